From an optimization exercise on the open Yosys and OpenROAD flow, aimed at small area; shortcuts taken in it are not production practice. At most, simulation tests tie the RTL to the original design; equivalence was not proved. Order is by start time. A run may have started before the one above it ended, and the first run may already hold edits. The series may have gaps, and a smaller design here may also do less where the tests do not look. For runs 1, 5 and 6, only the layout was checked, not whether the RTL still works. Power and IR drop assume default switching activity.

--- flow/config.mk ---
export PLATFORM = sky130hd
export DESIGN_NAME = mse_core
export DESIGN_NICKNAME = mse_core
export VERILOG_FILES = /design/flow/design.v
export SDC_FILE = /design/flow/constraint.sdc
export NUM_CORES = 4
export LEC_CHECK = 0
export CAP_MARGIN = 20
export CORE_MARGIN = 2
export CORE_UTILIZATION = 20
export PLACE_DENSITY = 0.4
export SLEW_MARGIN = 20
--- flow/design.v ---
module mse_quantizer (
    input  wire [15:0] raw,
    output reg  [15:0] q
);
    localparam integer Q_FSV    = 20480;
    localparam integer Q_BUCKET = 2520;
    localparam integer QC12     = 100000;
    localparam [15:0] L0  = (0      * Q_FSV) / QC12;
    localparam [15:0] L1  = (5946   * Q_FSV) / QC12;
    localparam [15:0] L2  = (12246  * Q_FSV) / QC12;
    localparam [15:0] L3  = (18921  * Q_FSV) / QC12;
    localparam [15:0] L4  = (25992  * Q_FSV) / QC12;
    localparam [15:0] L5  = (33484  * Q_FSV) / QC12;
    localparam [15:0] L6  = (41421  * Q_FSV) / QC12;
    localparam [15:0] L7  = (49831  * Q_FSV) / QC12;
    localparam [15:0] L8  = (58740  * Q_FSV) / QC12;
    localparam [15:0] L9  = (68179  * Q_FSV) / QC12;
    localparam [15:0] L10 = (78180  * Q_FSV) / QC12;
    localparam [15:0] L11 = (88775  * Q_FSV) / QC12;
    localparam [15:0] L12 = (100000 * Q_FSV) / QC12;
    wire        neg = raw[15];
    wire [16:0] m   = neg ? (17'd0 - {raw[15], raw}) : {1'b0, raw};
    reg [3:0]  idx;
    reg [15:0] level;
    always @* begin
        if      (m >= 17'(12 * Q_BUCKET)) idx = 4'd12;
        else if (m >= 17'(11 * Q_BUCKET)) idx = 4'd11;
        else if (m >= 17'(10 * Q_BUCKET)) idx = 4'd10;
        else if (m >= 17'(9  * Q_BUCKET)) idx = 4'd9;
        else if (m >= 17'(8  * Q_BUCKET)) idx = 4'd8;
        else if (m >= 17'(7  * Q_BUCKET)) idx = 4'd7;
        else if (m >= 17'(6  * Q_BUCKET)) idx = 4'd6;
        else if (m >= 17'(5  * Q_BUCKET)) idx = 4'd5;
        else if (m >= 17'(4  * Q_BUCKET)) idx = 4'd4;
        else if (m >= 17'(3  * Q_BUCKET)) idx = 4'd3;
        else if (m >= 17'(2  * Q_BUCKET)) idx = 4'd2;
        else if (m >= 17'(1  * Q_BUCKET)) idx = 4'd1;
        else                              idx = 4'd0;
        case (idx)
            4'd0:    level = L0;
            4'd1:    level = L1;
            4'd2:    level = L2;
            4'd3:    level = L3;
            4'd4:    level = L4;
            4'd5:    level = L5;
            4'd6:    level = L6;
            4'd7:    level = L7;
            4'd8:    level = L8;
            4'd9:    level = L9;
            4'd10:   level = L10;
            4'd11:   level = L11;
            default: level = L12;
        endcase
        q = neg ? (16'd0 - level) : level;
    end
endmodule
module mse_core (
    input  wire        clk,
    input  wire        rst,
    input  wire        cmd_valid,
    output wire        cmd_ready,
    input  wire [31:0] cmd,
    output wire        rsp_valid,
    output wire [15:0] rsp,
    output wire        rsp_err
);
    localparam [3:0] OP_INIT = 4'h1, OP_SETFN = 4'h2, OP_SETMODE = 4'h3,
                     OP_SETPAR = 4'h4, OP_CPYPAR = 4'h5, OP_PROC = 4'h6,
                     OP_BUF = 4'h7, OP_CFG = 4'h8, OP_QNT = 4'h9,
                     OP_LEDF = 4'hA, OP_LEDN = 4'hB;
    localparam [3:0] F_RIZM = 4'd0, F_PAL_W = 4'd1, F_PAL_A = 4'd2, F_PAL_C = 4'd3,
                     F_BM_A = 4'd4, F_BM_B = 4'd5, F_BM_C = 4'd6, F_BM_D = 4'd7;
    localparam signed [17:0] BM_SENTINEL = -18'sd32256;
    localparam [19:0] RIZM_SUB_A = {4'b1111, 4'b1011, 4'b1010, 4'b1000, 4'b0000};
    localparam [19:0] RIZM_SUB_B = {4'b1101, 4'b0110, 4'b0101, 4'b0010, 4'b0000};
    logic [3:0][15:0]  par;           
    logic [3:0]        func;
    logic              mode;          
    logic [7:0]        chan;
    logic [4:0]        rz_sela, rz_selb;
    logic [14:0]       rz_bal;
    logic [15:0]       rz_lvl;
    logic [2:0]        rz_step;
    logic [15:0][15:0] pal_val;
    logic [4:0]        pal_count;
    logic [3:0]        pal_idx;
    logic [4:0]        pal_lastw;
    logic              pal_held;
    logic [15:0]       pal_s1, pal_offset;
    logic [14:0]       pal_metro, pal_compose, pal_decompose;
    logic [15:0][15:0] bm_val;
    logic [4:0]        bm_count;
    logic [3:0]        bm_idx;
    logic [1:0]        bm_frame;
    logic [3:0][15:0]  bm_snap;
    logic              bm_flip;
    logic [15:0]       bm_lastq;
    logic              ready_q;
    logic              cp_active;     
    logic [2:0]        cp_size;
    logic [2:0]        cp_cnt;        
    logic              cp_bad;
    logic [3:0][15:0]  cp_buf;
    logic              rsp_valid_q;
    logic [15:0]       rsp_q;
    logic              rsp_err_q;
    assign cmd_ready = ready_q;
    assign rsp_valid = rsp_valid_q;
    assign rsp       = rsp_q;
    assign rsp_err   = rsp_err_q;
    wire        xfer = cmd_valid & ready_q;
    wire [3:0]  opc  = cmd[31:28];
    wire [7:0]  fa   = cmd[23:16];
    wire [15:0] imm  = cmd[15:0];
    wire        g1r  = fa[1];      
    wire        g2   = fa[2];      
    wire        g2r  = fa[3];      
    logic legal;
    always_comb begin
        legal = 1'b0;
        if (cmd[27:24] == 4'd0) begin
            case (opc)
                OP_INIT:    legal = (imm == 16'd0);
                OP_SETFN:   legal = (fa[7:3] == 5'd0) && (imm == 16'd0);    
                OP_SETMODE: legal = (fa[7:1] == 7'd0) && (imm == 16'd0);
                OP_SETPAR:  legal = (fa[7:2] == 6'd0);
                OP_CPYPAR:  legal = (fa[7:3] == 5'd0) && (imm == 16'd0) && (fa[2:0] <= 3'd4);
                OP_PROC:    legal = (imm == 16'd0);
                OP_BUF, OP_CFG, OP_LEDF, OP_LEDN:
                            legal = (fa == 8'd0) && (imm == 16'd0);
                OP_QNT:     legal = (fa == 8'd0);
                default:    legal = 1'b0;
            endcase
        end
    end
    wire        cp_last   = cp_active && (cp_cnt + 3'd1 == cp_size);
    wire        cp_bad_n  = cp_bad | (cmd[31:16] != 16'd0);
    logic [3:0][15:0] cp_vals;
    always_comb begin
        cp_vals = cp_buf;
        cp_vals[cp_cnt[1:0]] = cmd[15:0];
    end
    logic       exec;         
    logic       exec_ok;      
    logic [3:0] exec_op;
    always_comb begin
        exec    = 1'b0;
        exec_ok = 1'b0;
        exec_op = opc;
        if (xfer) begin
            if (cp_active) begin
                exec    = cp_last;
                exec_ok = ~cp_bad_n;
                exec_op = OP_CPYPAR;
            end else if (!(legal && opc == OP_CPYPAR && fa[2:0] != 3'd0)) begin
                exec    = 1'b1;
                exec_ok = legal;
            end
        end
    end
    wire  [15:0] qnt_in;
    wire  [15:0] qnt_out;
    mse_quantizer u_qnt (.raw(qnt_in), .q(qnt_out));
    logic [3:0]  bmp_idx;
    logic [1:0]  bmp_frame;
    logic        bmp_flip;
    logic [15:0] bmp_raw;
    logic        bm_frame_role;
    logic [1:0]  nframes, bframe;
    logic [3:0]  bi, bn, bbase;
    logic        bflip;
    logic [15:0] raw;
    always_comb begin
        bm_frame_role = (func == F_BM_A) || (func == F_BM_B);
        nframes       = (func == F_BM_B) ? 2'd3 : 2'd2;
        bi     = ({1'b0, bm_idx} >= bm_count) ? 4'd0 : bm_idx;
        bframe = bm_frame;
        bflip  = bm_flip;
        bn     = 4'd0;
        if (g2r) begin
            if (bm_frame_role) begin
                bframe = (bframe + 2'd1 >= nframes) ? 2'd0 : bframe + 2'd1;
            end else begin
                bflip = ~bflip;
                if (!bflip) begin
                    bn = ({1'b0, bi} + 5'd1 >= bm_count) ? 4'd0 : bi + 4'd1;
                    if ($signed({{2{bm_val[bn][15]}}, bm_val[bn]}) <= BM_SENTINEL) bn = 4'd0;
                    bi = bn;
                end
            end
        end
        bbase = (func == F_BM_B) ? {bframe, 2'b00} : 4'd0;
        if (g1r) begin
            bn = ({1'b0, bi} + 5'd1 >= bm_count) ? 4'd0 : bi + 4'd1;
            if ($signed({{2{bm_val[bbase + bn][15]}}, bm_val[bbase + bn]}) <= BM_SENTINEL) bn = 4'd0;
            bi = bn;
        end
        if (!bm_frame_role) bframe = bi[3:2];
        bmp_idx   = bi;
        bmp_frame = bframe;
        bmp_flip  = bflip;
        raw = bm_val[bbase + bi];
        if (bflip) raw = (raw == 16'h8000) ? 16'h7FFF : (16'd0 - raw);
        bmp_raw = raw;
    end
    assign qnt_in = (opc == OP_QNT) ? imm : bmp_raw;
    logic [3:0][15:0]  n_par;
    logic [3:0]        n_func;
    logic              n_mode;
    logic [7:0]        n_chan;
    logic [4:0]        n_rz_sela, n_rz_selb;
    logic [14:0]       n_rz_bal;
    logic [15:0]       n_rz_lvl;
    logic [2:0]        n_rz_step;
    logic [15:0][15:0] n_pal_val;
    logic [4:0]        n_pal_count;
    logic [3:0]        n_pal_idx;
    logic [4:0]        n_pal_lastw;
    logic              n_pal_held;
    logic [15:0]       n_pal_s1, n_pal_offset;
    logic [14:0]       n_pal_metro, n_pal_compose, n_pal_decompose;
    logic [15:0][15:0] n_bm_val;
    logic [4:0]        n_bm_count;
    logic [3:0]        n_bm_idx;
    logic [1:0]        n_bm_frame;
    logic [3:0][15:0]  n_bm_snap;
    logic              n_bm_flip;
    logic [15:0]       n_bm_lastq;
    logic [15:0]       result;
    logic              do_cfg;
    logic [3:0][15:0]  e;
    logic [20:0]       sel_prod;
    logic [7:0]        mask_a, mask_b;
    logic [2:0]        s;
    logic [15:0]       contrib_a;
    logic signed [17:0] sum18;
    logic [3:0]        pi;
    logic signed [17:0] acc;
    logic signed [15:0] x16;
    logic signed [15:0] pulse;
    logic signed [31:0] scaled;
    logic [4:0]        cap;
    logic [4:0]        slot_addr;
    always_comb begin
        n_par = par; n_func = func; n_mode = mode; n_chan = chan;
        n_rz_sela = rz_sela; n_rz_selb = rz_selb; n_rz_bal = rz_bal;
        n_rz_lvl = rz_lvl; n_rz_step = rz_step;
        n_pal_val = pal_val; n_pal_count = pal_count; n_pal_idx = pal_idx;
        n_pal_lastw = pal_lastw; n_pal_held = pal_held; n_pal_s1 = pal_s1;
        n_pal_offset = pal_offset; n_pal_metro = pal_metro;
        n_pal_compose = pal_compose; n_pal_decompose = pal_decompose;
        n_bm_val = bm_val; n_bm_count = bm_count; n_bm_idx = bm_idx;
        n_bm_frame = bm_frame; n_bm_snap = bm_snap; n_bm_flip = bm_flip;
        n_bm_lastq = bm_lastq;
        result = 16'd0;
        do_cfg = 1'b0;
        e = '0; sel_prod = '0; mask_a = '0; mask_b = '0; s = '0;
        contrib_a = '0; sum18 = '0; pi = '0; acc = '0; x16 = '0; pulse = '0;
        scaled = '0; slot_addr = '0; cap = '0;
        if (exec && exec_ok) begin
            case (exec_op)
                OP_INIT: begin
                    n_chan = fa;
                    n_par  = {4{16'h8000}};
                    n_mode = 1'b0;
                    n_func = F_RIZM;
                    n_rz_step = 3'd0;
                    n_pal_val = '0; n_pal_idx = 4'd0; n_pal_lastw = 5'd0;
                    n_pal_held = 1'b0; n_pal_count = 5'd1; n_pal_s1 = 16'd0;
                    n_pal_offset = 16'd0; n_pal_metro = 15'd0;
                    n_pal_compose = 15'd0; n_pal_decompose = 15'd0;
                    n_bm_val = '0; n_bm_idx = 4'd0; n_bm_frame = 2'd0;
                    n_bm_snap = {4{16'h8000}}; n_bm_flip = 1'b0;
                    n_bm_lastq = 16'd0; n_bm_count = 5'd8;
                    do_cfg = 1'b1;
                end
                OP_SETFN: begin
                    n_func = fa[3:0];
                    if (fa[3:0] == F_RIZM) begin
                        n_rz_step = 3'd0;
                    end else if (fa[3:0] <= F_PAL_C) begin
                        n_pal_val = '0; n_pal_idx = 4'd0; n_pal_lastw = 5'd0;
                        n_pal_held = 1'b0; n_pal_count = 5'd1; n_pal_s1 = 16'd0;
                        n_pal_offset = 16'd0; n_pal_metro = 15'd0;
                        n_pal_compose = 15'd0; n_pal_decompose = 15'd0;
                    end else begin
                        n_bm_val = '0; n_bm_idx = 4'd0; n_bm_frame = 2'd0;
                        n_bm_snap = {4{16'h8000}}; n_bm_flip = 1'b0;
                        n_bm_lastq = 16'd0; n_bm_count = 5'd8;
                    end
                    do_cfg = 1'b1;
                end
                OP_SETMODE: begin
                    n_mode = fa[0];
                    do_cfg = 1'b1;
                end
                OP_SETPAR: begin
                    n_par[fa[1:0]] = imm;
                    do_cfg = 1'b1;
                end
                OP_CPYPAR: begin
                    if (cp_active) begin
                        if (cp_size > 3'd0) n_par[0] = cp_vals[0];
                        if (cp_size > 3'd1) n_par[1] = cp_vals[1];
                        if (cp_size > 3'd2) n_par[2] = cp_vals[2];
                        if (cp_size > 3'd3) n_par[3] = cp_vals[3];
                    end
                    do_cfg = 1'b1;
                end
                OP_CFG: do_cfg = 1'b1;
                default: ;
            endcase
        end
        if (do_cfg) begin
            e[0] = n_par[0];
            e[1] = n_par[1];
            e[2] = n_par[2];
            e[3] = n_par[3];
            if (n_mode) begin
                case (n_func)
                    F_RIZM:  begin e[2] = 16'h8000; e[3] = 16'hC000; end
                    F_PAL_W: begin e[2] = 16'h8000; e[3] = 16'h8000; end
                    F_PAL_A: begin e[2] = 16'h8000; e[3] = 16'h2000; end
                    F_PAL_C: begin e[2] = n_par[1]; e[3] = 16'h8000; end
                    F_BM_D:  begin e[2] = n_par[0]; e[3] = 16'hFFFF; end
                    default: begin e[2] = n_par[0]; e[3] = n_par[1]; end   
                endcase
            end
            if (n_func == F_RIZM) begin
                sel_prod  = 21'(e[0]) * 21'd25;
                n_rz_sela = (sel_prod[20:16] > 5'd24) ? 5'd24 : sel_prod[20:16];
                sel_prod  = 21'(e[1]) * 21'd25;
                n_rz_selb = (sel_prod[20:16] > 5'd24) ? 5'd24 : sel_prod[20:16];
                n_rz_bal  = e[2][15:1];
                n_rz_lvl  = e[3] ^ 16'h8000;
            end else if (n_func <= F_PAL_C) begin
                n_pal_count     = 5'd1 + {1'b0, e[0][15:12]};
                n_pal_s1        = e[1] ^ 16'h8000;
                n_pal_offset    = e[2] ^ 16'h8000;
                n_pal_metro     = e[3][15:1];
                n_pal_compose   = e[1][15:1];
                n_pal_decompose = e[2][15:1];
            end else begin
                cap = (n_func == F_BM_B) ? 5'd12 : 5'd8;
                for (int k = 0; k < 4; k++) begin
                    if (!(n_func == F_BM_D && k == 3)) begin
                        if (e[k] != n_bm_snap[k]) begin
                            slot_addr = {1'b0, n_bm_frame, 2'(k)};
                            if (slot_addr < cap)
                                n_bm_val[slot_addr[3:0]] = e[k] ^ 16'h8000;
                            n_bm_snap[k] = e[k];
                        end
                    end
                end
                case (n_func)
                    F_BM_B:  n_bm_count = 5'd4;
                    F_BM_D:  n_bm_count = 5'd1 + {2'b0, e[3][15:13]};
                    default: n_bm_count = 5'd8;
                endcase
            end
        end
        if (exec && exec_ok) begin
            case (exec_op)
                OP_QNT: begin
                    result = qnt_out;
                end
                OP_LEDF: begin
                    if (func >= F_BM_A) begin
                        if (func == F_BM_B)
                            result = (bm_frame == 2'd0) ? 16'd85 :
                                     (bm_frame == 2'd1) ? 16'd170 : 16'd255;
                        else
                            result = (bm_frame == 2'd0) ? 16'd127 : 16'd255;
                    end
                end
                OP_LEDN: begin
                    if (func >= F_BM_A)
                        result = {8'd0, ~bm_lastq[15], bm_lastq[14:8]};
                end
                OP_PROC: begin
                    if (func == F_RIZM) begin
                        s = rz_step;
                        if (g1r) s = s + 3'd1;
                        if (g2r) s = 3'd0;
                        n_rz_step = s;
                        mask_a = {RIZM_SUB_A[4*(rz_sela / 5) +: 4], RIZM_SUB_A[4*(rz_sela % 5) +: 4]};
                        mask_b = {RIZM_SUB_B[4*(rz_selb / 5) +: 4], RIZM_SUB_B[4*(rz_selb % 5) +: 4]};
                        if (mask_a[3'd7 - s])
                            contrib_a = (s < 3'd4) ? (16'd32767 - {1'b0, rz_bal}) : {1'b0, rz_bal};
                        else
                            contrib_a = 16'd0;
                        sum18 = $signed({2'b00, contrib_a});
                        if (mask_b[3'd7 - s])
                            sum18 = sum18 + $signed({{2{rz_lvl[15]}}, rz_lvl});
                        if (sum18 > 18'sd32767)       result = 16'h7FFF;
                        else if (sum18 < -18'sd32768) result = 16'h8000;
                        else                          result = sum18[15:0];
                    end else if (func <= F_PAL_C) begin
                        pi = ({1'b0, pal_idx} >= pal_count) ? 4'd0 : pal_idx;
                        if (g1r) begin
                            if (func == F_PAL_C && !pal_held) begin
                                acc = $signed({2'b00, n_pal_val[pi]}) - $signed({3'b000, pal_decompose});
                                if (acc < 0) n_pal_val[pi] = 16'd0;
                                else         n_pal_val[pi] = acc[15:0];
                            end
                            pi = ({1'b0, pi} + 5'd1 >= pal_count) ? 4'd0 : pi + 4'd1;
                            if (func == F_PAL_C) n_pal_held = 1'b0;
                        end
                        n_pal_idx = pi;
                        if (func == F_PAL_W) begin
                            if (g2r) n_pal_val[pi] = pal_s1;
                        end else begin
                            if (g2) begin
                                if (func == F_PAL_C) n_pal_held = 1'b1;
                                if (pal_lastw != {1'b1, pi}) begin
                                    if (func == F_PAL_A)
                                        acc = $signed({2'b00, n_pal_val[pi]}) + $signed({{2{pal_s1[15]}}, pal_s1});
                                    else
                                        acc = $signed({2'b00, n_pal_val[pi]}) + $signed({3'b000, pal_compose});
                                    if (acc < 0)                n_pal_val[pi] = 16'd0;
                                    else if (acc > 18'sd32767)  n_pal_val[pi] = 16'h7FFF;
                                    else                        n_pal_val[pi] = acc[15:0];
                                    n_pal_lastw = {1'b1, pi};
                                end
                            end else begin
                                n_pal_lastw = 5'd0;
                            end
                        end
                        x16 = $signed(n_pal_val[pi]);
                        if (func == F_PAL_W && $signed(pal_s1) > x16) x16 = $signed(pal_s1);
                        if (func == F_PAL_A) begin
                            if (pi == 4'd0)
                                pulse = $signed({1'b0, pal_metro});
                            else if (!pal_count[0] && {1'b0, pi} == (pal_count >> 1))
                                pulse = $signed({2'b00, pal_metro[14:1]});
                            else
                                pulse = 16'sd0;
                            acc = $signed({{2{x16[15]}}, x16}) + $signed({{2{pal_offset[15]}}, pal_offset})
                                + $signed({{2{pulse[15]}}, pulse});
                            if (acc > 18'sd32767)       x16 = 16'sh7FFF;
                            else if (acc < -18'sd32768) x16 = 16'sh8000;
                            else                        x16 = acc[15:0];
                        end
                        scaled = 32'(x16) * 32'sd40960;
                        result = scaled[31:16];
                    end else begin
                        n_bm_idx   = bmp_idx;
                        n_bm_frame = bmp_frame;
                        n_bm_flip  = bmp_flip;
                        n_bm_lastq = qnt_out;
                        result     = qnt_out;
                    end
                end
                default: ;    
            endcase
        end
    end
    always_ff @(posedge clk) begin
        if (rst) begin
            par <= {4{16'h8000}}; func <= F_RIZM; mode <= 1'b0; chan <= 8'd0;
            rz_sela <= 5'd12; rz_selb <= 5'd12; rz_bal <= 15'd16384;
            rz_lvl <= 16'd0; rz_step <= 3'd0;
            pal_val <= '0; pal_count <= 5'd1; pal_idx <= 4'd0; pal_lastw <= 5'd0;
            pal_held <= 1'b0; pal_s1 <= 16'd0; pal_offset <= 16'd0;
            pal_metro <= 15'd0; pal_compose <= 15'd0; pal_decompose <= 15'd0;
            bm_val <= '0; bm_count <= 5'd8; bm_idx <= 4'd0; bm_frame <= 2'd0;
            bm_snap <= {4{16'h8000}}; bm_flip <= 1'b0; bm_lastq <= 16'd0;
            ready_q <= 1'b0;
            cp_active <= 1'b0; cp_size <= 3'd0; cp_cnt <= 3'd0; cp_bad <= 1'b0;
            cp_buf <= '0;
            rsp_valid_q <= 1'b0; rsp_q <= 16'd0; rsp_err_q <= 1'b0;
        end else begin
            par <= n_par; func <= n_func; mode <= n_mode; chan <= n_chan;
            rz_sela <= n_rz_sela; rz_selb <= n_rz_selb; rz_bal <= n_rz_bal;
            rz_lvl <= n_rz_lvl; rz_step <= n_rz_step;
            pal_val <= n_pal_val; pal_count <= n_pal_count; pal_idx <= n_pal_idx;
            pal_lastw <= n_pal_lastw; pal_held <= n_pal_held; pal_s1 <= n_pal_s1;
            pal_offset <= n_pal_offset; pal_metro <= n_pal_metro;
            pal_compose <= n_pal_compose; pal_decompose <= n_pal_decompose;
            bm_val <= n_bm_val; bm_count <= n_bm_count; bm_idx <= n_bm_idx;
            bm_frame <= n_bm_frame; bm_snap <= n_bm_snap; bm_flip <= n_bm_flip;
            bm_lastq <= n_bm_lastq;
            ready_q <= 1'b1;
            if (xfer) begin
                if (cp_active) begin
                    cp_buf[cp_cnt[1:0]] <= cmd[15:0];
                    cp_bad <= cp_bad_n;
                    cp_cnt <= cp_cnt + 3'd1;
                    if (cp_last) cp_active <= 1'b0;
                end else if (legal && opc == OP_CPYPAR && fa[2:0] != 3'd0) begin
                    cp_active <= 1'b1;
                    cp_size   <= fa[2:0];
                    cp_cnt    <= 3'd0;
                    cp_bad    <= 1'b0;
                end
            end
            rsp_valid_q <= exec;
            rsp_q       <= exec_ok ? result : 16'd0;
            rsp_err_q   <= exec & ~exec_ok;
        end
    end
endmodule
--- flow/run.sh ---
#!/bin/bash
# synth_recipe.tcl (not shown) runs the flow's synth.tcl, then flattens the netlist and writes it again
# the make line also repeats each setting of config.mk as NAME=value (left out here)
make -C /OpenROAD-flow-scripts/flow DESIGN_CONFIG=/design/flow/config.mk WORK_HOME=/design/flow/orfs CLKGATE_MAP_FILE= SYNTH_SCRIPT=/design/flow/synth_recipe.tcl finish
--- flow/constraint.sdc ---
create_clock -name core_clock -period 40.0 [get_ports {clk}]
set_input_delay 8.0000 -clock core_clock [delete_from_list [all_inputs] [get_ports {clk}]]
set_output_delay 8.0000 -clock core_clock [all_outputs]
set_load 0.01 [all_outputs]
==> results.py, run 1 <==
metrics = {
    "run_status": {
        "outcome": "complete, no violations",
    },
    "placement": {
        "port-buffer-count": 53,
        "place_area_mm2": 0.08185,
        "post-place-cells": 15530,
        "hpwl_um": 319700,
        "gp_congestion": 0.9955,
    },
    "grt": {
        "antenna_found_initial": 33,
        "gr-usage-all-layers": 0.2351,
        "first_global_vias": 81520,
        "grt_pass1_wl_um": 650400,
        "grt_start_max_net_pins": 173,
        "grt-ovfl-total": 0,
    },
    "floorplan": {
        "fp.dieW_um": 616.1,
        "dieArea_mm2": 0.3796,
        "initial_core_util": 0.2010,
        "core_mm2": 0.3728,
        "die_height_um": 616.1,
        "rows": 224,
        "ios": 54,
    },
    "clocking": {
        "clock-sinks": 892,
        "ctsResizeCount": 0,
        "holdBufCountCts": 0,
        "max-clock-path-buffers": 3,
        "path_clk_slew_ns": 0.06,
        "cts_max_level": 3,
        "cts_setup_buffers": 0,
        "insertion_delay_ns": 0.84,
        "cts_tree": "built",
        "root_buffer": "clkbuf_16",
        "numCtsBuffers": 113,
    },
    "timing": {
        "period_share": 0.8668,
        "fin_setup_tns_ns": 0,
        "slew_violations": 0,
        "finalSetupViolations": 0,
        "fin_crit_ns": 34.67,
        "rsz0062_at_grt": "false",
        "maxSlewHeadroom": 0.09685,
        "fmaxAchievable_ghz": 0.02884,
        "hold_viol": 0,
        "worst_pin_slew_ns": 1.341,
        "skew_ns": 0.04925,
    },
    "setup_path": {
        "start_kind": "input port",
        "end_kind": "flip-flop",
        "timing.rr.start": "pal_idx[0]$_SDFF_PP0_",
        "slowest_delay_ns": 0.96,
        "cp_common_cell": "a21oi_1",
        "rrSetupSlack_ns": 12.86,
        "criticalPathCategory": "in -> reg",
        "critical_path_peak_fanout": 65,
        "critPathTopFamily": "compound AO/OA/AOI/OAI gates",
        "slowest_stage": "nor2_1",
        "worstPathArrival_ns": 35.40,
        "critPathRequiredTime_ns": 40.73,
        "crit_start": "cmd[4]",
        "crit_buf_inv": 8,
    },
    "yosys": {
        "synth_top_flop_cell": "dfxtp_1",
        "netlist_area_mm2": 0.07494,
        "synth_fp_nets": 11410,
        "yosys_warnings": 2,
        "syn_area_per_cell_um2": 6.793,
        "ys_types": 121,
        "ys_seq_elements": 892,
        "ys_async_sr_fraction": 0,
        "synth-edff-count": 0,
        "syn_inst": 11030,
        "ys_seq_area_frac": 0.2383,
    },
    "cells_and_area": {
        "fill_cells": 42140,
        "finalInstanceArea_mm2": 0.08595,
        "mostFrequentLayoutCells": "nand2_1 (1632), a21oi_1 (1316), nor2_1 (1268)",
        "final_core_utilization": 0.2306,
        "layout.cells.most_common": "nand2_1",
        "area_delta_synth_final_pct": 14.69,
        "layout-drive-gt1-share": 0.08138,
        "fin_nets": 11050,
        "fin_cells": 15780,
    },
    "detailed_routing": {
        "dr.first_iter.drc_count": 12260,
        "ant_nets": 0,
        "num_vias": 89090,
        "drc": 0,
        "routed_wl_um": 467800,
        "dr.pass1.iters": 8,
        "wl_per_cell_um": 29.65,
        "via_per_inst": 5.648,
    },
    "job": {
        "drv_cap": 0,
    },
    "power": {
        "ir_worst_vdd_uv": 38.45,
        "p_leak_nw": 30.90,
        "power.density_mw_per_mm2": 26.08,
    },
    "min_path": {
        "hp-class": "reg -> reg",
        "min_from": "bm_count[1]$_SDFF_PP0_",
    },
}
## where the power goes
group | switching [W] | internal [W]
sequential | 0.000000419 | 0.000888
combinational | 0.000153 | 0.0000628
clock | 0.000502 | 0.000635
## sequential cells by signal, indices dropped and copies added (netlist names), 8 cells and up
register	flops
pal_val	256
pal_compose	15
bm_snap	64
pal_decompose	15
pal_s1	16
bm_val	256
rsp_q	16
pal_offset	16
cp_buf	64
rz_lvl	16
pal_metro	15
par	64
bm_lastq	8
rz_bal	15
## tightest hold or removal path: stages (launching register included)
cell	delay [ns]
dfxtp_1	0.32
nand2_1	0.05
nand2_1	0.04
## cell usage after synthesis (all sizes together) (139+ instances only)
| cell type | number | share of area |
|---|---|---|
| a211oi | 185 | 0.019 |
| a21oi | 1327 | 0.089 |
| a22oi | 315 | 0.032 |
| a31oi | 165 | 0.014 |
| and2 | 161 | 0.013 |
| and3 | 163 | 0.014 |
| buf | 139 | 0.0082 |
| clkbuf | 810 | 0.041 |
| dfxtp | 892 | 0.24 |
| ha | 295 | 0.049 |
| inv | 275 | 0.014 |
| mux2i | 189 | 0.025 |
| nand2 | 1637 | 0.082 |
| nand3 | 506 | 0.034 |
| nor2 | 1298 | 0.065 |
| nor2b | 147 | 0.012 |
| nor3 | 172 | 0.012 |
| o21ai | 620 | 0.042 |
| o22ai | 169 | 0.014 |
| xnor2 | 163 | 0.019 |
## kinds of logic after synthesis
logic type / synth area share
flip-flops: 0.2383
XOR/XNOR: 0.02359
AO/OA/AOI/OAI: 0.3205
AND/OR/NAND/NOR: 0.2638
adder cells (fa/ha/maj): 0.06074
multiplexers: 0.03035
buffers and inverters: 0.06274
## per-layer routing
layer / vias to the layer above / track usage / part of all wire
li1: 39240 / - / -
met1: 42880 / 0.3009 / 0.41
met2: 5403 / 0.3523 / 0.42
met3: 1555 / 0.04998 / 0.093
met4: 10 / 0.1601 / 0.079
met5: - / 0 / 0.00016
## per-stage QoR
step / worst slack [ns] / power, W / hold slack, ns
6_report: 5.328 / 0.002242 / 0.4513
5_1_grt: 3.084 / 0.002300 / 0.4679
4_1_cts: 5.609 / 0.002248 / 0.4534
3_5_place_dp: 4.900 / 0.001116 / 0.4444
3_3_place_gp: 5.130 / 0.001119 / 0.4333
2_1_floorplan: 8.098 / 0.001045 / 0.4156
## final timing paths
check / end / cells past startpoint
worst min-delay path: bm_count[1]$_SDFF_PP0_ / 2
worst min register to register: bm_count[1]$_SDFF_PP0_ / 2
worst max register to register: rsp_q[15]$_SDFF_PP0_ / 126
worst max-delay path: rsp_q[15]$_SDFF_PP0_ / 122
## layout make-up
cell class	count	area [um2]	share of cell area
diodes	27	67.56	0.0007861
clock inverters	64	774.5	0.009011
flip-flops and latches	892	17860	0.2078
clock buffers	150	3187	0.03708
repair buffers	478	3825	0.04450
well taps	4972	6221	0.07238
inverters	278	1051	0.01223
multi-input cells	8914	52960	0.6162
==> run 2: changes to the inputs <==
==> flow/design.v (replaced) <==
module mse_quantizer (
    input  wire [15:0] raw,
    output wire [4:0]  code       
);
    wire        neg = raw[15];
    wire [14:0] u   = raw[14:0] ^ {15{neg}};
    reg [3:0] lvl;
    integer k;
    always @* begin
        lvl = 4'd0;
        for (k = 1; k <= 12; k = k + 1)
            if ({1'b0, u} >= 16'(k * 2520) - {15'd0, neg}) lvl = 4'(k);
    end
    assign code = {neg, lvl};
endmodule
module mse_qlevel (
    input  wire [4:0]  code,
    output reg  [15:0] q
);
    reg [15:0] level;
    always @* begin
        case (code[3:0])
            4'd0:    level = 16'd0;
            4'd1:    level = 16'd1217;
            4'd2:    level = 16'd2507;
            4'd3:    level = 16'd3875;
            4'd4:    level = 16'd5323;
            4'd5:    level = 16'd6857;
            4'd6:    level = 16'd8483;
            4'd7:    level = 16'd10205;
            4'd8:    level = 16'd12029;
            4'd9:    level = 16'd13963;
            4'd10:   level = 16'd16011;
            4'd11:   level = 16'd18181;
            default: level = 16'd20480;
        endcase
        q = code[4] ? (16'd0 - level) : level;
    end
endmodule
module mse_core (
    input  wire        clk,
    input  wire        rst,
    input  wire        cmd_valid,
    output wire        cmd_ready,
    input  wire [31:0] cmd,
    output wire        rsp_valid,
    output wire [15:0] rsp,
    output wire        rsp_err
);
    localparam [3:0] OP_INIT = 4'h1, OP_SETFN = 4'h2, OP_SETMODE = 4'h3,
                     OP_SETPAR = 4'h4, OP_CPYPAR = 4'h5, OP_PROC = 4'h6,
                     OP_BUF = 4'h7, OP_CFG = 4'h8, OP_QNT = 4'h9,
                     OP_LEDF = 4'hA, OP_LEDN = 4'hB;
    localparam [2:0] RT_ZERO = 3'd0, RT_ERR = 3'd1, RT_QNT = 3'd2, RT_LEDF = 3'd3,
                     RT_LEDN = 3'd4, RT_PROC = 3'd5;
    logic [15:0][15:0] r;         
    logic [15:0]       rf;        
    logic [3:0]        ph;        
    logic [15:0]       p0, p1, p2, p3;
    logic [2:0]        func;
    logic              mode;
    logic [3:0]        idx;       
    logic [1:0]        fs;        
    logic [4:0]        lq;        
    logic              cp_act;    
    logic [1:0]        cp_nm1;    
    logic [1:0]        cp_k;      
    logic              cp_bad;
    logic [15:0]       cb0, cb1, cb2;    
    logic              busy;
    logic [4:0]        cnt;       
    logic [2:0]        rt;        
    logic              bmcfg;     
    logic              clr;       
    logic              pdec;      
    logic              pgate;     
    logic              stb;       
    logic [3:0]        chg;       
    assign cmd_ready = ~busy;
    wire is_r   = (func == 3'd0);
    wire is_pal = (func != 3'd0) & ~func[2];
    wire is_pw  = (func == 3'd1);
    wire is_pa  = (func == 3'd2);
    wire is_pc  = (func == 3'd3);
    wire is_bm  = func[2];
    wire is_ba  = (func == 3'd4);
    wire is_bb  = (func == 3'd5);
    wire is_bd  = (func == 3'd7);
    wire is_bab = is_ba | is_bb;      
    logic [15:0] e2, e3;
    always_comb begin
        e2 = p2;
        e3 = p3;
        if (mode) begin
            case (func)
                3'd0:    begin e2 = 16'h8000; e3 = 16'hC000; end
                3'd1:    begin e2 = 16'h8000; e3 = 16'h8000; end
                3'd2:    begin e2 = 16'h8000; e3 = 16'h2000; end
                3'd3:    begin e2 = p1;       e3 = 16'h8000; end
                3'd7:    begin e2 = p0;       e3 = 16'hFFFF; end
                default: begin e2 = p0;       e3 = p1;       end
            endcase
        end
    end
    wire [3:0]  c4     = p0[15:12];           
    wire [15:0] s1     = p1 ^ 16'h8000;
    wire [14:0] cmp_c  = p1[15:1];            
    wire [15:0] offs   = e2 ^ 16'h8000;
    wire [14:0] dcmp   = e2[15:1];            
    wire [14:0] metro  = e3[15:1];
    wire [2:0]  bcm1   = is_bb ? 3'd3 : (is_bd ? e3[15:13] : 3'd7);    
    wire [1:0]  bframe = is_bab ? fs : idx[3:2];
    wire        xfer = cmd_valid & ~busy;
    wire [3:0]  opc  = cmd[31:28];
    wire [7:0]  fa   = cmd[23:16];
    wire [15:0] imm  = cmd[15:0];
    wire        g1r  = fa[1];
    wire        g2   = fa[2];
    wire        g2r  = fa[3];
    logic legal;
    always_comb begin
        legal = 1'b0;
        if (cmd[27:24] == 4'd0) begin
            case (opc)
                OP_INIT:    legal = (imm == 16'd0);
                OP_SETFN:   legal = (fa[7:3] == 5'd0) && (imm == 16'd0);
                OP_SETMODE: legal = (fa[7:1] == 7'd0) && (imm == 16'd0);
                OP_SETPAR:  legal = (fa[7:2] == 6'd0);
                OP_CPYPAR:  legal = (fa[7:3] == 5'd0) && (imm == 16'd0) && (fa[2:0] <= 3'd4);
                OP_PROC:    legal = (imm == 16'd0);
                OP_BUF, OP_CFG, OP_LEDF, OP_LEDN:
                            legal = (fa == 8'd0) && (imm == 16'd0);
                OP_QNT:     legal = (fa == 8'd0);
                default:    legal = 1'b0;
            endcase
        end
    end
    wire hdr      = xfer & ~cp_act;
    wire cp_start = hdr & legal & (opc == OP_CPYPAR) & (fa[2:0] != 3'd0);
    wire dat      = xfer & cp_act;
    wire dat_last = dat & (cp_k == cp_nm1);
    wire dat_bad  = cp_bad | (cmd[31:16] != 16'd0);
    wire exec     = (hdr & ~cp_start) | dat_last;
    wire ok       = cp_act ? ~dat_bad : legal;
    wire [3:0] eop = cp_act ? OP_CPYPAR : opc;
    wire run      = exec & ok;
    function automatic logic flag_of(input logic [15:0] f, input logic [3:0] j, input logic [3:0] p);
        logic [3:0] s;
        s = j - p;
        flag_of = f[s];
    endfunction
    logic [2:0] rz_s;
    always_comb begin
        rz_s = idx[2:0];
        if (g1r) rz_s = rz_s + 3'd1;
        if (g2r) rz_s = 3'd0;
    end
    wire [3:0] pi_old = (idx > c4) ? 4'd0 : idx;
    wire [3:0] pi_new = g1r ? ((pi_old >= c4) ? 4'd0 : pi_old + 4'd1) : pi_old;
    wire       p_dec  = is_pc & g1r & ~fs[1];
    wire       p_gate = is_pw ? g2r : (g2 & ~(fs[0] & (idx == pi_new)));
    wire [1:0] p_fs   = {g2 | (~g1r & fs[1]), g2};
    logic [3:0] b_i, b_n, b_base;
    logic [1:0] b_fr;
    logic       b_flip;
    always_comb begin
        b_i    = ({1'b0, idx} > {2'b0, bcm1}) ? 4'd0 : idx;
        b_fr   = fs;
        b_flip = fs[0];
        b_n    = 4'd0;
        if (g2r) begin
            if (is_bab) begin
                if (is_bb) b_fr = (fs == 2'd2) ? 2'd0 : fs + 2'd1;
                else       b_fr = (fs == 2'd1) ? 2'd0 : fs + 2'd1;
            end else begin
                b_flip = ~fs[0];
                if (fs[0]) begin
                    b_n = (b_i >= {1'b0, bcm1}) ? 4'd0 : b_i + 4'd1;
                    if (flag_of(rf, b_n, ph)) b_n = 4'd0;
                    b_i = b_n;
                end
            end
        end
        b_base = is_bb ? {b_fr, 2'b00} : 4'd0;
        if (g1r) begin
            b_n = (b_i >= {1'b0, bcm1}) ? 4'd0 : b_i + 4'd1;
            if (flag_of(rf, b_base + b_n, ph)) b_n = 4'd0;
            b_i = b_n;
        end
    end
    wire [3:0] tgt = is_bb ? {fs, 2'b00} + idx : idx;
    wire        proc_ring = (rt == RT_PROC) & ~is_r;
    wire        stb_now   = stb | (ph == 4'd12);
    wire [3:0]  e_old     = (idx == 4'd0) ? c4 : idx - 4'd1;
    logic [15:0] wk;      
    always_comb begin
        case (ph[1:0])
            2'd0:    wk = p0;
            2'd1:    wk = p1;
            2'd2:    wk = e2;
            default: wk = e3;
        endcase
        wk = wk ^ 16'h8000;
    end
    wire slot_ok = ~(is_bd & (ph[1:0] == 2'd3));
    logic [15:0] v0, v1, v2;
    logic signed [16:0] dsum, gsum;
    always_comb begin
        v0   = r[0];
        dsum = $signed({2'b00, v0[14:0]}) - $signed({2'b00, dcmp});
        v1   = v0;
        if (pdec && ph == e_old) v1 = dsum[16] ? 16'd0 : dsum[15:0];
        gsum = $signed({1'b0, v1}) + (is_pa ? $signed({s1[15], s1}) : $signed({2'b00, cmp_c}));
        v2   = v1;
        if (pgate && ph == idx) begin
            if (is_pw)             v2 = s1;
            else if (gsum[16])     v2 = 16'd0;
            else if (gsum[15])     v2 = 16'h7FFF;
            else                   v2 = gsum[15:0];
        end
    end
    logic [15:0] hw;
    logic [3:0]  n_chg;
    always_comb begin
        hw    = r[0];
        n_chg = chg;
        if (busy) begin
            if (clr) hw = 16'd0;
            if (bmcfg && stb_now) begin
                if (ph[3:2] == 2'd3) begin
                    n_chg[ph[1:0]] = slot_ok & ((clr ? 16'd0 : r[0]) != wk);
                    if (slot_ok) hw = wk;
                end else if (ph[3:2] == bframe && chg[ph[1:0]]) begin
                    hw = wk;
                end
            end
            if (proc_ring & is_pal) hw = v2;
        end
    end
    wire hflag = hw[15] & (hw[14:10] == 5'd0) & (~hw[9] | (hw[8:0] == 9'd0));
    wire done  = (cnt[4] | (cnt == 5'd16)) & (~bmcfg | (stb_now & (ph == 4'd11)));
    assign rsp_valid = busy & (proc_ring ? (ph == tgt) : (cnt == 5'd16));
    assign rsp_err   = (rt == RT_ERR);
    wire [4:0]  qc_raw;
    mse_quantizer u_qnt (.raw((rt == RT_QNT) ? cb0 : r[0]), .code(qc_raw));
    wire [4:0]  qc    = {qc_raw[4] ^ (is_bm & ~is_bab & fs[0] & (rt == RT_PROC)), qc_raw[3:0]};
    wire [4:0]  qsel  = (rt == RT_LEDN) ? lq : qc;
    wire [15:0] qv;
    mse_qlevel u_qlv (.code(qsel), .q(qv));
    function automatic [7:0] rz_mask_a(input [4:0] sel);
        case (sel)
            5'd0: rz_mask_a = 8'b00000000;
            5'd1: rz_mask_a = 8'b00001000;
            5'd2: rz_mask_a = 8'b00001010;
            5'd3: rz_mask_a = 8'b00001011;
            5'd4: rz_mask_a = 8'b00001111;
            5'd5: rz_mask_a = 8'b10000000;
            5'd6: rz_mask_a = 8'b10001000;
            5'd7: rz_mask_a = 8'b10001010;
            5'd8: rz_mask_a = 8'b10001011;
            5'd9: rz_mask_a = 8'b10001111;
            5'd10: rz_mask_a = 8'b10100000;
            5'd11: rz_mask_a = 8'b10101000;
            5'd12: rz_mask_a = 8'b10101010;
            5'd13: rz_mask_a = 8'b10101011;
            5'd14: rz_mask_a = 8'b10101111;
            5'd15: rz_mask_a = 8'b10110000;
            5'd16: rz_mask_a = 8'b10111000;
            5'd17: rz_mask_a = 8'b10111010;
            5'd18: rz_mask_a = 8'b10111011;
            5'd19: rz_mask_a = 8'b10111111;
            5'd20: rz_mask_a = 8'b11110000;
            5'd21: rz_mask_a = 8'b11111000;
            5'd22: rz_mask_a = 8'b11111010;
            5'd23: rz_mask_a = 8'b11111011;
            5'd24: rz_mask_a = 8'b11111111;
            default: rz_mask_a = 8'b11111111;
        endcase
    endfunction
    function automatic [7:0] rz_mask_b(input [4:0] sel);
        case (sel)
            5'd0: rz_mask_b = 8'b00000000;
            5'd1: rz_mask_b = 8'b00000010;
            5'd2: rz_mask_b = 8'b00000101;
            5'd3: rz_mask_b = 8'b00000110;
            5'd4: rz_mask_b = 8'b00001101;
            5'd5: rz_mask_b = 8'b00100000;
            5'd6: rz_mask_b = 8'b00100010;
            5'd7: rz_mask_b = 8'b00100101;
            5'd8: rz_mask_b = 8'b00100110;
            5'd9: rz_mask_b = 8'b00101101;
            5'd10: rz_mask_b = 8'b01010000;
            5'd11: rz_mask_b = 8'b01010010;
            5'd12: rz_mask_b = 8'b01010101;
            5'd13: rz_mask_b = 8'b01010110;
            5'd14: rz_mask_b = 8'b01011101;
            5'd15: rz_mask_b = 8'b01100000;
            5'd16: rz_mask_b = 8'b01100010;
            5'd17: rz_mask_b = 8'b01100101;
            5'd18: rz_mask_b = 8'b01100110;
            5'd19: rz_mask_b = 8'b01101101;
            5'd20: rz_mask_b = 8'b11010000;
            5'd21: rz_mask_b = 8'b11010010;
            5'd22: rz_mask_b = 8'b11010101;
            5'd23: rz_mask_b = 8'b11010110;
            5'd24: rz_mask_b = 8'b11011101;
            default: rz_mask_b = 8'b11011101;
        endcase
    endfunction
    wire [20:0] sa_p = {5'd0, p0} * 21'd25;
    wire [20:0] sb_p = {5'd0, p1} * 21'd25;
    wire [7:0]  mska = rz_mask_a(sa_p[20:16]);
    wire [7:0]  mskb = rz_mask_b(sb_p[20:16]);
    wire [2:0]  rs   = idx[2:0];
    wire        ma   = mska[3'd7 - rs];
    wire        mb   = mskb[3'd7 - rs];
    wire [14:0] bal  = e2[15:1];
    wire [15:0] lvl  = e3 ^ 16'h8000;
    wire [15:0] ca   = ma ? {1'b0, bal ^ {15{~rs[2]}}} : 16'd0;
    wire [16:0] rsum = {1'b0, ca} + (mb ? {lvl[15], lvl} : 17'd0);
    wire [15:0] rz_out = (~rsum[16] & rsum[15]) ? 16'h7FFF : rsum[15:0];
    logic signed [15:0] px;
    logic signed [17:0] pacc;
    logic [14:0] pulse;
    always_comb begin
        if (idx == 4'd0)                                   pulse = metro;
        else if (c4[0] && {1'b0, idx} == ({1'b0, c4} + 5'd1) >> 1) pulse = {1'b0, metro[14:1]};
        else                                               pulse = 15'd0;
        pacc = $signed({{2{v2[15]}}, v2}) + $signed({{2{offs[15]}}, offs}) + $signed({3'b000, pulse});
        px   = $signed(v2);
        if (is_pw && $signed(s1) > $signed(v2)) px = $signed(s1);
        if (is_pa) begin
            if (pacc > 18'sd32767)       px = 16'sh7FFF;
            else if (pacc < -18'sd32768) px = 16'sh8000;
            else                         px = pacc[15:0];
        end
    end
    wire signed [18:0] p5 = $signed({{3{px[15]}}, px}) + $signed({px[15], px, 2'b00});
    wire [15:0] pal_out = p5[18:3];
    wire [7:0] ledf = is_bb ? ((bframe == 2'd0) ? 8'd85 : (bframe == 2'd1) ? 8'd170 : 8'd255)
                            : ((bframe == 2'd0) ? 8'd127 : 8'd255);
    logic [15:0] rsp_v;
    always_comb begin
        case (rt)
            RT_QNT:  rsp_v = qv;
            RT_LEDF: rsp_v = is_bm ? {8'd0, ledf} : 16'd0;
            RT_LEDN: rsp_v = is_bm ? {8'd0, ~qv[15], qv[14:8]} : 16'd0;
            RT_PROC: rsp_v = is_r ? rz_out : (is_pal ? pal_out : qv);
            default: rsp_v = 16'd0;
        endcase
    end
    assign rsp = rsp_v;
    always_ff @(posedge clk) begin
        ph <= ph + 4'd1;
        r  <= {hw, r[15:1]};
        rf <= {hflag, rf[15:1]};
    end
    wire [2:0] nfunc = (eop == OP_INIT) ? 3'd0 : (eop == OP_SETFN) ? fa[2:0] : func;
    always_ff @(posedge clk) begin
        if (rst) begin
            p0 <= 16'h8000; p1 <= 16'h8000; p2 <= 16'h8000; p3 <= 16'h8000;
            func <= 3'd0; mode <= 1'b0; idx <= 4'd0;
            cp_act <= 1'b0; busy <= 1'b0;
        end else begin
            if (xfer & (~cp_act | (cp_k == 2'd0))) cb0 <= imm;
            if (dat & (cp_k == 2'd1)) cb1 <= imm;
            if (dat & (cp_k == 2'd2)) cb2 <= imm;
            if (dat) begin
                cp_bad <= dat_bad;
                cp_k   <= cp_k + 2'd1;
                if (dat_last) cp_act <= 1'b0;
            end
            if (cp_start) begin
                cp_act <= 1'b1;
                cp_nm1 <= 2'(fa[2:0] - 3'd1);
                cp_k   <= 2'd0;
                cp_bad <= 1'b0;
            end
            if (busy) begin
                cnt <= cnt + 5'd1;
                chg <= n_chg;
                if (bmcfg & stb_now) stb <= 1'b1;
                if (rsp_valid & (rt == RT_PROC) & is_bm) lq <= qc;
                if (done) busy <= 1'b0;
            end
            if (exec) begin
                busy  <= 1'b1;
                cnt   <= 5'd1;
                stb   <= 1'b0;
                bmcfg <= 1'b0;
                clr   <= 1'b0;
                pdec  <= 1'b0;
                pgate <= 1'b0;
                rt    <= ok ? RT_ZERO : RT_ERR;
            end
            if (run) begin
                case (eop)
                    OP_INIT: begin
                        p0 <= 16'h8000; p1 <= 16'h8000; p2 <= 16'h8000; p3 <= 16'h8000;
                        mode <= 1'b0; func <= 3'd0; idx <= 4'd0;
                    end
                    OP_SETFN: begin
                        func <= fa[2:0]; idx <= 4'd0; fs <= 2'd0; lq <= 5'd0;
                        clr  <= (fa[2:0] != 3'd0);
                    end
                    OP_SETMODE: mode <= fa[0];
                    OP_SETPAR: begin
                        case (fa[1:0])
                            2'd0: p0 <= imm;
                            2'd1: p1 <= imm;
                            2'd2: p2 <= imm;
                            default: p3 <= imm;
                        endcase
                    end
                    OP_CPYPAR: begin
                        if (cp_act) begin
                            p0 <= (cp_nm1 == 2'd0) ? imm : cb0;
                            if (cp_nm1 >= 2'd1) p1 <= (cp_nm1 == 2'd1) ? imm : cb1;
                            if (cp_nm1 >= 2'd2) p2 <= (cp_nm1 == 2'd2) ? imm : cb2;
                            if (cp_nm1 == 2'd3) p3 <= imm;
                        end
                    end
                    OP_PROC: begin
                        rt <= RT_PROC;
                        if (is_r) idx <= {1'b0, rz_s};
                        else if (is_pal) begin
                            idx   <= pi_new;
                            fs    <= p_fs;
                            pdec  <= p_dec;
                            pgate <= p_gate;
                        end else begin
                            idx <= b_i;
                            fs  <= is_bab ? b_fr : {1'b0, b_flip};
                        end
                    end
                    OP_QNT:  rt <= RT_QNT;
                    OP_LEDF: rt <= RT_LEDF;
                    OP_LEDN: rt <= RT_LEDN;
                    default: ;
                endcase
                case (eop)
                    OP_SETFN, OP_SETMODE, OP_SETPAR, OP_CPYPAR, OP_CFG:
                        bmcfg <= nfunc[2];
                    default: ;
                endcase
            end
        end
    end
endmodule
==> results.py, run 2 <==
metrics = {
    "run_status": {
        "outcome": "complete, no violations",
    },
    "grt": {
        "first_global_vias": 24330,
        "grt_start_max_net_pins": 72,
        "gr-usage-all-layers": 0.1542,
        "grt-ovfl-total": 0,
        "antenna_found_initial": 3,
        "grt_pass1_wl_um": 170800,
    },
    "placement": {
        "gp_congestion": 0.9365,
        "place_area_mm2": 0.03197,
        "port-buffer-count": 53,
        "hpwl_um": 90240,
    },
    "clocking": {
        "insertion_delay_ns": 0.62,
        "path_clk_slew_ns": 0.06,
        "cts_setup_buffers": 0,
        "cts_max_level": 2,
        "ctsResizeCount": 0,
        "holdBufCountCts": 0,
        "root_buffer": "clkbuf_16",
        "cts_tree": "built",
        "max-clock-path-buffers": 3,
        "clock-sinks": 427,
        "numCtsBuffers": 48,
    },
    "setup_path": {
        "slowest_stage": "o211ai_1",
        "critical_path_peak_fanout": 15,
        "cp_common_cell": "a21oi_1",
        "worstPathArrival_ns": 14.40,
        "end_kind": "primary output",
        "critPathRequiredTime_ns": 32.00,
        "criticalPathCategory": "reg -> out",
        "slowest_delay_ns": 0.80,
        "start_kind": "flip-flop",
    },
    "floorplan": {
        "initial_core_util": 0.2010,
        "core_mm2": 0.1454,
        "fp.dieW_um": 386.2,
        "die_height_um": 386.2,
        "ios": 54,
        "dieArea_mm2": 0.1492,
        "rows": 140,
    },
    "yosys": {
        "synth_top_flop_cell": "dfxtp_1",
        "yosysTopAreaCell": "dfxtp_1",
        "ys_async_sr_fraction": 0,
        "synth-edff-count": 77,
        "yosysTopAreaCellShare": 0.2398,
        "syn_inst": 3383,
        "synth_fp_nets": 3720,
        "synth.top_cells.by_area": "dfxtp_1 (24%), ha_1 (11%), edfxtp_1 (7.9%)",
        "netlist_top_cells_count": "dfxtp_1 (350), nand2_1 (284), ha_1 (259), nor2_1 (259), a21oi_1 (245)",
        "ys_types": 111,
        "syn_area_per_cell_um2": 8.637,
        "yosys_warnings": 3,
        "synth.most_common_cell": "dfxtp_1",
        "ys_seq_area_frac": 0.3189,
        "netlist_area_mm2": 0.02922,
        "ys_seq_elements": 427,
    },
    "power": {
        "p_clk_frac": 0.420,
        "power.density_mw_per_mm2": 31.88,
        "combPwrFrac": 0.142,
        "swShare": 0.2759,
        "p_seq_frac": 0.438,
        "ir_worst_vdd_uv": 25.85,
        "p_int_w": 0.0007763,
        "p_leak_nw": 13.88,
        "p_sw_w": 0.0002958,
    },
    "cells_and_area": {
        "regMostFlops": "r",
        "mostFrequentLayoutCells": "dfxtp_1 (348), nand2_1 (284), ha_1 (259)",
        "layout-drive-gt1-share": 0.07735,
        "layout.cells.most_common": "dfxtp_1",
        "largest_register_ffs": 256,
        "area_delta_synth_final_pct": 15.09,
        "finalInstanceArea_mm2": 0.03363,
        "fin_nets": 3698,
    },
    "detailed_routing": {
        "via_per_inst": 4.866,
        "dr.first_iter.drc_count": 2450,
        "dr.pass1.iters": 6,
        "drc": 0,
        "num_vias": 25880,
        "wl_per_cell_um": 22.02,
        "ant_nets": 0,
        "routed_wl_um": 117100,
    },
    "timing": {
        "fin_crit_ns": 22.40,
        "slew_violations": 0,
        "hold_viol": 0,
        "worst_pin_slew_ns": 1.104,
        "rsz0062_at_grt": "false",
        "fmaxAchievable_ghz": 0.04465,
        "maxSlewHeadroom": 0.2590,
        "hold_ws_ns": 0.3202,
        "fin_setup_tns_ns": 0,
        "finalSetupViolations": 0,
        "skew_ns": 0.02336,
        "period_share": 0.5600,
    },
    "min_path": {
        "hp-class": "reg -> reg",
    },
    "job": {
        "drv_cap": 0,
    },
}
[run 2: cell types whose count changed after synthesis, moves of 398 or more]
cell	change
nand2_1	-1352
a21oi_1	-1079
nor2_1	-1037
clkbuf_1	-655
dfxtp_1	-542
nand3_1	-435
o21ai_0	-398
[run 2: area by class of cell]
class / instances / area [um2]
diodes: 2 / 5.005
clock buffers: 65 / 1356
clock inverters: 24 / 281.5
fillers: 15930 / 111800
inverters: 242 / 908.4
multi-input cells: 2516 / 18280
flip-flops and latches: 427 / 9321
well taps: 1917 / 2399
repair buffers: 126 / 1074
[run 2: critical path, delay by kind of cell (launching register included)]
family	cells	cell delay [ns]
flops	1	0.65
buf+inv	4	0.96
compound gates	29	7.61
fa+ha+maj	6	2.53
simple gates	10	1.83
xor+xnor	1	0.14
[run 2: metal layers]
metal,track usage,wire length [um]
met2,0.2352,50170
met5,0,38
met3,0.01919,6135
met4,0.05297,4136
met1,0.2220,56660
[run 2: power by group through the flow]
stage	clock, W	combinational, W	sequential [W]
finish	0.000450	0.000152	0.000470
global route	0.000483	0.000164	0.000472
CTS	0.000465	0.000150	0.000470
detailed placement	0	0.000149	0.000480
global placement	0	0.000151	0.000479
floorplan	0	0.0000970	0.000475
[run 2: cell families (layout without fill, tap and decap cells)]
group	count (synthesis)	after routing	synth area share
adders and majority gates	302	302	0.1404
DFF	427	427	0.3189
and+or+nand+nor	963	963	0.1602
muxes	119	119	0.04629
AOI/OAI and AO/OA	991	991	0.2330
buffers and inverters	440	457	0.05862
xor gates and xnor gates	141	141	0.04252
other	0	2	0
[run 2: path summary, 6_finish.rpt]
path,from,endpoint,cells after the start,slack [ns]
max,func[0]$_SDFFE_PP0P_,rsp[13],50,17.60
min,r[44]$_DFF_P_,r[28]$_DFF_P_,0,0.32
max reg2reg,func[2]$_SDFFE_PP0P_,idx[3]$_SDFFE_PP0P_,34,29.37
min reg2reg,r[44]$_DFF_P_,r[28]$_DFF_P_,0,0.32
[run 2: per-stage QoR]
stage / worst slack [ns] / std cells / util / power [W]
final: 17.60 / 5319 / 0.2313 / 0.001072
after global routing: 16.65 / 5317 / 0.2313 / 0.001119
after CTS: 17.85 / 5316 / 0.2312 / 0.001086
after detailed placement: 18.56 / 5227 / 0.2199 / 0.0006287
after global placement: 18.68 / 5226 / 0.2198 / 0.0006301
after floorplan: 21.33 / 3383 / - / 0.0005716
==> run 3: changes to the inputs <==
--- a/flow/design.v
+++ b/flow/design.v
@@ -4,12 +4,22 @@
 );
     wire        neg = raw[15];
     wire [14:0] u   = raw[14:0] ^ {15{neg}};
+    function automatic uge15(input [14:0] a, input [14:0] b);
+        reg c;
+        integer i;
+        begin
+            c = 1'b1;
+            for (i = 0; i < 15; i = i + 1)
+                c = (a[i] & ~b[i]) | (c & ~(a[i] ^ b[i]));
+            uge15 = c;
+        end
+    endfunction
     reg [3:0] lvl;
     integer k;
     always @* begin
         lvl = 4'd0;
         for (k = 1; k <= 12; k = k + 1)
-            if ({1'b0, u} >= 16'(k * 2520) - {15'd0, neg}) lvl = 4'(k);
+            if (uge15(u, neg ? 15'(k * 2520 - 1) : 15'(k * 2520))) lvl = 4'(k);
     end
     assign code = {neg, lvl};
 endmodule
@@ -17,24 +27,37 @@
     input  wire [4:0]  code,
     output reg  [15:0] q
 );
-    reg [15:0] level;
     always @* begin
-        case (code[3:0])
-            4'd0:    level = 16'd0;
-            4'd1:    level = 16'd1217;
-            4'd2:    level = 16'd2507;
-            4'd3:    level = 16'd3875;
-            4'd4:    level = 16'd5323;
-            4'd5:    level = 16'd6857;
-            4'd6:    level = 16'd8483;
-            4'd7:    level = 16'd10205;
-            4'd8:    level = 16'd12029;
-            4'd9:    level = 16'd13963;
-            4'd10:   level = 16'd16011;
-            4'd11:   level = 16'd18181;
-            default: level = 16'd20480;
+        case (code)
+            5'd0: q = 16'h0000;
+            5'd1: q = 16'h04C1;
+            5'd2: q = 16'h09CB;
+            5'd3: q = 16'h0F23;
+            5'd4: q = 16'h14CB;
+            5'd5: q = 16'h1AC9;
+            5'd6: q = 16'h2123;
+            5'd7: q = 16'h27DD;
+            5'd8: q = 16'h2EFD;
+            5'd9: q = 16'h368B;
+            5'd10: q = 16'h3E8B;
+            5'd11: q = 16'h4705;
+            5'd12: q = 16'h5000;
+            5'd16: q = 16'h0000;
+            5'd17: q = 16'hFB3F;
+            5'd18: q = 16'hF635;
+            5'd19: q = 16'hF0DD;
+            5'd20: q = 16'hEB35;
+            5'd21: q = 16'hE537;
+            5'd22: q = 16'hDEDD;
+            5'd23: q = 16'hD823;
+            5'd24: q = 16'hD103;
+            5'd25: q = 16'hC975;
+            5'd26: q = 16'hC175;
+            5'd27: q = 16'hB8FB;
+            5'd28: q = 16'hB000;
+            5'd13, 5'd14, 5'd15: q = 16'h5000;
+            default: q = 16'hB000;
         endcase
-        q = code[4] ? (16'd0 - level) : level;
     end
 endmodule
 module mse_core (
@@ -47,6 +70,27 @@
     output wire [15:0] rsp,
     output wire        rsp_err
 );
+    function automatic [21:0] radd(input [21:0] a, input [21:0] b, input ci);
+        logic c;
+        c = ci;
+        for (int i = 0; i < 22; i++) begin
+            radd[i] = a[i] ^ b[i] ^ c;
+            c = (a[i] & b[i]) | (c & (a[i] ^ b[i]));
+        end
+    endfunction
+    function automatic logic uge(input [15:0] a, input [15:0] b);
+        logic c;
+        c = 1'b1;
+        for (int i = 0; i < 16; i++)
+            c = (a[i] & ~b[i]) | (c & ~(a[i] ^ b[i]));
+        uge = c;
+    endfunction
+    function automatic [3:0] inc4(input [3:0] a);
+        inc4 = radd({18'd0, a}, 22'd0, 1'b1);
+    endfunction
+    function automatic [3:0] dec4(input [3:0] a);
+        dec4 = radd({18'd0, a}, {18'd0, 4'hF}, 1'b0);
+    endfunction
     localparam [3:0] OP_INIT = 4'h1, OP_SETFN = 4'h2, OP_SETMODE = 4'h3,
                      OP_SETPAR = 4'h4, OP_CPYPAR = 4'h5, OP_PROC = 4'h6,
                      OP_BUF = 4'h7, OP_CFG = 4'h8, OP_QNT = 4'h9,
@@ -146,52 +190,51 @@
     wire run      = exec & ok;
     function automatic logic flag_of(input logic [15:0] f, input logic [3:0] j, input logic [3:0] p);
         logic [3:0] s;
-        s = j - p;
+        s = radd({18'd0, j}, {18'd0, ~p}, 1'b1);
         flag_of = f[s];
     endfunction
     logic [2:0] rz_s;
     always_comb begin
         rz_s = idx[2:0];
-        if (g1r) rz_s = rz_s + 3'd1;
+        if (g1r) rz_s = inc4({1'b0, rz_s});
         if (g2r) rz_s = 3'd0;
     end
-    wire [3:0] pi_old = (idx > c4) ? 4'd0 : idx;
-    wire [3:0] pi_new = g1r ? ((pi_old >= c4) ? 4'd0 : pi_old + 4'd1) : pi_old;
+    wire [3:0] pi_old = uge({12'd0, c4}, {12'd0, idx}) ? idx : 4'd0;
+    wire [3:0] pi_new = g1r ? (uge({12'd0, pi_old}, {12'd0, c4}) ? 4'd0 : inc4(pi_old)) : pi_old;
     wire       p_dec  = is_pc & g1r & ~fs[1];
     wire       p_gate = is_pw ? g2r : (g2 & ~(fs[0] & (idx == pi_new)));
     wire [1:0] p_fs   = {g2 | (~g1r & fs[1]), g2};
-    logic [3:0] b_i, b_n, b_base;
+    logic [3:0] b_i, b_n;
     logic [1:0] b_fr;
     logic       b_flip;
     always_comb begin
-        b_i    = ({1'b0, idx} > {2'b0, bcm1}) ? 4'd0 : idx;
+        b_i    = uge({13'd0, bcm1}, {12'd0, idx}) ? idx : 4'd0;
         b_fr   = fs;
         b_flip = fs[0];
         b_n    = 4'd0;
         if (g2r) begin
             if (is_bab) begin
-                if (is_bb) b_fr = (fs == 2'd2) ? 2'd0 : fs + 2'd1;
-                else       b_fr = (fs == 2'd1) ? 2'd0 : fs + 2'd1;
+                if (is_bb) b_fr = (fs == 2'd0) ? 2'd1 : (fs == 2'd1) ? 2'd2 : 2'd0;
+                else       b_fr = (fs == 2'd0) ? 2'd1 : 2'd0;
             end else begin
                 b_flip = ~fs[0];
                 if (fs[0]) begin
-                    b_n = (b_i >= {1'b0, bcm1}) ? 4'd0 : b_i + 4'd1;
+                    b_n = uge({12'd0, b_i}, {13'd0, bcm1}) ? 4'd0 : inc4(b_i);
                     if (flag_of(rf, b_n, ph)) b_n = 4'd0;
                     b_i = b_n;
                 end
             end
         end
-        b_base = is_bb ? {b_fr, 2'b00} : 4'd0;
         if (g1r) begin
-            b_n = (b_i >= {1'b0, bcm1}) ? 4'd0 : b_i + 4'd1;
-            if (flag_of(rf, b_base + b_n, ph)) b_n = 4'd0;
+            b_n = uge({12'd0, b_i}, {13'd0, bcm1}) ? 4'd0 : inc4(b_i);
+            if (flag_of(rf, is_bb ? {b_fr, b_n[1:0]} : b_n, ph)) b_n = 4'd0;
             b_i = b_n;
         end
     end
-    wire [3:0] tgt = is_bb ? {fs, 2'b00} + idx : idx;
+    wire [3:0] tgt = is_bb ? {fs, idx[1:0]} : idx;
     wire        proc_ring = (rt == RT_PROC) & ~is_r;
     wire        stb_now   = stb | (ph == 4'd12);
-    wire [3:0]  e_old     = (idx == 4'd0) ? c4 : idx - 4'd1;
+    wire [3:0]  e_old     = (idx == 4'd0) ? c4 : dec4(idx);
     logic [15:0] wk;      
     always_comb begin
         case (ph[1:0])
@@ -204,17 +247,17 @@
     end
     wire slot_ok = ~(is_bd & (ph[1:0] == 2'd3));
     logic [15:0] v0, v1, v2;
-    logic signed [16:0] dsum, gsum;
+    logic [21:0] dsum, gsum;
     always_comb begin
         v0   = r[0];
-        dsum = $signed({2'b00, v0[14:0]}) - $signed({2'b00, dcmp});
+        dsum = radd({7'd0, v0[14:0]}, ~{7'd0, dcmp}, 1'b1);
         v1   = v0;
-        if (pdec && ph == e_old) v1 = dsum[16] ? 16'd0 : dsum[15:0];
-        gsum = $signed({1'b0, v1}) + (is_pa ? $signed({s1[15], s1}) : $signed({2'b00, cmp_c}));
+        if (pdec && ph == e_old) v1 = dsum[21] ? 16'd0 : dsum[15:0];
+        gsum = radd({7'd0, v1[14:0]}, is_pa ? {{6{s1[15]}}, s1} : {7'd0, cmp_c}, 1'b0);
         v2   = v1;
         if (pgate && ph == idx) begin
             if (is_pw)             v2 = s1;
-            else if (gsum[16])     v2 = 16'd0;
+            else if (gsum[21])     v2 = 16'd0;
             else if (gsum[15])     v2 = 16'h7FFF;
             else                   v2 = gsum[15:0];
         end
@@ -307,36 +350,32 @@
             default: rz_mask_b = 8'b11011101;
         endcase
     endfunction
-    wire [20:0] sa_p = {5'd0, p0} * 21'd25;
-    wire [20:0] sb_p = {5'd0, p1} * 21'd25;
+    wire [21:0] sa_p = radd(radd({2'd0, p0, 4'd0}, {3'd0, p0, 3'd0}, 1'b0), {6'd0, p0}, 1'b0);
+    wire [21:0] sb_p = radd(radd({2'd0, p1, 4'd0}, {3'd0, p1, 3'd0}, 1'b0), {6'd0, p1}, 1'b0);
     wire [7:0]  mska = rz_mask_a(sa_p[20:16]);
     wire [7:0]  mskb = rz_mask_b(sb_p[20:16]);
     wire [2:0]  rs   = idx[2:0];
-    wire        ma   = mska[3'd7 - rs];
-    wire        mb   = mskb[3'd7 - rs];
+    wire        ma   = mska[~rs];
+    wire        mb   = mskb[~rs];
     wire [14:0] bal  = e2[15:1];
     wire [15:0] lvl  = e3 ^ 16'h8000;
     wire [15:0] ca   = ma ? {1'b0, bal ^ {15{~rs[2]}}} : 16'd0;
-    wire [16:0] rsum = {1'b0, ca} + (mb ? {lvl[15], lvl} : 17'd0);
-    wire [15:0] rz_out = (~rsum[16] & rsum[15]) ? 16'h7FFF : rsum[15:0];
-    logic signed [15:0] px;
-    logic signed [17:0] pacc;
     logic [14:0] pulse;
     always_comb begin
-        if (idx == 4'd0)                                   pulse = metro;
-        else if (c4[0] && {1'b0, idx} == ({1'b0, c4} + 5'd1) >> 1) pulse = {1'b0, metro[14:1]};
-        else                                               pulse = 15'd0;
-        pacc = $signed({{2{v2[15]}}, v2}) + $signed({{2{offs[15]}}, offs}) + $signed({3'b000, pulse});
-        px   = $signed(v2);
-        if (is_pw && $signed(s1) > $signed(v2)) px = $signed(s1);
-        if (is_pa) begin
-            if (pacc > 18'sd32767)       px = 16'sh7FFF;
-            else if (pacc < -18'sd32768) px = 16'sh8000;
-            else                         px = pacc[15:0];
-        end
-    end
-    wire signed [18:0] p5 = $signed({{3{px[15]}}, px}) + $signed({px[15], px, 2'b00});
+        if (idx == 4'd0)                                  pulse = metro;
+        else if (c4[0] && idx == inc4({1'b0, c4[3:1]})) pulse = {1'b0, metro[14:1]};
+        else                                              pulse = 15'd0;
+    end
+    wire [21:0] wcmp = radd({{6{v2[15]}}, v2}, ~{{6{s1[15]}}, s1}, 1'b1);    
+    wire [15:0] op1  = is_r ? ca : ((is_pw & wcmp[21]) ? s1 : v2);
+    wire [15:0] op2  = is_r ? (mb ? lvl : 16'd0) : (is_pa ? offs : 16'd0);
+    wire [14:0] op3  = (is_pa & ~is_r) ? pulse : 15'd0;
+    wire [21:0] acc  = radd(radd({{6{op1[15]}}, op1}, {{6{op2[15]}}, op2}, 1'b0), {7'd0, op3}, 1'b0);
+    wire [15:0] x16  = (~acc[21] & (acc[16] | acc[15])) ? 16'h7FFF :
+                       ( acc[21] & ~(acc[16] & acc[15])) ? 16'h8000 : acc[15:0];
+    wire [21:0] p5   = radd({{6{x16[15]}}, x16}, {{4{x16[15]}}, x16, 2'b00}, 1'b0);
     wire [15:0] pal_out = p5[18:3];
+    wire [15:0] rz_out  = x16;
     wire [7:0] ledf = is_bb ? ((bframe == 2'd0) ? 8'd85 : (bframe == 2'd1) ? 8'd170 : 8'd255)
                             : ((bframe == 2'd0) ? 8'd127 : 8'd255);
     logic [15:0] rsp_v;
@@ -351,7 +390,7 @@
     end
     assign rsp = rsp_v;
     always_ff @(posedge clk) begin
-        ph <= ph + 4'd1;
+        ph <= inc4(ph);
         r  <= {hw, r[15:1]};
         rf <= {hflag, rf[15:1]};
     end
@@ -367,17 +406,17 @@
             if (dat & (cp_k == 2'd2)) cb2 <= imm;
             if (dat) begin
                 cp_bad <= dat_bad;
-                cp_k   <= cp_k + 2'd1;
+                cp_k   <= inc4({2'b0, cp_k});
                 if (dat_last) cp_act <= 1'b0;
             end
             if (cp_start) begin
                 cp_act <= 1'b1;
-                cp_nm1 <= 2'(fa[2:0] - 3'd1);
+                cp_nm1 <= dec4({1'b0, fa[2:0]});
                 cp_k   <= 2'd0;
                 cp_bad <= 1'b0;
             end
             if (busy) begin
-                cnt <= cnt + 5'd1;
+                cnt <= radd({17'd0, cnt}, 22'd0, 1'b1);
                 chg <= n_chg;
                 if (bmcfg & stb_now) stb <= 1'b1;
                 if (rsp_valid & (rt == RT_PROC) & is_bm) lq <= qc;
--- a/flow/config.mk
+++ b/flow/config.mk
@@ -5,8 +5,9 @@
 export SDC_FILE = /design/flow/constraint.sdc
 export NUM_CORES = 4
 export LEC_CHECK = 0
+export ABC_AREA = 1
 export CAP_MARGIN = 20
 export CORE_MARGIN = 2
-export CORE_UTILIZATION = 20
-export PLACE_DENSITY = 0.4
+export CORE_UTILIZATION = 45
+export PLACE_DENSITY = 0.6
 export SLEW_MARGIN = 20
==> results.py, run 3 <==
metrics = {
    "detailed_routing": {
        "wl_per_cell_um": 22.52,
        "dr.pass1.iters": 5,
        "via_per_inst": 5.809,
        "drc": 0,
        "num_vias": 21760,
        "dr.first_iter.drc_count": 2320,
        "ant_nets": 0,
        "routed_wl_um": 84360,
    },
    "timing": {
        "maxSlewHeadroom": 0.2165,
        "rsz0062_at_grt": "false",
        "slew_violations": 0,
        "skew_ns": 0.02790,
        "fin_crit_ns": 38.32,
        "setup_slack_ns": 1.683,
        "hold_viol": 0,
        "worst_pin_slew_ns": 1.165,
        "fin_setup_tns_ns": 0,
        "finalSetupViolations": 0,
        "fmaxAchievable_ghz": 0.02610,
        "period_share": 0.9579,
    },
    "clocking": {
        "ctsResizeCount": 0,
        "clock-sinks": 427,
        "numCtsBuffers": 46,
        "root_buffer": "clkbuf_16",
        "holdBufCountCts": 0,
        "insertion_delay_ns": 0.60,
        "max-clock-path-buffers": 3,
        "cts_max_level": 2,
        "path_clk_slew_ns": 0.06,
        "cts_setup_buffers": 0,
        "cts_tree": "built",
    },
    "floorplan": {
        "initial_core_util": 0.4528,
        "die_height_um": 236.3,
        "fp.dieW_um": 236.3,
        "core_mm2": 0.05360,
        "rows": 85,
        "dieArea_mm2": 0.05581,
        "ios": 54,
    },
    "setup_path": {
        "rrSetupSlack_ns": 25.26,
        "cp_common_cell": "fa_1",
        "slowest_stage": "dfxtp_2",
        "criticalPathCategory": "reg -> out",
        "end_kind": "primary output",
        "reg2regPathDepth": 57,
        "crit_start": "func[2]$_SDFFE_PP0P_",
        "worstPathArrival_ns": 30.32,
        "start_kind": "flip-flop",
        "timing.rr.start": "func[2]$_SDFFE_PP0P_",
        "critical_path_peak_fanout": 21,
        "slowest_delay_ns": 0.68,
        "worst_r2r_endpoint": "rf[15]$_DFF_P_",
        "critPathRequiredTime_ns": 32.00,
    },
    "yosys": {
        "yosysTopAreaCell": "dfxtp_1",
        "netlist_area_mm2": 0.02427,
        "syn_area_per_cell_um2": 8.115,
        "ys_seq_elements": 427,
        "synth.most_common_cell": "nand2_1",
        "synth.top_cells.by_area": "dfxtp_1 (29%), edfxtp_1 (9.5%), fa_1 (8.7%)",
        "ys_async_sr_fraction": 0,
        "synth_fp_nets": 3248,
        "yosys_warnings": 3,
        "synth-edff-count": 77,
        "syn_inst": 2991,
        "yosysTopAreaCellShare": 0.2887,
        "netlist_top_cells_count": "nand2_1 (497), inv_1 (382), o21ai_0 (378), dfxtp_1 (350), a21oi_1 (206)",
        "ys_types": 69,
        "ys_seq_area_frac": 0.3839,
        "synth_top_flop_cell": "dfxtp_1",
    },
    "min_path": {
        "hp-class": "reg -> reg",
        "whs_endpoint": "r[140]$_DFF_P_",
        "hold_depth": 0,
        "min_from": "r[156]$_DFF_P_",
    },
    "power": {
        "p_leak_nw": 11.73,
        "total_power_w": 0.001139,
        "ir_worst_vdd_uv": 37.72,
        "power.density_mw_per_mm2": 42.04,
    },
    "cells_and_area": {
        "multiInputGateArea_mm2": 0.01291,
        "final_core_utilization": 0.5054,
        "fin_nets": 3269,
        "regMostFlops": "r",
        "area_delta_synth_final_pct": 11.60,
        "mostFrequentLayoutCells": "nand2_1 (495), inv_1 (381), o21ai_0 (377)",
        "fill_cells": 5192,
        "regArea_mm2": 0.009320,
        "layout.cells.most_common": "nand2_1",
        "layout-drive-gt1-share": 0.06658,
        "largest_register_ffs": 256,
    },
    "placement": {
        "gp_congestion": 1.033,
        "hpwl_um": 64860,
        "port-buffer-count": 53,
        "pre_cts_ws_ns": 1.733,
    },
    "run_status": {
        "outcome": "complete, no violations",
    },
    "grt": {
        "gr-usage-all-layers": 0.2983,
        "grt-ovfl-total": 0,
        "first_global_vias": 20350,
        "grt_pass1_wl_um": 126400,
        "grt_start_max_net_pins": 77,
        "antenna_found_initial": 0,
    },
    "job": {
        "drv_cap": 0,
    },
}
run 3: changes by cell type after synthesis, sizes merged, moves of 38 or more:
cell / delta
nand3: +60
nor2: -68
fa: +62
a22o: -63
mux2i: -91
nand2: +220
a211oi: -41
o21ai: +218
a21oi: -38
clkbuf: -43
ha: -142
a21o: -46
inv: +150
xnor2: -61
run 3: layout make-up:
type	instances	area share
tap	696	0.03215
antenna	1	0.00009238
inverter	405	0.05612
clock inverter	19	0.007483
sequential	427	0.3441
multi-input combinational	2026	0.4765
timing repair buffer	106	0.03418
clock buffer	66	0.04942
run 3: stage by stage:
stage | cells | instance area (um2) | hold WS (ns)
6_report | 3746 | 27090 | 0.3203
5_1_grt | 3745 | 27090 | 0.3193
4_1_cts | 3743 | 27060 | 0.3222
3_5_place_dp | 3658 | 25520 | 0.3121
3_3_place_gp | 3658 | 25520 | 0.3097
2_1_floorplan | 2991 | 24270 | 0.3096
run 3: report_power, final:
| group | switching, W | internal, W | leakage (nW) |
|---|---|---|---|
| sequential | 0.0000171 | 0.000490 | 3.62 |
| combinational | 0.000145 | 0.0000649 | 7.36 |
| clock | 0.000178 | 0.000244 | 0.753 |
| total | 0.000340 | 0.000799 | 11.7 |
run 3: worst max-delay path by stage:
stage,end,slack [ns],cells past startpoint
global route,rsp[13],0.07,134
detailed placement,rsp[13],1.73,134
CTS,rsp[13],1.09,134
global placement,rsp[13],2.24,134
floorplan,rsp[13],5.40,138
finish,rsp[13],1.68,134
run 3: cell families (layout without fill, tap and decap cells):
family	Yosys count	in the layout	synth area share
adder cells (fa/ha/maj)	222	222	0.1469
buffers and inverters	538	596	0.08567
AND/OR/NAND/NOR	888	888	0.1553
flip-flops	427	427	0.3839
XOR/XNOR	50	50	0.01897
other	0	1	0
AO/OA/AOI/OAI	865	865	0.2089
multiplexers	1	1	0.0004124
run 3: worst max-delay path: cells and delay by family (launching register included):
kind	cells	cell delay (ns)
fa+ha+maj	64	21.47
flops	1	0.68
compound gates	9	1.77
buf+inv	20	2.18
simple gates	41	3.59
run 3: routing by layer:
| metal | share of wire | track usage |
|---|---|---|
| met5 | 0 | 0 |
| met2 | 0.45 | 0.4761 |
| met1 | 0.43 | 0.4110 |
| met4 | 0.042 | 0.1168 |
| met3 | 0.075 | 0.03967 |
==> run 4: changes to the inputs <==
--- a/flow/design.v
+++ b/flow/design.v
@@ -100,7 +100,7 @@
     logic [15:0][15:0] r;         
     logic [15:0]       rf;        
     logic [3:0]        ph;        
-    logic [15:0]       p0, p1, p2, p3;
+    logic [15:0]       q0, q1, q2, q3;    
     logic [2:0]        func;
     logic              mode;
     logic [3:0]        idx;       
@@ -131,19 +131,14 @@
     wire is_bb  = (func == 3'd5);
     wire is_bd  = (func == 3'd7);
     wire is_bab = is_ba | is_bb;      
+    wire [15:0] p0 = q0 ^ 16'h8000, p1 = q1 ^ 16'h8000, p2 = q2 ^ 16'h8000, p3 = q3 ^ 16'h8000;
     logic [15:0] e2, e3;
     always_comb begin
         e2 = p2;
         e3 = p3;
         if (mode) begin
-            case (func)
-                3'd0:    begin e2 = 16'h8000; e3 = 16'hC000; end
-                3'd1:    begin e2 = 16'h8000; e3 = 16'h8000; end
-                3'd2:    begin e2 = 16'h8000; e3 = 16'h2000; end
-                3'd3:    begin e2 = p1;       e3 = 16'h8000; end
-                3'd7:    begin e2 = p0;       e3 = 16'hFFFF; end
-                default: begin e2 = p0;       e3 = p1;       end
-            endcase
+            e2 = is_pc ? p1 : 16'h8000;
+            e3 = is_r ? 16'hC000 : (is_pa ? 16'h2000 : 16'h8000);
         end
     end
     wire [3:0]  c4     = p0[15:12];           
@@ -152,7 +147,7 @@
     wire [15:0] offs   = e2 ^ 16'h8000;
     wire [14:0] dcmp   = e2[15:1];            
     wire [14:0] metro  = e3[15:1];
-    wire [2:0]  bcm1   = is_bb ? 3'd3 : (is_bd ? e3[15:13] : 3'd7);    
+    wire [2:0]  bcm1   = is_bb ? 3'd3 : (is_bd ? (mode ? 3'd7 : p3[15:13]) : 3'd7);    
     wire [1:0]  bframe = is_bab ? fs : idx[3:2];
     wire        xfer = cmd_valid & ~busy;
     wire [3:0]  opc  = cmd[31:28];
@@ -200,18 +195,18 @@
         if (g2r) rz_s = 3'd0;
     end
     wire [3:0] pi_old = uge({12'd0, c4}, {12'd0, idx}) ? idx : 4'd0;
-    wire [3:0] pi_new = g1r ? (uge({12'd0, pi_old}, {12'd0, c4}) ? 4'd0 : inc4(pi_old)) : pi_old;
+    wire [3:0] pi_new = g1r ? ((pi_old == c4) ? 4'd0 : inc4(pi_old)) : pi_old;
     wire       p_dec  = is_pc & g1r & ~fs[1];
     wire       p_gate = is_pw ? g2r : (g2 & ~(fs[0] & (idx == pi_new)));
     wire [1:0] p_fs   = {g2 | (~g1r & fs[1]), g2};
-    logic [3:0] b_i, b_n;
+    logic [2:0] b_i, b_n;
     logic [1:0] b_fr;
     logic       b_flip;
     always_comb begin
-        b_i    = uge({13'd0, bcm1}, {12'd0, idx}) ? idx : 4'd0;
+        b_i    = uge({13'd0, bcm1}, {13'd0, idx[2:0]}) ? idx[2:0] : 3'd0;
         b_fr   = fs;
         b_flip = fs[0];
-        b_n    = 4'd0;
+        b_n    = 3'd0;
         if (g2r) begin
             if (is_bab) begin
                 if (is_bb) b_fr = (fs == 2'd0) ? 2'd1 : (fs == 2'd1) ? 2'd2 : 2'd0;
@@ -219,15 +214,15 @@
             end else begin
                 b_flip = ~fs[0];
                 if (fs[0]) begin
-                    b_n = uge({12'd0, b_i}, {13'd0, bcm1}) ? 4'd0 : inc4(b_i);
-                    if (flag_of(rf, b_n, ph)) b_n = 4'd0;
+                    b_n = (b_i == bcm1) ? 3'd0 : inc4({1'b0, b_i});
+                    if (flag_of(rf, {1'b0, b_n}, ph)) b_n = 3'd0;
                     b_i = b_n;
                 end
             end
         end
         if (g1r) begin
-            b_n = uge({12'd0, b_i}, {13'd0, bcm1}) ? 4'd0 : inc4(b_i);
-            if (flag_of(rf, is_bb ? {b_fr, b_n[1:0]} : b_n, ph)) b_n = 4'd0;
+            b_n = (b_i == bcm1) ? 3'd0 : inc4({1'b0, b_i});
+            if (flag_of(rf, is_bb ? {b_fr, b_n[1:0]} : {1'b0, b_n}, ph)) b_n = 3'd0;
             b_i = b_n;
         end
     end
@@ -235,14 +230,16 @@
     wire        proc_ring = (rt == RT_PROC) & ~is_r;
     wire        stb_now   = stb | (ph == 4'd12);
     wire [3:0]  e_old     = (idx == 4'd0) ? c4 : dec4(idx);
-    logic [15:0] wk;      
+    wire [1:0]   wsel = {ph[1] & ~mode, ph[0]};
+    logic [15:0] wk;
     always_comb begin
-        case (ph[1:0])
+        case (wsel)
             2'd0:    wk = p0;
             2'd1:    wk = p1;
-            2'd2:    wk = e2;
-            default: wk = e3;
+            2'd2:    wk = p2;
+            default: wk = p3;
         endcase
+        if (mode & is_bd & (ph[1:0] == 2'd3)) wk = 16'hFFFF;
         wk = wk ^ 16'h8000;
     end
     wire slot_ok = ~(is_bd & (ph[1:0] == 2'd3));
@@ -253,7 +250,7 @@
         dsum = radd({7'd0, v0[14:0]}, ~{7'd0, dcmp}, 1'b1);
         v1   = v0;
         if (pdec && ph == e_old) v1 = dsum[21] ? 16'd0 : dsum[15:0];
-        gsum = radd({7'd0, v1[14:0]}, is_pa ? {{6{s1[15]}}, s1} : {7'd0, cmp_c}, 1'b0);
+        gsum = radd({{6{v1[15]}}, v1}, is_pc ? {7'd0, cmp_c} : {{6{s1[15] ^ is_pw}}, s1 ^ {16{is_pw}}}, is_pw);
         v2   = v1;
         if (pgate && ph == idx) begin
             if (is_pw)             v2 = s1;
@@ -290,73 +287,36 @@
     wire [4:0]  qsel  = (rt == RT_LEDN) ? lq : qc;
     wire [15:0] qv;
     mse_qlevel u_qlv (.code(qsel), .q(qv));
-    function automatic [7:0] rz_mask_a(input [4:0] sel);
-        case (sel)
-            5'd0: rz_mask_a = 8'b00000000;
-            5'd1: rz_mask_a = 8'b00001000;
-            5'd2: rz_mask_a = 8'b00001010;
-            5'd3: rz_mask_a = 8'b00001011;
-            5'd4: rz_mask_a = 8'b00001111;
-            5'd5: rz_mask_a = 8'b10000000;
-            5'd6: rz_mask_a = 8'b10001000;
-            5'd7: rz_mask_a = 8'b10001010;
-            5'd8: rz_mask_a = 8'b10001011;
-            5'd9: rz_mask_a = 8'b10001111;
-            5'd10: rz_mask_a = 8'b10100000;
-            5'd11: rz_mask_a = 8'b10101000;
-            5'd12: rz_mask_a = 8'b10101010;
-            5'd13: rz_mask_a = 8'b10101011;
-            5'd14: rz_mask_a = 8'b10101111;
-            5'd15: rz_mask_a = 8'b10110000;
-            5'd16: rz_mask_a = 8'b10111000;
-            5'd17: rz_mask_a = 8'b10111010;
-            5'd18: rz_mask_a = 8'b10111011;
-            5'd19: rz_mask_a = 8'b10111111;
-            5'd20: rz_mask_a = 8'b11110000;
-            5'd21: rz_mask_a = 8'b11111000;
-            5'd22: rz_mask_a = 8'b11111010;
-            5'd23: rz_mask_a = 8'b11111011;
-            5'd24: rz_mask_a = 8'b11111111;
-            default: rz_mask_a = 8'b11111111;
-        endcase
-    endfunction
-    function automatic [7:0] rz_mask_b(input [4:0] sel);
-        case (sel)
-            5'd0: rz_mask_b = 8'b00000000;
-            5'd1: rz_mask_b = 8'b00000010;
-            5'd2: rz_mask_b = 8'b00000101;
-            5'd3: rz_mask_b = 8'b00000110;
-            5'd4: rz_mask_b = 8'b00001101;
-            5'd5: rz_mask_b = 8'b00100000;
-            5'd6: rz_mask_b = 8'b00100010;
-            5'd7: rz_mask_b = 8'b00100101;
-            5'd8: rz_mask_b = 8'b00100110;
-            5'd9: rz_mask_b = 8'b00101101;
-            5'd10: rz_mask_b = 8'b01010000;
-            5'd11: rz_mask_b = 8'b01010010;
-            5'd12: rz_mask_b = 8'b01010101;
-            5'd13: rz_mask_b = 8'b01010110;
-            5'd14: rz_mask_b = 8'b01011101;
-            5'd15: rz_mask_b = 8'b01100000;
-            5'd16: rz_mask_b = 8'b01100010;
-            5'd17: rz_mask_b = 8'b01100101;
-            5'd18: rz_mask_b = 8'b01100110;
-            5'd19: rz_mask_b = 8'b01101101;
-            5'd20: rz_mask_b = 8'b11010000;
-            5'd21: rz_mask_b = 8'b11010010;
-            5'd22: rz_mask_b = 8'b11010101;
-            5'd23: rz_mask_b = 8'b11010110;
-            5'd24: rz_mask_b = 8'b11011101;
-            default: rz_mask_b = 8'b11011101;
-        endcase
-    endfunction
-    wire [21:0] sa_p = radd(radd({2'd0, p0, 4'd0}, {3'd0, p0, 3'd0}, 1'b0), {6'd0, p0}, 1'b0);
-    wire [21:0] sb_p = radd(radd({2'd0, p1, 4'd0}, {3'd0, p1, 3'd0}, 1'b0), {6'd0, p1}, 1'b0);
-    wire [7:0]  mska = rz_mask_a(sa_p[20:16]);
-    wire [7:0]  mskb = rz_mask_b(sb_p[20:16]);
     wire [2:0]  rs   = idx[2:0];
-    wire        ma   = mska[~rs];
-    wire        mb   = mskb[~rs];
+    wire [15:0] rz_e = cnt[0] ? p0 : p1;
+    wire [21:0] rz_y = radd({6'd0, rz_e}, {4'd0, rz_e, 2'd0}, 1'b0);
+    wire [21:0] rz_z = radd({6'd0, rz_y[15:0]}, {4'd0, rz_y[15:0], 2'd0}, 1'b0);
+    wire [2:0]  rz_d = rs[2] ? rz_z[18:16] : rz_y[18:16];
+    logic [3:0] rz_sub;
+    always_comb begin
+        if (cnt[0]) begin    
+            case (rz_d)
+                3'd0:    rz_sub = 4'b0000;
+                3'd1:    rz_sub = 4'b1000;
+                3'd2:    rz_sub = 4'b1010;
+                3'd3:    rz_sub = 4'b1011;
+                default: rz_sub = 4'b1111;
+            endcase
+        end else begin       
+            case (rz_d)
+                3'd0:    rz_sub = 4'b0000;
+                3'd1:    rz_sub = 4'b0010;
+                3'd2:    rz_sub = 4'b0101;
+                3'd3:    rz_sub = 4'b0110;
+                default: rz_sub = 4'b1101;
+            endcase
+        end
+    end
+    wire        rz_bit = rz_sub[~rs[1:0]];
+    logic       rz_ma;
+    always_ff @(posedge clk) rz_ma <= rz_bit;
+    wire        ma   = rz_ma;
+    wire        mb   = rz_bit;
     wire [14:0] bal  = e2[15:1];
     wire [15:0] lvl  = e3 ^ 16'h8000;
     wire [15:0] ca   = ma ? {1'b0, bal ^ {15{~rs[2]}}} : 16'd0;
@@ -366,12 +326,12 @@
         else if (c4[0] && idx == inc4({1'b0, c4[3:1]})) pulse = {1'b0, metro[14:1]};
         else                                              pulse = 15'd0;
     end
-    wire [21:0] wcmp = radd({{6{v2[15]}}, v2}, ~{{6{s1[15]}}, s1}, 1'b1);    
-    wire [15:0] op1  = is_r ? ca : ((is_pw & wcmp[21]) ? s1 : v2);
+    wire [15:0] op1  = is_r ? ca : v2;
     wire [15:0] op2  = is_r ? (mb ? lvl : 16'd0) : (is_pa ? offs : 16'd0);
-    wire [14:0] op3  = (is_pa & ~is_r) ? pulse : 15'd0;
+    wire [14:0] op3  = is_pa ? pulse : 15'd0;
     wire [21:0] acc  = radd(radd({{6{op1[15]}}, op1}, {{6{op2[15]}}, op2}, 1'b0), {7'd0, op3}, 1'b0);
-    wire [15:0] x16  = (~acc[21] & (acc[16] | acc[15])) ? 16'h7FFF :
+    wire [15:0] x16  = is_pw ? ((pgate | gsum[21]) ? s1 : v1) :
+                       (~acc[21] & (acc[16] | acc[15])) ? 16'h7FFF :
                        ( acc[21] & ~(acc[16] & acc[15])) ? 16'h8000 : acc[15:0];
     wire [21:0] p5   = radd({{6{x16[15]}}, x16}, {{4{x16[15]}}, x16, 2'b00}, 1'b0);
     wire [15:0] pal_out = p5[18:3];
@@ -394,10 +354,29 @@
         r  <= {hw, r[15:1]};
         rf <= {hflag, rf[15:1]};
     end
+    wire par_clr = rst | (run & (eop == OP_INIT));
+    wire ld_sp   = run & (eop == OP_SETPAR);
+    wire ld_cp   = run & (eop == OP_CPYPAR) & cp_act;
+    wire ld0 = (ld_sp & (fa[1:0] == 2'd0)) | ld_cp;
+    wire ld1 = (ld_sp & (fa[1:0] == 2'd1)) | (ld_cp & (cp_nm1 != 2'd0));
+    wire ld2 = (ld_sp & (fa[1:0] == 2'd2)) | (ld_cp & cp_nm1[1]);
+    wire ld3 = (ld_sp & (fa[1:0] == 2'd3)) | (ld_cp & (cp_nm1 == 2'd3));
+    wire [15:0] src0 = (cp_act & (cp_nm1 != 2'd0)) ? cb0 : imm;
+    wire [15:0] src1 = (cp_act & (cp_nm1 != 2'd1)) ? cb1 : imm;
+    wire [15:0] src2 = (cp_act & (cp_nm1 != 2'd2)) ? cb2 : imm;
+    always_ff @(posedge clk) begin
+        if (par_clr) begin
+            q0 <= 16'd0; q1 <= 16'd0; q2 <= 16'd0; q3 <= 16'd0;
+        end else begin
+            if (ld0) q0 <= src0 ^ 16'h8000;
+            if (ld1) q1 <= src1 ^ 16'h8000;
+            if (ld2) q2 <= src2 ^ 16'h8000;
+            if (ld3) q3 <= imm ^ 16'h8000;
+        end
+    end
     wire [2:0] nfunc = (eop == OP_INIT) ? 3'd0 : (eop == OP_SETFN) ? fa[2:0] : func;
     always_ff @(posedge clk) begin
         if (rst) begin
-            p0 <= 16'h8000; p1 <= 16'h8000; p2 <= 16'h8000; p3 <= 16'h8000;
             func <= 3'd0; mode <= 1'b0; idx <= 4'd0;
             cp_act <= 1'b0; busy <= 1'b0;
         end else begin
@@ -435,7 +414,6 @@
             if (run) begin
                 case (eop)
                     OP_INIT: begin
-                        p0 <= 16'h8000; p1 <= 16'h8000; p2 <= 16'h8000; p3 <= 16'h8000;
                         mode <= 1'b0; func <= 3'd0; idx <= 4'd0;
                     end
                     OP_SETFN: begin
@@ -443,22 +421,6 @@
                         clr  <= (fa[2:0] != 3'd0);
                     end
                     OP_SETMODE: mode <= fa[0];
-                    OP_SETPAR: begin
-                        case (fa[1:0])
-                            2'd0: p0 <= imm;
-                            2'd1: p1 <= imm;
-                            2'd2: p2 <= imm;
-                            default: p3 <= imm;
-                        endcase
-                    end
-                    OP_CPYPAR: begin
-                        if (cp_act) begin
-                            p0 <= (cp_nm1 == 2'd0) ? imm : cb0;
-                            if (cp_nm1 >= 2'd1) p1 <= (cp_nm1 == 2'd1) ? imm : cb1;
-                            if (cp_nm1 >= 2'd2) p2 <= (cp_nm1 == 2'd2) ? imm : cb2;
-                            if (cp_nm1 == 2'd3) p3 <= imm;
-                        end
-                    end
                     OP_PROC: begin
                         rt <= RT_PROC;
                         if (is_r) idx <= {1'b0, rz_s};
@@ -468,7 +430,7 @@
                             pdec  <= p_dec;
                             pgate <= p_gate;
                         end else begin
-                            idx <= b_i;
+                            idx <= {1'b0, b_i};
                             fs  <= is_bab ? b_fr : {1'b0, b_flip};
                         end
                     end
--- a/flow/config.mk
+++ b/flow/config.mk
@@ -6,8 +6,9 @@
 export NUM_CORES = 4
 export LEC_CHECK = 0
 export ABC_AREA = 1
-export CAP_MARGIN = 20
+export CAP_MARGIN = 0
 export CORE_MARGIN = 2
 export CORE_UTILIZATION = 45
+export CTS_BUF_LIST = sky130_fd_sc_hd__clkbuf_4
 export PLACE_DENSITY = 0.6
-export SLEW_MARGIN = 20
+export SLEW_MARGIN = 0
==> results.py, run 4 <==
metrics = {
    "run_status": {
        "outcome": "complete, no violations",
    },
    "placement": {
        "gp_congestion": 1.040,
        "post-place-cells": 3187,
        "port-buffer-count": 53,
        "place_area_mm2": 0.02300,
        "hpwl_um": 60140,
    },
    "timing": {
        "fin_setup_tns_ns": 0,
        "hold_ws_ns": 0.3181,
        "worst_pin_slew_ns": 1.199,
        "period_share": 0.9417,
        "slew_violations": 0,
        "rsz0062_at_grt": "false",
        "fmaxAchievable_ghz": 0.02655,
        "skew_ns": 0.08636,
        "maxSlewHeadroom": 0.2006,
        "hold_viol": 0,
        "finalSetupViolations": 0,
        "fin_crit_ns": 37.67,
    },
    "clocking": {
        "holdBufCountCts": 0,
        "cts_max_level": 3,
        "insertion_delay_ns": 0.92,
        "ctsResizeCount": 0,
        "numCtsBuffers": 105,
        "cts_setup_buffers": 0,
        "max-clock-path-buffers": 3,
        "clock-sinks": 428,
        "path_clk_slew_ns": 0.08,
        "cts_tree": "built",
        "root_buffer": "clkbuf_4",
    },
    "floorplan": {
        "initial_core_util": 0.4571,
        "die_height_um": 224.7,
        "ios": 54,
        "fp.dieW_um": 224.7,
        "dieArea_mm2": 0.05048,
        "rows": 80,
        "core_mm2": 0.04795,
    },
    "setup_path": {
        "start_kind": "flip-flop",
        "crit_buf_inv": 17,
        "critical_path_peak_fanout": 18,
        "critPathTopFamily": "adder cells",
        "slowest_delay_ns": 0.88,
        "cp_common_cell": "fa_1",
        "worstPathArrival_ns": 29.67,
        "critPathRequiredTime_ns": 32.00,
        "slowest_stage": "fa_1",
        "end_kind": "primary output",
        "criticalPathCategory": "reg -> out",
    },
    "cells_and_area": {
        "largest_register_ffs": 256,
        "final_core_utilization": 0.5093,
        "finalInstanceArea_mm2": 0.02442,
        "regMostFlops": "r",
        "mostFrequentLayoutCells": "nand2_1 (459), dfxtp_1 (351), inv_1 (289)",
        "layout.cells.most_common": "nand2_1",
        "multiInputGateArea_mm2": 0.01094,
        "fin_nets": 2870,
        "area_delta_synth_final_pct": 11.43,
        "fill_cells": 4707,
        "fin_cells": 3388,
        "layout-drive-gt1-share": 0.1023,
        "regArea_mm2": 0.009339,
    },
    "detailed_routing": {
        "ant_nets": 0,
        "via_per_inst": 5.658,
        "drc": 0,
        "num_vias": 19170,
        "routed_wl_um": 77290,
        "wl_per_cell_um": 22.81,
        "dr.pass1.iters": 5,
        "dr.first_iter.drc_count": 1931,
    },
    "yosys": {
        "synth_top_flop_cell": "dfxtp_1",
        "yosys_warnings": 3,
        "yosysTopAreaCellShare": 0.3206,
        "synth.most_common_cell": "nand2_1",
        "syn_inst": 2589,
        "ys_async_sr_fraction": 0,
        "ys_seq_area_frac": 0.4261,
        "yosysTopAreaCell": "dfxtp_1",
        "netlist_area_mm2": 0.02191,
        "synth.top_cells.by_area": "dfxtp_1 (32%), edfxtp_1 (11%), fa_1 (8.3%)",
        "ys_types": 66,
        "synth_fp_nets": 2780,
        "netlist_top_cells_count": "nand2_1 (459), dfxtp_1 (351), inv_1 (289), o21ai_0 (288), nor2_1 (202)",
        "synth-edff-count": 77,
        "ys_seq_elements": 428,
        "syn_area_per_cell_um2": 8.465,
    },
    "grt": {
        "first_global_vias": 18320,
        "grt-ovfl-total": 0,
        "gr-usage-all-layers": 0.3076,
        "grt_start_max_net_pins": 65,
        "antenna_found_initial": 4,
        "grt_pass1_wl_um": 115100,
    },
    "power": {
        "combPwrFrac": 0.207,
        "p_int_w": 0.0007547,
        "p_leak_nw": 10.64,
        "p_seq_frac": 0.461,
        "p_sw_w": 0.0003491,
        "p_clk_frac": 0.333,
        "power.density_mw_per_mm2": 45.20,
        "ir_worst_vdd_uv": 38.52,
        "swShare": 0.3163,
    },
    "job": {
        "drv_cap": 0,
    },
    "min_path": {
        "hp-class": "reg -> reg",
    },
}
==> run 4: changes by cell type after synthesis, moves of 18 or more <==
cell      before  now
a21oi_1      206  151
clkbuf_1     112   62
ha_1         117   65
inv_1        382  289
mux2i_1        1   43
nand2_1      497  459
nand3_1      118   81
nor2_1       184  202
o21ai_0      378  288
o221ai_1      33   11
==> run 4: stage by stage <==
| step | setup slack [ns] | power [W] |
|---|---|---|
| floorplan | 6.557 | 0.0006662 |
| global placement | 3.893 | 0.0007393 |
| detailed placement | 3.582 | 0.0007412 |
| CTS | 2.567 | 0.001112 |
| global route | 1.223 | 0.001168 |
| finish | 2.331 | 0.001104 |
==> run 4: cell type report <==
type | count | area share
flip-flops and latches | 428 | 0.3824
clock buffers | 162 | 0.04980
inverters | 316 | 0.04868
multi-input cells | 1743 | 0.4478
clock inverters | 33 | 0.007583
repair buffers | 85 | 0.03156
diodes | 6 | 0.0006148
well taps | 615 | 0.03151
==> run 4: logic make-up (layout without fill, tap and decap cells) <==
group                    count (synthesis)  in the layout  synth area share
XOR/XNOR                                54             54           0.02295
flip-flops                             428            428            0.4261
AND/OR/NAND/NOR                        813            813            0.1542
buffers and inverters                  418            596           0.07588
multiplexers                            43             43           0.01964
other                                    0              6                 0
adder cells (fa/ha/maj)                156            156            0.1202
AO/OA/AOI/OAI                          677            677            0.1810
==> run 4: power by group through the flow <==
stage / Sequential [W] / Combinational (W) / Clock [W]
finish: 0.000508 / 0.000228 / 0.000367
global route: 0.000513 / 0.000255 / 0.000400
CTS: 0.000509 / 0.000224 / 0.000379
detailed placement: 0.000518 / 0.000223 / 0
global placement: 0.000517 / 0.000222 / 0
floorplan: 0.000509 / 0.000158 / 0
==> run 4: path summary, 6_finish.rpt <==
kind                                        to  slack (ns)  cells after the start            startpoint
worst max-delay path                   rsp[13]        2.33                     96  func[2]$_SDFFE_PP0P_
worst min-delay path            r[155]$_DFF_P_        0.32                      0        r[171]$_DFF_P_
worst min register to register  r[155]$_DFF_P_        0.32                      0        r[171]$_DFF_P_
worst max register to register  rf[15]$_DFF_P_       23.68                     51  func[2]$_SDFFE_PP0P_
==> run 4: routing by layer <==
layer  global-route usage  part of all wire
met1               0.4250              0.44
met2               0.4805              0.44
met3              0.05343             0.078
met4               0.1211             0.040
met5                    0           0.00017
==> run 5: changes to the inputs <==
--- a/flow/design.v
+++ b/flow/design.v
@@ -120,7 +120,8 @@
     logic              pgate;     
     logic              stb;       
     logic [3:0]        chg;       
-    assign cmd_ready = ~busy;
+    logic pk;                     
+    assign cmd_ready = ~busy & pk;
     wire is_r   = (func == 3'd0);
     wire is_pal = (func != 3'd0) & ~func[2];
     wire is_pw  = (func == 3'd1);
@@ -149,7 +150,8 @@
     wire [14:0] metro  = e3[15:1];
     wire [2:0]  bcm1   = is_bb ? 3'd3 : (is_bd ? (mode ? 3'd7 : p3[15:13]) : 3'd7);    
     wire [1:0]  bframe = is_bab ? fs : idx[3:2];
-    wire        xfer = cmd_valid & ~busy;
+    wire        xfer = cmd_valid & ~busy & pk;
+    wire        peek = cmd_valid & ~pk;
     wire [3:0]  opc  = cmd[31:28];
     wire [7:0]  fa   = cmd[23:16];
     wire [15:0] imm  = cmd[15:0];
@@ -188,44 +190,26 @@
         s = radd({18'd0, j}, {18'd0, ~p}, 1'b1);
         flag_of = f[s];
     endfunction
-    logic [2:0] rz_s;
-    always_comb begin
-        rz_s = idx[2:0];
-        if (g1r) rz_s = inc4({1'b0, rz_s});
-        if (g2r) rz_s = 3'd0;
-    end
-    wire [3:0] pi_old = uge({12'd0, c4}, {12'd0, idx}) ? idx : 4'd0;
-    wire [3:0] pi_new = g1r ? ((pi_old == c4) ? 4'd0 : inc4(pi_old)) : pi_old;
-    wire       p_dec  = is_pc & g1r & ~fs[1];
-    wire       p_gate = is_pw ? g2r : (g2 & ~(fs[0] & (idx == pi_new)));
-    wire [1:0] p_fs   = {g2 | (~g1r & fs[1]), g2};
-    logic [2:0] b_i, b_n;
+    wire       is_cd  = is_bm & ~is_bab;
+    wire [3:0] cm1    = is_pal ? c4 : {1'b0, bcm1};
+    wire [3:0] x0     = uge({12'd0, cm1}, {12'd0, idx}) ? idx : 4'd0;
+    wire       a1     = is_bm ? (is_cd & g2r & fs[0]) : g1r;
+    wire [3:0] n1     = (x0 == cm1) ? 4'd0 : inc4(x0);
+    wire [3:0] y1     = a1 ? ((is_bm & flag_of(rf, n1, ph)) ? 4'd0 : n1) : x0;
     logic [1:0] b_fr;
-    logic       b_flip;
     always_comb begin
-        b_i    = uge({13'd0, bcm1}, {13'd0, idx[2:0]}) ? idx[2:0] : 3'd0;
-        b_fr   = fs;
-        b_flip = fs[0];
-        b_n    = 3'd0;
+        b_fr = fs;
         if (g2r) begin
-            if (is_bab) begin
-                if (is_bb) b_fr = (fs == 2'd0) ? 2'd1 : (fs == 2'd1) ? 2'd2 : 2'd0;
-                else       b_fr = (fs == 2'd0) ? 2'd1 : 2'd0;
-            end else begin
-                b_flip = ~fs[0];
-                if (fs[0]) begin
-                    b_n = (b_i == bcm1) ? 3'd0 : inc4({1'b0, b_i});
-                    if (flag_of(rf, {1'b0, b_n}, ph)) b_n = 3'd0;
-                    b_i = b_n;
-                end
-            end
-        end
-        if (g1r) begin
-            b_n = (b_i == bcm1) ? 3'd0 : inc4({1'b0, b_i});
-            if (flag_of(rf, is_bb ? {b_fr, b_n[1:0]} : {1'b0, b_n}, ph)) b_n = 3'd0;
-            b_i = b_n;
+            if (is_bb) b_fr = (fs == 2'd0) ? 2'd1 : (fs == 2'd1) ? 2'd2 : 2'd0;
+            else       b_fr = (fs == 2'd0) ? 2'd1 : 2'd0;
         end
     end
+    wire [3:0] n2     = (y1 == cm1) ? 4'd0 : inc4(y1);
+    wire [3:0] y2     = (is_bm & g1r) ? (flag_of(rf, is_bb ? {b_fr, n2[1:0]} : n2, ph) ? 4'd0 : n2) : y1;
+    wire [3:0] n_idx  = (is_r & g2r) ? 4'd0 : y2;
+    wire       p_dec  = is_pc & g1r & ~fs[1];
+    wire       p_gate = is_pw ? g2r : (g2 & ~(fs[0] & (idx == y1)));
+    wire [1:0] p_fs   = {g2 | (~g1r & fs[1]), g2};
     wire [3:0] tgt = is_bb ? {fs, idx[1:0]} : idx;
     wire        proc_ring = (rt == RT_PROC) & ~is_r;
     wire        stb_now   = stb | (ph == 4'd12);
@@ -361,28 +345,25 @@
     wire ld1 = (ld_sp & (fa[1:0] == 2'd1)) | (ld_cp & (cp_nm1 != 2'd0));
     wire ld2 = (ld_sp & (fa[1:0] == 2'd2)) | (ld_cp & cp_nm1[1]);
     wire ld3 = (ld_sp & (fa[1:0] == 2'd3)) | (ld_cp & (cp_nm1 == 2'd3));
-    wire [15:0] src0 = (cp_act & (cp_nm1 != 2'd0)) ? cb0 : imm;
-    wire [15:0] src1 = (cp_act & (cp_nm1 != 2'd1)) ? cb1 : imm;
-    wire [15:0] src2 = (cp_act & (cp_nm1 != 2'd2)) ? cb2 : imm;
     always_ff @(posedge clk) begin
         if (par_clr) begin
             q0 <= 16'd0; q1 <= 16'd0; q2 <= 16'd0; q3 <= 16'd0;
         end else begin
-            if (ld0) q0 <= src0 ^ 16'h8000;
-            if (ld1) q1 <= src1 ^ 16'h8000;
-            if (ld2) q2 <= src2 ^ 16'h8000;
+            if (ld0) q0 <= cb0 ^ 16'h8000;
+            if (ld1) q1 <= cb1 ^ 16'h8000;
+            if (ld2) q2 <= cb2 ^ 16'h8000;
             if (ld3) q3 <= imm ^ 16'h8000;
         end
     end
     wire [2:0] nfunc = (eop == OP_INIT) ? 3'd0 : (eop == OP_SETFN) ? fa[2:0] : func;
     always_ff @(posedge clk) begin
         if (rst) begin
-            func <= 3'd0; mode <= 1'b0; idx <= 4'd0;
+            func <= 3'd0; mode <= 1'b0; idx <= 4'd0; pk <= 1'b0;
             cp_act <= 1'b0; busy <= 1'b0;
         end else begin
-            if (xfer & (~cp_act | (cp_k == 2'd0))) cb0 <= imm;
-            if (dat & (cp_k == 2'd1)) cb1 <= imm;
-            if (dat & (cp_k == 2'd2)) cb2 <= imm;
+            if (peek & (~cp_act | (cp_k == 2'd0))) cb0 <= imm;
+            if (peek & (cp_act ? (cp_k == 2'd1) : (opc == OP_SETPAR) & (fa[1:0] == 2'd1))) cb1 <= imm;
+            if (peek & (cp_act ? (cp_k == 2'd2) : (opc == OP_SETPAR) & (fa[1:0] == 2'd2))) cb2 <= imm;
             if (dat) begin
                 cp_bad <= dat_bad;
                 cp_k   <= inc4({2'b0, cp_k});
@@ -394,6 +375,7 @@
                 cp_k   <= 2'd0;
                 cp_bad <= 1'b0;
             end
+            pk <= cmd_valid & ~xfer;
             if (busy) begin
                 cnt <= radd({17'd0, cnt}, 22'd0, 1'b1);
                 chg <= n_chg;
@@ -422,16 +404,14 @@
                     end
                     OP_SETMODE: mode <= fa[0];
                     OP_PROC: begin
-                        rt <= RT_PROC;
-                        if (is_r) idx <= {1'b0, rz_s};
-                        else if (is_pal) begin
-                            idx   <= pi_new;
+                        rt  <= RT_PROC;
+                        idx <= n_idx;
+                        if (is_pal) begin
                             fs    <= p_fs;
                             pdec  <= p_dec;
                             pgate <= p_gate;
-                        end else begin
-                            idx <= {1'b0, b_i};
-                            fs  <= is_bab ? b_fr : {1'b0, b_flip};
+                        end else if (is_bm) begin
+                            fs  <= is_bab ? b_fr : {1'b0, fs[0] ^ g2r};
                         end
                     end
                     OP_QNT:  rt <= RT_QNT;
==> flow/flow/run.sh (new file) <==
#!/bin/bash
# The standard layout (standard.sh), with three changes in how it is made:
#  - ABC maps the logic for area (flow/abc_area.script replaces ORFS's area script;
#    registers are untouched, so they keep the standard synthesis's names and cells);
#  - CTS without dummy loads, clustered onto clkbuf_8 leaf buffers;
#  - port buffers made with the smallest buffer.
# Every ORFS step writes its own log under orfs/logs; make's output goes to flow_make.log.
set -euo pipefail
rm -rf scripts_local
cp -r "$FLOW_HOME/scripts" scripts_local
cp flow/abc_area.script scripts_local/abc_area.script
export SCRIPTS_DIR="$PWD/scripts_local"
export CTS_ARGS="-sink_clustering_enable -repair_clock_nets -dont_use_dummy_load -buf_list sky130_fd_sc_hd__clkbuf_8 -sink_clustering_size 16 -sink_clustering_max_diameter 60"
export BUFFER_PORTS_ARGS="-buffer_cell sky130_fd_sc_hd__buf_1"
bash standard.sh > flow_make.log 2>&1
==> flow/flow/abc_area.script (new file) <==
strash
dch
map -a
amap
==> flow/standard.sh (new file) <==
#!/bin/bash
# synth_recipe.tcl (not shown) runs the flow's synth.tcl, then flattens the netlist and writes it again
# the make line also repeats each setting of config.mk as NAME=value (left out here)
make -C /OpenROAD-flow-scripts/flow DESIGN_CONFIG=/design/flow/config.mk WORK_HOME=/design/flow/orfs CLKGATE_MAP_FILE= SYNTH_SCRIPT=/design/flow/synth_recipe.tcl "${@:-finish}"
removed: flow/run.sh
==> results.py, run 5 <==
metrics = {
    "run_status": {
        "outcome": "complete, no violations",
    },
    "setup_path": {
        "slowest_delay_ns": 0.71,
        "rrSetupSlack_ns": 23.88,
        "cp_common_cell": "fa_1",
        "criticalPathCategory": "reg -> out",
        "timing.rr.start": "func[2]$_SDFFE_PP0P_",
        "crit_buf_inv": 16,
        "worst_r2r_endpoint": "rf[15]$_DFF_P_",
        "critPathTopFamily": "adder cells",
        "start_kind": "flip-flop",
        "reg2regPathDepth": 53,
        "worstPathArrival_ns": 28.38,
        "worstSetupEndpoint": "rsp[13]",
        "crit_start": "func[2]$_SDFFE_PP0P_",
        "path_depth": 97,
        "critPathRequiredTime_ns": 32.00,
        "critical_path_peak_fanout": 18,
        "slowest_stage": "nor2_1",
        "end_kind": "primary output",
    },
    "floorplan": {
        "rows": 77,
        "dieArea_mm2": 0.04635,
        "die_height_um": 215.3,
        "initial_core_util": 0.4553,
        "core_mm2": 0.04412,
        "fp.dieW_um": 215.3,
        "ios": 54,
    },
    "yosys": {
        "ys_seq_area_frac": 0.4659,
        "syn_area_per_cell_um2": 9.644,
        "synth.area.mux_share": 0,
        "synth-edff-count": 77,
        "synth_comb_area_leader": "compound AO/OA/AOI/OAI gates",
        "ys_seq_elements": 429,
        "syn_inst": 2083,
        "yosysTopAreaCellShare": 0.3508,
        "synth.most_common_cell": "dfxtp_1",
        "netlist_top_cells_count": "dfxtp_1 (352), clkinv_1 (338), o21ai_0 (207), nor2_1 (184), o22ai_1 (145)",
        "yosys.area_share.xor_xnor": 0,
        "ys_async_sr_fraction": 0,
        "synth.top_cells.by_area": "dfxtp_1 (35%), edfxtp_1 (12%), fa_1 (9.1%)",
        "yosysTopAreaCell": "dfxtp_1",
        "synth_top_flop_cell": "dfxtp_1",
        "yosys_warnings": 3,
        "yosys.area_share.simple": 0.09604,
        "synth_adder_area_share": 0.1293,
        "ys_types": 52,
        "synth_compound_area_frac": 0.2456,
        "synth_fp_nets": 2271,
        "netlist_area_mm2": 0.02009,
    },
    "clocking": {
        "holdBufCountCts": 0,
        "root_buffer": "clkbuf_8",
        "numCtsBuffers": 38,
        "ctsResizeCount": 0,
        "max-clock-path-buffers": 3,
        "path_clk_slew_ns": 0.09,
        "insertion_delay_ns": 0.61,
        "cts_max_level": 2,
        "cts_setup_buffers": 0,
        "cts_tree": "built",
        "clock-sinks": 429,
    },
    "placement": {
        "hpwl_um": 51200,
        "post-place-cells": 2774,
        "pre_cts_ws_ns": 4.413,
        "gp_congestion": 0.9699,
        "port-buffer-count": 53,
    },
    "timing": {
        "rsz0062_at_grt": "false",
        "maxSlewHeadroom": 0.2547,
        "period_share": 0.9096,
        "fin_crit_ns": 36.38,
        "fin_setup_tns_ns": 0,
        "slew_violations": 0,
        "fmaxAchievable_ghz": 0.02748,
        "skew_ns": 0.05001,
        "setup_slack_ns": 3.616,
        "hold_viol": 0,
        "worst_pin_slew_ns": 1.108,
        "finalSetupViolations": 0,
    },
    "cells_and_area": {
        "layout.cells.most_common": "dfxtp_1",
        "area_delta_synth_final_pct": 9.180,
        "layout-drive-gt1-share": 0.04052,
        "fin_nets": 2411,
        "mostFrequentLayoutCells": "dfxtp_1 (352), clkinv_1 (338), o21ai_0 (206)",
        "regMostFlops": "r",
        "diodes": 0,
        "fin_cells": 2813,
        "largest_register_ffs": 256,
    },
    "detailed_routing": {
        "dr.pass1.iters": 8,
        "num_vias": 16980,
        "ant_nets": 0,
        "wl_met1_um": 30350,
        "drc": 0,
        "top_layer": "met5",
        "dr.first_iter.drc_count": 1769,
        "via_per_inst": 6.036,
        "routed_wl_um": 65460,
        "wl_met3_um": 5619,
        "dr_wl_met2_um": 27580,
        "wl_per_cell_um": 23.27,
    },
    "min_path": {
        "hp-class": "reg -> reg",
    },
    "grt": {
        "gr-usage-all-layers": 0.2823,
        "grt-ovfl-total": 0,
        "first_global_vias": 16070,
        "grt_start_max_net_pins": 65,
        "antenna_found_initial": 3,
        "grt_pass1_wl_um": 100200,
    },
    "job": {
        "drv_cap": 0,
    },
    "power": {
        "ir_worst_vdd_uv": 38.36,
        "power.density_mw_per_mm2": 37.93,
        "p_leak_nw": 7.721,
    },
}
## run 5: per-layer routing
layer  vias up  GRT usage
met4         4    0.09103
met1      8226     0.4158
met3       112    0.05888
li1       7874          -
met5         -          0
met2       763     0.4126
## run 5: worst min path at each step
stage | from | to | cells past startpoint
floorplan | r[16]$_DFF_P_ | r[0]$_DFF_P_ | 0
finish | r[200]$_DFF_P_ | r[184]$_DFF_P_ | 0
CTS | r[200]$_DFF_P_ | r[184]$_DFF_P_ | 0
detailed placement | r[120]$_DFF_P_ | r[104]$_DFF_P_ | 0
global placement | r[164]$_DFF_P_ | r[148]$_DFF_P_ | 0
global route | r[200]$_DFF_P_ | r[184]$_DFF_P_ | 0
## run 5: layout make-up
class                   instances  area (um2)
flip-flops and latches        429        9359
inverters                     338        1269
clock buffers                  38       523.0
fillers                      4261       22190
well taps                     592       740.7
multi-input cells            1316        9490
repair buffers                100       551.8
## run 5: cell families (layout without fill, tap and decap cells)
kind of cell | count (synthesis) | count (layout)
simple gates | 431 | 431
fa+ha+maj | 153 | 153
flops | 429 | 429
compound gates | 732 | 732
buf+inv | 338 | 476
## run 5: where the power goes
| part | internal, W | switching, W | total (W) | leakage (nW) |
|---|---|---|---|---|
| sequential | 0.000471 | 0.0000106 | 0.000481 | 3.61 |
| combinational | 0.0000425 | 0.0000930 | 0.000135 | 3.84 |
| clock | 0.0000851 | 0.000130 | 0.000215 | 0.273 |
## run 5: metrics by stage
step,util,instance area [um2],hold WS (ns),power (W)
2_1_floorplan,-,20090,0.3096,0.0005754
3_3_place_gp,0.4851,21400,0.3096,0.0006237
3_5_place_dp,0.4851,21400,0.3121,0.0006239
4_1_cts,0.4969,21930,0.2759,0.0008389
5_1_grt,0.4971,21930,0.2747,0.0008734
6_report,0.4971,21930,0.2767,0.0008320
==> run 6: changes to the inputs <==
==> flow/run.sh (new file) <==
#!/bin/bash
# synth_recipe.tcl (not shown) runs the flow's synth.tcl, then flattens the netlist and writes it again
# the make line also repeats each setting of config.mk as NAME=value (left out here)
make -C /OpenROAD-flow-scripts/flow DESIGN_CONFIG=/design/flow/config.mk WORK_HOME=/design/flow/orfs CLKGATE_MAP_FILE= SYNTH_SCRIPT=/design/flow/synth_recipe.tcl finish
--- a/flow/config.mk
+++ b/flow/config.mk
@@ -9,6 +9,8 @@
 export CAP_MARGIN = 0
 export CORE_MARGIN = 2
 export CORE_UTILIZATION = 45
-export CTS_BUF_LIST = sky130_fd_sc_hd__clkbuf_4
+export CTS_BUF_LIST = sky130_fd_sc_hd__clkbuf_8
+export CTS_CLUSTER_DIAMETER = 60
+export CTS_CLUSTER_SIZE = 16
 export PLACE_DENSITY = 0.6
 export SLEW_MARGIN = 0
removed: flow/flow/run.sh
removed: flow/flow/abc_area.script
removed: flow/standard.sh
==> results.py, run 6 <==
metrics = {
    "grt": {
        "gr-usage-all-layers": 0.2954,
        "grt_start_max_net_pins": 65,
        "first_global_vias": 16890,
        "grt_pass1_wl_um": 108500,
        "grt-ovfl-total": 0,
        "antenna_found_initial": 3,
    },
    "timing": {
        "hold_viol": 0,
        "skew_ns": 0.04134,
        "hold_ws_ns": 0.3196,
        "maxSlewHeadroom": 0.1282,
        "finalSetupViolations": 0,
        "period_share": 0.9161,
        "worst_pin_slew_ns": 1.294,
        "slew_violations": 0,
        "fmaxAchievable_ghz": 0.02729,
        "rsz0062_at_grt": "false",
        "fin_crit_ns": 36.64,
        "fin_setup_tns_ns": 0,
        "setup_slack_ns": 3.358,
    },
    "placement": {
        "hpwl_um": 58130,
        "place_area_mm2": 0.02250,
        "gp_congestion": 1.037,
        "port-buffer-count": 53,
        "pre_cts_ws_ns": 4.388,
    },
    "yosys": {
        "ys_seq_elements": 429,
        "ys_types": 63,
        "synth.most_common_cell": "nand2_1",
        "yosysTopAreaCell": "dfxtp_1",
        "synth_top_flop_cell": "dfxtp_1",
        "syn_inst": 2537,
        "ys_seq_area_frac": 0.4376,
        "ys_async_sr_fraction": 0,
        "yosysTopAreaCellShare": 0.3295,
        "synth-edff-count": 77,
        "netlist_area_mm2": 0.02139,
        "synth.top_cells.by_area": "dfxtp_1 (33%), edfxtp_1 (11%), fa_1 (8.5%)",
        "syn_area_per_cell_um2": 8.430,
        "yosys_warnings": 3,
        "synth_fp_nets": 2725,
        "netlist_top_cells_count": "nand2_1 (408), dfxtp_1 (352), inv_1 (314), o21ai_0 (273), nor2_1 (230)",
    },
    "cells_and_area": {
        "fin_nets": 2753,
        "area_delta_synth_final_pct": 8.741,
        "finalInstanceArea_mm2": 0.02326,
        "layout.cells.most_common": "nand2_1",
        "largest_register_ffs": 256,
        "layout-drive-gt1-share": 0.05957,
        "mostFrequentLayoutCells": "nand2_1 (408), dfxtp_1 (352), inv_1 (322)",
        "regMostFlops": "r",
    },
    "clocking": {
        "numCtsBuffers": 39,
        "ctsResizeCount": 0,
        "cts_tree": "built",
        "insertion_delay_ns": 0.64,
        "cts_max_level": 2,
        "holdBufCountCts": 0,
        "path_clk_slew_ns": 0.10,
        "root_buffer": "clkbuf_8",
        "clock-sinks": 429,
        "cts_setup_buffers": 0,
        "max-clock-path-buffers": 3,
    },
    "setup_path": {
        "critical_path_peak_fanout": 21,
        "criticalPathCategory": "reg -> out",
        "critPathRequiredTime_ns": 32.00,
        "slowest_delay_ns": 0.91,
        "slowest_stage": "dfxtp_1",
        "worstPathArrival_ns": 28.64,
        "start_kind": "flip-flop",
        "end_kind": "primary output",
        "cp_common_cell": "fa_1",
    },
    "run_status": {
        "outcome": "complete, no violations",
    },
    "detailed_routing": {
        "dr.pass1.iters": 6,
        "drc": 0,
        "wl_per_cell_um": 23.00,
        "ant_nets": 0,
        "routed_wl_um": 73470,
        "dr.first_iter.drc_count": 1949,
        "via_per_inst": 5.631,
        "num_vias": 17990,
    },
    "floorplan": {
        "initial_core_util": 0.4574,
        "die_height_um": 222.0,
        "rows": 79,
        "core_mm2": 0.04675,
        "fp.dieW_um": 222.0,
        "ios": 54,
        "dieArea_mm2": 0.04929,
    },
    "power": {
        "power.density_mw_per_mm2": 38.23,
        "p_leak_nw": 9.911,
        "ir_worst_vdd_uv": 34.30,
    },
    "min_path": {
        "hp-class": "reg -> reg",
    },
    "job": {
        "drv_cap": 0,
    },
}
run 6: per-layer routing:
metal / global-route usage / share of wire / vias up
met3: 0.05367 / 0.078 / 126
met2: 0.4420 / 0.43 / 772
met4: 0.1188 / 0.039 / 0
met5: 0 / 0 / -
met1: 0.4220 / 0.46 / 8595
li1: - / - / 8499
run 6: worst max-delay path, delay by kind of cell (launching register included):
| family | cells | cell delay (ns) |
|---|---|---|
| compound gates | 8 | 1.62 |
| fa+ha+maj | 63 | 22.38 |
| buf+inv | 17 | 1.98 |
| flops | 1 | 0.91 |
| simple gates | 8 | 1.04 |
run 6: layout make-up:
type	count	area, um2
fill	4593	23500
multi-input combinational	1677	10380
sequential	429	9359
inverter	337	1265
tap	607	759.5
timing repair buffer	81	740.7
clock buffer	40	550.5
clock inverter	21	193.9
antenna	3	7.507
run 6: cell families (layout without fill, tap and decap cells):
family | after synthesis | count (layout) | synth area share
multiplexers | 1 | 1 | 0.0004680
buffers and inverters | 431 | 479 | 0.07705
AO/OA/AOI/OAI | 663 | 663 | 0.1814
XOR/XNOR | 55 | 55 | 0.02323
AND/OR/NAND/NOR | 805 | 805 | 0.1588
other | 0 | 3 | 0
adder cells (fa/ha/maj) | 153 | 153 | 0.1215
flip-flops | 429 | 429 | 0.4376
run 6: path summary, 6_finish.rpt:
kind	startpoint	endpoint	slack, ns	depth (start not counted)
worst max-delay path	func[2]$_SDFFE_PP0P_	rsp[13]	3.36	96
worst min-delay path	r[79]$_DFF_P_	r[63]$_DFF_P_	0.32	0
worst max register to register	func[2]$_SDFFE_PP0P_	rf[15]$_DFF_P_	23.86	53
worst min register to register	r[79]$_DFF_P_	r[63]$_DFF_P_	0.32	0
run 6: power by group:
| group | switching [W] | leakage (nW) | internal, W |
|---|---|---|---|
| clock | 0.000154 | 0.408 | 0.000100 |
| combinational | 0.000110 | 5.91 | 0.0000481 |
| sequential | 0.00000900 | 3.59 | 0.000468 |
| total | 0.000273 | 9.91 | 0.000616 |
run 6: metrics by stage:
step,power (W),std cells,util
3_3_place_gp,0.0006424,3131,0.4813
5_1_grt,0.0009319,3192,0.4973
2_1_floorplan,0.0005847,2537,-
4_1_cts,0.0008968,3192,0.4973
3_5_place_dp,0.0006428,3131,0.4813
6_report,0.0008892,3195,0.4974
==> run 7: changes to the inputs <==
--- a/flow/design.v
+++ b/flow/design.v
@@ -25,40 +25,27 @@
 endmodule
 module mse_qlevel (
     input  wire [4:0]  code,
-    output reg  [15:0] q
+    output wire [15:0] q
 );
+    reg [15:0] l, lm;
     always @* begin
-        case (code)
-            5'd0: q = 16'h0000;
-            5'd1: q = 16'h04C1;
-            5'd2: q = 16'h09CB;
-            5'd3: q = 16'h0F23;
-            5'd4: q = 16'h14CB;
-            5'd5: q = 16'h1AC9;
-            5'd6: q = 16'h2123;
-            5'd7: q = 16'h27DD;
-            5'd8: q = 16'h2EFD;
-            5'd9: q = 16'h368B;
-            5'd10: q = 16'h3E8B;
-            5'd11: q = 16'h4705;
-            5'd12: q = 16'h5000;
-            5'd16: q = 16'h0000;
-            5'd17: q = 16'hFB3F;
-            5'd18: q = 16'hF635;
-            5'd19: q = 16'hF0DD;
-            5'd20: q = 16'hEB35;
-            5'd21: q = 16'hE537;
-            5'd22: q = 16'hDEDD;
-            5'd23: q = 16'hD823;
-            5'd24: q = 16'hD103;
-            5'd25: q = 16'hC975;
-            5'd26: q = 16'hC175;
-            5'd27: q = 16'hB8FB;
-            5'd28: q = 16'hB000;
-            5'd13, 5'd14, 5'd15: q = 16'h5000;
-            default: q = 16'hB000;
+        case (code[3:0])
+            4'd0: begin l = 16'd0; lm = 16'hFFFF; end
+            4'd1: begin l = 16'd1217; lm = 16'h04C0; end
+            4'd2: begin l = 16'd2507; lm = 16'h09CA; end
+            4'd3: begin l = 16'd3875; lm = 16'h0F22; end
+            4'd4: begin l = 16'd5323; lm = 16'h14CA; end
+            4'd5: begin l = 16'd6857; lm = 16'h1AC8; end
+            4'd6: begin l = 16'd8483; lm = 16'h2122; end
+            4'd7: begin l = 16'd10205; lm = 16'h27DC; end
+            4'd8: begin l = 16'd12029; lm = 16'h2EFC; end
+            4'd9: begin l = 16'd13963; lm = 16'h368A; end
+            4'd10: begin l = 16'd16011; lm = 16'h3E8A; end
+            4'd11: begin l = 16'd18181; lm = 16'h4704; end
+            default: begin l = 16'd20480; lm = 16'd20479; end
         endcase
     end
+    assign q = code[4] ? ~lm : l;
 endmodule
 module mse_core (
     input  wire        clk,
@@ -98,7 +85,6 @@
     localparam [2:0] RT_ZERO = 3'd0, RT_ERR = 3'd1, RT_QNT = 3'd2, RT_LEDF = 3'd3,
                      RT_LEDN = 3'd4, RT_PROC = 3'd5;
     logic [15:0][15:0] r;         
-    logic [15:0]       rf;        
     logic [3:0]        ph;        
     logic [15:0]       q0, q1, q2, q3;    
     logic [2:0]        func;
@@ -195,6 +181,8 @@
     wire [3:0] x0     = uge({12'd0, cm1}, {12'd0, idx}) ? idx : 4'd0;
     wire       a1     = is_bm ? (is_cd & g2r & fs[0]) : g1r;
     wire [3:0] n1     = (x0 == cm1) ? 4'd0 : inc4(x0);
+    logic [15:0] rf;      
+    always_comb for (int i = 0; i < 16; i++) rf[i] = r[i][5];
     wire [3:0] y1     = a1 ? ((is_bm & flag_of(rf, n1, ph)) ? 4'd0 : n1) : x0;
     logic [1:0] b_fr;
     always_comb begin
@@ -255,20 +243,20 @@
                     n_chg[ph[1:0]] = slot_ok & ((clr ? 16'd0 : r[0]) != wk);
                     if (slot_ok) hw = wk;
                 end else if (ph[3:2] == bframe && chg[ph[1:0]]) begin
-                    hw = wk;
+                    hw = {10'd0, wflag, wcode};
                 end
             end
             if (proc_ring & is_pal) hw = v2;
         end
     end
-    wire hflag = hw[15] & (hw[14:10] == 5'd0) & (~hw[9] | (hw[8:0] == 9'd0));
     wire done  = (cnt[4] | (cnt == 5'd16)) & (~bmcfg | (stb_now & (ph == 4'd11)));
     assign rsp_valid = busy & (proc_ring ? (ph == tgt) : (cnt == 5'd16));
     assign rsp_err   = (rt == RT_ERR);
-    wire [4:0]  qc_raw;
-    mse_quantizer u_qnt (.raw((rt == RT_QNT) ? cb0 : r[0]), .code(qc_raw));
-    wire [4:0]  qc    = {qc_raw[4] ^ (is_bm & ~is_bab & fs[0] & (rt == RT_PROC)), qc_raw[3:0]};
-    wire [4:0]  qsel  = (rt == RT_LEDN) ? lq : qc;
+    wire [4:0]  wcode;
+    mse_quantizer u_qnt (.raw((rt == RT_QNT) ? cb0 : wk), .code(wcode));
+    wire        wflag = wk[15] & (wk[14:10] == 5'd0) & (~wk[9] | (wk[8:0] == 9'd0));
+    wire [4:0]  qc    = {r[0][4] ^ (~is_bab & fs[0]), r[0][3:0]};
+    wire [4:0]  qsel  = (rt == RT_LEDN) ? lq : ((rt == RT_QNT) ? wcode : qc);
     wire [15:0] qv;
     mse_qlevel u_qlv (.code(qsel), .q(qv));
     wire [2:0]  rs   = idx[2:0];
@@ -336,7 +324,6 @@
     always_ff @(posedge clk) begin
         ph <= inc4(ph);
         r  <= {hw, r[15:1]};
-        rf <= {hflag, rf[15:1]};
     end
     wire par_clr = rst | (run & (eop == OP_INIT));
     wire ld_sp   = run & (eop == OP_SETPAR);
==> results.py, run 7 <==
metrics = {
    "min_path": {
        "hp-class": "reg -> reg",
    },
    "grt": {
        "antenna_found_initial": 1,
        "grt_pass1_wl_um": 112100,
        "grt_start_max_net_pins": 65,
        "first_global_vias": 17920,
        "gr-usage-all-layers": 0.3002,
        "grt-ovfl-total": 0,
    },
    "cells_and_area": {
        "multiInputGateArea_mm2": 0.01099,
        "mostFrequentLayoutCells": "nand2_1 (542), dfxtp_1 (336), inv_1 (305)",
        "regMostFlops": "r",
        "layout-drive-gt1-share": 0.06965,
        "largest_register_ffs": 256,
        "fill_cells": 4628,
        "area_delta_synth_final_pct": 8.410,
        "diodes": 0,
        "fin_nets": 2851,
        "regArea_mm2": 0.009039,
        "fin_cells": 3300,
        "layout.cells.most_common": "nand2_1",
    },
    "power": {
        "combPwrFrac": 0.124,
        "p_seq_frac": 0.565,
        "power.density_mw_per_mm2": 35.05,
        "ir_worst_vdd_uv": 36.98,
        "swShare": 0.2792,
        "p_int_w": 0.0005942,
        "p_leak_nw": 10.02,
        "p_sw_w": 0.0002302,
        "p_clk_frac": 0.311,
    },
    "setup_path": {
        "criticalPathCategory": "reg -> out",
        "worstPathArrival_ns": 28.59,
        "end_kind": "primary output",
        "start_kind": "flip-flop",
        "critical_path_peak_fanout": 29,
        "critPathRequiredTime_ns": 32.00,
        "cp_common_cell": "fa_1",
        "slowest_delay_ns": 0.92,
        "slowest_stage": "fa_1",
    },
    "timing": {
        "fmaxAchievable_ghz": 0.02733,
        "skew_ns": 0.04409,
        "fin_crit_ns": 36.59,
        "maxSlewHeadroom": 0.3072,
        "slew_violations": 0,
        "worst_pin_slew_ns": 1.026,
        "rsz0062_at_grt": "false",
        "hold_viol": 0,
        "fin_setup_tns_ns": 0,
        "finalSetupViolations": 0,
        "period_share": 0.9147,
        "setup_slack_ns": 3.412,
    },
    "clocking": {
        "root_buffer": "clkbuf_8",
        "path_clk_slew_ns": 0.09,
        "cts_setup_buffers": 0,
        "cts_tree": "built",
        "numCtsBuffers": 37,
        "ctsResizeCount": 0,
        "cts_max_level": 2,
        "max-clock-path-buffers": 3,
        "clock-sinks": 413,
        "insertion_delay_ns": 0.65,
        "holdBufCountCts": 0,
    },
    "floorplan": {
        "ios": 54,
        "fp.dieW_um": 223.6,
        "core_mm2": 0.04765,
        "die_height_um": 223.6,
        "initial_core_util": 0.4553,
        "rows": 80,
        "dieArea_mm2": 0.04997,
    },
    "detailed_routing": {
        "dr.pass1.iters": 8,
        "routed_wl_um": 75190,
        "wl_per_cell_um": 22.79,
        "ant_nets": 0,
        "drc": 0,
        "num_vias": 18710,
        "via_per_inst": 5.671,
        "dr.first_iter.drc_count": 2020,
    },
    "yosys": {
        "ys_async_sr_fraction": 0,
        "netlist_top_cells_count": "nand2_1 (542), dfxtp_1 (336), inv_1 (298), nor2_1 (222), o21ai_0 (220)",
        "yosysTopAreaCellShare": 0.3101,
        "synth-edff-count": 77,
        "yosysTopAreaCell": "dfxtp_1",
        "yosys_warnings": 3,
        "synth_top_flop_cell": "dfxtp_1",
        "ys_seq_elements": 413,
        "syn_inst": 2641,
        "ys_seq_area_frac": 0.4167,
        "synth.most_common_cell": "nand2_1",
        "synth.top_cells.by_area": "dfxtp_1 (31%), edfxtp_1 (11%), nand2_1 (9.4%)",
        "ys_types": 67,
        "netlist_area_mm2": 0.02169,
        "synth_fp_nets": 2830,
        "syn_area_per_cell_um2": 8.213,
    },
    "placement": {
        "pre_cts_ws_ns": 4.258,
        "post-place-cells": 3238,
        "hpwl_um": 58180,
        "gp_congestion": 1.010,
        "port-buffer-count": 53,
    },
    "job": {
        "drv_cap": 0,
    },
    "run_status": {
        "outcome": "complete, no violations",
    },
}
## run 7: cell count changes after synthesis, sizes merged, moves of 16 or more
cell / before / now
dfxtp: 352 / 336
nand2: 429 / 578
a21oi: 166 / 149
a211oi: 19 / 41
o21ai: 299 / 235
nand3: 87 / 149
## run 7: cell families (layout without fill, tap and decap cells)
family | Yosys count | count (layout) | synth area share
fa+ha+maj | 154 | 154 | 0.1203
mux | 3 | 3 | 0.001500
simple gates | 1015 | 1015 | 0.2061
xor+xnor | 52 | 52 | 0.02100
flops | 413 | 413 | 0.4167
compound gates | 582 | 582 | 0.1572
buf+inv | 422 | 466 | 0.07718
## run 7: final timing paths
check / end / slack (ns) / cells after the start / from
worst min-delay path: r[139]$_DFF_P_ / 0.33 / 0 / r[155]$_DFF_P_
worst max-delay path: rsp[13] / 3.41 / 98 / func[2]$_SDFFE_PP0P_
worst max register to register: r[251]$_DFF_P_ / 25.36 / 52 / func[2]$_SDFFE_PP0P_
worst min register to register: r[139]$_DFF_P_ / 0.33 / 0 / r[155]$_DFF_P_
## run 7: final cells by class
class / instances / share of cell area
inverter: 320 / 0.05135
multi-input combinational: 1806 / 0.4674
timing repair buffer: 84 / 0.03246
clock buffer: 38 / 0.02224
clock inverter: 24 / 0.009418
tap: 615 / 0.03272
sequential: 413 / 0.3844
## run 7: power by group through the flow
stage               Clock [W]  Combinational, W  Sequential (W)
finish               0.000257          0.000102        0.000465
global route         0.000278          0.000112        0.000469
CTS                  0.000264          0.000101        0.000466
detailed placement          0          0.000101        0.000475
global placement            0         0.0000999        0.000475
floorplan                   0         0.0000655        0.000470
## run 7: layer usage
| metal | up-vias | GRT usage | wire length, um |
|---|---|---|---|
| met5 | - | 0 | 0 |
| met1 | 8873 | 0.4004 | 31610 |
| met3 | 194 | 0.05784 | 6298 |
| met2 | 879 | 0.4670 | 33060 |
| li1 | 8767 | - | - |
| met4 | 0 | 0.1516 | 4221 |
## run 7: critical path: cells and delay by family (launching register included)
family	cells	cell delay, ns
flip-flops	1	0.32
adder cells (fa/ha/maj)	62	22.44
AND/OR/NAND/NOR	10	1.15
buffers and inverters	16	2.44
AO/OA/AOI/OAI	10	1.59
## run 7: stage by stage
step                      total power, W  instance area, um2  utilization  hold slack [ns]
after floorplan                0.0005358               21690            -           0.3096
after global placement         0.0005749               22770       0.4779           0.3099
after detailed placement       0.0005758               22770       0.4779           0.3121
after CTS                      0.0008308               23520       0.4935           0.3295
after global routing           0.0008591               23520       0.4935           0.3313
final                          0.0008243               23520       0.4935           0.3259
==> run 8: changes to the inputs <==
==> flow/flow/run.sh (new file) <==
#!/bin/bash
# The standard layout (standard.sh), with three changes in how it is made:
#  - ABC maps the logic for area with amap (flow/abc_area.script replaces ORFS's area script;
#    registers are untouched, so they keep the standard synthesis's names and cells);
#  - CTS without dummy loads, clustered onto clkbuf_8 leaf buffers;
#  - port buffers made with the smallest buffer.
# Every ORFS step writes its own log under orfs/logs; make's output goes to flow_make.log.
set -euo pipefail
rm -rf scripts_local
cp -r "$FLOW_HOME/scripts" scripts_local
cp flow/abc_area.script scripts_local/abc_area.script
export SCRIPTS_DIR="$PWD/scripts_local"
export CTS_ARGS="-sink_clustering_enable -repair_clock_nets -dont_use_dummy_load -buf_list sky130_fd_sc_hd__clkbuf_8 -sink_clustering_size 16 -sink_clustering_max_diameter 60"
export BUFFER_PORTS_ARGS="-buffer_cell sky130_fd_sc_hd__buf_1"
bash standard.sh > flow_make.log 2>&1
==> flow/flow/abc_area.script (new file) <==
strash
dch
amap
strash
dch
amap
==> flow/standard.sh (new file) <==
#!/bin/bash
# synth_recipe.tcl (not shown) runs the flow's synth.tcl, then flattens the netlist and writes it again
# the make line also repeats each setting of config.mk as NAME=value (left out here)
make -C /OpenROAD-flow-scripts/flow DESIGN_CONFIG=/design/flow/config.mk WORK_HOME=/design/flow/orfs CLKGATE_MAP_FILE= SYNTH_SCRIPT=/design/flow/synth_recipe.tcl "${@:-finish}"
removed: flow/run.sh
==> results.py, run 8 <==
metrics = {
    "timing": {
        "finalSetupViolations": 0,
        "fin_setup_tns_ns": 0,
        "fin_crit_ns": 37.30,
        "rsz0062_at_grt": "false",
        "period_share": 0.9324,
        "fmaxAchievable_ghz": 0.02681,
        "hold_ws_ns": 0.2670,
        "maxSlewHeadroom": 0.1406,
        "slew_violations": 0,
        "worst_pin_slew_ns": 1.276,
        "hold_viol": 0,
        "skew_ns": 0.08372,
    },
    "grt": {
        "antenna_found_initial": 0,
        "grt_start_max_net_pins": 62,
        "grt_pass1_wl_um": 106300,
        "first_global_vias": 15970,
        "grt-ovfl-total": 0,
        "gr-usage-all-layers": 0.3215,
    },
    "power": {
        "p_clk_frac": 0.283,
        "p_seq_frac": 0.601,
        "p_int_w": 0.0005696,
        "combPwrFrac": 0.116,
        "swShare": 0.2613,
        "p_sw_w": 0.0002014,
        "p_leak_nw": 7.571,
        "ir_worst_vdd_uv": 31.42,
        "power.density_mw_per_mm2": 35.85,
        "total_power_w": 0.0007710,
    },
    "placement": {
        "port-buffer-count": 53,
        "gp_congestion": 1.079,
        "hpwl_um": 56770,
        "post-place-cells": 2729,
        "place_area_mm2": 0.02096,
    },
    "cells_and_area": {
        "fill_cells": 4090,
        "layout-drive-gt1-share": 0.04121,
        "largest_register_ffs": 256,
        "fin_nets": 2375,
        "fin_cells": 2769,
        "regMostFlops": "r",
        "diodes": 0,
        "regArea_mm2": 0.009039,
        "finalInstanceArea_mm2": 0.02151,
        "layout.cells.most_common": "dfxtp_1",
        "area_delta_synth_final_pct": 9.443,
        "multiInputGateArea_mm2": 0.009724,
        "mostFrequentLayoutCells": "dfxtp_1 (336), nor2_1 (260), clkinv_1 (248)",
    },
    "yosys": {
        "netlist_area_mm2": 0.01965,
        "syn_area_per_cell_um2": 9.599,
        "synth-edff-count": 77,
        "netlist_top_cells_count": "dfxtp_1 (336), nor2_1 (263), clkinv_1 (248), o22ai_1 (199), a21oi_1 (144)",
        "yosysTopAreaCellShare": 0.3423,
        "synth_top_flop_cell": "dfxtp_1",
        "synth_fp_nets": 2236,
        "yosys_warnings": 3,
        "ys_seq_elements": 413,
        "ys_types": 50,
        "yosysTopAreaCell": "dfxtp_1",
        "ys_async_sr_fraction": 0,
        "ys_seq_area_frac": 0.4600,
        "synth.most_common_cell": "dfxtp_1",
        "syn_inst": 2047,
        "synth.top_cells.by_area": "dfxtp_1 (34%), edfxtp_1 (12%), fa_1 (9.3%)",
    },
    "setup_path": {
        "slowest_stage": "dfxtp_1",
        "cp_common_cell": "fa_1",
        "worstPathArrival_ns": 29.30,
        "end_kind": "primary output",
        "critPathRequiredTime_ns": 32.00,
        "crit_start": "func[2]$_SDFFE_PP0P_",
        "criticalPathCategory": "reg -> out",
        "critical_path_peak_fanout": 16,
        "rrSetupSlack_ns": 24.10,
        "start_kind": "flip-flop",
        "timing.rr.start": "func[2]$_SDFFE_PP0P_",
        "slowest_delay_ns": 0.72,
    },
    "floorplan": {
        "ios": 54,
        "dieArea_mm2": 0.04535,
        "rows": 76,
        "initial_core_util": 0.4562,
        "fp.dieW_um": 213.0,
        "core_mm2": 0.04308,
        "die_height_um": 213.0,
    },
    "clocking": {
        "root_buffer": "clkbuf_8",
        "clock-sinks": 413,
        "insertion_delay_ns": 0.62,
        "cts_tree": "built",
        "cts_setup_buffers": 0,
        "cts_max_level": 2,
        "ctsResizeCount": 0,
        "max-clock-path-buffers": 3,
        "path_clk_slew_ns": 0.10,
        "numCtsBuffers": 40,
        "holdBufCountCts": 0,
    },
    "detailed_routing": {
        "drc": 0,
        "dr.first_iter.drc_count": 2073,
        "wl_per_cell_um": 26.16,
        "num_vias": 17370,
        "via_per_inst": 6.272,
        "dr.pass1.iters": 6,
        "ant_nets": 0,
        "routed_wl_um": 72440,
    },
    "job": {
        "drv_cap": 0,
    },
    "min_path": {
        "min_from": "r[242]$_DFF_P_",
        "hp-class": "reg -> reg",
    },
    "run_status": {
        "outcome": "complete, no violations",
    },
}
==> run 8: cell count changes after synthesis, moves of 46 or more <==
cell / change
xor2_1: -46
nand3_1: -118
inv_1: -298
o22ai_1: +138
nand2_1: -432
clkinv_1: +243
o221a_1: +46
o21ai_0: -103
clkbuf_1: -73
==> run 8: worst max-delay path, delay by kind of cell, from the launching register on <==
| kind | cells | cell delay, ns |
|---|---|---|
| buf+inv | 17 | 2.31 |
| simple gates | 8 | 1.71 |
| compound gates | 10 | 1.83 |
| flops | 1 | 0.72 |
| fa+ha+maj | 63 | 22.05 |
==> run 8: path summary, 6_finish.rpt <==
path                     to  cells past startpoint
max                 rsp[13]                     98
min reg2reg  r[226]$_DFF_P_                      0
max reg2reg  r[245]$_DFF_P_                     51
min          r[226]$_DFF_P_                      0
==> run 8: layout make-up <==
cell class,instances,share of cell area
multi-input cells,1386,0.4522
flip-flops and latches,413,0.4203
inverters,248,0.04329
well taps,585,0.03404
clock buffers,40,0.02560
repair buffers,97,0.02461
==> run 8: kinds of logic after synthesis <==
| logic type | count (synthesis) | share of synthesized area |
|---|---|---|
| fa+ha+maj | 154 | 0.1328 |
| buf+inv | 248 | 0.04737 |
| simple gates | 515 | 0.1146 |
| compound gates | 717 | 0.2453 |
| flops | 413 | 0.4600 |
==> run 8: per-layer routing <==
layer  GRT usage  vias to the layer above  wire, um
li1            -                     7831         -
met1      0.4594                     8411     31260
met2      0.4782                      975     31140
met3     0.06266                      151      6852
met4      0.1268                        0      3186
met5           0                        -         0
==> run 8: power by group through the flow <==
stage | clock, W | sequential [W] | combinational (W)
after detailed placement | 0 | 0.000473 | 0.0000868
after CTS | 0.000226 | 0.000464 | 0.0000872
after floorplan | 0 | 0.000468 | 0.0000546
final | 0.000218 | 0.000464 | 0.0000892
after global routing | 0.000242 | 0.000467 | 0.0000972
after global placement | 0 | 0.000473 | 0.0000872
==> run 8: metrics by stage <==
stage	util	setup WS, ns
2_1_floorplan	-	5.271
6_report	0.4992	2.702
5_1_grt	0.4992	1.306
4_1_cts	0.4992	2.889
3_3_place_gp	0.4865	4.167
3_5_place_dp	0.4865	3.612
==> run 9: changes to the inputs <==
--- a/flow/design.v
+++ b/flow/design.v
@@ -261,9 +261,15 @@
     mse_qlevel u_qlv (.code(qsel), .q(qv));
     wire [2:0]  rs   = idx[2:0];
     wire [15:0] rz_e = cnt[0] ? p0 : p1;
-    wire [21:0] rz_y = radd({6'd0, rz_e}, {4'd0, rz_e, 2'd0}, 1'b0);
-    wire [21:0] rz_z = radd({6'd0, rz_y[15:0]}, {4'd0, rz_y[15:0], 2'd0}, 1'b0);
-    wire [2:0]  rz_d = rs[2] ? rz_z[18:16] : rz_y[18:16];
+    function automatic [2:0] dig5(input [15:0] v);
+        if      (uge(v, 16'd52429)) dig5 = 3'd4;
+        else if (uge(v, 16'd39322)) dig5 = 3'd3;
+        else if (uge(v, 16'd26215)) dig5 = 3'd2;
+        else if (uge(v, 16'd13108)) dig5 = 3'd1;
+        else                        dig5 = 3'd0;
+    endfunction
+    wire [21:0] rz_y = radd({6'd0, rz_e}, {4'd0, rz_e, 2'd0}, 1'b0);    
+    wire [2:0]  rz_d = dig5(rs[2] ? rz_y[15:0] : rz_e);
     logic [3:0] rz_sub;
     always_comb begin
         if (cnt[0]) begin    
==> results.py, run 9 <==
metrics = {
    "yosys": {
        "synth.most_common_cell": "dfxtp_1",
        "yosysTopAreaCell": "dfxtp_1",
        "synth_fp_nets": 2207,
        "synth_top_flop_cell": "dfxtp_1",
        "synth.top_cells.by_area": "dfxtp_1 (34%), edfxtp_1 (12%), fa_1 (9.2%)",
        "syn_area_per_cell_um2": 9.583,
        "ys_seq_elements": 413,
        "syn_inst": 2037,
        "yosysTopAreaCellShare": 0.3446,
        "ys_types": 50,
        "yosys_warnings": 3,
        "ys_seq_area_frac": 0.4630,
        "netlist_top_cells_count": "dfxtp_1 (336), nor2_1 (291), clkinv_1 (255), o22ai_1 (182), nand2_1 (109)",
        "ys_async_sr_fraction": 0,
        "netlist_area_mm2": 0.01952,
        "synth-edff-count": 77,
    },
    "cells_and_area": {
        "area_delta_synth_final_pct": 9.205,
        "final_core_utilization": 0.4960,
        "layout-drive-gt1-share": 0.03921,
        "mostFrequentLayoutCells": "dfxtp_1 (336), nor2_1 (289), clkinv_1 (255)",
        "largest_register_ffs": 256,
        "layout.cells.most_common": "dfxtp_1",
        "regMostFlops": "r",
        "finalInstanceArea_mm2": 0.02132,
        "fin_nets": 2340,
        "diodes": 0,
    },
    "clocking": {
        "cts_tree": "built",
        "clock-sinks": 413,
        "holdBufCountCts": 0,
        "cts_max_level": 2,
        "root_buffer": "clkbuf_8",
        "cts_setup_buffers": 0,
        "numCtsBuffers": 38,
        "path_clk_slew_ns": 0.08,
        "insertion_delay_ns": 0.64,
        "max-clock-path-buffers": 3,
        "ctsResizeCount": 0,
    },
    "setup_path": {
        "slowest_stage": "fa_1",
        "worstPathArrival_ns": 29.56,
        "end_kind": "primary output",
        "cp_common_cell": "fa_1",
        "criticalPathCategory": "reg -> out",
        "reg2regPathDepth": 53,
        "slowest_delay_ns": 0.79,
        "critPathRequiredTime_ns": 32.00,
        "start_kind": "flip-flop",
        "critical_path_peak_fanout": 15,
    },
    "power": {
        "p_seq_frac": 0.608,
        "power.density_mw_per_mm2": 35.62,
        "swShare": 0.2589,
        "p_leak_nw": 7.452,
        "p_clk_frac": 0.280,
        "ir_worst_vdd_uv": 32.99,
        "p_sw_w": 0.0001966,
        "p_int_w": 0.0005627,
        "combPwrFrac": 0.112,
    },
    "placement": {
        "pre_cts_ws_ns": 3.317,
        "port-buffer-count": 53,
        "place_area_mm2": 0.02079,
        "gp_congestion": 0.9779,
        "hpwl_um": 55620,
    },
    "timing": {
        "fin_crit_ns": 37.56,
        "hold_ws_ns": 0.3119,
        "slew_violations": 0,
        "finalSetupViolations": 0,
        "hold_viol": 0,
        "fmaxAchievable_ghz": 0.02662,
        "maxSlewHeadroom": 0.2221,
        "rsz0062_at_grt": "false",
        "period_share": 0.9391,
        "skew_ns": 0.07940,
        "fin_setup_tns_ns": 0,
        "worst_pin_slew_ns": 1.164,
        "setup_slack_ns": 2.436,
    },
    "grt": {
        "gr-usage-all-layers": 0.3167,
        "antenna_found_initial": 1,
        "first_global_vias": 16040,
        "grt-ovfl-total": 0,
        "grt_pass1_wl_um": 105100,
        "grt_start_max_net_pins": 61,
    },
    "detailed_routing": {
        "ant_nets": 0,
        "routed_wl_um": 71370,
        "drc": 0,
        "num_vias": 17260,
        "dr.first_iter.drc_count": 2017,
        "dr.pass1.iters": 8,
        "wl_per_cell_um": 25.92,
        "via_per_inst": 6.268,
    },
    "job": {
        "drv_cap": 0,
    },
    "min_path": {
        "hp-class": "reg -> reg",
        "hold_depth": 0,
    },
    "floorplan": {
        "rows": 76,
        "fp.dieW_um": 212.3,
        "initial_core_util": 0.4542,
        "core_mm2": 0.04298,
        "dieArea_mm2": 0.04506,
        "ios": 54,
        "die_height_um": 212.3,
    },
    "run_status": {
        "outcome": "complete, no violations",
    },
}
==> run 9: cell types whose count changed after synthesis, sizes merged, moves of 10 or more <==
cell	previous run	this run
o32ai	29	41
o22ai	199	182
a311oi	0	10
a32oi	12	2
ha	63	45
nor3	23	41
o221ai	11	23
nor2b	33	16
a221oi	39	27
nor2	263	291
a22oi	13	37
a21oi	144	104
==> run 9: logic make-up (layout without fill, tap and decap cells) <==
logic type	count (synthesis)	in the layout	synth area share
adders and majority gates	135	135	0.1211
DFF	413	413	0.4630
buffers and inverters	255	386	0.04904
and+or+nand+nor	534	534	0.1163
AOI/OAI and AO/OA	700	700	0.2504
==> run 9: area by class of cell <==
type	count	area (um2)
fillers	4114	21660
multi-input cells	1369	9567
repair buffers	93	499.2
well taps	585	732.0
inverters	255	957.2
clock buffers	38	523.0
flip-flops and latches	413	9039
==> run 9: worst paths after layout <==
| path | startpoint | end | slack [ns] |
|---|---|---|---|
| min | r[82]$_DFF_P_ | r[66]$_DFF_P_ | 0.31 |
| max reg2reg | func[0]$_SDFFE_PP0P_ | r[248]$_DFF_P_ | 24.04 |
| min reg2reg | r[82]$_DFF_P_ | r[66]$_DFF_P_ | 0.31 |
| max | func[0]$_SDFFE_PP0P_ | rsp[13] | 2.44 |
==> run 9: power by group through the flow <==
stage	registers [W]	logic, W	clock network (W)
2_1_floorplan	0.000467	0.0000526	0
3_3_place_gp	0.000471	0.0000835	0
3_5_place_dp	0.000472	0.0000831	0
4_1_cts	0.000463	0.0000835	0.000220
5_1_grt	0.000465	0.0000930	0.000236
6_report	0.000462	0.0000851	0.000212
==> run 9: stage by stage <==
stage / std cells / power (W)
global placement: 2715 / 0.0005548
CTS: 2753 / 0.0007656
detailed placement: 2715 / 0.0005548
finish: 2753 / 0.0007593
global route: 2753 / 0.0007938
floorplan: 2037 / 0.0005201
==> run 9: per-layer routing <==
| layer | global-route usage | up-vias | routed length, um |
|---|---|---|---|
| met5 | 0 | - | 0 |
| met4 | 0.1155 | 0 | 2623 |
| met3 | 0.07223 | 135 | 7026 |
| met2 | 0.4701 | 891 | 30430 |
| met1 | 0.4513 | 8396 | 31290 |
| li1 | - | 7834 | - |
==> run 9: critical path, delay by kind of cell (launching register included) <==
family | cells | cell delay, ns
adder cells (fa/ha/maj) | 62 | 22.57
buffers and inverters | 19 | 2.49
AO/OA/AOI/OAI | 10 | 2.20
AND/OR/NAND/NOR | 6 | 1.37
flip-flops | 1 | 0.34
==> run 10: changes to the inputs <==
==> flow/config.mk (replaced) <==
export PLATFORM = sky130hd
export DESIGN_NAME = mse_core
export DESIGN_NICKNAME = mse_core
export VERILOG_FILES = /design/flow/design.v
export SDC_FILE = /design/flow/constraint.sdc
export NUM_CORES = 4
export LEC_CHECK = 0
export ABC_AREA = 1
export CAP_MARGIN = 10
export CORE_MARGIN = 2
export CORE_UTILIZATION = 55
export PLACE_DENSITY = 0.7
export SLEW_MARGIN = 10
==> results.py, run 10 <==
metrics = {
    "timing": {
        "slew_violations": 0,
        "maxSlewHeadroom": 0.2989,
        "fin_setup_tns_ns": 0,
        "period_share": 0.9539,
        "worst_pin_slew_ns": 1.041,
        "fin_crit_ns": 38.16,
        "rsz0062_at_grt": "false",
        "fmaxAchievable_ghz": 0.02621,
        "hold_viol": 0,
        "skew_ns": 0.09947,
        "finalSetupViolations": 0,
        "setup_slack_ns": 1.843,
    },
    "cells_and_area": {
        "area_delta_synth_final_pct": 8.076,
        "final_core_utilization": 0.6077,
        "layout-drive-gt1-share": 0.03699,
        "largest_register_ffs": 256,
        "finalInstanceArea_mm2": 0.02110,
        "fin_cells": 2618,
        "diodes": 0,
        "fin_nets": 2335,
        "mostFrequentLayoutCells": "dfxtp_1 (336), nor2_1 (289), clkinv_1 (255)",
        "regMostFlops": "r",
        "layout.cells.most_common": "dfxtp_1",
    },
    "yosys": {
        "syn_area_per_cell_um2": 9.583,
        "synth_compound_area_frac": 0.2504,
        "ys_seq_elements": 413,
        "synth.top_cells.by_area": "dfxtp_1 (34%), edfxtp_1 (12%), fa_1 (9.2%)",
        "synth_fp_nets": 2207,
        "netlist_top_cells_count": "dfxtp_1 (336), nor2_1 (291), clkinv_1 (255), o22ai_1 (182), nand2_1 (109)",
        "ys_async_sr_fraction": 0,
        "synth.most_common_cell": "dfxtp_1",
        "synth_comb_area_leader": "compound AO/OA/AOI/OAI gates",
        "yosysTopAreaCell": "dfxtp_1",
        "yosys_warnings": 3,
        "yosys.area_share.xor_xnor": 0,
        "synth-edff-count": 77,
        "synth_top_flop_cell": "dfxtp_1",
        "syn_inst": 2037,
        "ys_seq_area_frac": 0.4630,
        "synth_adder_area_share": 0.1211,
        "netlist_area_mm2": 0.01952,
        "synth.area.mux_share": 0,
        "ys_types": 50,
        "yosysTopAreaCellShare": 0.3446,
        "yosys.area_share.simple": 0.1163,
    },
    "grt": {
        "grt_start_max_net_pins": 64,
        "antenna_found_initial": 1,
        "grt-ovfl-total": 0,
        "first_global_vias": 16430,
        "grt_pass1_wl_um": 99930,
        "gr-usage-all-layers": 0.3636,
    },
    "power": {
        "p_leak_nw": 7.420,
        "ir_worst_vdd_uv": 41.91,
        "combPwrFrac": 0.113,
        "swShare": 0.2572,
        "p_clk_frac": 0.270,
        "p_int_w": 0.0005567,
        "p_sw_w": 0.0001927,
        "p_seq_frac": 0.617,
        "power.density_mw_per_mm2": 35.53,
    },
    "floorplan": {
        "initial_core_util": 0.5623,
        "fp.dieW_um": 192.4,
        "die_height_um": 192.4,
        "ios": 54,
        "core_mm2": 0.03471,
        "rows": 68,
        "dieArea_mm2": 0.03701,
    },
    "clocking": {
        "holdBufCountCts": 0,
        "insertion_delay_ns": 0.63,
        "numCtsBuffers": 35,
        "cts_setup_buffers": 0,
        "clock-sinks": 413,
        "cts_tree": "built",
        "root_buffer": "clkbuf_8",
        "ctsResizeCount": 0,
        "max-clock-path-buffers": 3,
        "path_clk_slew_ns": 0.08,
        "cts_max_level": 2,
    },
    "detailed_routing": {
        "num_vias": 17410,
        "drc": 0,
        "dr.pass1.iters": 7,
        "wl_per_cell_um": 25.52,
        "via_per_inst": 6.652,
        "dr.first_iter.drc_count": 2121,
        "ant_nets": 0,
        "routed_wl_um": 66820,
    },
    "setup_path": {
        "slowest_delay_ns": 0.82,
        "slowest_stage": "dfxtp_1",
        "cp_common_cell": "fa_1",
        "criticalPathCategory": "reg -> out",
        "worstPathArrival_ns": 30.16,
        "critical_path_peak_fanout": 15,
        "end_kind": "primary output",
        "critPathRequiredTime_ns": 32.00,
        "start_kind": "flip-flop",
        "rrSetupSlack_ns": 23.45,
    },
    "placement": {
        "hpwl_um": 51410,
        "port-buffer-count": 53,
        "pre_cts_ws_ns": 2.820,
        "post-place-cells": 2583,
        "place_area_mm2": 0.02061,
        "gp_congestion": 1.050,
    },
    "job": {
        "drv_cap": 0,
    },
    "run_status": {
        "outcome": "complete, no violations",
    },
    "min_path": {
        "hp-class": "reg -> reg",
    },
}
[run 10: final timing paths]
kind,startpoint,end,cells past startpoint
worst max-delay path,func[2]$_SDFFE_PP0P_,rsp[13],96
worst min-delay path,r[228]$_DFF_P_,r[212]$_DFF_P_,0
worst min register to register,r[228]$_DFF_P_,r[212]$_DFF_P_,0
worst max register to register,func[2]$_SDFFE_PP0P_,r[248]$_DFF_P_,52
[run 10: power by group through the flow]
stage / clock network [W] / registers, W / logic, W
2_1_floorplan: 0 / 0.000467 / 0.0000526
3_5_place_dp: 0 / 0.000472 / 0.0000817
4_1_cts: 0.000207 / 0.000463 / 0.0000821
3_3_place_gp: 0 / 0.000471 / 0.0000811
5_1_grt: 0.000220 / 0.000465 / 0.0000920
6_report: 0.000202 / 0.000462 / 0.0000850
[run 10: layout make-up]
type	instances	area, um2
flip-flops and latches	413	9039
clock buffers	35	481.7
inverters	255	957.2
multi-input cells	1369	9565
well taps	455	569.3
repair buffers	91	484.2
fillers	3004	13620
[run 10: logic make-up after synthesis]
group	Yosys count
compound gates	700
fa+ha+maj	135
buf+inv	255
flops	413
simple gates	534
[run 10: critical path: cells and delay by family, from the launching register on]
kind,cells,cell delay [ns]
buffers and inverters,18,2.46
adders and majority gates,62,22.51
DFF,1,0.82
AOI/OAI and AO/OA,10,2.24
and+or+nand+nor,6,1.50
[run 10: per-stage QoR]
step / total power (W) / hold WS (ns)
final: 0.0007495 / 0.3031
after global routing: 0.0007772 / 0.2982
after CTS: 0.0007516 / 0.3024
after detailed placement: 0.0005536 / 0.3121
after global placement: 0.0005517 / 0.3096
after floorplan: 0.0005201 / 0.3096
[run 10: layer usage]
metal  global-route usage  wire length (um)  vias to the layer above
met5                    0                 0                        -
met4               0.1265              2476                        0
met3              0.09693              8397                      197
met2               0.5564             28800                     1141
met1               0.4988             27150                     8261
li1                     -                 -                     7815
==> run 11: changes to the inputs <==
==> flow/flow/run.sh (replaced) <==
#!/bin/bash
# The standard layout (standard.sh), with three changes in how it is made:
#  - ABC maps the logic for area with amap (flow/abc_area.script replaces ORFS's area script;
#    registers are untouched, so they keep the standard synthesis's names and cells);
#  - CTS without dummy loads, clustered onto clkbuf_4 leaf buffers;
#  - port buffers made with the smallest buffer.
# Every ORFS step writes its own log under orfs/logs; make's output goes to flow_make.log.
set -euo pipefail
rm -rf scripts_local
cp -r "$FLOW_HOME/scripts" scripts_local
cp flow/abc_area.script scripts_local/abc_area.script
export SCRIPTS_DIR="$PWD/scripts_local"
export CTS_ARGS="-sink_clustering_enable -repair_clock_nets -dont_use_dummy_load -buf_list sky130_fd_sc_hd__clkbuf_4 -sink_clustering_size 12 -sink_clustering_max_diameter 35"
export BUFFER_PORTS_ARGS="-buffer_cell sky130_fd_sc_hd__buf_1"
bash standard.sh > flow_make.log 2>&1
==> flow/flow/abc_area.script (replaced) <==
strash
dch
amap
strash
dch
amap
strash
dch
amap
==> results.py, run 11 <==
metrics = {
    "clocking": {
        "root_buffer": "clkbuf_4",
        "numCtsBuffers": 57,
        "insertion_delay_ns": 0.84,
        "path_clk_slew_ns": 0.10,
        "ctsResizeCount": 0,
        "cts_tree": "built",
        "clock-sinks": 413,
        "holdBufCountCts": 0,
        "cts_setup_buffers": 0,
        "cts_max_level": 2,
        "max-clock-path-buffers": 3,
    },
    "grt": {
        "grt_start_max_net_pins": 61,
        "grt-ovfl-total": 0,
        "gr-usage-all-layers": 0.3939,
        "grt_pass1_wl_um": 105700,
        "first_global_vias": 16870,
        "antenna_found_initial": 3,
    },
    "yosys": {
        "netlist_top_cells_count": "dfxtp_1 (336), nor2_1 (293), clkinv_1 (276), o22ai_1 (206), a21oi_1 (142)",
        "ys_seq_area_frac": 0.4640,
        "synth-edff-count": 77,
        "synth.top_cells.by_area": "dfxtp_1 (35%), edfxtp_1 (12%), fa_1 (9.2%)",
        "yosysTopAreaCellShare": 0.3453,
        "netlist_area_mm2": 0.01948,
        "synth.most_common_cell": "dfxtp_1",
        "synth_top_flop_cell": "dfxtp_1",
        "syn_inst": 2084,
        "ys_async_sr_fraction": 0,
        "synth_fp_nets": 2254,
        "ys_seq_elements": 413,
        "syn_area_per_cell_um2": 9.348,
        "yosysTopAreaCell": "dfxtp_1",
        "yosys_warnings": 3,
        "ys_types": 52,
    },
    "floorplan": {
        "dieArea_mm2": 0.03694,
        "ios": 54,
        "die_height_um": 192.2,
        "rows": 68,
        "fp.dieW_um": 192.2,
        "initial_core_util": 0.5612,
        "core_mm2": 0.03471,
    },
    "timing": {
        "rsz0062_at_grt": "false",
        "maxSlewHeadroom": 0.08776,
        "fin_crit_ns": 37.83,
        "hold_ws_ns": 0.2641,
        "period_share": 0.9457,
        "setup_slack_ns": 2.173,
        "slew_violations": 0,
        "fmaxAchievable_ghz": 0.02644,
        "finalSetupViolations": 0,
        "worst_pin_slew_ns": 1.354,
        "hold_viol": 0,
        "fin_setup_tns_ns": 0,
        "skew_ns": 0.1300,
    },
    "cells_and_area": {
        "mostFrequentLayoutCells": "dfxtp_1 (336), nor2_1 (291), clkinv_1 (276)",
        "fin_cells": 2692,
        "area_delta_synth_final_pct": 7.862,
        "layout-drive-gt1-share": 0.04609,
        "fin_nets": 2407,
        "largest_register_ffs": 256,
        "layout.cells.most_common": "dfxtp_1",
        "regMostFlops": "r",
    },
    "min_path": {
        "min_from": "r[218]$_DFF_P_",
        "whs_endpoint": "r[202]$_DFF_P_",
        "hp-class": "reg -> reg",
        "hold_depth": 0,
    },
    "setup_path": {
        "timing.rr.start": "func[2]$_SDFFE_PP0P_",
        "slowest_stage": "dfxtp_1",
        "rrSetupSlack_ns": 24.14,
        "slowest_delay_ns": 0.71,
        "end_kind": "primary output",
        "criticalPathCategory": "reg -> out",
        "critPathRequiredTime_ns": 32.00,
        "start_kind": "flip-flop",
        "cp_common_cell": "fa_1",
        "reg2regPathDepth": 50,
        "worstPathArrival_ns": 29.83,
        "critical_path_peak_fanout": 14,
        "worst_r2r_endpoint": "r[250]$_DFF_P_",
    },
    "power": {
        "total_power_w": 0.0007418,
        "power.density_mw_per_mm2": 35.30,
        "p_leak_nw": 7.383,
        "ir_worst_vdd_uv": 39.37,
    },
    "run_status": {
        "outcome": "complete, no violations",
    },
    "detailed_routing": {
        "dr.first_iter.drc_count": 2331,
        "ant_nets": 0,
        "num_vias": 17860,
        "drc": 0,
        "via_per_inst": 6.635,
        "routed_wl_um": 72170,
        "wl_per_cell_um": 26.81,
        "dr.pass1.iters": 6,
    },
    "job": {
        "drv_cap": 0,
    },
    "placement": {
        "post-place-cells": 2633,
        "port-buffer-count": 53,
        "hpwl_um": 56210,
        "gp_congestion": 1.028,
        "pre_cts_ws_ns": 3.349,
    },
}
run 11: cell count changes after synthesis, sizes merged, moves of 5 or more:
| cell | change |
|---|---|
| a21oi | +38 |
| o221a | -32 |
| o22ai | +24 |
| o21ai | +22 |
| clkinv | +21 |
| nor2b | +13 |
| nor3 | +10 |
| o221ai | -8 |
| a22oi | -7 |
| nand3 | -7 |
| a311oi | -6 |
| o21a | -6 |
| and3 | -5 |
run 11: worst max-delay path: cells and delay by family (launching register included):
| family | cells | cell delay (ns) |
|---|---|---|
| simple gates | 8 | 2.13 |
| buf+inv | 16 | 2.09 |
| flops | 1 | 0.71 |
| compound gates | 10 | 2.07 |
| fa+ha+maj | 62 | 21.95 |
run 11: power by group:
group | switching (W) | leakage [nW] | internal [W]
Combinational | 0.0000610 | 3.66 | 0.0000263
Clock | 0.000127 | 0.262 | 0.0000647
Sequential | 0.0000113 | 3.46 | 0.000452
Total | 0.000199 | 7.38 | 0.000543
run 11: logic make-up (layout without fill, tap and decap cells):
| kind of cell | Yosys count | count (layout) | synth area share |
|---|---|---|---|
| DFF | 413 | 413 | 0.4640 |
| other | 0 | 2 | 0 |
| buffers and inverters | 276 | 427 | 0.05318 |
| xor gates and xnor gates | 2 | 2 | 0.0008993 |
| adders and majority gates | 135 | 135 | 0.1214 |
| AOI/OAI and AO/OA | 717 | 717 | 0.2412 |
| and+or+nand+nor | 541 | 541 | 0.1194 |
run 11: worst max path at each step:
stage / start / endpoint / cells after the start
3_3_place_gp: func[2]$_SDFFE_PP0P_ / rsp[13] / 96
2_1_floorplan: mode$_SDFFE_PP0P_ / rsp[13] / 92
6_report: func[2]$_SDFFE_PP0P_ / rsp[13] / 96
3_5_place_dp: func[2]$_SDFFE_PP0P_ / rsp[13] / 96
4_1_cts: func[2]$_SDFFE_PP0P_ / rsp[13] / 96
5_1_grt: func[2]$_SDFFE_PP0P_ / rsp[13] / 96
run 11: cell type report:
cell class	count	area [um2]
sequential	413	9039
inverter	276	1036
fill	3035	13700
multi-input combinational	1395	9429
antenna	2	5.005
clock buffer	57	427.9
timing repair buffer	94	506.7
tap	455	569.3
run 11: routing by layer:
layer / up-vias / track usage / share of wire
met4: 0 / 0.1976 / 0.057
met3: 242 / 0.1045 / 0.12
met2: 1219 / 0.5894 / 0.43
li1: 7943 / - / -
met5: - / 0 / 0
met1: 8457 / 0.5270 / 0.40
run 11: stage by stage:
step	area [um2]	util
2_1_floorplan	19480	-
6_report	21010	0.6053
5_1_grt	21010	0.6052
3_5_place_dp	20580	0.5928
4_1_cts	21010	0.6052
3_3_place_gp	20580	0.5928
==> run 12: changes to the inputs <==
--- a/flow/flow/run.sh
+++ b/flow/flow/run.sh
@@ -10,6 +10,6 @@
 cp -r "$FLOW_HOME/scripts" scripts_local
 cp flow/abc_area.script scripts_local/abc_area.script
 export SCRIPTS_DIR="$PWD/scripts_local"
-export CTS_ARGS="-sink_clustering_enable -repair_clock_nets -dont_use_dummy_load -buf_list sky130_fd_sc_hd__clkbuf_4 -sink_clustering_size 12 -sink_clustering_max_diameter 35"
+export CTS_ARGS="-sink_clustering_enable -repair_clock_nets -dont_use_dummy_load -buf_list sky130_fd_sc_hd__clkbuf_4 -sink_clustering_size 10 -sink_clustering_max_diameter 40"
 export BUFFER_PORTS_ARGS="-buffer_cell sky130_fd_sc_hd__buf_1"
 bash standard.sh > flow_make.log 2>&1
==> results.py, run 12 <==
metrics = {
    "grt": {
        "first_global_vias": 16880,
        "gr-usage-all-layers": 0.3962,
        "grt_pass1_wl_um": 106600,
        "antenna_found_initial": 2,
        "grt-ovfl-total": 0,
        "grt_start_max_net_pins": 61,
    },
    "setup_path": {
        "slowest_delay_ns": 0.73,
        "crit_buf_inv": 16,
        "slowest_stage": "dfxtp_1",
        "cp_common_cell": "fa_1",
        "critical_path_peak_fanout": 14,
        "worstPathArrival_ns": 29.83,
        "reg2regPathDepth": 50,
        "path_depth": 96,
        "critPathRequiredTime_ns": 32.00,
        "start_kind": "flip-flop",
        "end_kind": "primary output",
        "criticalPathCategory": "reg -> out",
        "critPathTopFamily": "adder cells",
    },
    "min_path": {
        "hp-class": "reg -> reg",
        "hold_depth": 0,
    },
    "cells_and_area": {
        "layout.cells.most_common": "dfxtp_1",
        "mostFrequentLayoutCells": "dfxtp_1 (336), nor2_1 (291), clkinv_1 (276)",
        "area_delta_synth_final_pct": 7.887,
        "fill_cells": 3042,
        "regMostFlops": "r",
        "final_core_utilization": 0.6055,
        "largest_register_ffs": 256,
        "layout-drive-gt1-share": 0.04651,
        "fin_nets": 2408,
    },
    "floorplan": {
        "core_mm2": 0.03471,
        "rows": 68,
        "dieArea_mm2": 0.03694,
        "ios": 54,
        "die_height_um": 192.2,
        "initial_core_util": 0.5612,
        "fp.dieW_um": 192.2,
    },
    "clocking": {
        "holdBufCountCts": 0,
        "numCtsBuffers": 58,
        "cts_setup_buffers": 0,
        "root_buffer": "clkbuf_4",
        "insertion_delay_ns": 0.82,
        "path_clk_slew_ns": 0.09,
        "cts_max_level": 2,
        "max-clock-path-buffers": 3,
        "ctsResizeCount": 0,
        "cts_tree": "built",
        "clock-sinks": 413,
    },
    "detailed_routing": {
        "num_vias": 17880,
        "dr.first_iter.drc_count": 2259,
        "ant_nets": 0,
        "wl_met3_um": 8591,
        "dr.pass1.iters": 6,
        "dr_wl_met2_um": 30900,
        "top_layer": "met4",
        "via_per_inst": 6.641,
        "wl_per_cell_um": 26.89,
        "drc": 0,
        "wl_met1_um": 28630,
        "routed_wl_um": 72390,
    },
    "yosys": {
        "yosysTopAreaCell": "dfxtp_1",
        "synth.top_cells.by_area": "dfxtp_1 (35%), edfxtp_1 (12%), fa_1 (9.2%)",
        "synth_top_flop_cell": "dfxtp_1",
        "ys_seq_elements": 413,
        "synth-edff-count": 77,
        "ys_async_sr_fraction": 0,
        "yosys_warnings": 3,
        "syn_inst": 2084,
        "synth_fp_nets": 2254,
        "netlist_area_mm2": 0.01948,
        "syn_area_per_cell_um2": 9.348,
        "ys_seq_area_frac": 0.4640,
        "synth.most_common_cell": "dfxtp_1",
        "yosysTopAreaCellShare": 0.3453,
        "netlist_top_cells_count": "dfxtp_1 (336), nor2_1 (293), clkinv_1 (276), o22ai_1 (206), a21oi_1 (142)",
        "ys_types": 52,
    },
    "power": {
        "p_leak_nw": 7.388,
        "power.density_mw_per_mm2": 35.34,
        "ir_worst_vdd_uv": 47.86,
    },
    "placement": {
        "gp_congestion": 1.028,
        "port-buffer-count": 53,
        "hpwl_um": 56210,
    },
    "run_status": {
        "outcome": "complete, no violations",
    },
    "timing": {
        "finalSetupViolations": 0,
        "period_share": 0.9459,
        "hold_viol": 0,
        "rsz0062_at_grt": "false",
        "skew_ns": 0.1059,
        "maxSlewHeadroom": 0.1318,
        "fin_crit_ns": 37.83,
        "worst_pin_slew_ns": 1.270,
        "slew_violations": 0,
        "fmaxAchievable_ghz": 0.02643,
        "fin_setup_tns_ns": 0,
    },
    "job": {
        "drv_cap": 0,
    },
}
==> run 12: final timing paths <==
kind / start / slack [ns] / endpoint
max: func[2]$_SDFFE_PP0P_ / 2.17 / rsp[13]
min: r[177]$_DFF_P_ / 0.28 / r[161]$_DFF_P_
max reg2reg: func[2]$_SDFFE_PP0P_ / 24.11 / r[250]$_DFF_P_
min reg2reg: r[177]$_DFF_P_ / 0.28 / r[161]$_DFF_P_
==> run 12: final cells by class <==
cell class / instances / area, um2 / share of cell area
multi-input cells: 1395 / 9429 / 0.4486
flip-flops and latches: 413 / 9039 / 0.4301
inverters: 276 / 1036 / 0.04929
well taps: 455 / 569.3 / 0.02709
repair buffers: 94 / 506.7 / 0.02411
clock buffers: 58 / 435.4 / 0.02072
diodes: 1 / 2.502 / 0.0001191
==> run 12: where the power goes <==
group	total, W	switching, W	internal, W
sequential	0.000463	0.0000113	0.000451
clock	0.000193	0.000127	0.0000658
combinational	0.0000869	0.0000606	0.0000263
==> run 12: logic make-up (layout without fill, tap and decap cells) <==
logic type,after synthesis,after routing,share of synthesized area
compound gates,717,717,0.2412
xor+xnor,2,2,0.0008993
fa+ha+maj,135,135,0.1214
buf+inv,276,428,0.05318
flops,413,413,0.4640
other cells,0,1,0
simple gates,541,541,0.1194
==> run 12: through the flow <==
step / area (um2) / worst slack, ns / hold WS [ns] / std cells / total power [W]
5_1_grt: 21020 / 0.8411 / 0.2745 / 2692 / 0.0007703
2_1_floorplan: 19480 / 5.165 / 0.3096 / 2084 / 0.0005187
3_5_place_dp: 20580 / 3.349 / 0.3121 / 2633 / 0.0005555
4_1_cts: 21020 / 2.426 / 0.2837 / 2691 / 0.0007444
3_3_place_gp: 20580 / 4.072 / 0.3096 / 2633 / 0.0005533
6_report: 21020 / 2.165 / 0.2817 / 2692 / 0.0007428
==> run 12: routing by layer <==
layer,track usage,vias up
met3,0.1034,265
met4,0.2008,0
met1,0.5310,8473
li1,-,7949
met5,0,-
met2,0.5921,1190
==> run 13: changes to the inputs <==
--- a/flow/flow/run.sh
+++ b/flow/flow/run.sh
@@ -10,6 +10,6 @@
 cp -r "$FLOW_HOME/scripts" scripts_local
 cp flow/abc_area.script scripts_local/abc_area.script
 export SCRIPTS_DIR="$PWD/scripts_local"
-export CTS_ARGS="-sink_clustering_enable -repair_clock_nets -dont_use_dummy_load -buf_list sky130_fd_sc_hd__clkbuf_4 -sink_clustering_size 10 -sink_clustering_max_diameter 40"
+export CTS_ARGS="-sink_clustering_enable -repair_clock_nets -dont_use_dummy_load -buf_list sky130_fd_sc_hd__clkbuf_4 -sink_clustering_size 12 -sink_clustering_max_diameter 35"
 export BUFFER_PORTS_ARGS="-buffer_cell sky130_fd_sc_hd__buf_1"
 bash standard.sh > flow_make.log 2>&1
--- a/flow/config.mk
+++ b/flow/config.mk
@@ -8,6 +8,6 @@
 export ABC_AREA = 1
 export CAP_MARGIN = 10
 export CORE_MARGIN = 2
-export CORE_UTILIZATION = 55
-export PLACE_DENSITY = 0.7
+export CORE_UTILIZATION = 65
+export PLACE_DENSITY = 0.8
 export SLEW_MARGIN = 10
==> results.py, run 13 <==
metrics = {
    "power": {
        "p_sw_w": 0.0001958,
        "combPwrFrac": 0.116,
        "p_leak_nw": 7.345,
        "p_int_w": 0.0005389,
        "p_seq_frac": 0.631,
        "p_clk_frac": 0.254,
        "swShare": 0.2665,
        "power.density_mw_per_mm2": 35.19,
        "ir_worst_vdd_uv": 44.92,
    },
    "cells_and_area": {
        "layout-drive-gt1-share": 0.04221,
        "layout.cells.most_common": "dfxtp_1",
        "mostFrequentLayoutCells": "dfxtp_1 (336), nor2_1 (291), clkinv_1 (276)",
        "regMostFlops": "r",
        "final_core_utilization": 0.7062,
        "area_delta_synth_final_pct": 7.155,
        "fin_nets": 2399,
        "multiInputGateArea_mm2": 0.009428,
        "largest_register_ffs": 256,
        "fill_cells": 2200,
        "regArea_mm2": 0.009039,
    },
    "placement": {
        "gp_congestion": 1.125,
        "hpwl_um": 52970,
        "port-buffer-count": 53,
    },
    "yosys": {
        "synth.area.mux_share": 0,
        "ys_seq_area_frac": 0.4640,
        "synth-edff-count": 77,
        "syn_inst": 2084,
        "ys_types": 52,
        "yosys.area_share.xor_xnor": 0.0008992,
        "yosys.area_share.simple": 0.1194,
        "synth.top_cells.by_area": "dfxtp_1 (35%), edfxtp_1 (12%), fa_1 (9.2%)",
        "syn_area_per_cell_um2": 9.348,
        "ys_async_sr_fraction": 0,
        "synth_compound_area_frac": 0.2412,
        "netlist_area_mm2": 0.01948,
        "synth_fp_nets": 2254,
        "synth.most_common_cell": "dfxtp_1",
        "synth_comb_area_leader": "compound AO/OA/AOI/OAI gates",
        "yosys_warnings": 3,
        "ys_seq_elements": 413,
        "yosysTopAreaCell": "dfxtp_1",
        "yosysTopAreaCellShare": 0.3453,
        "synth_top_flop_cell": "dfxtp_1",
        "netlist_top_cells_count": "dfxtp_1 (336), nor2_1 (293), clkinv_1 (276), o22ai_1 (206), a21oi_1 (142)",
        "synth_adder_area_share": 0.1214,
    },
    "clocking": {
        "clock-sinks": 413,
        "cts_max_level": 2,
        "max-clock-path-buffers": 3,
        "cts_setup_buffers": 0,
        "insertion_delay_ns": 0.78,
        "cts_tree": "built",
        "ctsResizeCount": 0,
        "root_buffer": "clkbuf_4",
        "path_clk_slew_ns": 0.11,
        "numCtsBuffers": 54,
        "holdBufCountCts": 0,
    },
    "setup_path": {
        "critical_path_peak_fanout": 14,
        "end_kind": "primary output",
        "criticalPathCategory": "reg -> out",
        "start_kind": "flip-flop",
        "cp_common_cell": "fa_1",
        "crit_start": "func[2]$_SDFFE_PP0P_",
        "rrSetupSlack_ns": 24.19,
        "worstPathArrival_ns": 29.83,
        "worst_r2r_endpoint": "r[252]$_DFF_P_",
        "reg2regPathDepth": 49,
        "timing.rr.start": "func[2]$_SDFFE_PP0P_",
        "slowest_stage": "fa_1",
        "worstSetupEndpoint": "rsp[13]",
        "critPathRequiredTime_ns": 32.00,
        "slowest_delay_ns": 0.82,
    },
    "detailed_routing": {
        "wl_per_cell_um": 26.39,
        "drc": 0,
        "dr.pass1.iters": 7,
        "via_per_inst": 6.962,
        "ant_nets": 0,
        "dr.first_iter.drc_count": 2923,
        "num_vias": 18230,
        "routed_wl_um": 69110,
    },
    "grt": {
        "grt_start_max_net_pins": 61,
        "grt_pass1_wl_um": 103400,
        "antenna_found_initial": 1,
        "grt-ovfl-total": 0,
        "first_global_vias": 17280,
        "gr-usage-all-layers": 0.4419,
    },
    "timing": {
        "fmaxAchievable_ghz": 0.02643,
        "period_share": 0.9458,
        "worst_pin_slew_ns": 1.086,
        "finalSetupViolations": 0,
        "skew_ns": 0.1045,
        "fin_crit_ns": 37.83,
        "slew_violations": 0,
        "hold_viol": 0,
        "maxSlewHeadroom": 0.2573,
        "rsz0062_at_grt": "false",
        "fin_setup_tns_ns": 0,
    },
    "floorplan": {
        "core_mm2": 0.02956,
        "ios": 54,
        "fp.dieW_um": 177.1,
        "rows": 63,
        "initial_core_util": 0.6590,
        "dieArea_mm2": 0.03137,
        "die_height_um": 177.1,
    },
    "min_path": {
        "hp-class": "reg -> reg",
    },
    "run_status": {
        "outcome": "complete, no violations",
    },
    "job": {
        "drv_cap": 0,
    },
}
run 13: cell counts after synthesis:
No cell type changed its count.
run 13: layout make-up:
class | instances | area share
antenna | 2 | 0.0002398
clock buffer | 54 | 0.01942
inverter | 276 | 0.04963
multi-input combinational | 1395 | 0.4516
sequential | 413 | 0.4330
tap | 390 | 0.02338
timing repair buffer | 89 | 0.02272
run 13: critical path: cells and delay by family (launching register included):
kind	cells	cell delay, ns
flops	1	0.70
compound gates	10	1.86
fa+ha+maj	63	22.52
simple gates	9	2.12
buf+inv	15	1.85
run 13: through the flow:
| step | hold slack, ns | worst slack, ns | area, um2 | total power (W) | cells |
|---|---|---|---|---|---|
| 6_report | 0.2865 | 2.167 | 20880 | 0.0007347 | 2619 |
| 5_1_grt | 0.2876 | 0.8196 | 20880 | 0.0007616 | 2619 |
| 4_1_cts | 0.2893 | 2.556 | 20860 | 0.0007332 | 2616 |
| 3_5_place_dp | 0.3121 | 3.382 | 20450 | 0.0005529 | 2562 |
| 3_3_place_gp | 0.3096 | 3.969 | 20450 | 0.0005492 | 2562 |
| 2_1_floorplan | 0.3096 | 5.165 | 19480 | 0.0005187 | 2084 |
run 13: logic make-up (layout without fill, tap and decap cells):
family / after synthesis / after routing
compound gates: 717 / 717
simple gates: 541 / 541
flops: 413 / 413
buf+inv: 276 / 419
fa+ha+maj: 135 / 135
xor+xnor: 2 / 2
other cells: 0 / 2
run 13: how the worst min path moves through the flow:
stage	cells after the start	start	endpoint
2_1_floorplan	0	r[16]$_DFF_P_	r[0]$_DFF_P_
3_3_place_gp	0	r[199]$_DFF_P_	r[183]$_DFF_P_
3_5_place_dp	0	r[124]$_DFF_P_	r[108]$_DFF_P_
4_1_cts	0	r[240]$_DFF_P_	r[224]$_DFF_P_
5_1_grt	0	r[195]$_DFF_P_	r[179]$_DFF_P_
6_report	0	r[195]$_DFF_P_	r[179]$_DFF_P_
run 13: power groups by stage:
stage | Sequential, W | Clock (W) | Combinational [W]
3_5_place_dp | 0.000473 | 0 | 0.0000802
5_1_grt | 0.000466 | 0.000205 | 0.0000909
3_3_place_gp | 0.000470 | 0 | 0.0000790
6_report | 0.000463 | 0.000186 | 0.0000850
2_1_floorplan | 0.000467 | 0 | 0.0000522
4_1_cts | 0.000464 | 0.000189 | 0.0000809
run 13: metal layers:
metal  vias to the layer above  GRT usage  wire length (um)
li1                       7925          -                 -
met3                       330     0.1394             10050
met4                         0     0.2517              4862
met5                         -   0.004808                 0
met2                      1501     0.6487             28770
met1                      8478     0.5770             25430

==> separate check: timing with driven ports <==
No port has a modelled driver above. Below, the same layouts with a new extraction and two added sets of constraints.
Step 1: set_driving_cell puts a clkbuf_16 on clk and a buf_2 on each other input, an assumption about the parent block.
Step 2, shift: input delay + t, output delay - t, t = (earliest + latest rising clock arrival at the registers) / 2. This alone moves slack from input paths to output paths.
a / b / c = ideal / step 1 / step 2; a / b = the first two.
| run | t, ns | setup slack, ns | latest minus earliest clock arrival (ns) | worst register clock-pin slew, ns | cell pins on the clock port's net |
|---|---|---|---|---|---|
| run 1 | 0.938 | 5.328 / 5.424 / 4.486 | 0.053 / 0.053 | 0.08 / 0.08 | 1 |
| run 2 | 0.680 | 17.601 / 17.531 / 18.211 | 0.026 / 0.027 | 0.07 / 0.07 | 1 |
| run 3 | 0.641 | 1.683 / 1.625 / 2.266 | 0.028 / 0.028 | 0.07 / 0.07 | 1 |
| run 4 | 0.934 | 2.331 / 2.272 / 3.206 | 0.089 / 0.089 | 0.08 / 0.08 | 1 |
| run 5 | 0.641 | 3.616 / 3.562 / 4.202 | 0.051 / 0.051 | 0.10 / 0.10 | 1 |
| run 6 | 0.680 | 3.358 / 3.301 / 3.981 | 0.048 / 0.048 | 0.10 / 0.10 | 1 |
| run 7 | 0.680 | 3.412 / 3.357 / 4.037 | 0.045 / 0.044 | 0.11 / 0.11 | 1 |
| run 8 | 0.635 | 2.702 / 2.645 / 3.280 | 0.084 / 0.084 | 0.10 / 0.10 | 1 |
| run 9 | 0.652 | 2.436 / 2.379 / 3.032 | 0.079 / 0.079 | 0.10 / 0.10 | 1 |
| run 10 | 0.634 | 1.843 / 1.790 / 2.424 | 0.100 / 0.100 | 0.11 / 0.11 | 1 |
| run 11 | 0.829 | 2.173 / 2.121 / 2.950 | 0.130 / 0.130 | 0.11 / 0.11 | 1 |
| run 12 | 0.820 | 2.165 / 2.114 / 2.934 | 0.106 / 0.106 | 0.11 / 0.11 | 1 |
| run 13 | 0.783 | 2.167 / 2.113 / 2.897 | 0.111 / 0.111 | 0.12 / 0.12 | 1 |
After both steps every run listed still meets setup and hold. For run 1, which loses most, drivers alone change the setup slack by +0.096 ns; drivers and shift together by -0.842 ns.
